Context: an optimization exercise on an open-source flow, tuned for small area. The choices shown serve that exercise and are no tape-out recipe. RTL that was checked went through simulation tests only; none was proved equivalent to the original. Order is by start time. A run may have started before the one above it ended, and the first run may already hold edits. Not every run is shown, and edits may drop behaviour that the tests do not exercise. Only the layout flow was run in runs 1, 3 and 4; the RTL was not checked for function there.

==> flow/design.v <==
module srcp #(
  parameter [31:0] GPIO_BASE = 32'h2020_0000,
  parameter integer PIN_CLK   = 17,
  parameter integer PIN_LATCH = 27,
  parameter integer PIN_DATA  = 22,
  parameter integer TICK_DIV  = 100,    
  parameter integer T_LH_US   = 12,
  parameter integer T_LL_US   = 6,
  parameter integer T_CL_US   = 6,
  parameter integer T_CH_US   = 6
) (
  input  wire        clk,
  input  wire        rst,           
  input  wire        host_sel,
  input  wire        host_we,
  input  wire [5:0]  host_addr,     
  input  wire [1:0]  host_size,     
  input  wire [31:0] host_wdata,
  output reg  [31:0] host_rdata,
  output wire        host_err,
  output reg         gpio_req,
  output reg         gpio_we,
  output reg  [31:0] gpio_addr,
  output reg  [31:0] gpio_wdata,
  input  wire [31:0] gpio_rdata,
  input  wire        gpio_ack,
  input  wire [2:0]  grant,
  input  wire        sink_ok,
  output wire        evt_valid,
  output wire [15:0] evt_data,
  input  wire        evt_ready
);
  localparam [3:0] OP_NOP = 4'h0, OP_CONFIGURE = 4'h1, OP_IDLE = 4'h2,
                   OP_POLL = 4'h3, OP_DECODE = 4'h4, OP_DECODE_IMM = 4'h5,
                   OP_TEARDOWN = 4'h6;
  localparam [2:0] LS_UNCONFIGURED = 3'd0, LS_CONFIGURED = 3'd1,
                   LS_READY = 3'd2, LS_TORN_DOWN = 3'd3, LS_FAILED = 3'd4;
  localparam [2:0] U_WAIT = 3'b000, U_LSET = 3'b001, U_LCLR = 3'b010,
                   U_SMPL = 3'b011, U_LCFG = 3'b100, U_LACQ = 3'b101,
                   U_LREL = 3'b110, U_EMIT = 3'b111;
  localparam [1:0] L_CLK = 2'd0, L_LATCH = 2'd1, L_DATA = 2'd2;
  function [7:0] off_fsel(input integer p); off_fsel = 4 * (p / 10); endfunction
  function integer fpos(input integer p); fpos = 3 * (p % 10); endfunction
  localparam [7:0] OFF_SET = 8'h1C, OFF_CLR = 8'h28, OFF_LEV = 8'h34;
  reg  [2:0]  lstate;
  reg         busy;
  reg  [3:0]  cur;
  reg  [6:0]  upc;
  reg  [15:0] shift;
  reg  [15:0] evt_src;
  reg  [15:0] raw;
  reg         raw_valid;
  reg         err_resource, err_alloc, err_illegal, err_busy, err_state;
  reg  [31:0] errcmd;
  reg  [2:0]  owned;
  reg  [6:0]  presc;
  reg  [4:0]  dcnt;
  localparam [2:0] S_EXEC = 3'd0, S_WAIT = 3'd1, S_RD = 3'd2, S_WR = 3'd3,
                   S_LCFG_RD = 3'd4, S_LCFG_WR = 3'd5;
  reg  [2:0]  sstate;
  reg  [31:0] rmw;
  function [7:0] uprog(input [3:0] op, input [6:0] pc);
    begin
      uprog = 8'hE0;
      case (op)
        OP_CONFIGURE:
          case (pc)
            7'd0: uprog = 8'hA0;    
            7'd1: uprog = 8'hA8;    
            7'd2: uprog = 8'hB0;    
            7'd3: uprog = 8'h81;    
            7'd4: uprog = 8'h89;    
            default: uprog = 8'h90;  
          endcase
        OP_IDLE:
          uprog = (pc == 7'd0) ? 8'h20 : 8'h48;    
        OP_TEARDOWN:
          case (pc)
            7'd0: uprog = 8'h40;    
            7'd1: uprog = 8'h48;    
            7'd2: uprog = 8'hC0;    
            7'd3: uprog = 8'hC8;    
            default: uprog = 8'hD0;  
          endcase
        OP_POLL:
          case (pc)
            7'd0: uprog = 8'h28;    
            7'd1: uprog = 8'h00;    
            7'd2: uprog = 8'h48;    
            7'd3: uprog = 8'h01;    
            default:
              case ((pc - 7'd4) % 5)
                0: uprog = 8'h70;   
                1: uprog = 8'h40;   
                2: uprog = 8'h02;   
                3: uprog = 8'h20;   
                default: uprog = 8'h03;  
              endcase
          endcase
        default: uprog = 8'hE0;     
      endcase
    end
  endfunction
  function [6:0] uprog_len(input [3:0] op);
    case (op)
      OP_CONFIGURE: uprog_len = 7'd6;
      OP_IDLE:      uprog_len = 7'd2;
      OP_POLL:      uprog_len = 7'd84;
      OP_TEARDOWN:  uprog_len = 7'd5;
      default:      uprog_len = 7'd11;
    endcase
  endfunction
  wire [7:0] uop   = uprog(cur, upc);
  wire [2:0] uopc  = uop[7:5];
  wire [1:0] uline = uop[4:3];
  wire [2:0] uarg  = uop[2:0];
  wire       last  = (upc == uprog_len(cur) - 7'd1);
  function [1:0] ax(input rn, input rp);
    ax = rn ? 2'b11 : (rp ? 2'b01 : 2'b00);
  endfunction
  function [15:0] evword(input [15:0] r, input [6:0] k);
    case (k)
      7'd0, 7'd1, 7'd2, 7'd3:
        evword = {4'b0000, k[3:0], 7'b0, r[k[3:0]]};
      7'd4: evword = {4'b0100, 4'd4, 6'b0, ax(r[4], r[5])};
      7'd5: evword = {4'b0100, 4'd6, 6'b0, ax(r[6], r[7])};
      7'd6, 7'd7, 7'd8, 7'd9:
        evword = {4'b0000, k[3:0] + 4'd2, 7'b0, r[k[3:0] + 4'd2]};
      default: evword = 16'h8000;
    endcase
  endfunction
  wire is_decode = (cur == OP_DECODE) || (cur == OP_DECODE_IMM);
  assign evt_valid = busy && is_decode;
  assign evt_data  = evt_valid ? evword(evt_src, upc) : 16'h0000;
  wire [31:0] status = {19'b0, err_state, err_busy, err_illegal, err_alloc,
                        err_resource, 3'b0, raw_valid, lstate, busy};
  assign host_err = host_sel && ((host_size != 2'd2) || (host_addr[1:0] != 2'b00));
  wire host_ok = host_sel && !host_err;
  wire cmd_wr    = host_ok && host_we && (host_addr[5:2] == 4'h0);
  wire status_wr = host_ok && host_we && (host_addr[5:2] == 4'h1);
  always @(*) begin
    case (host_addr[5:2])
      4'h1:    host_rdata = status;
      4'h2:    host_rdata = {16'b0, raw};
      4'h3:    host_rdata = 32'h0001_12E1;
      4'h4:    host_rdata = 32'h0019_0001;
      4'h5:    host_rdata = 32'h0000_0728;
      4'h6:    host_rdata = errcmd;
      default: host_rdata = 32'h0000_0000;
    endcase
  end
  wire [3:0] w_op   = host_wdata[3:0];
  wire       w_well = (w_op <= OP_TEARDOWN) && (host_wdata[15:4] == 12'h000) &&
                      ((host_wdata[31:16] == 16'h0000) || (w_op == OP_DECODE_IMM));
  wire       cfgd   = (lstate == LS_CONFIGURED) || (lstate == LS_READY);
  reg        w_legal;
  always @(*) begin
    case (w_op)
      OP_NOP:        w_legal = 1'b1;
      OP_CONFIGURE:  w_legal = (lstate != LS_FAILED);
      OP_IDLE:       w_legal = cfgd;
      OP_POLL:       w_legal = (lstate == LS_READY);
      OP_DECODE:     w_legal = cfgd && raw_valid;
      OP_DECODE_IMM: w_legal = cfgd;
      OP_TEARDOWN:   w_legal = 1'b1;
      default:       w_legal = 1'b0;
    endcase
  end
  function integer pin_of(input [1:0] l);
    pin_of = (l == L_CLK) ? PIN_CLK : (l == L_LATCH) ? PIN_LATCH : PIN_DATA;
  endfunction
  reg [7:0]  a_fsel;
  reg [4:0]  a_fpos;
  reg [4:0]  a_sbit;
  always @(*) begin
    case (uline)
      L_CLK:   begin a_fsel = off_fsel(PIN_CLK);   a_fpos = fpos(PIN_CLK);   a_sbit = PIN_CLK % 32;   end
      L_LATCH: begin a_fsel = off_fsel(PIN_LATCH); a_fpos = fpos(PIN_LATCH); a_sbit = PIN_LATCH % 32; end
      default: begin a_fsel = off_fsel(PIN_DATA);  a_fpos = fpos(PIN_DATA);  a_sbit = PIN_DATA % 32;  end
    endcase
  end
  function [4:0] wait_us(input [2:0] cls);
    case (cls)
      3'd0:    wait_us = T_LH_US;
      3'd1:    wait_us = T_LL_US;
      3'd2:    wait_us = T_CL_US;
      default: wait_us = T_CH_US;
    endcase
  endfunction
  wire [6:0] idx7 = (upc - 7'd4) / 5;
  wire [3:0] idx  = idx7[3:0];
  reg done_last;
  always @(*) begin
    done_last = 1'b0;
    if (last) begin
      case (sstate)
        S_EXEC:    done_last = (uopc == U_LREL) || (uopc == U_EMIT && evt_ready);
        S_WAIT:    done_last = (presc == TICK_DIV - 1) && (dcnt == 5'd1);
        S_RD, S_WR: done_last = gpio_ack;
        S_LCFG_WR: done_last = gpio_req && gpio_ack;
        default:   done_last = 1'b0;
      endcase
    end
  end
  always @(posedge clk) begin
    if (rst) begin
      lstate       <= LS_UNCONFIGURED;
      busy         <= 1'b0;
      cur          <= OP_NOP;
      upc          <= 7'd0;
      shift        <= 16'h0000;
      evt_src      <= 16'h0000;
      raw          <= 16'h0000;
      raw_valid    <= 1'b0;
      err_resource <= 1'b0;
      err_alloc    <= 1'b0;
      err_illegal  <= 1'b0;
      err_busy     <= 1'b0;
      err_state    <= 1'b0;
      errcmd       <= 32'h0;
      owned        <= 3'b000;
      presc        <= 7'd0;
      dcnt         <= 5'd0;
      sstate       <= S_EXEC;
      rmw          <= 32'h0;
      gpio_req     <= 1'b0;
      gpio_we      <= 1'b0;
      gpio_addr    <= 32'h0;
      gpio_wdata   <= 32'h0;
    end else begin
      if (status_wr) begin
        if (host_wdata[8])  err_resource <= 1'b0;
        if (host_wdata[9])  err_alloc    <= 1'b0;
        if (host_wdata[10]) err_illegal  <= 1'b0;
        if (host_wdata[11]) err_busy     <= 1'b0;
        if (host_wdata[12]) err_state    <= 1'b0;
      end
      if (cmd_wr) begin
        if (busy) begin
          err_busy <= 1'b1;
          errcmd   <= host_wdata;
        end else if (!w_well) begin
          err_illegal <= 1'b1;
          errcmd      <= host_wdata;
        end else if (!w_legal) begin
          err_state <= 1'b1;
          errcmd    <= host_wdata;
        end else begin
          cur <= w_op;
          if (w_op == OP_TEARDOWN && !cfgd) begin
            raw_valid <= 1'b0;
            lstate    <= LS_TORN_DOWN;
          end else if (w_op != OP_NOP) begin
            busy   <= 1'b1;
            upc    <= (w_op == OP_CONFIGURE && cfgd) ? 7'd3 : 7'd0;
            sstate <= S_EXEC;
            if (w_op == OP_POLL)       shift   <= 16'h0000;
            if (w_op == OP_DECODE)     evt_src <= raw;
            if (w_op == OP_DECODE_IMM) evt_src <= host_wdata[31:16];
          end
        end
      end
      if (busy) begin
        case (sstate)
          S_EXEC: begin
            case (uopc)
              U_WAIT: begin
                dcnt   <= wait_us(uarg);
                presc  <= 7'd0;
                sstate <= S_WAIT;
              end
              U_LSET, U_LCLR: begin
                gpio_req   <= 1'b1;
                gpio_we    <= 1'b1;
                gpio_addr  <= GPIO_BASE + ((uopc == U_LSET) ? OFF_SET : OFF_CLR);
                gpio_wdata <= 32'h1 << a_sbit;
                sstate     <= S_WR;
              end
              U_SMPL: begin
                gpio_req  <= 1'b1;
                gpio_we   <= 1'b0;
                gpio_addr <= GPIO_BASE + OFF_LEV;
                sstate    <= S_RD;
              end
              U_LCFG: begin
                gpio_req  <= 1'b1;
                gpio_we   <= 1'b0;
                gpio_addr <= GPIO_BASE + a_fsel;
                sstate    <= S_LCFG_RD;
              end
              U_LACQ: begin
                if (owned[uline] || grant[uline]) begin
                  owned[uline] <= 1'b1;
                  if (uline == L_DATA && !sink_ok) begin
                    owned        <= 3'b000;
                    lstate       <= LS_FAILED;
                    err_alloc    <= 1'b1;
                    errcmd       <= {28'h0, cur};
                    busy         <= 1'b0;
                    upc          <= 7'd0;
                  end else begin
                    upc <= upc + 7'd1;
                  end
                end else begin
                  owned        <= 3'b000;
                  lstate       <= LS_FAILED;
                  err_resource <= 1'b1;
                  errcmd       <= {28'h0, cur};
                  busy         <= 1'b0;
                  upc          <= 7'd0;
                end
              end
              U_LREL: begin
                owned[uline] <= 1'b0;
                upc <= upc + 7'd1;
              end
              default: begin   
                if (evt_ready)
                  upc <= upc + 7'd1;
              end
            endcase
          end
          S_WAIT: begin
            if (presc == TICK_DIV - 1) begin
              presc <= 7'd0;
              dcnt  <= dcnt - 5'd1;
              if (dcnt == 5'd1) begin
                sstate <= S_EXEC;
                upc    <= upc + 7'd1;
              end
            end else begin
              presc <= presc + 7'd1;
            end
          end
          S_RD: begin
            if (gpio_ack) begin
              gpio_req   <= 1'b0;
              shift[idx] <= ~gpio_rdata[PIN_DATA % 32];
              sstate     <= S_EXEC;
              upc        <= upc + 7'd1;
            end
          end
          S_WR: begin
            if (gpio_ack) begin
              gpio_req <= 1'b0;
              sstate   <= S_EXEC;
              upc      <= upc + 7'd1;
            end
          end
          S_LCFG_RD: begin
            if (gpio_ack) begin
              rmw        <= gpio_rdata;
              gpio_req   <= 1'b0;
              sstate     <= S_LCFG_WR;
            end
          end
          default: begin   
            if (!gpio_req) begin
              gpio_req   <= 1'b1;
              gpio_we    <= 1'b1;
              gpio_wdata <= (rmw & ~(32'h7 << a_fpos)) | ({29'b0, uarg} << a_fpos);
            end else if (gpio_ack) begin
              gpio_req <= 1'b0;
              sstate   <= S_EXEC;
              upc      <= upc + 7'd1;
            end
          end
        endcase
        if (done_last) begin
          busy <= 1'b0;
          upc  <= 7'd0;
          case (cur)
            OP_POLL: begin
              raw       <= shift;
              raw_valid <= 1'b1;
            end
            OP_CONFIGURE:
              if (lstate == LS_UNCONFIGURED || lstate == LS_TORN_DOWN)
                lstate <= LS_CONFIGURED;
            OP_IDLE:
              lstate <= LS_READY;
            OP_TEARDOWN: begin
              raw_valid <= 1'b0;
              lstate    <= LS_TORN_DOWN;
            end
            default: ;
          endcase
        end
      end
    end
  end
endmodule
==> flow/run.sh <==
#!/bin/bash
# synth_recipe.tcl (not shown) runs the flow's synth.tcl, then flattens the netlist and writes it again
# the make line also repeats each setting of config.mk as NAME=value (left out here)
make -C /OpenROAD-flow-scripts/flow DESIGN_CONFIG=/design/flow/config.mk WORK_HOME=/design/flow/orfs CLKGATE_MAP_FILE= SYNTH_SCRIPT=/design/flow/synth_recipe.tcl finish
==> flow/config.mk <==
export PLATFORM = sky130hd
export DESIGN_NAME = srcp
export DESIGN_NICKNAME = srcp
export VERILOG_FILES = /design/flow/design.v
export SDC_FILE = /design/flow/constraint.sdc
export NUM_CORES = 4
export LEC_CHECK = 0
export CAP_MARGIN = 20
export CORE_MARGIN = 2
export CORE_UTILIZATION = 40
export SLEW_MARGIN = 20
==> flow/constraint.sdc <==
create_clock -name core_clock -period 10.0 [get_ports {clk}]
set_input_delay 2.0000 -clock core_clock [delete_from_list [all_inputs] [get_ports {clk}]]
set_output_delay 2.0000 -clock core_clock [all_outputs]
set_load 0.01 [all_outputs]
==> results of run 1 <==
cell families (layout without fill, tap and decap cells):
logic type,Yosys count,in the layout,share of synthesized area (%)
xor+xnor,35,35,2.83
compound gates,408,408,23.5
flops,190,190,31.0
fa+ha+maj,28,28,2.86
buf+inv,162,248,6.89
other cells,2,35,0.0612
mux,91,91,8.02
simple gates,641,641,24.9
critical path, delay by kind of cell, from the launching register on:
kind,cells,cell delay [ps]
fa+ha+maj,3,940
buf+inv,6,930
compound gates,7,2250
simple gates,15,3940
mux,2,600
xor+xnor,1,100
flops,1,320
area by class of cell:
class | count | area share [%]
well taps | 396 | 3.38
repair buffers | 186 | 12.5
clock inverters | 13 | 1.37
inverters | 30 | 0.803
flip-flops and latches | 190 | 26.0
clock buffers | 19 | 2.96
multi-input cells | 1238 | 53.0
per-stage QoR:
step	hold slack [ps]	cell area, sq um	cells	setup slack [ps]	utilization, %
after floorplan	432	12400	1590	2160	-
after global placement	443	14000	2038	1050	45.9
after detailed placement	447	14000	2039	788	46.0
after CTS	456	14600	2071	758	48.1
after global routing	476	14600	2072	132	48.1
final	456	14600	2072	854	48.1
worst paths after layout:
kind,startpoint,to,slack (ps)
worst min register to register,rmw[9],rmw[9],460
worst max-delay path,upc[2],upc[4],850
worst min-delay path,rmw[9],rmw[9],460
worst max register to register,upc[2],upc[4],850
cells in the final DEF, fill, tap and decap left out, drive strengths merged, types with 11 or more instances in the layout:
cell type,instances
nand4,15
dfxtp,190
o21ai,66
a22oi,18
a21o,12
and2,26
clkdlybuf4s50,162
clkbuf,19
a211oi,30
nor4,19
ha,28
or2,14
mux2i,80
xor2,16
nor2,210
inv,34
o211ai,15
a22o,33
a31oi,11
a21oi,117
conb,35
xnor2,19
nand3,36
nor3,51
a32oi,14
nand2,187
buf,24
nand2b,17
flip-flops by register name, summed over array words and instances, names as in the netlist, 7 cells and up:
signal / cells
errcmd: 32
gpio_wdata: 32
rmw: 32
evt_src: 16
raw: 16
shift: 16
presc: 7
upc: 7
routing by layer:
layer / vias to the layer above / track usage (%)
met3: 54 / 4.54
met1: 5572 / 32.9
met2: 403 / 34.8
li1: 5783 / -
met5: - / 0
met4: 0 / 7.83
repair_timing:
action | in CTS | in global routing
setup endpoints to repair | 0 | 18
hold buffers | 0 | 0
setup buffers | 0 | 1
resized for setup | 0 | 2
==> metrics.yaml, run 1 <==
clock_network:
  cts_max_path_buffers: 2
  cts.sinks: 190
  clockRootBuffer: "clkbuf_16"
  cts_tree: "built"
  clk_pin_slew_ps: 80
  cts_inserted_buffers: 17
  clkLatencyLatePin_ps: 450
  htreeDepth: 4
sta:
  timing.setup.tns_ps: 0
  tightest_slew_ps: 1030
  maxSlewViolCount: 0
  finalHoldViolCount: 0
  setup_viol_count_final: 0
  slew_headroom_pct: 30.7
  grt_setup_unrepaired: "false"
  skew_ps: 14.2
  min_period_ps: 9150
  fin_crit_sh_pct: 91.5
  fmax_mhz: 109
layout:
  drive_gt1_share_pct: 7.22
  fillers: 3035
  fin_nets: 1773
  diodes: 0
  multi_input_area_sq_um: 7770
  final-seq-area_sq_um: 3800
  syn_to_final_growth_pct: 19.4
floorplanning:
  rows: 64
  die_x_um: 179
  placeableCoreArea_sq_um: 30400
  dieArea_sq_um: 32100
  fp.dieH_um: 179
  io_pins: 198
  start_util_pct: 40.3
setup_path:
  crit_fanout: 28
  crit_slowest_cell: "a41oi_2"
  critPathCaptureType: "flop"
  start_kind: "flop"
  cp_data_arrival_time_ps: 9520
  crit_path_max_incr_delay_ps: 650
  worstPathRequired_ps: 10380
  path_class: "flop to flop"
  rr_worst_depth: 34
logic_synthesis:
  synth_flop_cell: "dfxtp_1"
  synthTopCellsByArea: "dfxtp_1 31%, mux2i_1 6.5%, nor2_1 6.4%, nand2_1 5.7%, a21oi_1 4.7%"
  yosysUniqueCellTypes: 108
  yosys_warnings: 1
  netlist_area_sq_um: 12300
  synth_area_leader_cell: "dfxtp_1"
  synth_commonest_cells: "210 x nor2_1, 190 x dfxtp_1, 186 x nand2_1, 116 x a21oi_1, 80 x mux2i_1"
  synth_most_common_cell: "nor2_1"
  synthCells: 1557
  yosysTopAreaCellShare_pct: 31.0
  synthArstFlopShare_pct: 0
  synth_area_per_cell_sq_um: 7.88
  synth_seq_area_share_pct: 31.0
  ys_ff_latch: 190
  synth_enable_flop_cells: 0
flow_run:
  drv_cap: 0
drt:
  routed-via-count: 11800
  drt_wl_total_um: 37400
  wl_met1_um: 17700
  routedWlPerCell_um: 18.0
  initialDrtViolationCount: 824
  routed.top_layer: "met4"
  ant_nets: 0
  wl_met2_um: 16500
  vias_per_cell: 5.70
  drc: 0
  dr.pass1.iters: 5
  route.met3.wl_um: 2380
placement:
  port-buffer-count: 163
  hpwl_um: 27100
  gp_congestion: 0.900
grt:
  grt_pass1_wl_um: 59300
  track_usage_pct: 23.1
  antenna_found_initial: 0
  grt_pass1_vias: 10900
  grt.overflow.total: 0
  grt_max_degree: 75
status:
  status: "no timing/DRC/antenna violations"
worst_hold_path:
  hold_class: "flop to flop"
  whs_path_depth: 2
Power of run 1 is not shown: the default activity estimate is doubtful for this run.
==> run 2: changes to the inputs <==
==> flow/design.v (replaced) <==
module srcp (
  input  wire        clk,
  input  wire        rst,           
  input  wire        host_sel,
  input  wire        host_we,
  input  wire [5:0]  host_addr,
  input  wire [1:0]  host_size,
  input  wire [31:0] host_wdata,
  output reg  [31:0] host_rdata,
  output wire        host_err,
  output reg         gpio_req,
  output reg         gpio_we,
  output wire [31:0] gpio_addr,
  output wire [31:0] gpio_wdata,
  input  wire [31:0] gpio_rdata,
  input  wire        gpio_ack,
  input  wire [2:0]  grant,
  input  wire        sink_ok,
  output wire        evt_valid,
  output wire [15:0] evt_data,
  input  wire        evt_ready
);
  localparam [2:0] LS_UNCONFIGURED = 3'd0, LS_CONFIGURED = 3'd1,
                   LS_READY = 3'd2, LS_TORN_DOWN = 3'd3, LS_FAILED = 3'd4;
  localparam [3:0] S_IDLE  = 4'd0,
                   S_C_RD  = 4'd1,    
                   S_C_WR  = 4'd2,    
                   S_I_S17 = 4'd3,    
                   S_I_C27 = 4'd4,    
                   S_T_C17 = 4'd5,    
                   S_T_C27 = 4'd6,    
                   S_P_S27 = 4'd7,    
                   S_P_C27 = 4'd8,    
                   S_P_LEV = 4'd9,    
                   S_P_C17 = 4'd10,   
                   S_P_S17 = 4'd11,   
                   S_P_END = 4'd12,   
                   S_D     = 4'd13;   
  reg  [2:0]  lstate;
  reg  [3:0]  st;
  reg  [3:0]  idx;          
  reg  [31:0] d;            
  reg  [15:0] raw;
  reg         raw_nz;       
  reg         raw_valid;
  reg  [4:0]  err;          
  reg  [31:0] errcmd;
  reg  [1:0]  ecm;          
  wire busy = (st != S_IDLE);
  wire cfgd = (lstate == LS_CONFIGURED) || (lstate == LS_READY);
  assign host_err = host_sel && ((host_size != 2'd2) || (host_addr[1:0] != 2'b00));
  wire host_ok   = host_sel && (host_size == 2'd2) && (host_addr[1:0] == 2'b00);
  wire cmd_wr    = host_ok && host_we && (host_addr[5:2] == 4'h0);
  wire status_wr = host_ok && host_we && (host_addr[5:2] == 4'h1);
  always @(*) begin
    case (host_addr[5:2])
      4'h1:    host_rdata = {19'b0, err[4:0], 3'b0, raw_valid, lstate, busy};
      4'h2:    host_rdata = {16'b0, raw & {16{raw_nz}}};
      4'h3:    host_rdata = 32'h0001_12E1;
      4'h4:    host_rdata = 32'h0019_0001;
      4'h5:    host_rdata = 32'h0000_0728;
      4'h6:    host_rdata = ecm[1] ? 32'h1 : (errcmd & {32{ecm[0]}});
      default: host_rdata = 32'h0000_0000;
    endcase
  end
  wire [3:0] w_op   = host_wdata[3:0];
  wire       w_well = (w_op <= 4'd6) && (host_wdata[15:4] == 12'h000) &&
                      ((host_wdata[31:16] == 16'h0000) || (w_op == 4'd5));
  reg        w_legal;
  always @(*) begin
    case (w_op)
      4'd1:    w_legal = (lstate != LS_FAILED);
      4'd2:    w_legal = cfgd;
      4'd3:    w_legal = (lstate == LS_READY);
      4'd4:    w_legal = cfgd && raw_valid;
      4'd5:    w_legal = cfgd;
      default: w_legal = 1'b1;
    endcase
  end
  wire cmd_err = cmd_wr && (busy || !w_well || !w_legal);
  wire accept  = cmd_wr && !busy && w_well && w_legal;
  wire [10:0] cnt  = d[26:16];
  wire        done = cnt[10] & cnt[8];
  wire        cfail = !cfgd && !(&grant && sink_ok);
  always @(*) begin
    case (st)
      S_C_RD:                    gpio_req = !cfail;
      S_P_C27, S_P_LEV, S_P_S17: gpio_req = done;
      S_IDLE, S_P_END, S_D:      gpio_req = 1'b0;
      default:                   gpio_req = 1'b1;
    endcase
  end
  always @(*) begin
    case (st)
      S_C_RD, S_P_LEV: gpio_we = 1'b0;
      default:         gpio_we = 1'b1;
    endcase
  end
  reg [3:0] a52;
  always @(*) begin
    case (st)
      S_C_RD, S_C_WR:            a52 = (idx[1:0] == 2'd0) ? 4'h1 : 4'h2;
      S_I_S17, S_P_S27, S_P_S17: a52 = 4'h7;    
      S_P_LEV:                   a52 = 4'hD;    
      default:                   a52 = 4'hA;    
    endcase
  end
  assign gpio_addr = {24'h202000, 2'b00, a52, 2'b00};
  wire pin17 = (st == S_I_S17) || (st == S_T_C17) || (st == S_P_C17) || (st == S_P_S17);
  wire cwr   = (st == S_C_WR);
  wire [31:0] pinword = {4'b0, ~cwr & ~pin17, 9'b0, pin17, 17'b0};
  assign gpio_wdata = (d & {32{cwr}}) | pinword;
  wire acc = gpio_req && gpio_ack;
  wire ax    = idx[2] & ~idx[3];
  wire fin = idx[3] & idx[2];
  assign evt_valid = (st == S_D);
  assign evt_data  = {fin, ax, 2'b00, idx[3] & ~idx[2], ax, idx[1], idx[0],
                      6'b0, ax & d[0], ~fin & (d[0] | (ax & d[6]))};
  wire xfer = evt_valid && evt_ready;
  function [11:0] perm(input [15:0] r);
    perm = {r[7], r[5], r[11:8], r[6], r[4], r[3:0]};
  endfunction
  reg [3:0] st_n;
  always @(*) begin
    st_n = st;
    case (st)
      S_IDLE:
        if (accept)
          case (w_op)
            4'd1:    st_n = S_C_RD;
            4'd2:    st_n = S_I_S17;
            4'd3:    st_n = S_P_S27;
            4'd4,
            4'd5:    st_n = S_D;
            4'd6:    st_n = cfgd ? S_T_C17 : S_IDLE;
            default: st_n = S_IDLE;
          endcase
      S_C_RD:  if (cfail) st_n = S_IDLE; else if (acc) st_n = S_C_WR;
      S_C_WR:  if (acc) st_n = idx[1] ? S_IDLE : S_C_RD;
      S_I_S17: if (acc) st_n = S_I_C27;
      S_I_C27: if (acc) st_n = S_IDLE;
      S_T_C17: if (acc) st_n = S_T_C27;
      S_T_C27: if (acc) st_n = S_IDLE;
      S_P_S27: if (acc) st_n = S_P_C27;
      S_P_C27: if (acc) st_n = S_P_LEV;
      S_P_LEV: if (acc) st_n = S_P_C17;
      S_P_C17: if (acc) st_n = S_P_S17;
      S_P_S17: if (acc) st_n = (idx == 4'd15) ? S_P_END : S_P_LEV;
      S_P_END: if (done) st_n = S_IDLE;
      S_D:     if (xfer && fin) st_n = S_IDLE;
      default: st_n = S_IDLE;
    endcase
  end
  always @(posedge clk) begin
    if (rst) st <= S_IDLE;
    else     st <= st_n;
  end
  always @(posedge clk) begin
    if (accept)
      idx <= 4'd0;
    else if ((st == S_C_WR && acc) || (st == S_P_S17 && acc) || xfer)
      idx <= idx + 4'd1 + {3'b0, ax & (st == S_D)};
  end
  always @(posedge clk) begin
    if (st == S_C_RD && acc) begin
      d <= gpio_rdata;
      if (idx[1]) d[8:6]   <= 3'b000;
      else        d[23:21] <= 3'b001;
    end else begin
      if (accept && (w_op == 4'd4))
        d[11:0] <= perm(raw);
      else if (accept && (w_op == 4'd5))
        d[11:0] <= perm(host_wdata[31:16]);
      else if ((st == S_P_LEV && acc) || xfer)
        d[15:0] <= {~gpio_rdata[22], d[15:1]};
      if (st >= S_P_S27 && st <= S_P_END) begin
        if (acc)
          d[26:16] <= {1'b0, st != S_P_S27, 1'b0, st != S_P_S27, 7'b0};
        else if (!done)
          d[26:16] <= cnt + 11'd1;
      end
    end
  end
  always @(posedge clk) begin
    if (rst) begin
      lstate    <= LS_UNCONFIGURED;
      raw_valid <= 1'b0;
      raw_nz    <= 1'b0;
      err       <= 5'b0;
      ecm       <= 2'd0;
    end else begin
      if (status_wr)
        err <= err & ~host_wdata[12:8];
      if (cmd_err) begin
        ecm <= 2'd1;
        if (busy)        err[3] <= 1'b1;
        else if (!w_well) err[2] <= 1'b1;
        else             err[4] <= 1'b1;
      end
      if (accept && w_op == 4'd6 && !cfgd) begin
        raw_valid <= 1'b0;
        lstate    <= LS_TORN_DOWN;
      end
      if (st == S_C_RD && cfail) begin
        lstate <= LS_FAILED;
        ecm    <= 2'd2;
        if (!(&grant)) err[0] <= 1'b1;
        else           err[1] <= 1'b1;
      end
      if (st == S_C_WR && acc && idx[1] && !cfgd)
        lstate <= LS_CONFIGURED;
      if (st == S_I_C27 && acc)
        lstate <= LS_READY;
      if (st == S_T_C27 && acc) begin
        raw_valid <= 1'b0;
        lstate    <= LS_TORN_DOWN;
      end
      if (st == S_P_END && done) begin
        raw_valid <= 1'b1;
        raw_nz    <= 1'b1;
      end
    end
  end
  always @(posedge clk) begin
    if (cmd_err)
      errcmd <= host_wdata;
    if (st == S_P_END && done)
      raw <= d[15:0];
  end
endmodule
==> run 2 against run 1 <==
Compared with the run above: sequential share of layout area rose by 11 points; cell count decreased by 55%; first-iteration DRC count shrank 62%; largest cell class is now sequential cells.
==> metrics.yaml, run 2 <==
status:
  status: "no timing/DRC/antenna violations"  # unchanged
layout:
  fin_nets: 824  # was 1,773
  syn_to_final_growth_pct: 31.3  # was 19.4%
  final_common_cell: "clkdlybuf4s50_1"  # was nor2_1
  drive_gt1_share_pct: 4.30  # was 7.22%
  fillers: 1271  # was 3,035
  final_cell_mix: "161 x clkdlybuf4s50_1, 80 x edfxtp_1, 64 x nand2_1, 44 x and2_1"  # was 208 x nor2_1, 189 x dfxtp_1, 186 x nand2_1, 162 x clkdlybuf4s50_1, 116 x a21oi_1
  multi_input_area_sq_um: 2590  # was 7770 sq um
  diodes: 0  # unchanged
  final-seq-area_sq_um: 2800  # was 3800 sq um
  top_regs: "d (32), errcmd (32), raw (16)"  # was errcmd (32), gpio_wdata (32), rmw (32)
drt:
  vias_per_cell: 5.37  # was 5.70
  routedWlPerCell_um: 19.2  # was 18.0 um
  routed-via-count: 4983  # was 11.8k
  drt_wl_total_um: 17800  # was 37,400 um
  initialDrtViolationCount: 316  # was 824
  drc: 0  # unchanged
  ant_nets: 0  # unchanged
  dr.pass1.iters: 5  # unchanged
sta:
  maxSlewViolCount: 0  # unchanged
  setup_viol_count_final: 0  # unchanged
  min_period_ps: 6460  # was 9150 ps
  slew_headroom_pct: 27.1  # was 30.7%
  fin_crit_sh_pct: 64.6  # was 91.5%
  timing.setup.tns_ps: 0  # unchanged
  tightest_slew_ps: 1090  # was 1030 ps
  finalHoldViolCount: 0  # unchanged
  skew_ps: 7.69  # was 14.2 ps
  grt_setup_unrepaired: "false"  # unchanged
  fmax_mhz: 155  # was 109 MHz
grt:
  grt.overflow.total: 0  # unchanged
  grt_pass1_vias: 4776  # was 10.9k
  grt_pass1_wl_um: 27200  # was 59,300 um
  grt_max_degree: 36  # was 75
  track_usage_pct: 22.3  # was 23.1%
  antenna_found_initial: 0  # unchanged
logic_synthesis:
  synth_area_per_cell_sq_um: 9.62  # was 7.88 sq um
  yosys_warnings: 1  # unchanged
  synth_flop_cell: "edfxtp_1"  # was dfxtp_1
  synth_commonest_cells: "80 x edfxtp_1, 64 x nand2_1, 44 x and2_1, 43 x buf_4, 36 x a21oi_1"  # was 210 x nor2_1, 190 x dfxtp_1, 186 x nand2_1, 116 x a21oi_1, 80 x mux2i_1
  yosysTopAreaCellShare_pct: 41.2  # was 31.0%
  synthArstFlopShare_pct: 0  # unchanged
  synth_area_leader_cell: "edfxtp_1"  # was dfxtp_1
  yosysUniqueCellTypes: 60  # was 108
  synthTopCellsByArea: "edfxtp_1 41%, dfxtp_1 6.9%, buf_4 5.5%, and2_1 4.7%, nand2_1 4.1%"  # was dfxtp_1 31%, mux2i_1 6.5%, nor2_1 6.4%, nand2_1 5.7%, a21oi_1 4.7%
  synth_enable_flop_cells: 80  # was 0
  synthCells: 606  # was 1,557
  netlist_area_sq_um: 5830  # was 12,300 sq um
  synth_seq_area_share_pct: 48.1  # was 31.0%
  ys_ff_latch: 100  # was 190
  synth_most_common_cell: "edfxtp_1"  # was nor2_1
floorplanning:
  dieArea_sq_um: 15500  # was 32,100 sq um
  rows: 44  # was 64
  start_util_pct: 40.6  # was 40.3%
  io_pins: 198  # unchanged
  placeableCoreArea_sq_um: 14400  # was 30,400 sq um
  die_x_um: 125  # was 179 um
  fp.dieH_um: 125  # was 179 um
setup_path:
  startpoint: "host_addr[3]"  # was upc[2]
  worstPathRequired_ps: 8000  # was 10,380 ps
  r2r-start: "st[0]"  # was upc[2]
  cp_data_arrival_time_ps: 4460  # was 9520 ps
  critPathCaptureType: "primary output"  # was flop
  path_class: "input port to primary output"  # was flop to flop
  start_kind: "input port"  # was flop
  crit_fanout: 15  # was 28
placement:
  gp_congestion: 0.908  # was 0.900
  port-buffer-count: 161  # was 163
  hpwl_um: 13100  # was 27,100 um
clock_network:
  cts_tree: "built"  # unchanged
  htreeDepth: 3  # was 4
  cts_max_path_buffers: 2  # unchanged
  clkLatencyLatePin_ps: 350  # was 450 ps
  clk_pin_slew_ps: 70  # was 80 ps
  clockRootBuffer: "clkbuf_16"  # unchanged
  hold_buffers: 0  # unchanged
  cts_setup_buffers: 0  # unchanged
  cts_resized: 0  # unchanged
  cts_inserted_buffers: 9  # was 17
  cts.sinks: 100  # was 190
worst_hold_path:
  hold_start: "d[3]"  # was rmw[9]
  hold_class: "flop to flop"  # unchanged
flow_run:
  drv_cap: 0  # unchanged
==> run 2: changes by cell type in the layout (fill, tap and decap cells not counted), sizes merged, moves of 19 or more <==
cell    previous run  this run
ha                28         3
mux2i             80        14
a22o              33         4
dfxtp            190        20
buf               24         5
nand2            187        64
o21ai             66        27
a21oi            117        36
a211oi            30         4
edfxtp             0        80
nor2             210        33
nor3              51        17
==> run 2: kinds of logic after synthesis <==
group | synth area share [%]
AND/OR/NAND/NOR | 21.5
AO/OA/AOI/OAI | 15.2
buffers and inverters | 10.1
flip-flops | 48.1
multiplexers | 2.40
XOR/XNOR | 1.95
adder cells (fa/ha/maj) | 0.644
other | 0.129
==> run 2: per-layer routing <==
metal	share of wire, %	global-route usage [%]
met1	45	30.2
met4	2.1	7.53
met3	6.4	4.04
met5	0	0
met2	47	36.1
==> run 2: path summary, 6_finish.rpt <==
kind	cells past startpoint	to	slack (ps)
min reg2reg	0	raw[3]	480
max	6	host_rdata[12]	3540
min	0	raw[3]	480
max reg2reg	6	d[6]	6120
==> run 2: critical path, cell delays in order <==
cell	delay [ps]
clkdlybuf4s50_1	690
nor2b_1	260
and3_1	620
a22oi_1	190
nand3_1	140
clkdlybuf4s50_1	540
==> run 2: final cells by class <==
class                      count  area share [%]
clock buffer                  11            3.04
clock inverter                 5           0.458
inverter                      28            1.37
multi-input combinational    434            33.8
sequential                   100            36.6
tap                          184            3.01
timing repair buffer         166            21.7
==> run 2: per-stage QoR <==
step / hold WS [ps] / setup WS [ps] / cells / utilization, % / cell area [sq um]
after floorplan: 441 / 4710 / 640 / - / 5950
after global placement: 455 / 3690 / 911 / 51.3 / 7370
after detailed placement: 461 / 3580 / 911 / 51.3 / 7370
after CTS: 478 / 3570 / 927 / 53.1 / 7630
after global routing: 495 / 3390 / 928 / 53.2 / 7650
final: 482 / 3540 / 928 / 53.2 / 7650
Power of run 2 is not shown: the default activity estimate is doubtful for this run.
==> run 3: changes to the inputs <==
--- a/flow/design.v
+++ b/flow/design.v
@@ -40,5 +40,5 @@
   reg  [3:0]  st;
   reg  [3:0]  idx;          
-  reg  [31:0] d;            
+  reg  [28:0] d;
   reg  [15:0] raw;
   reg         raw_nz;       
@@ -110,5 +110,7 @@
   wire cwr   = (st == S_C_WR);
   wire [31:0] pinword = {4'b0, ~cwr & ~pin17, 9'b0, pin17, 17'b0};
-  assign gpio_wdata = (d & {32{cwr}}) | pinword;
+  wire [31:0] fword   = {d[28:21], idx[1] ? d[8:6] : 3'b001, d[20:9],
+                         idx[1] ? 3'b000 : d[8:6], d[5:0]};
+  assign gpio_wdata = (fword & {32{cwr}}) | pinword;
   wire acc = gpio_req && gpio_ack;
   wire ax    = idx[2] & ~idx[3];
@@ -164,7 +166,6 @@
   always @(posedge clk) begin
     if (st == S_C_RD && acc) begin
-      d <= gpio_rdata;
-      if (idx[1]) d[8:6]   <= 3'b000;
-      else        d[23:21] <= 3'b001;
+      d <= {gpio_rdata[31:24], gpio_rdata[20:9],
+            idx[1] ? gpio_rdata[23:21] : gpio_rdata[8:6], gpio_rdata[5:0]};
     end else begin
       if (accept && (w_op == 4'd4))
==> flow/flow/run.sh (new file) <==
#!/bin/bash
set -e
export BUFFER_PORTS_ARGS="-buffer_cell sky130_fd_sc_hd__buf_1"
export SKIP_REPAIR_TIE_FANOUT=1
export CTS_ARGS="-sink_clustering_enable -repair_clock_nets -dont_use_dummy_load -buf_list {sky130_fd_sc_hd__clkbuf_4 sky130_fd_sc_hd__clkbuf_8}"
bash standard.sh > standard.log 2>&1
==> flow/standard.sh (new file) <==
#!/bin/bash
# synth_recipe.tcl (not shown) runs the flow's synth.tcl, then flattens the netlist and writes it again
# the make line also repeats each setting of config.mk as NAME=value (left out here)
make -C /OpenROAD-flow-scripts/flow DESIGN_CONFIG=/design/flow/config.mk WORK_HOME=/design/flow/orfs CLKGATE_MAP_FILE= SYNTH_SCRIPT=/design/flow/synth_recipe.tcl "${@:-finish}"
--- a/flow/config.mk
+++ b/flow/config.mk
@@ -6,6 +6,6 @@
 export NUM_CORES = 4
 export LEC_CHECK = 0
-export CAP_MARGIN = 20
+export CAP_MARGIN = 0
 export CORE_MARGIN = 2
 export CORE_UTILIZATION = 40
-export SLEW_MARGIN = 20
+export SLEW_MARGIN = 0
removed: flow/run.sh
==> run 3 against run 2 <==
Compared with the run above: highest routed layer unchanged; routed wire length is 6.5% lower; still clean; design area down 17%; clock skew increased by 20 ps; area after synthesis is 0.49% lower; sequential share of layout area rose by 6.3 points; utilization down 8.3 points; register-to-register slack improved by 50 ps.
==> metrics.yaml, run 3 <==
sta:
  slew_headroom_pct: 36.8  # was 27.1%
  fin_crit_sh_pct: 57.7  # was 64.6%
  maxSlewViolCount: 0  # unchanged
  skew_ps: 27.3  # was 7.69 ps
  min_period_ps: 5770  # was 6460 ps
  grt_setup_unrepaired: "false"  # unchanged
  setup_viol_count_final: 0  # unchanged
  finalHoldViolCount: 0  # unchanged
  fmax_mhz: 173  # was 155 MHz
  timing.setup.tns_ps: 0  # unchanged
  tightest_slew_ps: 946  # was 1090 ps
  fin_ws_ps: 4230  # was 3540 ps
logic_synthesis:
  synth_seq_area_share_pct: 46.8  # was 48.1%
  synth_enable_flop_cells: 77  # was 80
  ys_ff_latch: 97  # was 100
  yosysTopAreaCellShare_pct: 39.9  # was 41.2%
  yosys_warnings: 1  # unchanged
  synth_area_leader_cell: "edfxtp_1"  # unchanged
  yosysUniqueCellTypes: 66  # was 60
  synth_area_per_cell_sq_um: 9.79  # was 9.62 sq um
  netlist_area_sq_um: 5800  # was 5830 sq um
  synth_flop_cell: "edfxtp_1"  # unchanged
  synth_commonest_cells: "77 x edfxtp_1, 53 x nand2_1, 43 x buf_4, 35 x nor2_1, 32 x and3_1"  # was 80 x edfxtp_1, 64 x nand2_1, 44 x and2_1, 43 x buf_4, 36 x a21oi_1
  synth_most_common_cell: "edfxtp_1"  # unchanged
  synthCells: 592  # was 606
  synthArstFlopShare_pct: 0  # unchanged
  synthTopCellsByArea: "edfxtp_1 40%, dfxtp_1 6.9%, buf_4 5.6%, and3_1 3.5%, nand2_1 3.4%"  # was edfxtp_1 41%, dfxtp_1 6.9%, buf_4 5.5%, and2_1 4.7%, nand2_1 4.1%
setup_path:
  critPathCaptureType: "primary output"  # unchanged
  start_kind: "input port"  # unchanged
  crit_fanout: 11  # was 15
  rrSetupSlack_ps: 6170  # was 6120 ps
  cp_data_arrival_time_ps: 3770  # was 4460 ps
  worstPathRequired_ps: 8000  # about the same
  path_class: "input port to primary output"  # unchanged
  r2r-end: "d[6]"  # unchanged
  r2r-start: "st[0]"  # unchanged
  rr_worst_depth: 6  # unchanged
clock_network:
  cts.sinks: 97  # was 100
  clkLatencyLatePin_ps: 380  # was 350 ps
  cts_tree: "built"  # unchanged
  clk_pin_slew_ps: 90  # was 70 ps
  cts_resized: 0  # unchanged
  hold_buffers: 0  # unchanged
  clockRootBuffer: "clkbuf_8"  # was clkbuf_16
  cts_setup_buffers: 0  # unchanged
  htreeDepth: 3  # unchanged
  cts_inserted_buffers: 9  # unchanged
  cts_max_path_buffers: 2  # unchanged
worst_hold_path:
  min_to: "err[4]"  # was raw[3]
  whs_path_depth: 2  # was 0
  hold_class: "flop to flop"  # unchanged
  hold_start: "err[4]"  # was d[3]
drt:
  drc: 0  # unchanged
  drt_wl_total_um: 16600  # was 17,800 um
  initialDrtViolationCount: 466  # was 316
  routedWlPerCell_um: 19.2  # about the same
  routed-via-count: 4963  # was 4,983
  ant_nets: 0  # unchanged
  vias_per_cell: 5.72  # was 5.37
  dr.pass1.iters: 5  # unchanged
floorplanning:
  start_util_pct: 41.3  # was 40.6%
  fp.dieH_um: 124  # was 125 um
  io_pins: 198  # unchanged
  rows: 43  # was 44
  die_x_um: 124  # was 125 um
  placeableCoreArea_sq_um: 14000  # was 14,400 sq um
  dieArea_sq_um: 15500  # about the same
grt:
  track_usage_pct: 21.2  # was 22.3%
  grt.overflow.total: 0  # unchanged
  grt_max_degree: 35  # was 36
  grt_pass1_vias: 4777  # was 4,776
  antenna_found_initial: 0  # unchanged
  grt_pass1_wl_um: 26100  # was 27,200 um
layout:
  top_regs: "errcmd (32), d (29), raw (16)"  # was d (32), errcmd (32), raw (16)
  drive_gt1_share_pct: 6.11  # was 4.30%
  fin_nets: 774  # was 824
  top_register: "errcmd"
  diodes: 0  # unchanged
  final_cell_mix: "161 x buf_1, 77 x edfxtp_1, 53 x nand2_1, 34 x nor2_1, 32 x and3_1"  # was 161 x clkdlybuf4s50_1, 80 x edfxtp_1, 64 x nand2_1, 44 x and2_1
  largest_register_ffs: 32
  final_common_cell: "buf_1"  # was clkdlybuf4s50_1
  syn_to_final_growth_pct: 8.89  # was 31.3%
placement:
  port-buffer-count: 161  # unchanged
  place_ws_ps: 4270  # was 3580 ps
  gp_congestion: 0.915  # was 0.908
  hpwl_um: 12400  # was 13,100 um
flow_run:
  drv_cap: 0  # unchanged
status:
  status: "no timing/DRC/antenna violations"  # unchanged
run 3: changes by cell type in the layout (fill, tap and decap cells not counted), sizes merged, moves of 11 or more:
| cell | previous run | this run |
|---|---|---|
| buf | 5 | 168 |
| clkdlybuf4s50 | 161 | 0 |
| conb | 36 | 2 |
| and3 | 4 | 32 |
| and2 | 44 | 20 |
| inv | 30 | 12 |
| a21oi | 36 | 21 |
| a22oi | 11 | 24 |
| o221ai | 12 | 0 |
| mux2 | 0 | 11 |
| nand2 | 64 | 53 |
run 3: metal layers:
layer  wire length, um  up-vias  global-route usage, %
met5                 0        -                      0
met4               405        0                   8.00
met3              1250       27                   4.34
met2              7470      234                   32.4
met1              7520     2385                   29.7
li1                  -     2317                      -
run 3: worst max-delay path by stage:
stage / endpoint / cells past startpoint / slack, ps / from
4_1_cts: host_rdata[12] / 6 / 4260 / host_addr[2]
3_5_place_dp: host_rdata[12] / 6 / 4270 / host_addr[2]
2_1_floorplan: host_rdata[10] / 7 / 4710 / host_addr[3]
5_1_grt: host_rdata[12] / 6 / 4040 / host_addr[2]
3_3_place_gp: host_rdata[4] / 6 / 4370 / host_addr[2]
6_report: host_rdata[12] / 6 / 4230 / host_addr[2]
run 3: cells by family (layout without fill, tap and decap cells):
logic type      Yosys count  in the layout  share of synthesized area, %
simple gates            226            226                          20.5
compound gates          132            132                          16.0
flops                    97             97                          46.8
buf+inv                  94            189                          9.39
mux                      26             26                          4.73
xor+xnor                 12             12                          1.81
fa+ha+maj                 3              3                         0.647
other cells               2              2                         0.130
run 3: per-stage QoR:
stage / hold WS, ps / cell area, sq um / cells / util [%]
6_report: 467 / 6310 / 867 / 45.0
5_1_grt: 479 / 6310 / 867 / 45.0
4_1_cts: 469 / 6310 / 867 / 45.0
3_5_place_dp: 460 / 6190 / 858 / 44.1
3_3_place_gp: 455 / 6190 / 858 / 44.1
2_1_floorplan: 432 / 5800 / 592 / -
run 3: final cells by class:
| cell class | count | area [sq um] |
|---|---|---|
| Fill cell | 1408 | 7730 |
| Sequential cell | 97 | 2710 |
| Multi-Input combinational cell | 401 | 2550 |
| Timing Repair Buffer | 168 | 657 |
| Tap cell | 180 | 225 |
| Clock buffer | 9 | 124 |
| Inverter | 12 | 45.0 |
run 3: worst max-delay path, stage by stage:
cell	delay, ps
buf_1	290
nor3b_1	340
nor2b_1	650
a22oi_1	190
nand3_1	130
buf_1	160
Power of run 3 is not shown: the default activity estimate is doubtful for this run.
==> run 4: changes to the inputs <==
==> flow/flow/run.sh (replaced) <==
#!/bin/bash
set -e
export BUFFER_PORTS_ARGS="-buffer_cell sky130_fd_sc_hd__buf_1"
export SKIP_REPAIR_TIE_FANOUT=1
export CTS_ARGS="-sink_clustering_enable -repair_clock_nets -dont_use_dummy_load -buf_list {sky130_fd_sc_hd__clkbuf_8 sky130_fd_sc_hd__clkbuf_16}"
bash standard.sh > standard.log 2>&1
==> run 4 against run 3 <==
Compared with the run above: area after synthesis unchanged; routed wire length about the same; maximum frequency decreased by 0.56%; clock skew decreased by 7.4 ps; via count decreased by 0.10%; first-iteration DRC count decreased by 21%; utilization increased by 0.72 points; sequential share of layout area decreased by 0.68 points; non-clock buffer count unchanged; count of clock-buffer cells in the layout unchanged; sequential cell count unchanged; design area increased by 1.6%.
==> metrics.yaml, run 4 <==
layout:
  largest_register_ffs: 32  # unchanged
  final-seq-area_sq_um: 2710  # unchanged
  syn_to_final_growth_pct: 10.6  # was 8.89%
  final_cells: 867  # unchanged
  top_regs: "errcmd (32), d (29), raw (16)"  # unchanged
  multi_input_area_sq_um: 2550  # unchanged
  final_common_cell: "buf_1"  # unchanged
  drive_gt1_share_pct: 6.11  # unchanged
  final_cell_mix: "161 x buf_1, 77 x edfxtp_1, 53 x nand2_1, 34 x nor2_1, 32 x and3_1"  # unchanged
  diodes: 0  # unchanged
  top_register: "errcmd"  # unchanged
  fin_nets: 774  # unchanged
  fillers: 1387  # was 1,408
logic_synthesis:
  synthTopCellsByArea: "edfxtp_1 40%, dfxtp_1 6.9%, buf_4 5.6%, and3_1 3.5%, nand2_1 3.4%"  # unchanged
  synth_commonest_cells: "77 x edfxtp_1, 53 x nand2_1, 43 x buf_4, 35 x nor2_1, 32 x and3_1"  # unchanged
  synth_enable_flop_cells: 77  # unchanged
  netlist_area_sq_um: 5800  # unchanged
  synth_compound_area_share_pct: 16.0  # unchanged
  synth-simple-area-share_pct: 20.5  # unchanged
  yosysUniqueCellTypes: 66  # unchanged
  synth_area_leader_cell: "edfxtp_1"  # unchanged
  yosys_warnings: 1  # unchanged
  synthMuxAreaShare_pct: 4.73  # unchanged
  synth_xor_area_share_pct: 1.81  # unchanged
  synth_most_common_cell: "edfxtp_1"  # unchanged
  synth_flop_cell: "edfxtp_1"  # unchanged
  synthArstFlopShare_pct: 0  # unchanged
  ys_ff_latch: 97  # unchanged
  synthAdderAreaFrac_pct: 0.647  # unchanged
  synth_seq_area_share_pct: 46.8  # unchanged
  synthCells: 592  # unchanged
  synth_area_per_cell_sq_um: 9.79  # unchanged
  yosysTopAreaCellShare_pct: 39.9  # unchanged
  synth_comb_area_leader: "simple AND/OR/NAND/NOR gates"  # unchanged
placement:
  gp_congestion: 0.915  # unchanged
  hpwl_um: 12400  # unchanged
  placedCellCount: 858  # unchanged
  port-buffer-count: 161  # unchanged
setup_path:
  r2r-end: "d[6]"  # unchanged
  cp_common_cell: "buf_1"  # unchanged
  rrSetupSlack_ps: 6230  # was 6170 ps
  r2r-start: "st[0]"  # unchanged
  crit_slowest_cell: "nor2b_1"  # unchanged
  crit_fanout: 11  # unchanged
  critPathCaptureType: "primary output"  # unchanged
  crit_path_max_incr_delay_ps: 670  # was 650 ps
  worstPathRequired_ps: 8000  # about the same
  path_class: "input port to primary output"  # unchanged
  start_kind: "input port"  # unchanged
  cp_num_buf_inv: 2  # unchanged
  crit_chain: "buf_1 -> nor3b_1 -> nor2b_1 -> a22oi_1 -> nand3_1 -> buf_1"  # unchanged
  crit_family: "simple AND/OR/NAND/NOR gates"  # unchanged
  cp_data_arrival_time_ps: 3800  # was 3770 ps
  rr_worst_depth: 6  # unchanged
floorplanning:
  start_util_pct: 41.3  # unchanged
  io_pins: 198  # unchanged
  fp.dieH_um: 124  # unchanged
  rows: 43  # unchanged
  dieArea_sq_um: 15500  # unchanged
  die_x_um: 124  # unchanged
  placeableCoreArea_sq_um: 14000  # unchanged
drt:
  drt_wl_total_um: 16600  # about the same
  initialDrtViolationCount: 366  # was 466
  vias_per_cell: 5.72  # about the same
  routed.top_layer: "met4"  # unchanged
  dr.pass1.iters: 5  # unchanged
  ant_nets: 0  # unchanged
  route.met3.wl_um: 1310  # was 1250 um
  wl_met1_um: 7540  # was 7520 um
  routedWlPerCell_um: 19.2  # about the same
  drc: 0  # unchanged
  wl_met2_um: 7430  # was 7470 um
  routed-via-count: 4958  # was 4,963
worst_hold_path:
  hold_start: "d[4]"  # was err[4]
  hold_class: "flop to flop"  # unchanged
  whs_path_depth: 0  # was 2
  min_to: "raw[4]"  # was err[4]
sta:
  finalHoldViolCount: 0  # unchanged
  min_period_ps: 5800  # was 5770 ps
  tightest_slew_ps: 934  # was 946 ps
  maxSlewViolCount: 0  # unchanged
  timing.setup.tns_ps: 0  # unchanged
  fin_crit_sh_pct: 58.0  # was 57.7%
  fmax_mhz: 172  # was 173 MHz
  slew_headroom_pct: 37.6  # was 36.8%
  skew_ps: 19.9  # was 27.3 ps
  grt_setup_unrepaired: "false"  # unchanged
  setup_viol_count_final: 0  # unchanged
clock_network:
  cts_max_path_buffers: 2  # unchanged
  cts_inserted_buffers: 9  # unchanged
  clkLatencyLatePin_ps: 350  # was 380 ps
  hold_buffers: 0  # unchanged
  clk_pin_slew_ps: 70  # was 90 ps
  cts.sinks: 97  # unchanged
  cts_tree: "built"  # unchanged
  cts_resized: 0  # unchanged
  clockRootBuffer: "clkbuf_16"  # was clkbuf_8
  cts_setup_buffers: 0  # unchanged
  htreeDepth: 3  # unchanged
status:
  status: "no timing/DRC/antenna violations"  # unchanged
grt:
  antenna_found_initial: 0  # unchanged
  track_usage_pct: 21.4  # was 21.2%
  grt_max_degree: 35  # unchanged
  grt.overflow.total: 0  # unchanged
  grt_pass1_vias: 4761  # was 4,777
  grt_pass1_wl_um: 26200  # was 26,100 um
flow_run:
  drv_cap: 0  # unchanged
run 4: stage by stage:
step                hold WS (ps)  setup WS [ps]  instance area, sq um  util [%]
CTS                          471           4260                  6410      45.7
floorplan                    432           4710                  5800         -
global placement             455           4370                  6190      44.1
finish                       469           4200                  6410      45.7
detailed placement           460           4270                  6190      44.1
global route                 481           4040                  6410      45.7
run 4: per-layer routing:
metal	vias up	global-route usage, %
met5	-	0
met4	0	7.34
met3	26	5.11
met2	224	32.5
met1	2385	29.8
li1	2323	-
run 4: cell type report:
cell class / count / area share [%]
sequential: 97 / 42.3
multi-input combinational: 401 / 39.8
timing repair buffer: 168 / 10.2
clock buffer: 9 / 3.51
tap: 180 / 3.51
inverter: 12 / 0.702
run 4: worst max path at each step:
stage | cells after the start | start | end | slack, ps
2_1_floorplan | 7 | host_addr[3] | host_rdata[10] | 4710
3_3_place_gp | 6 | host_addr[2] | host_rdata[4] | 4370
3_5_place_dp | 6 | host_addr[2] | host_rdata[12] | 4270
4_1_cts | 6 | host_addr[2] | host_rdata[12] | 4260
5_1_grt | 6 | host_addr[2] | host_rdata[12] | 4040
6_report | 6 | host_addr[2] | host_rdata[12] | 4200
run 4: logic make-up (layout without fill, tap and decap cells):
logic type,count (synthesis),after routing
AOI/OAI and AO/OA,132,132
xor gates and xnor gates,12,12
muxes,26,26
and+or+nand+nor,226,226
adders and majority gates,3,3
DFF,97,97
other,2,2
buffers and inverters,94,189
Power of run 4 is not shown: the default activity estimate is doubtful for this run.
==> run 5: changes to the inputs <==
--- a/flow/design.v
+++ b/flow/design.v
@@ -81,5 +81,5 @@
   wire accept  = cmd_wr && !busy && w_well && w_legal;
   wire [10:0] cnt  = d[26:16];
-  wire        done = cnt[10] & cnt[8];
+  wire        done = (cnt == 11'h711);
   wire        cfail = !cfgd && !(&grant && sink_ok);
   always @(*) begin
@@ -175,10 +175,8 @@
       else if ((st == S_P_LEV && acc) || xfer)
         d[15:0] <= {~gpio_rdata[22], d[15:1]};
-      if (st >= S_P_S27 && st <= S_P_END) begin
-        if (acc)
-          d[26:16] <= {1'b0, st != S_P_S27, 1'b0, st != S_P_S27, 7'b0};
-        else if (!done)
-          d[26:16] <= cnt + 11'd1;
-      end
+      if (acc)
+        d[26:16] <= {1'b0, st == S_P_S27, 9'h100};
+      else if (!done && st != S_C_WR)
+        d[26:16] <= {cnt[9:0], cnt[10] ^ cnt[8]};
     end
   end
==> flow/flow/run.sh (replaced) <==
#!/bin/bash
set -e
export BUFFER_PORTS_ARGS="-buffer_cell sky130_fd_sc_hd__buf_1"
export SKIP_REPAIR_TIE_FANOUT=1
export CTS_ARGS="-sink_clustering_enable -repair_clock_nets -dont_use_dummy_load -buf_list {sky130_fd_sc_hd__clkbuf_8}"
bash standard.sh > standard.log 2>&1
--- a/flow/config.mk
+++ b/flow/config.mk
@@ -8,4 +8,4 @@
 export CAP_MARGIN = 0
 export CORE_MARGIN = 2
-export CORE_UTILIZATION = 40
+export CORE_UTILIZATION = 70
 export SLEW_MARGIN = 0
==> run 5 against run 4 <==
Compared with the run above: non-clock buffer count down 1; count of clock-buffer cells in the layout unchanged; global-route usage up 13 points; design area down 3.4%; synthesized cell count down 1.7%; sequential cell count unchanged; via count up 2.0%; area after synthesis down 1.0%; largest cell class unchanged.
==> metrics.yaml, run 5 <==
clock_network:
  clkLatencyLatePin_ps: 370  # was 350 ps
  cts.sinks: 97  # unchanged
  clockRootBuffer: "clkbuf_8"  # was clkbuf_16
  cts_setup_buffers: 0  # unchanged
  cts_max_path_buffers: 2  # unchanged
  htreeDepth: 3  # unchanged
  cts_resized: 0  # unchanged
  clk_pin_slew_ps: 80  # was 70 ps
  hold_buffers: 0  # unchanged
  cts_inserted_buffers: 9  # unchanged
  cts_tree: "built"  # unchanged
floorplanning:
  dieArea_sq_um: 8940  # was 15,500 sq um
  placeableCoreArea_sq_um: 8090  # was 14,000 sq um
  rows: 33  # was 43
  start_util_pct: 70.9  # was 41.3%
  io_pins: 198  # unchanged
  fp.dieH_um: 94.5  # was 124 um
  die_x_um: 94.5  # was 124 um
logic_synthesis:
  yosysTopAreaCellShare_pct: 40.3  # was 39.9%
  synth_commonest_cells: "77 x edfxtp_1, 62 x nand2_1, 44 x buf_4, 43 x and2_1, 38 x o21ai_0"  # was 77 x edfxtp_1, 53 x nand2_1, 43 x buf_4, 35 x nor2_1, 32 x and3_1
  synth_enable_flop_cells: 77  # unchanged
  netlist_area_sq_um: 5740  # was 5800 sq um
  yosysUniqueCellTypes: 72  # was 66
  synthArstFlopShare_pct: 0  # unchanged
  synth_most_common_cell: "edfxtp_1"  # unchanged
  synthTopCellsByArea: "edfxtp_1 40%, dfxtp_1 7.0%, buf_4 5.8%, and2_1 4.7%, nand2_1 4.1%"  # was edfxtp_1 40%, dfxtp_1 6.9%, buf_4 5.6%, and3_1 3.5%, nand2_1 3.4%
  synth_flop_cell: "edfxtp_1"  # unchanged
  yosys_warnings: 1  # unchanged
  ys_ff_latch: 97  # unchanged
  synth_seq_area_share_pct: 47.3  # was 46.8%
  synthCells: 582  # was 592
  synth_area_leader_cell: "edfxtp_1"  # unchanged
  synth_area_per_cell_sq_um: 9.86  # was 9.79 sq um
sta:
  setup_viol_count_final: 0  # unchanged
  min_period_ps: 5570  # was 5800 ps
  tightest_slew_ps: 1120  # was 934 ps
  fmax_mhz: 180  # was 172 MHz
  maxSlewViolCount: 0  # unchanged
  slew_headroom_pct: 25.5  # was 37.6%
  skew_ps: 44.1  # was 19.9 ps
  fin_hold_ws_ps: 453  # was 469 ps
  timing.setup.tns_ps: 0  # unchanged
  fin_crit_sh_pct: 55.7  # was 58.0%
  grt_setup_unrepaired: "false"  # unchanged
  finalHoldViolCount: 0  # unchanged
grt:
  grt_pass1_wl_um: 23000  # was 26,200 um
  track_usage_pct: 34.1  # was 21.4%
  grt.overflow.total: 0  # unchanged
  grt_pass1_vias: 4474  # was 4,761
  antenna_found_initial: 0  # unchanged
  grt_max_degree: 36  # was 35
drt:
  drc: 0  # unchanged
  vias_per_cell: 6.44  # was 5.72
  initialDrtViolationCount: 538  # was 366
  drt_wl_total_um: 15100  # was 16,600 um
  dr.pass1.iters: 5  # unchanged
  routed-via-count: 5059  # was 4,958
  ant_nets: 0  # unchanged
  routedWlPerCell_um: 19.2  # about the same
setup_path:
  start_kind: "input port"  # unchanged
  critPathCaptureType: "primary output"  # unchanged
  crit_fanout: 16  # was 11
  path_class: "input port to primary output"  # unchanged
  cp_data_arrival_time_ps: 3570  # was 3800 ps
  worstPathRequired_ps: 8000  # about the same
placement:
  gp_congestion: 0.959  # was 0.915
  place_area_sq_um: 6070  # was 6190 sq um
  port-buffer-count: 161  # unchanged
  hpwl_um: 11500  # was 12,400 um
layout:
  final_cell_area_sq_um: 6200  # was 6410 sq um
  fin_nets: 767  # was 774
  postLayoutCoreUtil_pct: 76.6  # was 45.7%
  top_regs: "errcmd (32), d (29), raw (16)"  # unchanged
  largest_register_ffs: 32  # unchanged
  drive_gt1_share_pct: 5.58  # was 6.11%
  final_cell_mix: "161 x buf_1, 77 x edfxtp_1, 62 x nand2_1, 43 x and2_1, 38 x o21ai_0"  # was 161 x buf_1, 77 x edfxtp_1, 53 x nand2_1, 34 x nor2_1, 32 x and3_1
  top_register: "errcmd"  # unchanged
  syn_to_final_growth_pct: 7.98  # was 10.6%
  diodes: 0  # unchanged
  final_common_cell: "buf_1"  # unchanged
status:
  status: "no timing/DRC/antenna violations"  # unchanged
worst_hold_path:
  hold_class: "flop to flop"  # unchanged
flow_run:
  drv_cap: 0  # unchanged
-- run 5: cell types whose count changed in the layout (fill, tap and decap cells not counted), sizes merged, moves of 5 or more --
cell / delta
a22oi: -7
nor2: -6
nand2: +9
nand3: -6
and2: +23
xor2: -7
a221o: +7
and3: -27
o31ai: +8
mux2i: -5
-- run 5: final cells by class --
class                           count  area [sq um]
Sequential cell                    97          2710
Multi-Input combinational cell    393          2520
Fill cell                         591          1900
Timing Repair Buffer              167           649
Tap cell                          105           131
Clock buffer                        9           124
Inverter                           15          56.3
-- run 5: worst paths after layout --
check	start	to	slack, ps	cells after the start
worst max register to register	st[0]	d[3]	5750	7
worst min register to register	raw_nz	raw_nz	450	2
worst max-delay path	host_addr[3]	host_rdata[12]	4430	5
worst min-delay path	raw_nz	raw_nz	450	2
-- run 5: layer usage --
layer / up-vias / global-route usage [%] / part of all wire [%] / wire length (um)
met3: 54 / 4.15 / 8.5 / 1280
met2: 312 / 55.5 / 49 / 7350
met1: 2379 / 45.7 / 38 / 5730
li1: 2314 / - / - / -
met5: - / 0 / 0 / 0
met4: 0 / 16.8 / 4.9 / 732
-- run 5: stage by stage --
| stage | std cells | worst slack, ps |
|---|---|---|
| 2_1_floorplan | 582 | 4750 |
| 3_5_place_dp | 777 | 4490 |
| 3_3_place_gp | 777 | 4580 |
| 6_report | 786 | 4430 |
| 4_1_cts | 786 | 4490 |
| 5_1_grt | 786 | 4290 |
-- run 5: critical path: stages --
cell	delay, ps
buf_1	420
and4b_1	690
a22oi_1	180
nand3_1	110
buf_1	150
-- run 5: kinds of logic (layout without fill, tap and decap cells) --
kind of cell / Yosys count / count (layout) / synth area share, %
fa+ha+maj: 2 / 2 / 0.436
mux: 17 / 17 / 3.12
xor+xnor: 3 / 3 / 0.458
flops: 97 / 97 / 47.3
other cells: 2 / 2 / 0.131
buf+inv: 92 / 191 / 9.14
simple gates: 230 / 230 / 22.3
compound gates: 139 / 139 / 17.1
Power of run 5 is not shown: the default activity estimate is doubtful for this run.
==> run 6: changes to the inputs <==
==> flow/flow/run.sh (replaced) <==
#!/bin/bash
# The standard layout (standard.sh), built with these changes:
# - synthesis runs the standard synthesis script unchanged, but ABC maps
#   the logic with an area-oriented script (flow/abc_area_map.script) in
#   place of ORFS's speed script; the registers are the standard ones;
# - the port buffers use the smallest buffer cell, buf_1;
# - the constant outputs share one tie cell instead of one tie cell each;
# - the clock tree uses clkbuf_8 buffers and no dummy balancing loads.
# Each step's full output is in synth.log and standard.log here.
set -euo pipefail
rm -rf scripts_area
cp -r "$FLOW_HOME/scripts" scripts_area
cp flow/abc_area_map.script scripts_area/abc_speed.script
export BUFFER_PORTS_ARGS="-buffer_cell sky130_fd_sc_hd__buf_1"
export SKIP_REPAIR_TIE_FANOUT=1
export CTS_ARGS="-sink_clustering_enable -repair_clock_nets -dont_use_dummy_load -buf_list {sky130_fd_sc_hd__clkbuf_8}"
SCRIPTS_DIR="$PWD/scripts_area" bash standard.sh synth > synth.log 2>&1
bash standard.sh > standard.log 2>&1
==> flow/flow/abc_area_map.script (new file) <==
&get -n
&st
&dch
&nf -R 1000
&st
&syn2
&if -g -K 6
&synch2
&nf -R 1000 -a
&put
topo
dnsize -c
--- a/flow/config.mk
+++ b/flow/config.mk
@@ -8,4 +8,4 @@
 export CAP_MARGIN = 0
 export CORE_MARGIN = 2
-export CORE_UTILIZATION = 70
+export CORE_UTILIZATION = 40
 export SLEW_MARGIN = 0
==> run 6 against run 5 <==
Compared with the run above: design area decreased by 5.1%; area after synthesis shrank 9.9%; largest cell class unchanged; sequential cell count stayed put; sequential share of layout area up 2.3 points; utilization is 30 points lower; die area rose by 55%; first-iteration DRC count decreased by 32%; still clean; count of clock-buffer cells in the layout stayed put.
==> metrics.yaml, run 6 <==
status:
  status: "no timing/DRC/antenna violations"  # unchanged
layout:
  fin_nets: 722  # was 767
  drive_gt1_share_pct: 2.99  # was 5.58%
  top_register: "errcmd"  # unchanged
  final_cell_area_sq_um: 5880  # was 6200 sq um
  final_cell_mix: "161 x buf_1, 77 x edfxtp_1, 48 x nor2_1, 45 x nand2_1, 34 x and3_1"  # was 161 x buf_1, 77 x edfxtp_1, 62 x nand2_1, 43 x and2_1, 38 x o21ai_0
  final_common_cell: "buf_1"  # unchanged
  postLayoutCoreUtil_pct: 46.6  # was 76.6%
  diodes: 0  # unchanged
  largest_register_ffs: 32  # unchanged
  top_regs: "errcmd (32), d (29), raw (16)"  # unchanged
  fillers: 1266  # was 591
  syn_to_final_growth_pct: 13.7  # was 7.98%
setup_path:
  start_kind: "input port"  # unchanged
  r2r-start: "st[0]"  # unchanged
  crit_slowest_cell: "and3_1"  # was and4b_1
  crit_fanout: 16  # unchanged
  critPathCaptureType: "primary output"  # unchanged
  rrSetupSlack_ps: 6290  # was 5750 ps
  worstPathRequired_ps: 8000  # about the same
  r2r-end: "d[5]"  # was d[3]
  cp_common_cell: "buf_1"  # unchanged
  crit_path_max_incr_delay_ps: 570  # was 690 ps
  crit_chain: "buf_1 -> nor2b_1 -> and3_1 -> a22oi_1 -> nand3_1 -> buf_1"  # was buf_1 -> and4b_1 -> a22oi_1 -> nand3_1 -> buf_1
  cp_data_arrival_time_ps: 3520  # was 3570 ps
  path_class: "input port to primary output"  # unchanged
  rr_worst_depth: 7  # unchanged
logic_synthesis:
  synth_flop_cell: "edfxtp_1"  # unchanged
  synth_area_leader_cell: "edfxtp_1"  # unchanged
  yosys_warnings: 1  # unchanged
  synth_commonest_cells: "77 x edfxtp_1, 49 x nor2_1, 45 x nand2_1, 41 x buf_4, 34 x and3_1"  # was 77 x edfxtp_1, 62 x nand2_1, 44 x buf_4, 43 x and2_1, 38 x o21ai_0
  synth_seq_area_share_pct: 52.4  # was 47.3%
  synth_enable_flop_cells: 77  # unchanged
  synth_most_common_cell: "edfxtp_1"  # unchanged
  ys_ff_latch: 97  # unchanged
  netlist_area_sq_um: 5170  # was 5740 sq um
  synth_area_per_cell_sq_um: 10.3  # was 9.86 sq um
  synthCells: 501  # was 582
  synthTopCellsByArea: "edfxtp_1 45%, dfxtp_1 7.7%, buf_4 6.0%, and3_1 4.1%, nor2_1 3.6%"  # was edfxtp_1 40%, dfxtp_1 7.0%, buf_4 5.8%, and2_1 4.7%, nand2_1 4.1%
  yosysUniqueCellTypes: 45  # was 72
  yosysTopAreaCellShare_pct: 44.7  # was 40.3%
  synthArstFlopShare_pct: 0  # unchanged
sta:
  min_period_ps: 5520  # was 5570 ps
  fin_crit_sh_pct: 55.2  # was 55.7%
  fin_hold_ws_ps: 475  # was 453 ps
  slew_headroom_pct: 21.1  # was 25.5%
  finalHoldViolCount: 0  # unchanged
  grt_setup_unrepaired: "false"  # unchanged
  skew_ps: 30.4  # was 44.1 ps
  maxSlewViolCount: 0  # unchanged
  setup_viol_count_final: 0  # unchanged
  fmax_mhz: 181  # was 180 MHz
  tightest_slew_ps: 1180  # was 1120 ps
  timing.setup.tns_ps: 0  # unchanged
floorplanning:
  dieArea_sq_um: 13900  # was 8940 sq um
  placeableCoreArea_sq_um: 12600  # was 8090 sq um
  start_util_pct: 41.0  # was 70.9%
  rows: 41  # was 33
  die_x_um: 118  # was 94.5 um
  fp.dieH_um: 118  # was 94.5 um
  io_pins: 198  # unchanged
drt:
  routedWlPerCell_um: 19.2  # about the same
  dr.pass1.iters: 5  # unchanged
  drc: 0  # unchanged
  drt_wl_total_um: 15500  # was 15,100 um
  ant_nets: 0  # unchanged
  initialDrtViolationCount: 365  # was 538
  vias_per_cell: 5.60  # was 6.44
  routed-via-count: 4521  # was 5,059
clock_network:
  cts_tree: "built"  # unchanged
  cts_setup_buffers: 0  # unchanged
  clockRootBuffer: "clkbuf_8"  # unchanged
  cts_max_path_buffers: 2  # unchanged
  cts.sinks: 97  # unchanged
  htreeDepth: 3  # unchanged
  cts_inserted_buffers: 9  # unchanged
  clk_pin_slew_ps: 80  # about the same
  clkLatencyLatePin_ps: 380  # was 370 ps
  cts_resized: 0  # unchanged
  hold_buffers: 0  # unchanged
grt:
  grt_pass1_vias: 4381  # was 4,474
  grt_max_degree: 36  # unchanged
  grt.overflow.total: 0  # unchanged
  grt_pass1_wl_um: 24000  # was 23,000 um
  antenna_found_initial: 0  # unchanged
  track_usage_pct: 22.3  # was 34.1%
worst_hold_path:
  hold_class: "flop to flop"  # unchanged
  min_to: "err[1]"  # was raw_nz
  hold_start: "err[1]"  # was raw_nz
  whs_path_depth: 2  # unchanged
placement:
  place_area_sq_um: 5760  # was 6070 sq um
  gp_congestion: 0.895  # was 0.959
  port-buffer-count: 161  # unchanged
  hpwl_um: 11600  # was 11,500 um
flow_run:
  drv_cap: 0  # unchanged
## run 6: area by class of cell
cell class / instances / area [sq um] / area share [%]
Clock buffer: 9 / 124 / 2.11
Sequential cell: 97 / 2710 / 46.1
Inverter: 15 / 56.3 / 0.957
Tap cell: 172 / 215 / 3.66
Multi-Input combinational cell: 348 / 2120 / 36.1
Timing Repair Buffer: 167 / 649 / 11.0
## run 6: how the worst max path moves through the flow
stage,start,end,slack [ps],depth (start not counted)
2_1_floorplan,host_addr[3],host_rdata[11],3750,5
3_3_place_gp,host_addr[3],host_rdata[9],4560,6
3_5_place_dp,host_wdata[2],d[1],4450,9
4_1_cts,host_addr[3],host_rdata[11],4490,8
5_1_grt,host_addr[3],host_rdata[11],4280,8
6_report,host_addr[3],host_rdata[9],4480,6
## run 6: kinds of logic (layout without fill, tap and decap cells)
| group | after synthesis | count (layout) | share of synthesized area, % |
|---|---|---|---|
| buf+inv | 56 | 191 | 7.04 |
| mux | 19 | 19 | 3.82 |
| compound gates | 115 | 115 | 15.0 |
| flops | 97 | 97 | 52.4 |
| simple gates | 206 | 206 | 20.3 |
| fa+ha+maj | 2 | 2 | 0.484 |
| xor+xnor | 4 | 4 | 0.677 |
| other cells | 2 | 2 | 0.145 |
## run 6: critical path, delay by kind of cell
family	cells	cell delay (ps)
AND/OR/NAND/NOR	3	910
buffers and inverters	2	370
AO/OA/AOI/OAI	1	240
## run 6: per-layer routing
| metal | GRT usage (%) | share of wire [%] |
|---|---|---|
| met3 | 4.89 | 7.8 |
| met5 | 0 | 0 |
| met1 | 29.9 | 44 |
| met2 | 35.5 | 46 |
| met4 | 8.06 | 2.0 |
## run 6: stage by stage
stage | std cells | setup WS, ps
3_5_place_dp | 799 | 4450
6_report | 808 | 4480
3_3_place_gp | 799 | 4560
2_1_floorplan | 501 | 3750
5_1_grt | 808 | 4280
4_1_cts | 808 | 4490
Power of run 6 is not shown: the default activity estimate is doubtful for this run.
==> run 7: changes to the inputs <==
--- a/flow/design.v
+++ b/flow/design.v
@@ -40,6 +40,8 @@
   reg  [3:0]  st;
   reg  [3:0]  idx;          
-  reg  [28:0] d;
-  reg  [15:0] raw;
+  reg  [28:0] dn;           
+  wire [28:0] d = ~dn;
+  reg  [15:0] rawn;         
+  wire [15:0] raw = ~rawn;
   reg         raw_nz;       
   reg         raw_valid;
@@ -166,17 +168,17 @@
   always @(posedge clk) begin
     if (st == S_C_RD && acc) begin
-      d <= {gpio_rdata[31:24], gpio_rdata[20:9],
-            idx[1] ? gpio_rdata[23:21] : gpio_rdata[8:6], gpio_rdata[5:0]};
+      dn <= ~({gpio_rdata[31:24], gpio_rdata[20:9],
+            idx[1] ? gpio_rdata[23:21] : gpio_rdata[8:6], gpio_rdata[5:0]});
     end else begin
       if (accept && (w_op == 4'd4))
-        d[11:0] <= perm(raw);
+        dn[11:0] <= ~(perm(raw));
       else if (accept && (w_op == 4'd5))
-        d[11:0] <= perm(host_wdata[31:16]);
+        dn[11:0] <= ~(perm(host_wdata[31:16]));
       else if ((st == S_P_LEV && acc) || xfer)
-        d[15:0] <= {~gpio_rdata[22], d[15:1]};
+        dn[15:0] <= ~({~gpio_rdata[22], d[15:1]});
       if (acc)
-        d[26:16] <= {1'b0, st == S_P_S27, 9'h100};
+        dn[26:16] <= ~({1'b0, st == S_P_S27, 9'h100});
       else if (!done && st != S_C_WR)
-        d[26:16] <= {cnt[9:0], cnt[10] ^ cnt[8]};
+        dn[26:16] <= ~({cnt[9:0], cnt[10] ^ cnt[8]});
     end
   end
@@ -225,5 +227,5 @@
       errcmd <= host_wdata;
     if (st == S_P_END && done)
-      raw <= d[15:0];
+      rawn <= ~d[15:0];
   end
 endmodule
==> run 7 against run 6 <==
Compared with the run above: global-route usage is 0.37 points higher; area after synthesis down 1.8%; design area is 2.2% lower; utilization shrank 0.65 points; via count increased by 0.51%; first-iteration DRC count grew 10%; largest cell class unchanged; clock skew fell by 4.0 ps; still clean on timing, DRC and antenna; non-clock buffer count shrank 4.
==> metrics.yaml, run 7 <==
sta:
  grt_setup_unrepaired: "false"  # unchanged
  maxSlewViolCount: 0  # unchanged
  fin_hold_ws_ps: 479  # was 475 ps
  min_period_ps: 5690  # was 5520 ps
  timing.setup.tns_ps: 0  # unchanged
  fin_ws_ps: 4310  # was 4480 ps
  slew_headroom_pct: 21.1  # about the same
  tightest_slew_ps: 1180  # about the same
  skew_ps: 26.4  # was 30.4 ps
  fmax_mhz: 176  # was 181 MHz
  setup_viol_count_final: 0  # unchanged
  finalHoldViolCount: 0  # unchanged
  fin_crit_sh_pct: 56.9  # was 55.2%
floorplanning:
  rows: 41  # unchanged
  fp.dieH_um: 117  # was 118 um
  io_pins: 198  # unchanged
  dieArea_sq_um: 13600  # was 13,900 sq um
  placeableCoreArea_sq_um: 12500  # was 12,600 sq um
  die_x_um: 117  # was 118 um
  start_util_pct: 40.6  # was 41.0%
drt:
  routed-via-count: 4544  # was 4,521
  ant_nets: 0  # unchanged
  initialDrtViolationCount: 402  # was 365
  dr.pass1.iters: 5  # unchanged
  routedWlPerCell_um: 18.6  # was 19.2 um
  vias_per_cell: 5.50  # was 5.60
  drc: 0  # unchanged
  drt_wl_total_um: 15400  # was 15,500 um
layout:
  drive_gt1_share_pct: 1.99  # was 2.99%
  top_register: "errcmd"  # unchanged
  final_cell_mix: "161 x buf_1, 82 x nor2_1, 77 x edfxtp_1, 64 x nand2_1, 39 x o21ai_0"  # was 161 x buf_1, 77 x edfxtp_1, 48 x nor2_1, 45 x nand2_1, 34 x and3_1
  fin_nets: 740  # was 722
  top_regs: "errcmd (32), dn (29), rawn (16)"  # was errcmd (32), d (29), raw (16)
  syn_to_final_growth_pct: 13.2  # was 13.7%
  diodes: 0  # unchanged
  largest_register_ffs: 32  # unchanged
  final_common_cell: "buf_1"  # unchanged
placement:
  port-buffer-count: 161  # unchanged
  hpwl_um: 11500  # was 11,600 um
  gp_congestion: 0.899  # was 0.895
  place_ws_ps: 4080  # was 4450 ps
clock_network:
  cts.sinks: 97  # unchanged
  cts_resized: 0  # unchanged
  clk_pin_slew_ps: 80  # about the same
  cts_inserted_buffers: 9  # unchanged
  cts_setup_buffers: 0  # unchanged
  htreeDepth: 3  # unchanged
  hold_buffers: 0  # unchanged
  cts_tree: "built"  # unchanged
  clkLatencyLatePin_ps: 390  # was 380 ps
  cts_max_path_buffers: 2  # unchanged
  clockRootBuffer: "clkbuf_8"  # unchanged
logic_synthesis:
  yosysUniqueCellTypes: 45  # unchanged
  synthTopCellsByArea: "edfxtp_1 46%, dfxtp_1 7.9%, buf_4 6.1%, nor2_1 6.1%, nand2_1 4.7%"  # was edfxtp_1 45%, dfxtp_1 7.7%, buf_4 6.0%, and3_1 4.1%, nor2_1 3.6%
  synth_area_per_cell_sq_um: 9.71  # was 10.3 sq um
  yosysTopAreaCellShare_pct: 45.5  # was 44.7%
  synth_enable_flop_cells: 77  # unchanged
  synthArstFlopShare_pct: 0  # unchanged
  yosys_warnings: 1  # unchanged
  netlist_area_sq_um: 5080  # was 5170 sq um
  ys_ff_latch: 97  # unchanged
  synth_area_leader_cell: "edfxtp_1"  # unchanged
  synth_most_common_cell: "nor2_1"  # was edfxtp_1
  synth_commonest_cells: "82 x nor2_1, 77 x edfxtp_1, 64 x nand2_1, 41 x buf_4, 39 x o21ai_0"  # was 77 x edfxtp_1, 49 x nor2_1, 45 x nand2_1, 41 x buf_4, 34 x and3_1
  synth_seq_area_share_pct: 53.4  # was 52.4%
  synth_flop_cell: "edfxtp_1"  # unchanged
  synthCells: 523  # was 501
grt:
  grt.overflow.total: 0  # unchanged
  grt_max_degree: 36  # unchanged
  grt_pass1_vias: 4237  # was 4,381
  antenna_found_initial: 0  # unchanged
  grt_pass1_wl_um: 22900  # was 24,000 um
  track_usage_pct: 22.6  # was 22.3%
status:
  status: "no timing/DRC/antenna violations"  # unchanged
setup_path:
  start_kind: "input port"  # unchanged
  path_class: "input port to primary output"  # unchanged
  crit_fanout: 16  # unchanged
  rr_worst_depth: 9  # was 7
  cp_data_arrival_time_ps: 3690  # was 3520 ps
  critPathCaptureType: "primary output"  # unchanged
  worstPathRequired_ps: 8000  # about the same
worst_hold_path:
  whs_path_depth: 2  # unchanged
  hold_class: "flop to flop"  # unchanged
flow_run:
  drv_cap: 0  # unchanged
==> run 7: cell count changes in the layout (fill, tap and decap cells not counted), moves of 9 or more <==
cell,change
a22oi_1,-11
nand3_1,-10
nand2_1,+19
mux2i_1,-11
o21ai_0,+9
nor2_1,+34
a21oi_1,+14
and3_1,-31
a22o_1,-13
nor3_1,+13
==> run 7: per-stage QoR <==
| step | utilization (%) | cells | cell area [sq um] |
|---|---|---|---|
| after floorplan | - | 523 | 5080 |
| after global placement | 45.0 | 817 | 5630 |
| after detailed placement | 45.0 | 817 | 5630 |
| after CTS | 46.0 | 826 | 5750 |
| after global routing | 46.0 | 826 | 5750 |
| final | 46.0 | 826 | 5750 |
==> run 7: worst paths after layout <==
check | startpoint | endpoint | slack [ps]
max | host_addr[5] | host_rdata[2] | 4310
min reg2reg | ecm[1] | ecm[1] | 480
min | ecm[1] | ecm[1] | 480
max reg2reg | st[0] | dn[2] | 5390
==> run 7: critical path: stages <==
cell and delay, ps:
buf_1 130, nor2_1 250, nand4b_1 640, o21ai_0 480, buf_1 190
==> run 7: per-layer routing <==
| layer | wire [um] | vias up | GRT usage, % |
|---|---|---|---|
| li1 | - | 2148 | - |
| met1 | 6740 | 2133 | 30.9 |
| met2 | 6880 | 234 | 34.9 |
| met3 | 1400 | 29 | 5.40 |
| met4 | 348 | 0 | 8.86 |
| met5 | 0 | - | 0 |
==> run 7: cell type report <==
| class | count | area (sq um) |
|---|---|---|
| fillers | 1259 | 6770 |
| inverters | 10 | 37.5 |
| multi-input cells | 375 | 2040 |
| well taps | 172 | 215 |
| repair buffers | 163 | 619 |
| flip-flops and latches | 97 | 2710 |
| clock buffers | 9 | 124 |
==> run 7: cell families after synthesis <==
group,synth area share [%]
simple gates,21.7
compound gates,16.3
flops,53.4
buf+inv,6.80
xor+xnor,0.690
fa+ha+maj,0.493
other cells,0.148
mux,0.394
Power of run 7 is not shown: the default activity estimate is doubtful for this run.
==> run 8: changes to the inputs <==
==> flow/flow/abc_area_map.script (replaced) <==
&get -n
&st
&deepsyn -T 60
&dch -f
&nf -R 1000 -a
&put
topo
==> run 8 against run 7 <==
Compared with the run above: still clean; worst setup slack got worse by 140 ps; count of clock-buffer cells in the layout unchanged; clock skew increased by 4.3 ps; sequential share of layout area increased by 1.8 points; global-route usage decreased by 1.0 points; routed wire length decreased by 6.9%; synthesized cell count decreased by 6.3%; register-to-register slack improved by 20 ps; critical path type unchanged; critical endpoint is now host_rdata[4]; largest cell class unchanged; highest routed layer unchanged.
==> metrics.yaml, run 8 <==
grt:
  grt_pass1_wl_um: 21400  # was 22,900 um
  track_usage_pct: 21.6  # was 22.6%
  grt_max_degree: 35  # was 36
  grt.overflow.total: 0  # unchanged
  antenna_found_initial: 0  # unchanged
  grt_pass1_vias: 3921  # was 4,237
layout:
  fillers: 1185  # was 1,259
  syn_to_final_growth_pct: 13.1  # was 13.2%
  top_regs: "errcmd (32), dn (29), rawn (16)"  # unchanged
  postLayoutCoreUtil_pct: 46.3  # was 46.0%
  diodes: 0  # unchanged
  final_cell_mix: "161 x buf_1, 86 x nor2_1, 77 x edfxtp_1, 50 x nand2_1, 30 x a21oi_1"  # was 161 x buf_1, 82 x nor2_1, 77 x edfxtp_1, 64 x nand2_1, 39 x o21ai_0
  fin_nets: 708  # was 740
  largest_register_ffs: 32  # unchanged
  final_common_cell: "buf_1"  # unchanged
  final-seq-area_sq_um: 2710  # unchanged
  multi_input_area_sq_um: 1850  # was 2040 sq um
  top_register: "errcmd"  # unchanged
  drive_gt1_share_pct: 2.09  # was 1.99%
logic_synthesis:
  synth_seq_area_share_pct: 55.4  # was 53.4%
  yosys_warnings: 1  # unchanged
  synth_area_leader_cell: "edfxtp_1"  # unchanged
  ys_ff_latch: 97  # unchanged
  synth_commonest_cells: "86 x nor2_1, 77 x edfxtp_1, 50 x nand2_1, 41 x buf_4, 30 x a21oi_1"  # was 82 x nor2_1, 77 x edfxtp_1, 64 x nand2_1, 41 x buf_4, 39 x o21ai_0
  synth_area_per_cell_sq_um: 10.0  # was 9.71 sq um
  synth_flop_cell: "edfxtp_1"  # unchanged
  synthTopCellsByArea: "edfxtp_1 47%, dfxtp_1 8.2%, nor2_1 6.6%, buf_4 6.3%, nand2_1 3.8%"  # was edfxtp_1 46%, dfxtp_1 7.9%, buf_4 6.1%, nor2_1 6.1%, nand2_1 4.7%
  synthCells: 490  # was 523
  synth_enable_flop_cells: 77  # unchanged
  netlist_area_sq_um: 4900  # was 5080 sq um
  synth_most_common_cell: "nor2_1"  # unchanged
  synthArstFlopShare_pct: 0  # unchanged
  yosysUniqueCellTypes: 47  # was 45
  yosysTopAreaCellShare_pct: 47.2  # was 45.5%
setup_path:
  cp-endpoint: "host_rdata[4]"  # was host_rdata[2]
  cp_num_buf_inv: 3  # was 2
  cp_data_arrival_time_ps: 3820  # was 3690 ps
  path_class: "input port to primary output"  # unchanged
  r2r-start: "lstate[1]"  # was st[0]
  crit_slowest_cell: "buf_4"  # was nand4b_1
  path_depth: 8  # was 5
  cp_common_cell: "buf_1"  # unchanged
  crit_fanout: 31  # was 16
  crit_path_max_incr_delay_ps: 340  # was 640 ps
  crit_chain: "buf_1 -> nor2_1 -> a21oi_1 -> nor4bb_4 -> buf_4 -> a22oi_1 -> o21ai_0 -> buf_1"  # was buf_1 -> nor2_1 -> nand4b_1 -> o21ai_0 -> buf_1
  worstPathRequired_ps: 8000  # about the same
  critPathCaptureType: "primary output"  # unchanged
  r2r-end: "dn[8]"  # was dn[2]
  rrSetupSlack_ps: 5410  # was 5390 ps
  start_kind: "input port"  # unchanged
  rr_worst_depth: 9  # unchanged
  crit_family: "buffers and inverters"  # was simple AND/OR/NAND/NOR gates
  startpoint: "host_addr[4]"  # was host_addr[5]
clock_network:
  clk_pin_slew_ps: 80  # about the same
  cts_setup_buffers: 0  # unchanged
  cts_resized: 0  # unchanged
  hold_buffers: 0  # unchanged
  clockRootBuffer: "clkbuf_8"  # unchanged
  cts_inserted_buffers: 9  # unchanged
  cts.sinks: 97  # unchanged
  htreeDepth: 3  # unchanged
  cts_tree: "built"  # unchanged
  cts_max_path_buffers: 2  # unchanged
  clkLatencyLatePin_ps: 370  # was 390 ps
flow_run:
  drv_cap: 0  # unchanged
drt:
  routedWlPerCell_um: 18.6  # about the same
  ant_nets: 0  # unchanged
  routed-via-count: 4212  # was 4,544
  vias_per_cell: 5.48  # was 5.50
  initialDrtViolationCount: 409  # was 402
  dr.pass1.iters: 4  # was 5
  drt_wl_total_um: 14300  # was 15,400 um
  drc: 0  # unchanged
sta:
  fmax_mhz: 172  # was 176 MHz
  grt_setup_unrepaired: "false"  # unchanged
  fin_crit_sh_pct: 58.2  # was 56.9%
  tightest_slew_ps: 942  # was 1180 ps
  maxSlewViolCount: 0  # unchanged
  finalHoldViolCount: 0  # unchanged
  skew_ps: 30.7  # was 26.4 ps
  fin_ws_ps: 4180  # was 4310 ps
  fin_hold_ws_ps: 470  # was 479 ps
  slew_headroom_pct: 36.6  # was 21.1%
  setup_viol_count_final: 0  # unchanged
  timing.setup.tns_ps: 0  # unchanged
  min_period_ps: 5820  # was 5690 ps
floorplanning:
  start_util_pct: 41.0  # was 40.6%
  die_x_um: 115  # was 117 um
  dieArea_sq_um: 13100  # was 13,600 sq um
  placeableCoreArea_sq_um: 12000  # was 12,500 sq um
  io_pins: 198  # unchanged
  fp.dieH_um: 115  # was 117 um
  rows: 40  # was 41
worst_hold_path:
  hold_class: "flop to flop"  # unchanged
  hold_start: "dn[2]"  # was ecm[1]
placement:
  hpwl_um: 11000  # was 11,500 um
  place_ws_ps: 4190  # was 4080 ps
  port-buffer-count: 161  # unchanged
  gp_congestion: 0.935  # was 0.899
status:
  status: "no timing/DRC/antenna violations"  # unchanged
## run 8: changes by cell type in the layout (fill, tap and decap cells not counted), sizes merged, moves of 4 or more
cell | before | now
nand2 | 64 | 50
a21o | 3 | 7
a211oi | 6 | 0
nand2b | 13 | 5
o21bai | 0 | 7
nand4 | 1 | 5
nor2 | 82 | 86
a22o | 0 | 4
a221o | 10 | 2
o21ai | 39 | 24
nor3 | 20 | 15
## run 8: worst min-delay path by stage
stage	slack, ps	end	cells past startpoint
after floorplan	410	raw_nz	2
after global placement	460	raw_nz	2
after detailed placement	460	raw_nz	2
after CTS	470	rawn[2]	0
after global routing	480	rawn[2]	0
final	470	rawn[2]	0
## run 8: layer usage
layer	vias to the layer above	global-route usage (%)	part of all wire (%)
met5	-	0	0
met4	0	6.02	1.7
met3	17	5.19	7.3
met2	177	32.9	45
met1	1997	30.7	46
li1	2021	-	-
## run 8: kinds of logic after synthesis
family / share of synthesized area (%)
buffers and inverters: 7.13
AO/OA/AOI/OAI: 15.1
multiplexers: 0.204
XOR/XNOR: 0.536
AND/OR/NAND/NOR: 20.9
adder cells (fa/ha/maj): 0.511
other: 0.153
flip-flops: 55.4
## run 8: metrics by stage
stage / cell area (sq um) / cells
final: 5540 / 769
after global routing: 5540 / 769
after floorplan: 4900 / 490
after global placement: 5420 / 760
after CTS: 5540 / 769
after detailed placement: 5420 / 760
## run 8: worst register-to-register path, delay by kind of cell (launching register included)
family                 cells  cell delay (ps)
buffers and inverters      1              770
DFF                        1              360
AOI/OAI and AO/OA          3             1360
and+or+nand+nor            5             1960
## run 8: area by class of cell
type / instances / area share [%]
Clock buffer: 9 / 2.24
Multi-Input combinational cell: 341 / 33.4
Tap cell: 147 / 3.32
Sequential cell: 97 / 49.0
Inverter: 11 / 0.745
Timing Repair Buffer: 164 / 11.3
Power of run 8 is not shown: the default activity estimate is doubtful for this run.
==> run 9: changes to the inputs <==
--- a/flow/config.mk
+++ b/flow/config.mk
@@ -9,3 +9,4 @@
 export CORE_MARGIN = 2
 export CORE_UTILIZATION = 40
+export GPL_TIMING_DRIVEN = 0
 export SLEW_MARGIN = 0
==> run 9 against run 8 <==
Compared with the run above: maximum frequency decreased by 4.4%; global-route usage decreased by 0.33 points; non-clock buffer count increased by 39; worst setup slack got worse by 270 ps; utilization increased by 2.5 points; cell count increased by 5.1%; sequential share of layout area decreased by 2.5 points; area after synthesis unchanged; clock skew increased by 11 ps.
==> metrics.yaml, run 9 <==
drt:
  routedWlPerCell_um: 17.9  # was 18.6 um
  drt_wl_total_um: 14500  # was 14,300 um
  initialDrtViolationCount: 402  # was 409
  routed-via-count: 4398  # was 4,212
  drc: 0  # unchanged
  dr.pass1.iters: 5  # was 4
  vias_per_cell: 5.44  # was 5.48
  ant_nets: 0  # unchanged
logic_synthesis:
  netlist_area_sq_um: 4900  # unchanged
  ys_ff_latch: 97  # unchanged
  yosysTopAreaCellShare_pct: 47.2  # unchanged
  synth_most_common_cell: "nor2_1"  # unchanged
  synth_area_leader_cell: "edfxtp_1"  # unchanged
  synthArstFlopShare_pct: 0  # unchanged
  yosysUniqueCellTypes: 47  # unchanged
  synthCells: 490  # unchanged
  synth_area_per_cell_sq_um: 10.0  # unchanged
  yosys_warnings: 1  # unchanged
  synth_flop_cell: "edfxtp_1"  # unchanged
  synth_commonest_cells: "86 x nor2_1, 77 x edfxtp_1, 50 x nand2_1, 41 x buf_4, 30 x a21oi_1"  # unchanged
  synth_enable_flop_cells: 77  # unchanged
  synthTopCellsByArea: "edfxtp_1 47%, dfxtp_1 8.2%, nor2_1 6.6%, buf_4 6.3%, nand2_1 3.8%"  # unchanged
  synth_seq_area_share_pct: 55.4  # unchanged
layout:
  syn_to_final_growth_pct: 19.3  # was 13.1%
  largest_register_ffs: 32  # unchanged
  fillers: 1191  # was 1,185
  final_common_cell: "buf_1"  # unchanged
  top_register: "errcmd"  # unchanged
  fin_nets: 747  # was 708
  drive_gt1_share_pct: 8.02  # was 2.09%
  top_regs: "errcmd (32), dn (29), rawn (16)"  # unchanged
  final_cell_mix: "161 x buf_1, 86 x nor2_1, 77 x edfxtp_1, 50 x nand2_1, 41 x buf_4"  # was 161 x buf_1, 86 x nor2_1, 77 x edfxtp_1, 50 x nand2_1, 30 x a21oi_1
  multi_input_area_sq_um: 1850  # about the same
  final-seq-area_sq_um: 2710  # unchanged
  diodes: 0  # unchanged
clock_network:
  htreeDepth: 3  # unchanged
  clkLatencyLatePin_ps: 370  # about the same
  cts_max_path_buffers: 2  # unchanged
  cts_inserted_buffers: 9  # unchanged
  hold_buffers: 0  # unchanged
  cts_resized: 0  # unchanged
  clockRootBuffer: "clkbuf_8"  # unchanged
  cts.sinks: 97  # unchanged
  cts_tree: "built"  # unchanged
  clk_pin_slew_ps: 100  # was 80 ps
  cts_setup_buffers: 0  # unchanged
grt:
  grt.overflow.total: 0  # unchanged
  track_usage_pct: 21.3  # was 21.6%
  grt_pass1_wl_um: 21300  # was 21,400 um
  grt_max_degree: 36  # was 35
  antenna_found_initial: 0  # unchanged
  grt_pass1_vias: 3973  # was 3,921
sta:
  setup_viol_count_final: 0  # unchanged
  fin_crit_sh_pct: 60.9  # was 58.2%
  tightest_slew_ps: 1200  # was 942 ps
  fmax_mhz: 164  # was 172 MHz
  fin_ws_ps: 3910  # was 4180 ps
  min_period_ps: 6090  # was 5820 ps
  slew_headroom_pct: 19.3  # was 36.6%
  timing.setup.tns_ps: 0  # unchanged
  maxSlewViolCount: 0  # unchanged
  grt_setup_unrepaired: "false"  # unchanged
  skew_ps: 41.6  # was 30.7 ps
  finalHoldViolCount: 0  # unchanged
worst_hold_path:
  hold_class: "flop to flop"  # unchanged
floorplanning:
  dieArea_sq_um: 13100  # unchanged
  rows: 40  # unchanged
  placeableCoreArea_sq_um: 12000  # unchanged
  start_util_pct: 41.0  # unchanged
  fp.dieH_um: 115  # unchanged
  io_pins: 198  # unchanged
  die_x_um: 115  # unchanged
placement:
  gp_congestion: 0.878  # was 0.935
  place_ws_ps: 3910  # was 4190 ps
  port-buffer-count: 161  # unchanged
  hpwl_um: 11000  # about the same
setup_path:
  crit_fanout: 21  # was 31
  start_kind: "input port"  # unchanged
  cp_data_arrival_time_ps: 4090  # was 3820 ps
  worstPathRequired_ps: 8000  # about the same
  critPathCaptureType: "primary output"  # unchanged
  path_class: "input port to primary output"  # unchanged
status:
  status: "no timing/DRC/antenna violations"  # unchanged
flow_run:
  drv_cap: 0  # unchanged
run 9: area by class of cell:
cell class / count / area share [%]
repair buffers: 162 / 10.6
multi-input cells: 341 / 31.7
well taps: 147 / 3.15
clock buffers: 9 / 2.12
flip-flops and latches: 97 / 46.4
plain buffers: 41 / 5.27
inverters: 11 / 0.707
run 9: logic make-up (layout without fill, tap and decap cells):
family                     count (synthesis)  after routing  share of synthesized area [%]
buffers and inverters                     52            223                           7.13
muxes                                      1              1                          0.204
DFF                                       97             97                           55.4
adders and majority gates                  2              2                          0.511
and+or+nand+nor                          220            220                           20.9
other                                      2              2                          0.153
xor gates and xnor gates                   3              3                          0.536
AOI/OAI and AO/OA                        113            113                           15.1
run 9: through the flow:
step	instance area [sq um]	utilization, %	cells	hold WS [ps]
3_5_place_dp	5720	47.8	799	444
3_3_place_gp	5690	47.5	798	436
2_1_floorplan	4900	-	490	414
4_1_cts	5840	48.8	808	458
6_report	5840	48.8	808	464
5_1_grt	5840	48.8	808	474
run 9: layer usage:
| metal | up-vias | part of all wire, % | track usage (%) |
|---|---|---|---|
| met1 | 2052 | 44 | 29.5 |
| met5 | - | 0 | 0 |
| met4 | 0 | 1.5 | 5.45 |
| met3 | 18 | 9.0 | 5.61 |
| met2 | 232 | 45 | 33.2 |
| li1 | 2096 | - | - |
run 9: worst max-delay path, stage by stage:
cell	delay, ps
buf_1	330
nor2_1	220
a21oi_1	270
nor4bb_4	650
buf_8	240
nand2_1	70
o211ai_1	110
buf_1	190
run 9: path summary, 6_finish.rpt:
check                           cells after the start    startpoint             to  slack, ps
worst min-delay path                                2        raw_nz         raw_nz        460
worst max register to register                      9        dn[24]          dn[8]       5500
worst max-delay path                                8  host_addr[4]  host_rdata[7]       3910
worst min register to register                      2        raw_nz         raw_nz        460
Power of run 9 is not shown: the default activity estimate is doubtful for this run.
==> run 10: changes to the inputs <==
--- a/flow/config.mk
+++ b/flow/config.mk
@@ -8,5 +8,4 @@
 export CAP_MARGIN = 0
 export CORE_MARGIN = 2
-export CORE_UTILIZATION = 40
-export GPL_TIMING_DRIVEN = 0
+export CORE_UTILIZATION = 55
 export SLEW_MARGIN = 0
==> run 10 against run 9 <==
Compared with the run above: worst hold slack gained 27 ps; global-route usage grew 7.0 points; worst setup slack better by 240 ps; clock skew shrank 3.2 ps; non-clock buffer count is 40 lower; maximum frequency grew 4.1%; via count down 2.7%; die area down 26%; first-iteration DRC count decreased by 46%; critical path depth rose by 2; synthesized cell count unchanged.
==> metrics.yaml, run 10 <==
logic_synthesis:
  synth_commonest_cells: "86 x nor2_1, 77 x edfxtp_1, 50 x nand2_1, 41 x buf_4, 30 x a21oi_1"  # unchanged
  yosysUniqueCellTypes: 47  # unchanged
  synthArstFlopShare_pct: 0  # unchanged
  synthTopCellsByArea: "edfxtp_1 47%, dfxtp_1 8.2%, nor2_1 6.6%, buf_4 6.3%, nand2_1 3.8%"  # unchanged
  synth_flop_cell: "edfxtp_1"  # unchanged
  synth_enable_flop_cells: 77  # unchanged
  synthCells: 490  # unchanged
  yosysTopAreaCellShare_pct: 47.2  # unchanged
  yosys_warnings: 1  # unchanged
  synth_area_leader_cell: "edfxtp_1"  # unchanged
  netlist_area_sq_um: 4900  # unchanged
  synth_seq_area_share_pct: 55.4  # unchanged
  ys_ff_latch: 97  # unchanged
  synth_area_per_cell_sq_um: 10.0  # unchanged
  synth_most_common_cell: "nor2_1"  # unchanged
drt:
  ant_nets: 0  # unchanged
  routedWlPerCell_um: 19.0  # was 17.9 um
  routed-via-count: 4278  # was 4,398
  vias_per_cell: 5.87  # was 5.44
  drc: 0  # unchanged
  initialDrtViolationCount: 219  # was 402
  drt_wl_total_um: 13800  # was 14,500 um
  dr.pass1.iters: 5  # unchanged
clock_network:
  cts_setup_buffers: 0  # unchanged
  cts.sinks: 97  # unchanged
  cts_inserted_buffers: 9  # unchanged
  hold_buffers: 0  # unchanged
  clk_pin_slew_ps: 90  # was 100 ps
  htreeDepth: 3  # unchanged
  cts_tree: "built"  # unchanged
  clockRootBuffer: "clkbuf_8"  # unchanged
  cts_max_path_buffers: 2  # unchanged
  clkLatencyLatePin_ps: 360  # was 370 ps
  cts_resized: 0  # unchanged
grt:
  grt_pass1_wl_um: 21200  # was 21,300 um
  track_usage_pct: 28.3  # was 21.3%
  antenna_found_initial: 0  # unchanged
  grt.overflow.total: 0  # unchanged
  grt_pass1_vias: 3978  # was 3,973
  grt_max_degree: 35  # was 36
layout:
  syn_to_final_growth_pct: 12.0  # was 19.3%
  final_cell_mix: "161 x buf_1, 86 x nor2_1, 77 x edfxtp_1, 50 x nand2_1, 30 x a21oi_1"  # was 161 x buf_1, 86 x nor2_1, 77 x edfxtp_1, 50 x nand2_1, 41 x buf_4
  top_regs: "errcmd (32), dn (29), rawn (16)"  # unchanged
  final_common_cell: "buf_1"  # unchanged
  largest_register_ffs: 32  # unchanged
  fin_nets: 707  # was 747
  top_register: "errcmd"  # unchanged
  drive_gt1_share_pct: 1.93  # was 8.02%
  diodes: 0  # unchanged
  final_cells: 729  # was 808
floorplanning:
  placeableCoreArea_sq_um: 8680  # was 12,000 sq um
  io_pins: 198  # unchanged
  die_x_um: 98.4  # was 115 um
  start_util_pct: 56.4  # was 41.0%
  rows: 34  # was 40
  fp.dieH_um: 98.4  # was 115 um
  dieArea_sq_um: 9680  # was 13,100 sq um
sta:
  setup_viol_count_final: 0  # unchanged
  maxSlewViolCount: 0  # unchanged
  slew_headroom_pct: 27.1  # was 19.3%
  skew_ps: 38.4  # was 41.6 ps
  grt_setup_unrepaired: "false"  # unchanged
  min_period_ps: 5850  # was 6090 ps
  timing.setup.tns_ps: 0  # unchanged
  finalHoldViolCount: 0  # unchanged
  fin_ws_ps: 4150  # was 3910 ps
  fin_crit_sh_pct: 58.5  # was 60.9%
  tightest_slew_ps: 1080  # was 1200 ps
  fmax_mhz: 171  # was 164 MHz
setup_path:
  worstPathRequired_ps: 8000  # about the same
  rr_worst_depth: 10  # was 9
  critPathCaptureType: "primary output"  # unchanged
  cp_data_arrival_time_ps: 3850  # was 4090 ps
  start_kind: "input port"  # unchanged
  crit_fanout: 29  # was 21
  path_class: "input port to primary output"  # unchanged
placement:
  hpwl_um: 10600  # was 11,000 um
  port-buffer-count: 161  # unchanged
  placedCellCount: 720  # was 799
  gp_congestion: 0.934  # was 0.878
  place_ws_ps: 4160  # was 3910 ps
worst_hold_path:
  whs_path_depth: 2  # unchanged
  hold_class: "flop to flop"  # unchanged
status:
  status: "no timing/DRC/antenna violations"  # unchanged
flow_run:
  drv_cap: 0  # unchanged
## run 10: cell counts after synthesis
Identical to the previous run, type by type.
## run 10: cell type report
class	count	area (sq um)
sequential	97	2710
tap	108	135
fill	778	3190
multi-input combinational	341	1850
clock buffer	9	124
timing repair buffer	163	619
inverter	11	41.3
## run 10: critical path: stages
cell      delay (ps)
buf_1            160
nor2_1           100
nand2_1          140
nor2_1           110
a21oi_1          250
nor4bb_4         320
buf_4            340
a22oi_1          130
o21ai_0          100
buf_1            190
## run 10: kinds of logic (layout without fill, tap and decap cells)
family / Yosys count / count (layout) / share of synthesized area [%]
AOI/OAI and AO/OA: 113 / 113 / 15.1
xor gates and xnor gates: 3 / 3 / 0.536
adders and majority gates: 2 / 2 / 0.511
buffers and inverters: 52 / 183 / 7.13
DFF: 97 / 97 / 55.4
muxes: 1 / 1 / 0.204
other: 2 / 2 / 0.153
and+or+nand+nor: 220 / 220 / 20.9
## run 10: final timing paths
| path | startpoint | to | slack [ps] |
|---|---|---|---|
| worst min-delay path | raw_nz | raw_nz | 490 |
| worst max-delay path | host_addr[2] | host_rdata[4] | 4150 |
| worst max register to register | st[1] | dn[7] | 5530 |
| worst min register to register | raw_nz | raw_nz | 490 |
## run 10: layer usage
metal | track usage, % | wire length, um | up-vias
li1 | - | - | 2015
met1 | 41.5 | 6120 | 2006
met2 | 42.3 | 6230 | 236
met3 | 5.23 | 1180 | 21
met4 | 10.2 | 312 | 0
met5 | 0 | 0 | -
## run 10: through the flow
step	area (sq um)	util (%)	hold WS (ps)
floorplan	4900	-	414
global placement	5360	61.8	455
detailed placement	5360	61.8	471
CTS	5480	63.2	485
global route	5480	63.2	505
finish	5480	63.2	491
Power of run 10 is not shown: the default activity estimate is doubtful for this run.
==> run 11: changes to the inputs <==
--- a/flow/design.v
+++ b/flow/design.v
@@ -26,15 +26,11 @@
                    S_C_RD  = 4'd1,    
                    S_C_WR  = 4'd2,    
-                   S_I_S17 = 4'd3,    
-                   S_I_C27 = 4'd4,    
-                   S_T_C17 = 4'd5,    
-                   S_T_C27 = 4'd6,    
-                   S_P_S27 = 4'd7,    
-                   S_P_C27 = 4'd8,    
-                   S_P_LEV = 4'd9,    
-                   S_P_C17 = 4'd10,   
-                   S_P_S17 = 4'd11,   
-                   S_P_END = 4'd12,   
-                   S_D     = 4'd13;   
+                   S_W1    = 4'd3,    
+                   S_C27   = 4'd4,    
+                   S_P_LEV = 4'd5,    
+                   S_P_C17 = 4'd6,    
+                   S_P_S17 = 4'd7,    
+                   S_P_END = 4'd8,    
+                   S_D     = 4'd9;    
   reg  [2:0]  lstate;
   reg  [3:0]  st;
@@ -88,5 +84,6 @@
     case (st)
       S_C_RD:                    gpio_req = !cfail;
-      S_P_C27, S_P_LEV, S_P_S17: gpio_req = done;
+      S_C27:                     gpio_req = done | (idx[1:0] != 2'd0);
+      S_P_LEV, S_P_S17:          gpio_req = done;
       S_IDLE, S_P_END, S_D:      gpio_req = 1'b0;
       default:                   gpio_req = 1'b1;
@@ -103,5 +100,6 @@
     case (st)
       S_C_RD, S_C_WR:            a52 = (idx[1:0] == 2'd0) ? 4'h1 : 4'h2;
-      S_I_S17, S_P_S27, S_P_S17: a52 = 4'h7;    
+      S_P_S17:                   a52 = 4'h7;    
+      S_W1:                      a52 = idx[1] ? 4'hA : 4'h7;
       S_P_LEV:                   a52 = 4'hD;    
       default:                   a52 = 4'hA;    
@@ -109,5 +107,5 @@
   end
   assign gpio_addr = {24'h202000, 2'b00, a52, 2'b00};
-  wire pin17 = (st == S_I_S17) || (st == S_T_C17) || (st == S_P_C17) || (st == S_P_S17);
+  wire pin17 = (st == S_W1 && idx[1:0] != 2'd0) || (st == S_P_C17) || (st == S_P_S17);
   wire cwr   = (st == S_C_WR);
   wire [31:0] pinword = {4'b0, ~cwr & ~pin17, 9'b0, pin17, 17'b0};
@@ -133,19 +131,15 @@
           case (w_op)
             4'd1:    st_n = S_C_RD;
-            4'd2:    st_n = S_I_S17;
-            4'd3:    st_n = S_P_S27;
+            4'd2,
+            4'd3:    st_n = S_W1;
             4'd4,
             4'd5:    st_n = S_D;
-            4'd6:    st_n = cfgd ? S_T_C17 : S_IDLE;
+            4'd6:    st_n = cfgd ? S_W1 : S_IDLE;
             default: st_n = S_IDLE;
           endcase
       S_C_RD:  if (cfail) st_n = S_IDLE; else if (acc) st_n = S_C_WR;
       S_C_WR:  if (acc) st_n = idx[1] ? S_IDLE : S_C_RD;
-      S_I_S17: if (acc) st_n = S_I_C27;
-      S_I_C27: if (acc) st_n = S_IDLE;
-      S_T_C17: if (acc) st_n = S_T_C27;
-      S_T_C27: if (acc) st_n = S_IDLE;
-      S_P_S27: if (acc) st_n = S_P_C27;
-      S_P_C27: if (acc) st_n = S_P_LEV;
+      S_W1:    if (acc) st_n = S_C27;
+      S_C27:   if (acc) st_n = (idx[1:0] == 2'd0) ? S_P_LEV : S_IDLE;
       S_P_LEV: if (acc) st_n = S_P_C17;
       S_P_C17: if (acc) st_n = S_P_S17;
@@ -162,5 +156,5 @@
   always @(posedge clk) begin
     if (accept)
-      idx <= 4'd0;
+      idx <= {2'b00, w_op == 4'd6, w_op == 4'd2};
     else if ((st == S_C_WR && acc) || (st == S_P_S17 && acc) || xfer)
       idx <= idx + 4'd1 + {3'b0, ax & (st == S_D)};
@@ -178,5 +172,5 @@
         dn[15:0] <= ~({~gpio_rdata[22], d[15:1]});
       if (acc)
-        dn[26:16] <= ~({1'b0, st == S_P_S27, 9'h100});
+        dn[26:16] <= ~({1'b0, st == S_W1, 9'h100});
       else if (!done && st != S_C_WR)
         dn[26:16] <= ~({cnt[9:0], cnt[10] ^ cnt[8]});
@@ -211,7 +205,7 @@
       if (st == S_C_WR && acc && idx[1] && !cfgd)
         lstate <= LS_CONFIGURED;
-      if (st == S_I_C27 && acc)
+      if (st == S_C27 && acc && idx[0])
         lstate <= LS_READY;
-      if (st == S_T_C27 && acc) begin
+      if (st == S_C27 && acc && idx[1]) begin
         raw_valid <= 1'b0;
         lstate    <= LS_TORN_DOWN;
--- a/flow/config.mk
+++ b/flow/config.mk
@@ -8,4 +8,4 @@
 export CAP_MARGIN = 0
 export CORE_MARGIN = 2
-export CORE_UTILIZATION = 55
+export CORE_UTILIZATION = 40
 export SLEW_MARGIN = 0
==> run 11 against run 10 <==
Compared with the run above: routed wire length rose by 7.7%; design area rose by 0.57%; synthesized cell count fell by 2.0%; critical endpoint is now host_rdata[1]; maximum frequency rose by 1.1%; highest routed layer unchanged; critical path depth fell by 5; sequential share of layout area rose by 0.082 points; still clean.
==> metrics.yaml, run 11 <==
setup_path:
  start_kind: "input port"  # unchanged
  cp_data_arrival_time_ps: 3790  # was 3850 ps
  crit_chain: "buf_1 -> nand3_1 -> or2_0 -> o21ai_0 -> buf_1"  # was buf_1 -> nor2_1 -> nand2_1 -> nor2_1 -> a21oi_1 -> nor4bb_4 -> buf_4 -> a22oi_1 -> o21ai_0 -> buf_1
  path_class: "input port to primary output"  # unchanged
  crit_slowest_cell: "or2_0"  # was buf_4
  r2r-start: "st[0]"  # was st[1]
  startpoint: "host_addr[3]"  # was host_addr[2]
  critPathCaptureType: "primary output"  # unchanged
  crit_path_max_incr_delay_ps: 530  # was 340 ps
  worstPathRequired_ps: 8000  # about the same
  rrSetupSlack_ps: 5320  # was 5530 ps
  cp_common_cell: "buf_1"
  crit_fanout: 11  # was 29
logic_synthesis:
  synth_area_leader_cell: "edfxtp_1"  # unchanged
  synthCells: 480  # was 490
  synthTopCellsByArea: "edfxtp_1 49%, dfxtp_1 7.4%, nor2_1 6.4%, buf_4 6.3%, nand2_1 3.6%"  # was edfxtp_1 47%, dfxtp_1 8.2%, nor2_1 6.6%, buf_4 6.3%, nand2_1 3.8%
  synth_area_per_cell_sq_um: 10.2  # was 10.0 sq um
  synthArstFlopShare_pct: 0  # unchanged
  yosysUniqueCellTypes: 47  # unchanged
  netlist_area_sq_um: 4890  # was 4900 sq um
  yosysTopAreaCellShare_pct: 48.5  # was 47.2%
  yosys_warnings: 1  # unchanged
  synth_flop_cell: "edfxtp_1"  # unchanged
  synth_most_common_cell: "nor2_1"  # unchanged
  synth_seq_area_share_pct: 55.9  # was 55.4%
  synth_enable_flop_cells: 79  # was 77
  ys_ff_latch: 97  # unchanged
  synth_commonest_cells: "84 x nor2_1, 79 x edfxtp_1, 47 x nand2_1, 41 x buf_4, 31 x a21oi_1"  # was 86 x nor2_1, 77 x edfxtp_1, 50 x nand2_1, 41 x buf_4, 30 x a21oi_1
layout:
  diodes: 0  # unchanged
  syn_to_final_growth_pct: 12.8  # was 12.0%
  final_cell_mix: "161 x buf_1, 84 x nor2_1, 79 x edfxtp_1, 47 x nand2_1, 31 x a21oi_1"  # was 161 x buf_1, 86 x nor2_1, 77 x edfxtp_1, 50 x nand2_1, 30 x a21oi_1
  largest_register_ffs: 32  # unchanged
  final_common_cell: "buf_1"  # unchanged
  drive_gt1_share_pct: 1.96  # was 1.93%
  top_register: "errcmd"  # unchanged
  fin_nets: 698  # was 707
  top_regs: "errcmd (32), dn (29), rawn (16)"  # unchanged
clock_network:
  clockRootBuffer: "clkbuf_8"  # unchanged
  hold_buffers: 0  # unchanged
  cts_resized: 0  # unchanged
  cts.sinks: 97  # unchanged
  cts_inserted_buffers: 9  # unchanged
  cts_setup_buffers: 0  # unchanged
  cts_tree: "built"  # unchanged
  clk_pin_slew_ps: 80  # was 90 ps
  cts_max_path_buffers: 2  # unchanged
  clkLatencyLatePin_ps: 380  # was 360 ps
  htreeDepth: 3  # unchanged
floorplanning:
  rows: 40  # was 34
  die_x_um: 115  # was 98.4 um
  io_pins: 198  # unchanged
  start_util_pct: 40.9  # was 56.4%
  placeableCoreArea_sq_um: 12000  # was 8680 sq um
  dieArea_sq_um: 13100  # was 9680 sq um
  fp.dieH_um: 115  # was 98.4 um
drt:
  routed-via-count: 4312  # was 4,278
  routedWlPerCell_um: 19.6  # was 19.0 um
  initialDrtViolationCount: 333  # was 219
  drc: 0  # unchanged
  ant_nets: 0  # unchanged
  drt_wl_total_um: 14900  # was 13,800 um
  dr.pass1.iters: 5  # unchanged
  vias_per_cell: 5.68  # was 5.87
sta:
  min_period_ps: 5790  # was 5850 ps
  finalHoldViolCount: 0  # unchanged
  fin_crit_sh_pct: 57.9  # was 58.5%
  tightest_slew_ps: 1080  # about the same
  maxSlewViolCount: 0  # unchanged
  slew_headroom_pct: 28.0  # was 27.1%
  fmax_mhz: 173  # was 171 MHz
  skew_ps: 24.3  # was 38.4 ps
  timing.setup.tns_ps: 0  # unchanged
  setup_viol_count_final: 0  # unchanged
  grt_setup_unrepaired: "false"  # unchanged
grt:
  grt_pass1_vias: 4095  # was 3,978
  track_usage_pct: 22.7  # was 28.3%
  antenna_found_initial: 0  # unchanged
  grt.overflow.total: 0  # unchanged
  grt_pass1_wl_um: 22400  # was 21,200 um
  grt_max_degree: 35  # unchanged
flow_run:
  drv_cap: 0  # unchanged
worst_hold_path:
  hold_start: "dn[15]"  # was raw_nz
  hold_class: "flop to flop"  # unchanged
status:
  status: "no timing/DRC/antenna violations"  # unchanged
placement:
  port-buffer-count: 161  # unchanged
  hpwl_um: 11300  # was 10,600 um
  gp_congestion: 0.893  # was 0.934
run 11: changes by cell type after synthesis, sizes merged, moves of 4 or more:
cell	before	now
nand3b	0	4
nor4	10	5
o21ai	24	20
a22o	4	0
nor3	15	9
o22ai	1	13
o21bai	7	1
a221o	2	11
run 11: logic make-up after synthesis:
kind of cell | Yosys count | synth area share, %
compound gates | 118 | 16.0
fa+ha+maj | 2 | 0.512
other cells | 2 | 0.154
buf+inv | 52 | 7.14
simple gates | 207 | 19.9
flops | 97 | 55.9
xor+xnor | 2 | 0.358
run 11: area by class of cell:
| type | count | area, sq um |
|---|---|---|
| fill | 1215 | 6450 |
| sequential | 97 | 2730 |
| multi-input combinational | 331 | 1810 |
| timing repair buffer | 164 | 627 |
| tap | 147 | 184 |
| clock buffer | 9 | 124 |
| inverter | 11 | 41.3 |
run 11: path summary, 6_finish.rpt:
path / to / depth (start not counted)
max reg2reg: dn[7] / 14
max: host_rdata[1] / 5
min reg2reg: rawn[15] / 0
min: rawn[15] / 0
run 11: critical path, delay by kind of cell:
kind,cells,cell delay [ps]
buf+inv,2,560
compound gates,1,420
simple gates,2,810
run 11: layer usage:
metal	wire length (um)	global-route usage (%)
met5	0	0
met4	260	5.45
met3	1340	6.03
met2	6760	35.1
met1	6540	31.7
run 11: metrics by stage:
stage	std cells	hold WS [ps]	util (%)	setup slack [ps]	area, sq um
detailed placement	750	467	45.1	4300	5390
finish	759	489	46.1	4210	5520
global route	759	504	46.1	4140	5520
CTS	759	485	46.1	4290	5520
floorplan	480	415	-	4580	4890
global placement	750	466	45.1	4320	5390
Power of run 11 is not shown: the default activity estimate is doubtful for this run.
==> run 12: changes to the inputs <==
--- a/flow/config.mk
+++ b/flow/config.mk
@@ -8,4 +8,4 @@
 export CAP_MARGIN = 0
 export CORE_MARGIN = 2
-export CORE_UTILIZATION = 40
+export CORE_UTILIZATION = 55
 export SLEW_MARGIN = 0
==> run 12 against run 11 <==
Compared with the run above: cell count is 5.1% lower; routed wire length is 5.9% lower; largest cell class unchanged; sequential cell count stayed put; design area is 0.88% lower; die area is 26% lower; first-iteration DRC count is 0.60% higher; global-route usage is 5.9 points higher; sequential share of layout area is 0.44 points higher.
==> metrics.yaml, run 12 <==
logic_synthesis:
  synthArstFlopShare_pct: 0  # unchanged
  yosys_warnings: 1  # unchanged
  yosysTopAreaCellShare_pct: 48.5  # unchanged
  ys_ff_latch: 97  # unchanged
  synth_seq_area_share_pct: 55.9  # unchanged
  synth_commonest_cells: "84 x nor2_1, 79 x edfxtp_1, 47 x nand2_1, 41 x buf_4, 31 x a21oi_1"  # unchanged
  netlist_area_sq_um: 4890  # unchanged
  synth_area_leader_cell: "edfxtp_1"  # unchanged
  synth_area_per_cell_sq_um: 10.2  # unchanged
  yosysUniqueCellTypes: 47  # unchanged
  synthCells: 480  # unchanged
  synth_flop_cell: "edfxtp_1"  # unchanged
  synthTopCellsByArea: "edfxtp_1 49%, dfxtp_1 7.4%, nor2_1 6.4%, buf_4 6.3%, nand2_1 3.6%"  # unchanged
  synth_most_common_cell: "nor2_1"  # unchanged
  synth_enable_flop_cells: 79  # unchanged
sta:
  grt_setup_unrepaired: "false"  # unchanged
  timing.setup.tns_ps: 0  # unchanged
  slew_headroom_pct: 37.8  # was 28.0%
  min_period_ps: 5670  # was 5790 ps
  fmax_mhz: 176  # was 173 MHz
  skew_ps: 30.0  # was 24.3 ps
  fin_ws_ps: 4330  # was 4210 ps
  fin_crit_sh_pct: 56.7  # was 57.9%
  finalHoldViolCount: 0  # unchanged
  maxSlewViolCount: 0  # unchanged
  setup_viol_count_final: 0  # unchanged
  tightest_slew_ps: 931  # was 1080 ps
layout:
  final_common_cell: "buf_1"  # unchanged
  final_cell_mix: "161 x buf_1, 84 x nor2_1, 79 x edfxtp_1, 47 x nand2_1, 31 x a21oi_1"  # unchanged
  fillers: 774  # was 1,215
  top_regs: "errcmd (32), dn (29), rawn (16)"  # unchanged
  fin_nets: 698  # unchanged
  syn_to_final_growth_pct: 11.8  # was 12.8%
  drive_gt1_share_pct: 1.96  # unchanged
  final-seq-area_sq_um: 2730  # unchanged
  top_register: "errcmd"  # unchanged
  multi_input_area_sq_um: 1810  # unchanged
  largest_register_ffs: 32  # unchanged
  diodes: 0  # unchanged
clock_network:
  clk_pin_slew_ps: 70  # was 80 ps
  htreeDepth: 3  # unchanged
  cts_resized: 0  # unchanged
  cts.sinks: 97  # unchanged
  clockRootBuffer: "clkbuf_8"  # unchanged
  clkLatencyLatePin_ps: 360  # was 380 ps
  cts_inserted_buffers: 9  # unchanged
  cts_setup_buffers: 0  # unchanged
  cts_tree: "built"  # unchanged
  cts_max_path_buffers: 2  # unchanged
  hold_buffers: 0  # unchanged
floorplanning:
  start_util_pct: 56.3  # was 40.9%
  dieArea_sq_um: 9660  # was 13,100 sq um
  io_pins: 198  # unchanged
  die_x_um: 98.3  # was 115 um
  placeableCoreArea_sq_um: 8680  # was 12,000 sq um
  rows: 34  # was 40
  fp.dieH_um: 98.3  # was 115 um
grt:
  grt.overflow.total: 0  # unchanged
  track_usage_pct: 28.6  # was 22.7%
  antenna_found_initial: 0  # unchanged
  grt_pass1_wl_um: 21400  # was 22,400 um
  grt_pass1_vias: 4002  # was 4,095
  grt_max_degree: 35  # unchanged
drt:
  vias_per_cell: 5.97  # was 5.68
  drc: 0  # unchanged
  wl_met1_um: 6050  # was 6540 um
  ant_nets: 0  # unchanged
  routedWlPerCell_um: 19.5  # was 19.6 um
  drt_wl_total_um: 14000  # was 14,900 um
  routed.top_layer: "met4"  # unchanged
  routed-via-count: 4301  # was 4,312
  route.met3.wl_um: 1210  # was 1340 um
  dr.pass1.iters: 5  # unchanged
  wl_met2_um: 6630  # was 6760 um
  initialDrtViolationCount: 335  # was 333
placement:
  hpwl_um: 10800  # was 11,300 um
  port-buffer-count: 161  # unchanged
  gp_congestion: 0.971  # was 0.893
  place_ws_ps: 4390  # was 4300 ps
setup_path:
  start_kind: "input port"  # unchanged
  crit_fanout: 11  # unchanged
  rrSetupSlack_ps: 5440  # was 5320 ps
  path_class: "input port to primary output"  # unchanged
  critPathCaptureType: "primary output"  # unchanged
  worstPathRequired_ps: 8000  # about the same
  cp_data_arrival_time_ps: 3670  # was 3790 ps
flow_run:
  drv_cap: 0  # unchanged
worst_hold_path:
  hold_class: "flop to flop"  # unchanged
status:
  status: "no timing/DRC/antenna violations"  # unchanged
-- run 12: cell counts after synthesis --
Identical to the previous run, type by type.
-- run 12: cells by family after synthesis --
logic type,count (synthesis),share of synthesized area [%]
and+or+nand+nor,207,19.9
other,2,0.154
AOI/OAI and AO/OA,118,16.0
xor gates and xnor gates,2,0.358
DFF,97,55.9
buffers and inverters,52,7.14
adders and majority gates,2,0.512
-- run 12: final cells by class --
| type | instances | area share (%) |
|---|---|---|
| Inverter | 11 | 0.755 |
| Clock buffer | 9 | 2.27 |
| Multi-Input combinational cell | 331 | 33.1 |
| Timing Repair Buffer | 164 | 11.5 |
| Sequential cell | 97 | 50.0 |
| Tap cell | 108 | 2.47 |
-- run 12: through the flow --
stage	hold slack, ps	cells	instance area [sq um]	util [%]
after floorplan	415	480	4890	-
after global placement	459	711	5340	61.6
after detailed placement	470	711	5340	61.6
after CTS	482	720	5470	63.0
after global routing	492	720	5470	63.0
final	489	720	5470	63.0
-- run 12: worst max-delay path, cell delays in order --
cell and delay (ps):
buf_1 320, nand3_1 270, or2_0 530, o21ai_0 360
buf_1 180
-- run 12: final timing paths --
path           startpoint            end  cells after the start
min reg2reg        dn[10]       rawn[10]                      0
min                dn[10]       rawn[10]                      0
max reg2reg         st[0]          dn[6]                     14
max          host_addr[3]  host_rdata[1]                      5
-- run 12: routing by layer --
| layer | global-route usage [%] | up-vias |
|---|---|---|
| li1 | - | 2001 |
| met1 | 40.7 | 2054 |
| met2 | 45.6 | 234 |
| met3 | 5.94 | 12 |
| met4 | 6.85 | 0 |
| met5 | 0 | - |
Power of run 12 is not shown: the default activity estimate is doubtful for this run.
==> run 13: changes to the inputs <==
--- a/flow/design.v
+++ b/flow/design.v
@@ -33,5 +33,5 @@
                    S_P_END = 4'd8,    
                    S_D     = 4'd9;    
-  reg  [2:0]  lstate;
+  reg  [2:0]  ls;
   reg  [3:0]  st;
   reg  [3:0]  idx;          
@@ -41,10 +41,11 @@
   wire [15:0] raw = ~rawn;
   reg         raw_nz;       
-  reg         raw_valid;
   reg  [4:0]  err;          
   reg  [31:0] errcmd;
   reg  [1:0]  ecm;          
   wire busy = (st != S_IDLE);
-  wire cfgd = (lstate == LS_CONFIGURED) || (lstate == LS_READY);
+  wire       cfgd      = ls[1] ^ ls[0];
+  wire       raw_valid = ls[2] & cfgd;
+  wire [2:0] lstate    = {ls == 3'b100, ls[1:0]};
   assign host_err = host_sel && ((host_size != 2'd2) || (host_addr[1:0] != 2'b00));
   wire host_ok   = host_sel && (host_size == 2'd2) && (host_addr[1:0] == 2'b00);
@@ -179,6 +180,5 @@
   always @(posedge clk) begin
     if (rst) begin
-      lstate    <= LS_UNCONFIGURED;
-      raw_valid <= 1'b0;
+      ls        <= 3'b000;
       raw_nz    <= 1'b0;
       err       <= 5'b0;
@@ -193,10 +193,8 @@
         else             err[4] <= 1'b1;
       end
-      if (accept && w_op == 4'd6 && !cfgd) begin
-        raw_valid <= 1'b0;
-        lstate    <= LS_TORN_DOWN;
-      end
+      if (accept && w_op == 4'd6 && !cfgd)
+        ls <= 3'b011;
       if (st == S_C_RD && cfail) begin
-        lstate <= LS_FAILED;
+        ls     <= 3'b100;
         ecm    <= 2'd2;
         if (!(&grant)) err[0] <= 1'b1;
@@ -204,14 +202,12 @@
       end
       if (st == S_C_WR && acc && idx[1] && !cfgd)
-        lstate <= LS_CONFIGURED;
+        ls <= 3'b001;
       if (st == S_C27 && acc && idx[0])
-        lstate <= LS_READY;
-      if (st == S_C27 && acc && idx[1]) begin
-        raw_valid <= 1'b0;
-        lstate    <= LS_TORN_DOWN;
-      end
+        ls <= {ls[2], 2'b10};
+      if (st == S_C27 && acc && idx[1])
+        ls <= 3'b011;
       if (st == S_P_END && done) begin
-        raw_valid <= 1'b1;
-        raw_nz    <= 1'b1;
+        ls[2]  <= 1'b1;
+        raw_nz <= 1'b1;
       end
     end
==> flow/flow/run.sh (replaced) <==
#!/bin/bash
# The standard layout (standard.sh), built with these changes:
# - synthesis runs the standard synthesis script unchanged, but ABC maps
#   the logic with an area-oriented script (flow/abc_area_map.script) in
#   place of ORFS's speed script; the registers are the standard ones.  The
#   script's random search (&deepsyn) runs with several seeds, one synthesis
#   each, and the synthesis with the smallest cell area is kept;
# - the port buffers use the smallest buffer cell, buf_1;
# - the constant outputs share one tie cell instead of one tie cell each;
# - the clock tree uses clkbuf_8 buffers and no dummy balancing loads.
# Each step's full output is in synth_S*.log and standard.log here.
set -euo pipefail
RES=orfs/results/sky130hd/srcp/base
REP=orfs/reports/sky130hd/srcp/base
best=""
best_area=""
for seed in 0 7 13 29; do
  rm -rf scripts_area orfs
  cp -r "$FLOW_HOME/scripts" scripts_area
  sed "s/SEED/$seed/" flow/abc_area_map.script > scripts_area/abc_speed.script
  SCRIPTS_DIR="$PWD/scripts_area" bash standard.sh synth > synth_S$seed.log 2>&1
  area=$(awk '/Chip area for module/ {print $NF}' $REP/synth_stat.txt | tail -n 1)
  echo "seed $seed: synthesized cell area $area" | tee -a synth_choice.log
  rm -rf "keep_S$seed"
  cp -a orfs "keep_S$seed"
  if [[ -z "$best" ]] || awk -v a="$area" -v b="$best_area" 'BEGIN { exit !(a < b) }'; then
    best=$seed
    best_area=$area
  fi
done
echo "kept seed $best ($best_area)" | tee -a synth_choice.log
rm -rf orfs
cp -a "keep_S$best" orfs
rm -rf keep_S* scripts_area
export BUFFER_PORTS_ARGS="-buffer_cell sky130_fd_sc_hd__buf_1"
export SKIP_REPAIR_TIE_FANOUT=1
export CTS_ARGS="-sink_clustering_enable -repair_clock_nets -dont_use_dummy_load -buf_list {sky130_fd_sc_hd__clkbuf_8}"
bash standard.sh > standard.log 2>&1
==> flow/flow/abc_area_map.script (replaced) <==
&get -n
&st
&deepsyn -T 60 -S SEED
&dch -f
&nf -R 1000 -a
&put
topo
==> run 13 against run 12 <==
Compared with the run above: synthesized cell count grew 0.42%; still clean on timing, DRC and antenna; design area down 0.18%; via count is 0.21% lower; routed wire length down 2.9%; largest cell class unchanged; critical path type unchanged; area after synthesis barely moved; worst setup slack worse by 660 ps.
==> metrics.yaml, run 13 <==
floorplanning:
  placeableCoreArea_sq_um: 8680  # unchanged
  io_pins: 198  # unchanged
  rows: 34  # unchanged
  dieArea_sq_um: 9660  # about the same
  die_x_um: 98.3  # about the same
  start_util_pct: 56.4  # was 56.3%
  fp.dieH_um: 98.3  # about the same
logic_synthesis:
  synth_flop_cell: "edfxtp_1"  # unchanged
  synth_area_per_cell_sq_um: 10.1  # was 10.2 sq um
  netlist_area_sq_um: 4890  # about the same
  synthArstFlopShare_pct: 0  # unchanged
  synth_enable_flop_cells: 79  # unchanged
  synthCells: 482  # was 480
  synth_most_common_cell: "nor2_1"  # unchanged
  synth_area_leader_cell: "edfxtp_1"  # unchanged
  yosys_warnings: 1  # unchanged
  yosysUniqueCellTypes: 48  # was 47
  synthTopCellsByArea: "edfxtp_1 49%, dfxtp_1 7.0%, buf_4 6.3%, nor2_1 6.1%, a21oi_1 4.0%"  # was edfxtp_1 49%, dfxtp_1 7.4%, nor2_1 6.4%, buf_4 6.3%, nand2_1 3.6%
  ys_ff_latch: 96  # was 97
  synth_seq_area_share_pct: 55.5  # was 55.9%
  synth_commonest_cells: "80 x nor2_1, 79 x edfxtp_1, 45 x nand2_1, 41 x buf_4, 39 x a21oi_1"  # was 84 x nor2_1, 79 x edfxtp_1, 47 x nand2_1, 41 x buf_4, 31 x a21oi_1
  yosysTopAreaCellShare_pct: 48.5  # about the same
layout:
  drive_gt1_share_pct: 1.80  # was 1.96%
  final_common_cell: "buf_1"  # unchanged
  multi_input_area_sq_um: 1820  # was 1810 sq um
  final-seq-area_sq_um: 2710  # was 2730 sq um
  diodes: 0  # unchanged
  top_register: "errcmd"  # unchanged
  fillers: 807  # was 774
  syn_to_final_growth_pct: 11.6  # was 11.8%
  final_cell_mix: "161 x buf_1, 80 x nor2_1, 79 x edfxtp_1, 45 x nand2_1, 39 x a21oi_1"  # was 161 x buf_1, 84 x nor2_1, 79 x edfxtp_1, 47 x nand2_1, 31 x a21oi_1
  final_cell_area_sq_um: 5460  # was 5470 sq um
  final_cells: 720  # unchanged
  top_regs: "errcmd (32), dn (29), rawn (16)"  # unchanged
  largest_register_ffs: 32  # unchanged
  fin_nets: 700  # was 698
status:
  status: "no timing/DRC/antenna violations"  # unchanged
placement:
  hpwl_um: 10300  # was 10,800 um
  placedCellCount: 711  # unchanged
  port-buffer-count: 161  # unchanged
  place_area_sq_um: 5330  # was 5340 sq um
  gp_congestion: 0.931  # was 0.971
clock_network:
  clkLatencyLatePin_ps: 350  # was 360 ps
  cts_setup_buffers: 0  # unchanged
  clk_pin_slew_ps: 90  # was 70 ps
  htreeDepth: 3  # unchanged
  cts_max_path_buffers: 2  # unchanged
  cts_resized: 0  # unchanged
  clockRootBuffer: "clkbuf_8"  # unchanged
  cts.sinks: 96  # was 97
  cts_tree: "built"  # unchanged
  cts_inserted_buffers: 9  # unchanged
  hold_buffers: 0  # unchanged
drt:
  ant_nets: 0  # unchanged
  routedWlPerCell_um: 18.9  # was 19.5 um
  dr.pass1.iters: 5  # unchanged
  initialDrtViolationCount: 264  # was 335
  routed-via-count: 4292  # was 4,301
  vias_per_cell: 5.96  # was 5.97
  drc: 0  # unchanged
  drt_wl_total_um: 13600  # was 14,000 um
sta:
  min_period_ps: 6330  # was 5670 ps
  finalHoldViolCount: 0  # unchanged
  fin_crit_sh_pct: 63.3  # was 56.7%
  setup_viol_count_final: 0  # unchanged
  fmax_mhz: 158  # was 176 MHz
  grt_setup_unrepaired: "false"  # unchanged
  timing.setup.tns_ps: 0  # unchanged
  maxSlewViolCount: 0  # unchanged
  skew_ps: 21.3  # was 30.0 ps
  fin_hold_ws_ps: 458  # was 489 ps
  tightest_slew_ps: 1160  # was 931 ps
  slew_headroom_pct: 22.8  # was 37.8%
setup_path:
  cp_data_arrival_time_ps: 4330  # was 3670 ps
  cp_num_buf_inv: 2  # unchanged
  critPathCaptureType: "primary output"  # unchanged
  crit_fanout: 31  # was 11
  path_class: "input port to primary output"  # unchanged
  crit_chain: "buf_1 -> nand2b_1 -> nor3b_1 -> a311oi_1 -> and4_1 -> a221o_1 -> buf_1"  # was buf_1 -> nand3_1 -> or2_0 -> o21ai_0 -> buf_1
  crit_family: "simple AND/OR/NAND/NOR gates"  # unchanged
  crit_slowest_cell: "nor3b_1"  # was or2_0
  start_kind: "input port"  # unchanged
  cp_common_cell: "buf_1"  # unchanged
  crit_path_max_incr_delay_ps: 700  # was 530 ps
  worstPathRequired_ps: 8000  # about the same
grt:
  grt.overflow.total: 0  # unchanged
  grt_max_degree: 36  # was 35
  antenna_found_initial: 0  # unchanged
  grt_pass1_wl_um: 20800  # was 21,400 um
  grt_pass1_vias: 3945  # was 4,002
  track_usage_pct: 27.6  # was 28.6%
flow_run:
  drv_cap: 0  # unchanged
worst_hold_path:
  hold_class: "flop to flop"  # unchanged
## run 13: routing by layer
layer | share of wire, % | vias to the layer above | GRT usage [%] | wire length (um)
li1 | - | 2002 | - | -
met2 | 48 | 227 | 45.1 | 6550
met3 | 8.4 | 26 | 3.87 | 1140
met5 | 0 | - | 0 | 0
met4 | 2.1 | 0 | 8.96 | 288
met1 | 41 | 2037 | 38.4 | 5630
## run 13: final cells by class
class	instances	share of cell area [%]
inverters	13	0.894
flip-flops and latches	96	49.7
multi-input cells	332	33.4
clock buffers	9	2.27
well taps	108	2.48
repair buffers	162	11.2
## run 13: stage by stage
step	util [%]	setup WS (ps)
after floorplan	-	4360
after global placement	61.4	3830
after detailed placement	61.4	3660
after CTS	62.9	3670
after global routing	62.9	3370
final	62.9	3670
## run 13: kinds of logic after synthesis
logic type	Yosys count	synth area share, %
fa+ha+maj	4	1.02
compound gates	118	15.8
other cells	2	0.154
xor+xnor	1	0.179
flops	96	55.5
buf+inv	54	7.29
simple gates	206	19.9
mux	1	0.205
## run 13: worst min-delay path: stages (launching register included)
cell,delay [ps]
dfxtp_1,330
clkinv_1,50
a21oi_1,50
## run 13: path summary, 6_finish.rpt
| kind | from | to | slack, ps | depth (start not counted) |
|---|---|---|---|---|
| hold / removal | raw_nz | raw_nz | 460 | 2 |
| setup / recovery | host_addr[5] | host_rdata[11] | 3670 | 7 |
| hold reg to reg | raw_nz | raw_nz | 460 | 2 |
| setup reg to reg | dn[24] | dn[0] | 6060 | 8 |
Power of run 13 is not shown: the default activity estimate is doubtful for this run.
==> run 14: changes to the inputs <==
--- a/flow/flow/run.sh
+++ b/flow/flow/run.sh
@@ -3,5 +3,7 @@
 # - synthesis runs the standard synthesis script unchanged, but ABC maps
 #   the logic with an area-oriented script (flow/abc_area_map.script) in
-#   place of ORFS's speed script; the registers are the standard ones.  The
+#   place of ORFS's speed script, and with no adder cells (ADDER_MAP_FILE
+#   empty) so that ABC maps all of the logic; the registers are the standard
+#   ones.  The
 #   script's random search (&deepsyn) runs with several seeds, one synthesis
 #   each, and the synthesis with the smallest cell area is kept;
@@ -19,5 +21,5 @@
   cp -r "$FLOW_HOME/scripts" scripts_area
   sed "s/SEED/$seed/" flow/abc_area_map.script > scripts_area/abc_speed.script
-  SCRIPTS_DIR="$PWD/scripts_area" bash standard.sh synth > synth_S$seed.log 2>&1
+  ADDER_MAP_FILE= SCRIPTS_DIR="$PWD/scripts_area" bash standard.sh synth > synth_S$seed.log 2>&1
   area=$(awk '/Chip area for module/ {print $NF}' $REP/synth_stat.txt | tail -n 1)
   echo "seed $seed: synthesized cell area $area" | tee -a synth_choice.log
==> run 14 against run 13 <==
Compared with the run above: still clean on timing, DRC and antenna; first-iteration DRC count increased by 1.9%; clock skew up 7.2 ps; non-clock buffer count grew 2; register-to-register slack lost 630 ps; design area down 0.66%; utilization down 0.11 points; critical path depth did not move; maximum frequency increased by 11%.
==> metrics.yaml, run 14 <==
status:
  status: "no timing/DRC/antenna violations"  # unchanged
logic_synthesis:
  yosys_warnings: 1  # unchanged
  synth-simple-area-share_pct: 20.9  # was 19.9%
  yosysUniqueCellTypes: 42  # was 48
  netlist_area_sq_um: 4840  # was 4890 sq um
  synthCells: 488  # was 482
  synth_seq_area_share_pct: 56.0  # was 55.5%
  synth_most_common_cell: "nor2_1"  # unchanged
  ys_ff_latch: 96  # unchanged
  synth_comb_area_leader: "simple AND/OR/NAND/NOR gates"  # unchanged
  synth_area_leader_cell: "edfxtp_1"  # unchanged
  synth_compound_area_share_pct: 15.1  # was 15.8%
  synthMuxAreaShare_pct: 0  # was 0.205%
  synth_enable_flop_cells: 79  # unchanged
  synth_area_per_cell_sq_um: 9.92  # was 10.1 sq um
  synthArstFlopShare_pct: 0  # unchanged
  synth_flop_cell: "edfxtp_1"  # unchanged
  yosysTopAreaCellShare_pct: 49.0  # was 48.5%
  synth_commonest_cells: "83 x nor2_1, 79 x edfxtp_1, 51 x nand2_1, 41 x buf_4, 38 x a21oi_1"  # was 80 x nor2_1, 79 x edfxtp_1, 45 x nand2_1, 41 x buf_4, 39 x a21oi_1
  synthTopCellsByArea: "edfxtp_1 49%, dfxtp_1 7.0%, nor2_1 6.4%, buf_4 6.4%, nand2_1 4.0%"  # was edfxtp_1 49%, dfxtp_1 7.0%, buf_4 6.3%, nor2_1 6.1%, a21oi_1 4.0%
  synthAdderAreaFrac_pct: 0  # was 1.02%
  synth_xor_area_share_pct: 0.543  # was 0.179%
setup_path:
  cp_common_cell: "buf_1"  # unchanged
  start_kind: "input port"  # unchanged
  crit_fanout: 22  # was 31
  worstPathRequired_ps: 8000  # about the same
  crit_slowest_cell: "nor2_1"  # was nor3b_1
  crit_path_max_incr_delay_ps: 530  # was 700 ps
  crit_chain: "buf_1 -> nand3b_1 -> nor2_1 -> buf_4 -> a22oi_1 -> o21ai_0 -> buf_1"  # was buf_1 -> nand2b_1 -> nor3b_1 -> a311oi_1 -> and4_1 -> a221o_1 -> buf_1
  r2r-end: "dn[5]"  # was dn[0]
  cp_data_arrival_time_ps: 3720  # was 4330 ps
  rr_worst_depth: 13  # was 8
  r2r-start: "st[0]"  # was dn[24]
  critPathCaptureType: "primary output"  # unchanged
  rrSetupSlack_ps: 5430  # was 6060 ps
  path_class: "input port to primary output"  # unchanged
layout:
  final_common_cell: "buf_1"  # unchanged
  fin_nets: 704  # was 700
  diodes: 0  # unchanged
  final_cell_mix: "161 x buf_1, 83 x nor2_1, 79 x edfxtp_1, 51 x nand2_1, 38 x a21oi_1"  # was 161 x buf_1, 80 x nor2_1, 79 x edfxtp_1, 45 x nand2_1, 39 x a21oi_1
  syn_to_final_growth_pct: 11.9  # was 11.6%
  drive_gt1_share_pct: 1.94  # was 1.80%
  largest_register_ffs: 32  # unchanged
  final_cell_area_sq_um: 5420  # was 5460 sq um
  top_register: "errcmd"  # unchanged
  final_cells: 728  # was 720
  postLayoutCoreUtil_pct: 62.8  # was 62.9%
  top_regs: "errcmd (32), dn (29), rawn (16)"  # unchanged
clock_network:
  hold_buffers: 0  # unchanged
  cts_max_path_buffers: 2  # unchanged
  clkLatencyLatePin_ps: 370  # was 350 ps
  cts.sinks: 96  # unchanged
  htreeDepth: 3  # unchanged
  cts_resized: 0  # unchanged
  cts_setup_buffers: 0  # unchanged
  cts_tree: "built"  # unchanged
  clk_pin_slew_ps: 70  # was 90 ps
  cts_inserted_buffers: 9  # unchanged
  clockRootBuffer: "clkbuf_8"  # unchanged
sta:
  slew_headroom_pct: 31.0  # was 22.8%
  timing.setup.tns_ps: 0  # unchanged
  fmax_mhz: 175  # was 158 MHz
  fin_crit_sh_pct: 57.2  # was 63.3%
  maxSlewViolCount: 0  # unchanged
  finalHoldViolCount: 0  # unchanged
  grt_setup_unrepaired: "false"  # unchanged
  min_period_ps: 5720  # was 6330 ps
  skew_ps: 28.4  # was 21.3 ps
  tightest_slew_ps: 1030  # was 1160 ps
  setup_viol_count_final: 0  # unchanged
drt:
  wl_met1_um: 5560  # was 5630 um
  routed.top_layer: "met4"  # unchanged
  routedWlPerCell_um: 19.1  # was 18.9 um
  drt_wl_total_um: 13900  # was 13,600 um
  drc: 0  # unchanged
  initialDrtViolationCount: 269  # was 264
  ant_nets: 0  # unchanged
  dr.pass1.iters: 5  # unchanged
  routed-via-count: 4323  # was 4,292
  wl_met2_um: 6550  # about the same
  vias_per_cell: 5.94  # was 5.96
  route.met3.wl_um: 1270  # was 1140 um
worst_hold_path:
  hold_class: "flop to flop"  # unchanged
  whs_path_depth: 2  # unchanged
  hold_start: "raw_nz"  # unchanged
  min_to: "raw_nz"  # unchanged
floorplanning:
  dieArea_sq_um: 9570  # was 9660 sq um
  io_pins: 198  # unchanged
  start_util_pct: 56.1  # was 56.4%
  fp.dieH_um: 97.8  # was 98.3 um
  placeableCoreArea_sq_um: 8640  # was 8680 sq um
  rows: 34  # unchanged
  die_x_um: 97.8  # was 98.3 um
placement:
  place_area_sq_um: 5300  # was 5330 sq um
  gp_congestion: 0.919  # was 0.931
  placedCellCount: 719  # was 711
  hpwl_um: 10600  # was 10,300 um
  port-buffer-count: 161  # unchanged
grt:
  track_usage_pct: 28.7  # was 27.6%
  antenna_found_initial: 0  # unchanged
  grt_max_degree: 35  # was 36
  grt_pass1_wl_um: 21200  # was 20,800 um
  grt.overflow.total: 0  # unchanged
  grt_pass1_vias: 3861  # was 3,945
flow_run:
  drv_cap: 0  # unchanged
[run 14: changes by cell type in the layout (fill, tap and decap cells not counted), sizes merged, moves of 3 or more]
cell | previous run | this run
a211oi | 7 | 1
a31oi | 0 | 3
a32o | 3 | 0
ha | 4 | 0
nand2 | 45 | 51
nand3 | 6 | 9
nor2 | 80 | 83
nor3 | 14 | 17
o21ai | 20 | 24
[run 14: area by class of cell]
type / count / area, sq um
Inverter: 12 / 45.0
Timing Repair Buffer: 164 / 627
Tap cell: 108 / 135
Multi-Input combinational cell: 339 / 1780
Clock buffer: 9 / 124
Sequential cell: 96 / 2710
Fill cell: 782 / 3220
[run 14: logic make-up after synthesis]
logic type | Yosys count
xor+xnor | 3
flops | 96
simple gates | 218
compound gates | 116
buf+inv | 53
other cells | 2
[run 14: worst max-delay path by stage]
stage	startpoint	to	cells after the start
after floorplan	host_addr[5]	host_rdata[11]	5
after global placement	host_addr[4]	host_rdata[11]	7
after detailed placement	host_wdata[9]	dn[8]	13
after CTS	host_addr[4]	host_rdata[11]	7
after global routing	host_addr[4]	host_rdata[11]	7
final	host_addr[4]	host_rdata[11]	7
[run 14: critical path: cells and delay by family]
kind | cells | cell delay (ps)
buf+inv | 3 | 830
simple gates | 2 | 650
compound gates | 2 | 250
[run 14: layer usage]
metal | track usage (%) | up-vias
met4 | 14.7 | 0
met1 | 39.2 | 2020
met2 | 44.4 | 263
met5 | 0 | -
li1 | - | 2007
met3 | 4.72 | 33
[run 14: through the flow]
step / worst slack [ps] / hold WS [ps]
after global placement: 4390 / 441
after floorplan: 4580 / 410
final: 4280 / 452
after CTS: 4330 / 454
after global routing: 4120 / 485
after detailed placement: 4310 / 443
Power of run 14 is not shown: the default activity estimate is doubtful for this run.

## afterwards: timing with drivers on the ports
Ports are ideal in the flow. The routed layouts listed here were re-timed in OpenROAD. Step 1 assumes that a clkbuf_16 drives the clock port and a buf_2 every other input. Step 2 times the ports against the registers' clock, not the clock port: input delays grow and output delays shrink by t, the midpoint of the rising clock arrivals with the driver on. Three values: ideal, step 1, step 2; two values: the first two.
run | t (ns) | slack for setup (ns) | hold slack, ns
run 1 | 0.494 | 0.854 / 0.854 / 0.854 | 0.456 / 0.456 / 0.456
run 2 | 0.387 | 3.538 / 3.508 / 3.508 | 0.482 / 0.482 / 0.482
run 3 | 0.401 | 4.234 / 4.203 / 4.203 | 0.467 / 0.467 / 0.467
run 4 | 0.385 | 4.201 / 4.171 / 4.171 | 0.469 / 0.469 / 0.469
run 5 | 0.383 | 4.432 / 4.407 / 4.407 | 0.453 / 0.453 / 0.453
run 6 | 0.403 | 4.477 / 4.455 / 4.441 | 0.475 / 0.475 / 0.475
run 7 | 0.410 | 4.315 / 4.281 / 4.022 | 0.479 / 0.479 / 0.479
run 8 | 0.382 | 4.177 / 4.153 / 4.153 | 0.470 / 0.470 / 0.470
run 9 | 0.382 | 3.908 / 3.880 / 3.880 | 0.464 / 0.464 / 0.464
run 10 | 0.375 | 4.149 / 4.125 / 4.125 | 0.491 / 0.491 / 0.491
run 11 | 0.398 | 4.210 / 4.184 / 4.184 | 0.489 / 0.489 / 0.489
run 12 | 0.374 | 4.331 / 4.305 / 4.305 | 0.489 / 0.489 / 0.489
run 13 | 0.380 | 3.667 / 3.644 / 3.644 | 0.458 / 0.458 / 0.458
run 14 | 0.386 | 4.275 / 4.253 / 4.253 | 0.452 / 0.452 / 0.452
After both steps setup and hold are still met in every run listed. For run 7, which loses most, drivers alone change the setup slack by -0.034 ns; drivers and shift together by -0.293 ns.
